This design comes from an exercise in tuning for small area, a short achievable clock period and few clock cycles on the open sky130 flow, not from production work.
RTL that was checked went through simulation tests only; none was proved equivalent to the original.
The runs stand in the order in which they began. Some may have run side by side, so a run need not build on the results above it, and the first need not be the original design.
Not every run is shown, and edits may drop behaviour that the tests do not exercise.
No functional check of the RTL was part of runs 3 to 9.

**flow/run.sh**
```bash
#!/bin/bash
# synth_recipe.tcl (not shown) runs the flow's synth.tcl, then flattens the netlist and writes it again
# the make line also repeats each setting of config.mk as NAME=value (left out here)
make -C /OpenROAD-flow-scripts/flow DESIGN_CONFIG=/design/flow/config.mk WORK_HOME=/design/flow/orfs CLKGATE_MAP_FILE= SYNTH_SCRIPT=/design/flow/synth_recipe.tcl finish
```
**flow/config.mk**
```make
export PLATFORM = sky130hd
export DESIGN_NAME = jbang_seq
export DESIGN_NICKNAME = jbang_seq
export VERILOG_FILES = /design/flow/design.v
export SDC_FILE = /design/flow/constraint.sdc
export NUM_CORES = 4
export LEC_CHECK = 0
export CAP_MARGIN = 20
export CORE_MARGIN = 2
export CORE_UTILIZATION = 40
export PLACE_DENSITY = 0.6
export SLEW_MARGIN = 20
export SYNTH_MEMORY_MAX_BITS = 16384
```
**flow/constraint.sdc**
```tcl
create_clock -name core_clock -period 8.0 [get_ports {clk}]
set_input_delay 1.6000 -clock core_clock [delete_from_list [all_inputs] [get_ports {clk}]]
set_output_delay 1.6000 -clock core_clock [all_outputs]
set_load 0.01 [all_outputs]
```
**flow/design.v**
```verilog
module jbang_seq (
    input  wire        clk,
    input  wire        rst,           
    input  wire [2:0]  bus_addr,      
    input  wire        bus_we,
    input  wire [31:0] bus_wdata,
    output reg  [31:0] bus_rdata,
    output reg         jtag_trst_n,
    output reg         jtag_tck,
    output reg         jtag_tms,
    output reg         jtag_tdi,
    input  wire        jtag_tdo
);
    localparam [31:0] DP_CTRL_POWERUP = 32'h50000032;
    localparam [31:0] DP_SELECT_VALUE = 32'h00000000;
    localparam [31:0] AP_CSW_VALUE    = 32'h00000012;
    localparam [3:0] DAP_IR_ABORT = 4'b1000;
    localparam [3:0] DAP_IR_DPACC = 4'b1010;
    localparam [3:0] DAP_IR_APACC = 4'b1011;
    localparam [1:0] TS_RESET = 2'b00, TS_IDLE = 2'b01, TS_SHIFTING = 2'b10;
    localparam [7:0] F_TAP_IDCODE = 8'h01, F_CONNECT = 8'h02, F_ROUTER = 8'h03,
                     F_DAP_IDCODE = 8'h04, F_ACK = 8'h05, F_CSW = 8'h06,
                     F_NOT_SHIFTING = 8'h07, F_AFTER_LAST = 8'h08,
                     F_BAD_IR = 8'h09, F_ILLEGAL = 8'h0A, F_NBITS = 8'h0B;
    localparam [3:0] K_END = 4'd0, K_TRST = 4'd1, K_PULSES = 4'd2, K_COMMIT = 4'd3,
                     K_WALKIR = 4'd4, K_WALKDR = 4'd5, K_SHIFT = 4'd6, K_CHECK = 4'd7,
                     K_SAVETX = 4'd8, K_SAVED = 4'd9, K_SKIPHIT = 4'd10, K_SETIR = 4'd11,
                     K_SETTX = 4'd12, K_CALL = 4'd13, K_RET = 4'd14, K_RSTST = 4'd15;
    localparam [1:0] N_K = 2'd0, N_CMD = 2'd1, N_A0 = 2'd2;
    localparam [1:0] L_0 = 2'd0, L_1 = 2'd1, L_CMD = 2'd2;
    localparam [2:0] D_ZERO = 3'd0, D_A0 = 3'd1, D_OP3 = 3'd2, D_IRW = 3'd3,
                     D_TXARG = 3'd4, D_K = 3'd5;
    localparam [2:0] C_ACK = 3'd0, C_CSW = 3'd1, C_TAPID = 3'd2, C_CONNECT = 3'd3,
                     C_ROUTER = 3'd4, C_DAPID = 3'd5;
    localparam [1:0] R_NONE = 2'd0, R_CAP = 2'd1, R_TX = 2'd2, R_D = 2'd3;
    localparam [2:0] IR_ABORT = 3'd0, IR_DPACC = 3'd1, IR_APACC = 3'd2, IR_CMD = 3'd3;
    localparam [1:0] A_ZERO = 2'd0, A_A0 = 2'd1, A_A1 = 2'd2, A_K = 2'd3;
    reg [31:0] arg0, arg1, result, fault_value;
    reg [7:0]  fault_code;
    reg        fault, overrun, pin_init_done;
    reg [1:0]  tap_state;
    reg        shift_phase;           
    reg        ir_valid;
    reg [3:0]  ir_cache;
    reg [31:0] cmd, a0, a1;
    wire [4:0] cmd_opc    = cmd[4:0];
    wire [5:0] cmd_nbits  = cmd[10:5];
    wire [3:0] cmd_ircode = cmd[14:11];
    wire [2:0] cmd_op3    = cmd[17:15];
    wire       cmd_last   = cmd[18];
    localparam [2:0] ST_IDLE = 3'd0, ST_DECODE = 3'd1, ST_UOP = 3'd2, ST_PCHK = 3'd3,
                     ST_PHI = 3'd4, ST_PLO = 3'd5, ST_TRST1 = 3'd6;
    reg [2:0]  st;
    reg [7:0]  upc, ret_pc;
    reg [31:0] pcnt;                  
    reg [31:0] cap;                   
    reg [31:0] txres;                 
    reg [31:0] dsave;                 
    reg [3:0]  cur_ir;
    reg [2:0]  cur_op3;
    reg [31:0] tx_arg;
    wire busy = (st != ST_IDLE);
    reg [3:0]  u_kind;
    reg [5:0]  u_n;
    reg [1:0]  u_nsrc;
    reg        u_tms;
    reg [1:0]  u_last;
    reg [2:0]  u_dsrc;
    reg        u_schk;
    reg [2:0]  u_chk;
    reg [1:0]  u_rsrc;
    reg [2:0]  u_ir;
    reg [2:0]  u_op3;
    reg        u_op3_cmd;
    reg [1:0]  u_asrc;
    reg [31:0] u_k;
    always @* begin
        u_kind = K_END; u_n = 6'd0; u_nsrc = N_K; u_tms = 1'b0; u_last = L_0;
        u_dsrc = D_ZERO; u_schk = 1'b0; u_chk = C_ACK; u_rsrc = R_NONE;
        u_ir = IR_DPACC; u_op3 = 3'b000; u_op3_cmd = 1'b0; u_asrc = A_ZERO; u_k = 32'd0;
        case (upc)
            8'd0: begin u_kind = K_SKIPHIT; end  
            8'd1: begin u_kind = K_COMMIT; end  
            8'd2: begin u_kind = K_WALKIR; end  
            8'd3: begin u_kind = K_SHIFT; u_n = 6'd10; u_last = L_1; u_dsrc = D_IRW; end  
            8'd4: begin u_kind = K_COMMIT; end  
            8'd5: begin u_kind = K_SETIR; end  
            8'd6: begin u_kind = K_COMMIT; end  
            8'd7: begin u_kind = K_WALKDR; end  
            8'd8: begin u_kind = K_SHIFT; u_n = 6'd3; u_last = L_0; u_dsrc = D_OP3; end  
            8'd9: begin u_kind = K_CHECK; u_chk = C_ACK; end  
            8'd10: begin u_kind = K_SHIFT; u_n = 6'd32; u_last = L_0; u_dsrc = D_TXARG; end  
            8'd11: begin u_kind = K_SAVETX; end  
            8'd12: begin u_kind = K_SHIFT; u_n = 6'd1; u_last = L_1; u_dsrc = D_ZERO; end  
            8'd13: begin u_kind = K_COMMIT; end  
            8'd14: begin u_kind = K_PULSES; u_n = 6'd1; u_tms = 1'b0; end  
            8'd15: begin u_kind = K_RET; end  
            8'd16: begin u_kind = K_TRST; end  
            8'd17: begin u_kind = K_PULSES; u_n = 6'd5; u_tms = 1'b1; end  
            8'd18: begin u_kind = K_RSTST; end  
            8'd19: begin u_kind = K_END; end  
            8'd20: begin u_kind = K_COMMIT; end  
            8'd21: begin u_kind = K_END; end  
            8'd22: begin u_kind = K_COMMIT; end  
            8'd23: begin u_kind = K_PULSES; u_nsrc = N_A0; u_tms = 1'b0; end  
            8'd24: begin u_kind = K_END; end  
            8'd25: begin u_kind = K_COMMIT; end  
            8'd26: begin u_kind = K_WALKIR; end  
            8'd27: begin u_kind = K_END; end  
            8'd28: begin u_kind = K_COMMIT; end  
            8'd29: begin u_kind = K_WALKDR; end  
            8'd30: begin u_kind = K_END; end  
            8'd31: begin u_kind = K_SHIFT; u_nsrc = N_CMD; u_last = L_CMD; u_dsrc = D_A0; u_schk = 1'b1; end  
            8'd32: begin u_kind = K_END; u_rsrc = R_CAP; end  
            8'd33: begin u_kind = K_COMMIT; end  
            8'd34: begin u_kind = K_WALKIR; end  
            8'd35: begin u_kind = K_SHIFT; u_nsrc = N_CMD; u_last = L_1; u_dsrc = D_A0; end  
            8'd36: begin u_kind = K_COMMIT; end  
            8'd37: begin u_kind = K_END; u_rsrc = R_CAP; end  
            8'd38: begin u_kind = K_COMMIT; end  
            8'd39: begin u_kind = K_WALKDR; end  
            8'd40: begin u_kind = K_SHIFT; u_nsrc = N_CMD; u_last = L_1; u_dsrc = D_A0; end  
            8'd41: begin u_kind = K_COMMIT; end  
            8'd42: begin u_kind = K_END; u_rsrc = R_CAP; end  
            8'd43: begin u_kind = K_SETTX; u_ir = IR_CMD; u_op3 = 3'b000; u_asrc = A_ZERO; end  
            8'd44: begin u_kind = K_SKIPHIT; end  
            8'd45: begin u_kind = K_COMMIT; end  
            8'd46: begin u_kind = K_WALKIR; end  
            8'd47: begin u_kind = K_SHIFT; u_n = 6'd10; u_last = L_1; u_dsrc = D_IRW; end  
            8'd48: begin u_kind = K_COMMIT; end  
            8'd49: begin u_kind = K_SETIR; end  
            8'd50: begin u_kind = K_END; end  
            8'd51: begin u_kind = K_SETTX; u_ir = IR_CMD; u_op3_cmd = 1'b1; u_asrc = A_A0; end  
            8'd52: begin u_kind = K_CALL; u_k = 32'd0; end  
            8'd53: begin u_kind = K_END; u_rsrc = R_TX; end  
            8'd54: begin u_kind = K_SETTX; u_ir = IR_ABORT; u_op3 = 3'b000; u_asrc = A_K; u_k = 32'h00000001; end  
            8'd55: begin u_kind = K_CALL; u_k = 32'd0; end  
            8'd56: begin u_kind = K_END; u_rsrc = R_TX; end  
            8'd57: begin u_kind = K_SETTX; u_ir = IR_DPACC; u_op3 = 3'b010; u_asrc = A_A0; end  
            8'd58: begin u_kind = K_CALL; u_k = 32'd0; end  
            8'd59: begin u_kind = K_END; u_rsrc = R_TX; end  
            8'd60: begin u_kind = K_SETTX; u_ir = IR_DPACC; u_op3 = 3'b011; u_asrc = A_ZERO; end  
            8'd61: begin u_kind = K_CALL; u_k = 32'd0; end  
            8'd62: begin u_kind = K_END; u_rsrc = R_TX; end  
            8'd63: begin u_kind = K_SETTX; u_ir = IR_DPACC; u_op3 = 3'b100; u_asrc = A_A0; end  
            8'd64: begin u_kind = K_CALL; u_k = 32'd0; end  
            8'd65: begin u_kind = K_END; u_rsrc = R_TX; end  
            8'd66: begin u_kind = K_SETTX; u_ir = IR_DPACC; u_op3 = 3'b111; u_asrc = A_ZERO; end  
            8'd67: begin u_kind = K_CALL; u_k = 32'd0; end  
            8'd68: begin u_kind = K_END; u_rsrc = R_TX; end  
            8'd69: begin u_kind = K_SETTX; u_ir = IR_APACC; u_op3 = 3'b000; u_asrc = A_A0; end  
            8'd70: begin u_kind = K_CALL; u_k = 32'd0; end  
            8'd71: begin u_kind = K_END; u_rsrc = R_TX; end  
            8'd72: begin u_kind = K_SETTX; u_ir = IR_APACC; u_op3 = 3'b001; u_asrc = A_ZERO; end  
            8'd73: begin u_kind = K_CALL; u_k = 32'd0; end  
            8'd74: begin u_kind = K_END; u_rsrc = R_TX; end  
            8'd75: begin u_kind = K_SETTX; u_ir = IR_APACC; u_op3 = 3'b010; u_asrc = A_A0; end  
            8'd76: begin u_kind = K_CALL; u_k = 32'd0; end  
            8'd77: begin u_kind = K_END; u_rsrc = R_TX; end  
            8'd78: begin u_kind = K_SETTX; u_ir = IR_APACC; u_op3 = 3'b011; u_asrc = A_ZERO; end  
            8'd79: begin u_kind = K_CALL; u_k = 32'd0; end  
            8'd80: begin u_kind = K_END; u_rsrc = R_TX; end  
            8'd81: begin u_kind = K_SETTX; u_ir = IR_APACC; u_op3 = 3'b110; u_asrc = A_A0; end  
            8'd82: begin u_kind = K_CALL; u_k = 32'd0; end  
            8'd83: begin u_kind = K_END; u_rsrc = R_TX; end  
            8'd84: begin u_kind = K_SETTX; u_ir = IR_APACC; u_op3 = 3'b111; u_asrc = A_ZERO; end  
            8'd85: begin u_kind = K_CALL; u_k = 32'd0; end  
            8'd86: begin u_kind = K_END; u_rsrc = R_TX; end  
            8'd87: begin u_kind = K_SETTX; u_ir = IR_DPACC; u_op3 = 3'b111; u_asrc = A_ZERO; end  
            8'd88: begin u_kind = K_CALL; u_k = 32'd0; end  
            8'd89: begin u_kind = K_SAVED; end  
            8'd90: begin u_kind = K_SETTX; u_ir = IR_DPACC; u_op3 = 3'b011; u_asrc = A_ZERO; end  
            8'd91: begin u_kind = K_CALL; u_k = 32'd0; end  
            8'd92: begin u_kind = K_SETTX; u_ir = IR_DPACC; u_op3 = 3'b111; u_asrc = A_ZERO; end  
            8'd93: begin u_kind = K_CALL; u_k = 32'd0; end  
            8'd94: begin u_kind = K_CHECK; u_chk = C_CSW; end  
            8'd95: begin u_kind = K_END; u_rsrc = R_D; end  
            8'd96: begin u_kind = K_COMMIT; end  
            8'd97: begin u_kind = K_WALKDR; end  
            8'd98: begin u_kind = K_SHIFT; u_n = 6'd32; u_last = L_1; u_dsrc = D_ZERO; end  
            8'd99: begin u_kind = K_COMMIT; end  
            8'd100: begin u_kind = K_CHECK; u_chk = C_TAPID; end  
            8'd101: begin u_kind = K_COMMIT; end  
            8'd102: begin u_kind = K_WALKIR; end  
            8'd103: begin u_kind = K_SHIFT; u_n = 6'd6; u_last = L_1; u_dsrc = D_K; u_k = 32'h00000007; end  
            8'd104: begin u_kind = K_COMMIT; end  
            8'd105: begin u_kind = K_COMMIT; end  
            8'd106: begin u_kind = K_WALKDR; end  
            8'd107: begin u_kind = K_SHIFT; u_n = 6'd8; u_last = L_1; u_dsrc = D_K; u_k = 32'h00000089; end  
            8'd108: begin u_kind = K_COMMIT; end  
            8'd109: begin u_kind = K_COMMIT; end  
            8'd110: begin u_kind = K_WALKDR; end  
            8'd111: begin u_kind = K_SHIFT; u_n = 6'd8; u_last = L_1; u_dsrc = D_ZERO; end  
            8'd112: begin u_kind = K_COMMIT; end  
            8'd113: begin u_kind = K_CHECK; u_chk = C_CONNECT; end  
            8'd114: begin u_kind = K_COMMIT; end  
            8'd115: begin u_kind = K_WALKIR; end  
            8'd116: begin u_kind = K_SHIFT; u_n = 6'd6; u_last = L_1; u_dsrc = D_K; u_k = 32'h00000002; end  
            8'd117: begin u_kind = K_COMMIT; end  
            8'd118: begin u_kind = K_COMMIT; end  
            8'd119: begin u_kind = K_WALKDR; end  
            8'd120: begin u_kind = K_SHIFT; u_n = 6'd32; u_last = L_1; u_dsrc = D_K; u_k = 32'hE0002000; end  
            8'd121: begin u_kind = K_COMMIT; end  
            8'd122: begin u_kind = K_COMMIT; end  
            8'd123: begin u_kind = K_WALKDR; end  
            8'd124: begin u_kind = K_SHIFT; u_n = 6'd32; u_last = L_1; u_dsrc = D_K; u_k = 32'h60000000; end  
            8'd125: begin u_kind = K_COMMIT; end  
            8'd126: begin u_kind = K_CHECK; u_chk = C_ROUTER; u_k = 32'h60002000; end  
            8'd127: begin u_kind = K_COMMIT; end  
            8'd128: begin u_kind = K_PULSES; u_n = 6'd10; u_tms = 1'b0; end  
            8'd129: begin u_kind = K_COMMIT; end  
            8'd130: begin u_kind = K_WALKDR; end  
            8'd131: begin u_kind = K_SHIFT; u_n = 6'd32; u_last = L_1; u_dsrc = D_K; u_k = 32'hAC002100; end  
            8'd132: begin u_kind = K_COMMIT; end  
            8'd133: begin u_kind = K_COMMIT; end  
            8'd134: begin u_kind = K_WALKDR; end  
            8'd135: begin u_kind = K_SHIFT; u_n = 6'd32; u_last = L_1; u_dsrc = D_K; u_k = 32'h2C000000; end  
            8'd136: begin u_kind = K_COMMIT; end  
            8'd137: begin u_kind = K_CHECK; u_chk = C_ROUTER; u_k = 32'h2C002100; end  
            8'd138: begin u_kind = K_COMMIT; end  
            8'd139: begin u_kind = K_PULSES; u_n = 6'd10; u_tms = 1'b0; end  
            8'd140: begin u_kind = K_COMMIT; end  
            8'd141: begin u_kind = K_WALKIR; end  
            8'd142: begin u_kind = K_SHIFT; u_n = 6'd6; u_last = L_1; u_dsrc = D_K; u_k = 32'h0000003F; end  
            8'd143: begin u_kind = K_COMMIT; end  
            8'd144: begin u_kind = K_COMMIT; end  
            8'd145: begin u_kind = K_PULSES; u_n = 6'd10; u_tms = 1'b0; end  
            8'd146: begin u_kind = K_END; end  
            8'd147: begin u_kind = K_COMMIT; end  
            8'd148: begin u_kind = K_WALKIR; end  
            8'd149: begin u_kind = K_SHIFT; u_n = 6'd10; u_last = L_1; u_dsrc = D_K; u_k = 32'h000003FE; end  
            8'd150: begin u_kind = K_COMMIT; end  
            8'd151: begin u_kind = K_COMMIT; end  
            8'd152: begin u_kind = K_WALKDR; end  
            8'd153: begin u_kind = K_SHIFT; u_n = 6'd32; u_last = L_1; u_dsrc = D_ZERO; end  
            8'd154: begin u_kind = K_COMMIT; end  
            8'd155: begin u_kind = K_CHECK; u_chk = C_DAPID; end  
            8'd156: begin u_kind = K_SETTX; u_ir = IR_DPACC; u_op3 = 3'b010; u_asrc = A_K; u_k = DP_CTRL_POWERUP; end  
            8'd157: begin u_kind = K_CALL; u_k = 32'd0; end  
            8'd158: begin u_kind = K_SETTX; u_ir = IR_DPACC; u_op3 = 3'b111; u_asrc = A_ZERO; end  
            8'd159: begin u_kind = K_CALL; u_k = 32'd0; end  
            8'd160: begin u_kind = K_SETTX; u_ir = IR_DPACC; u_op3 = 3'b011; u_asrc = A_ZERO; end  
            8'd161: begin u_kind = K_CALL; u_k = 32'd0; end  
            8'd162: begin u_kind = K_SETTX; u_ir = IR_DPACC; u_op3 = 3'b111; u_asrc = A_ZERO; end  
            8'd163: begin u_kind = K_CALL; u_k = 32'd0; end  
            8'd164: begin u_kind = K_CHECK; u_chk = C_CSW; end  
            8'd165: begin u_kind = K_SETTX; u_ir = IR_DPACC; u_op3 = 3'b100; u_asrc = A_K; u_k = DP_SELECT_VALUE; end  
            8'd166: begin u_kind = K_CALL; u_k = 32'd0; end  
            8'd167: begin u_kind = K_SETTX; u_ir = IR_APACC; u_op3 = 3'b000; u_asrc = A_K; u_k = AP_CSW_VALUE; end  
            8'd168: begin u_kind = K_CALL; u_k = 32'd0; end  
            8'd169: begin u_kind = K_END; end  
            8'd170: begin u_kind = K_SETTX; u_ir = IR_APACC; u_op3 = 3'b010; u_asrc = A_A0; end  
            8'd171: begin u_kind = K_CALL; u_k = 32'd0; end  
            8'd172: begin u_kind = K_SETTX; u_ir = IR_APACC; u_op3 = 3'b111; u_asrc = A_ZERO; end  
            8'd173: begin u_kind = K_CALL; u_k = 32'd0; end  
            8'd174: begin u_kind = K_SETTX; u_ir = IR_DPACC; u_op3 = 3'b111; u_asrc = A_ZERO; end  
            8'd175: begin u_kind = K_CALL; u_k = 32'd0; end  
            8'd176: begin u_kind = K_SAVED; end  
            8'd177: begin u_kind = K_SETTX; u_ir = IR_DPACC; u_op3 = 3'b011; u_asrc = A_ZERO; end  
            8'd178: begin u_kind = K_CALL; u_k = 32'd0; end  
            8'd179: begin u_kind = K_SETTX; u_ir = IR_DPACC; u_op3 = 3'b111; u_asrc = A_ZERO; end  
            8'd180: begin u_kind = K_CALL; u_k = 32'd0; end  
            8'd181: begin u_kind = K_CHECK; u_chk = C_CSW; end  
            8'd182: begin u_kind = K_END; u_rsrc = R_D; end  
            8'd183: begin u_kind = K_SETTX; u_ir = IR_APACC; u_op3 = 3'b010; u_asrc = A_A0; end  
            8'd184: begin u_kind = K_CALL; u_k = 32'd0; end  
            8'd185: begin u_kind = K_SETTX; u_ir = IR_APACC; u_op3 = 3'b110; u_asrc = A_A1; end  
            8'd186: begin u_kind = K_CALL; u_k = 32'd0; end  
            8'd187: begin u_kind = K_SETTX; u_ir = IR_DPACC; u_op3 = 3'b111; u_asrc = A_ZERO; end  
            8'd188: begin u_kind = K_CALL; u_k = 32'd0; end  
            8'd189: begin u_kind = K_SETTX; u_ir = IR_DPACC; u_op3 = 3'b011; u_asrc = A_ZERO; end  
            8'd190: begin u_kind = K_CALL; u_k = 32'd0; end  
            8'd191: begin u_kind = K_SETTX; u_ir = IR_DPACC; u_op3 = 3'b111; u_asrc = A_ZERO; end  
            8'd192: begin u_kind = K_CALL; u_k = 32'd0; end  
            8'd193: begin u_kind = K_CHECK; u_chk = C_CSW; end  
            8'd194: begin u_kind = K_END; end  
            default: ;
        endcase
    end
    function [7:0] entry_of(input [4:0] opc);
        begin
            entry_of = 8'd0;
            case (opc)
                5'h01: entry_of = 8'd16;  
                5'h02: entry_of = 8'd20;  
                5'h03: entry_of = 8'd22;  
                5'h04: entry_of = 8'd25;  
                5'h05: entry_of = 8'd28;  
                5'h06: entry_of = 8'd31;  
                5'h07: entry_of = 8'd33;  
                5'h08: entry_of = 8'd38;  
                5'h09: entry_of = 8'd43;  
                5'h0A: entry_of = 8'd51;  
                5'h0B: entry_of = 8'd54;  
                5'h0C: entry_of = 8'd57;  
                5'h0D: entry_of = 8'd60;  
                5'h0E: entry_of = 8'd63;  
                5'h0F: entry_of = 8'd66;  
                5'h10: entry_of = 8'd69;  
                5'h11: entry_of = 8'd72;  
                5'h12: entry_of = 8'd75;  
                5'h13: entry_of = 8'd78;  
                5'h14: entry_of = 8'd81;  
                5'h15: entry_of = 8'd84;  
                5'h16: entry_of = 8'd87;  
                5'h17: entry_of = 8'd96;  
                5'h18: entry_of = 8'd147;  
                5'h19: entry_of = 8'd170;  
                5'h1A: entry_of = 8'd183;  
                default: entry_of = 8'd0;
            endcase
        end
    endfunction
    wire opc_reserved = (cmd_opc == 5'h00) || (cmd_opc > 5'h1A);
    wire dec_illegal  = (cmd[31:19] != 13'd0) || opc_reserved;
    wire dec_nbits    = (cmd_opc == 5'h06 || cmd_opc == 5'h07 || cmd_opc == 5'h08) &&
                        (cmd_nbits > 6'd32);
    wire dec_badir    = (cmd_opc == 5'h09 || cmd_opc == 5'h0A) &&
                        !(cmd_ircode == DAP_IR_ABORT || cmd_ircode == DAP_IR_DPACC ||
                          cmd_ircode == DAP_IR_APACC);
    reg [31:0] plen;        
    reg [3:0]  ppat;        
    always @* begin
        plen = 32'd0;
        ppat = 4'b0000;
        case (u_kind)
            K_PULSES: plen = (u_nsrc == N_A0) ? a0 : {26'd0, u_n};
            K_COMMIT: begin
                if (tap_state == TS_RESET) begin
                    plen = 32'd1; ppat = 4'b0000;
                end else if (tap_state == TS_SHIFTING) begin
                    if (shift_phase) begin plen = 32'd2; ppat = 4'b0001; end
                    else             begin plen = 32'd3; ppat = 4'b0011; end
                end
            end
            K_WALKIR: begin plen = 32'd4; ppat = 4'b0011; end
            K_WALKDR: begin plen = 32'd3; ppat = 4'b0001; end
            K_SHIFT:  plen = (u_nsrc == N_CMD) ? {26'd0, cmd_nbits} : {26'd0, u_n};
            default: ;
        endcase
    end
    wire shift_last = (u_last == L_1) || (u_last == L_CMD && cmd_last);
    reg [31:0] sdata;       
    always @* begin
        case (u_dsrc)
            D_A0:    sdata = a0;
            D_OP3:   sdata = {29'd0, cur_op3};
            D_IRW:   sdata = {22'd0, 6'h3F, cur_ir};
            D_TXARG: sdata = tx_arg;
            D_K:     sdata = u_k;
            default: sdata = 32'd0;
        endcase
    end
    reg pulse_tms;
    always @* begin
        case (u_kind)
            K_PULSES: pulse_tms = u_tms;
            K_SHIFT:  pulse_tms = shift_last && (pcnt == plen - 32'd1);
            default:  pulse_tms = ppat[pcnt[1:0]];
        endcase
    end
    wire pulse_tdi = (u_kind == K_SHIFT) ? sdata[pcnt[4:0]] : 1'b0;
    reg        chk_fail;
    reg [7:0]  chk_code;
    reg [31:0] chk_val;
    always @* begin
        chk_fail = 1'b0; chk_code = 8'h00; chk_val = cap;
        case (u_chk)
            C_ACK:     begin chk_fail = (cap[2:0] != 3'b010); chk_code = F_ACK;
                             chk_val = {29'd0, cap[2:0]}; end
            C_CSW:     begin chk_fail = (txres != 32'hF0000000); chk_code = F_CSW;
                             chk_val = txres; end
            C_TAPID:   begin chk_fail = ((cap & 32'h0FFFFFFF) != 32'h0B94402F);
                             chk_code = F_TAP_IDCODE; end
            C_CONNECT: begin chk_fail = (cap[3:0] != 4'b1001); chk_code = F_CONNECT; end
            C_ROUTER:  begin chk_fail = (cap[31:24] != u_k[31:24]); chk_code = F_ROUTER; end
            C_DAPID:   begin chk_fail = (cap != 32'h3BA00477); chk_code = F_DAP_IDCODE; end
            default: ;
        endcase
    end
    reg [3:0] settx_ir;
    always @* begin
        case (u_ir)
            IR_ABORT: settx_ir = DAP_IR_ABORT;
            IR_APACC: settx_ir = DAP_IR_APACC;
            IR_CMD:   settx_ir = cmd_ircode;
            default:  settx_ir = DAP_IR_DPACC;
        endcase
    end
    wire [31:0] status = {8'd0, fault_code, 4'd0, ir_cache, ir_valid, shift_phase,
                          tap_state, pin_init_done, overrun, fault, busy};
    always @* begin
        case (bus_addr)
            3'd1:    bus_rdata = arg0;
            3'd2:    bus_rdata = arg1;
            3'd3:    bus_rdata = result;
            3'd4:    bus_rdata = status;
            3'd5:    bus_rdata = fault_value;
            default: bus_rdata = 32'd0;
        endcase
    end
    always @(posedge clk) begin
        if (rst) begin
            arg0 <= 32'd0; arg1 <= 32'd0; result <= 32'd0; fault_value <= 32'd0;
            fault_code <= 8'd0; fault <= 1'b0; overrun <= 1'b0; pin_init_done <= 1'b0;
            tap_state <= TS_RESET; shift_phase <= 1'b0; ir_valid <= 1'b0; ir_cache <= 4'd0;
            cmd <= 32'd0; a0 <= 32'd0; a1 <= 32'd0;
            st <= ST_IDLE; upc <= 8'd0; ret_pc <= 8'd0; pcnt <= 32'd0;
            cap <= 32'd0; txres <= 32'd0; dsave <= 32'd0;
            cur_ir <= 4'd0; cur_op3 <= 3'd0; tx_arg <= 32'd0;
            jtag_trst_n <= 1'b1; jtag_tck <= 1'b0; jtag_tms <= 1'b1; jtag_tdi <= 1'b0;
        end else begin
            if (bus_we) begin
                case (bus_addr)
                    3'd0: begin
                        if (busy) overrun <= 1'b1;
                        else if (!fault) begin
                            cmd <= bus_wdata;
                            a0  <= arg0;
                            a1  <= arg1;
                            st  <= ST_DECODE;
                        end
                    end
                    3'd1: arg0 <= bus_wdata;
                    3'd2: arg1 <= bus_wdata;
                    default: ;
                endcase
            end
            case (st)
                ST_DECODE: begin
                    if (dec_illegal) begin
                        fault <= 1'b1; fault_code <= F_ILLEGAL; fault_value <= cmd;
                        st <= ST_IDLE;
                    end else if (dec_nbits) begin
                        fault <= 1'b1; fault_code <= F_NBITS;
                        fault_value <= {26'd0, cmd_nbits}; st <= ST_IDLE;
                    end else if (dec_badir) begin
                        fault <= 1'b1; fault_code <= F_BAD_IR;
                        fault_value <= {28'd0, cmd_ircode}; st <= ST_IDLE;
                    end else begin
                        pin_init_done <= 1'b1;
                        upc <= entry_of(cmd_opc);
                        st  <= ST_UOP;
                    end
                end
                ST_UOP: begin
                    case (u_kind)
                        K_END: begin
                            case (u_rsrc)
                                R_CAP: result <= cap;
                                R_TX:  result <= txres;
                                R_D:   result <= dsave;
                                default: ;
                            endcase
                            st <= ST_IDLE;
                        end
                        K_TRST: begin
                            jtag_trst_n <= 1'b0;
                            st <= ST_TRST1;
                        end
                        K_PULSES, K_COMMIT, K_WALKIR, K_WALKDR: begin
                            pcnt <= 32'd0;
                            st <= ST_PCHK;
                        end
                        K_SHIFT: begin
                            if (u_schk && tap_state != TS_SHIFTING) begin
                                fault <= 1'b1; fault_code <= F_NOT_SHIFTING;
                                fault_value <= {30'd0, tap_state}; st <= ST_IDLE;
                            end else if (u_schk && shift_phase) begin
                                fault <= 1'b1; fault_code <= F_AFTER_LAST;
                                fault_value <= 32'd0; st <= ST_IDLE;
                            end else begin
                                pcnt <= 32'd0;
                                cap  <= 32'd0;
                                st   <= ST_PCHK;
                            end
                        end
                        K_CHECK: begin
                            if (chk_fail) begin
                                fault <= 1'b1; fault_code <= chk_code; fault_value <= chk_val;
                                st <= ST_IDLE;
                            end else begin
                                upc <= upc + 8'd1;
                            end
                        end
                        K_SAVETX: begin txres <= cap;   upc <= upc + 8'd1; end
                        K_SAVED:  begin dsave <= txres; upc <= upc + 8'd1; end
                        K_SKIPHIT: begin
                            if (ir_valid && ir_cache == cur_ir) upc <= upc + 8'd6;
                            else                                 upc <= upc + 8'd1;
                        end
                        K_SETIR: begin
                            ir_cache <= cur_ir; ir_valid <= 1'b1; upc <= upc + 8'd1;
                        end
                        K_SETTX: begin
                            cur_ir  <= settx_ir;
                            cur_op3 <= u_op3_cmd ? cmd_op3 : u_op3;
                            case (u_asrc)
                                A_A0:    tx_arg <= a0;
                                A_A1:    tx_arg <= a1;
                                A_K:     tx_arg <= u_k;
                                default: tx_arg <= 32'd0;
                            endcase
                            upc <= upc + 8'd1;
                        end
                        K_CALL: begin ret_pc <= upc + 8'd1; upc <= u_k[7:0]; end
                        K_RET:  upc <= ret_pc;
                        K_RSTST: begin
                            tap_state <= TS_RESET; shift_phase <= 1'b0; ir_valid <= 1'b0;
                            upc <= upc + 8'd1;
                        end
                        default: upc <= upc + 8'd1;
                    endcase
                end
                ST_TRST1: begin
                    jtag_trst_n <= 1'b1;
                    upc <= upc + 8'd1;
                    st <= ST_UOP;
                end
                ST_PCHK: begin
                    if (pcnt == plen) begin
                        case (u_kind)
                            K_COMMIT: begin tap_state <= TS_IDLE; shift_phase <= 1'b0; end
                            K_WALKIR: begin tap_state <= TS_SHIFTING; shift_phase <= 1'b0;
                                            ir_valid <= 1'b0; end
                            K_WALKDR: begin tap_state <= TS_SHIFTING; shift_phase <= 1'b0; end
                            K_SHIFT:  if (shift_last && plen != 32'd0) shift_phase <= 1'b1;
                            default: ;
                        endcase
                        upc <= upc + 8'd1;
                        st  <= ST_UOP;
                    end else begin
                        jtag_tms <= pulse_tms;
                        jtag_tdi <= pulse_tdi;
                        st <= ST_PHI;
                    end
                end
                ST_PHI: begin
                    jtag_tck <= 1'b1;
                    st <= ST_PLO;
                end
                ST_PLO: begin
                    jtag_tck <= 1'b0;
                    if (u_kind == K_SHIFT) cap[pcnt[4:0]] <= jtag_tdo;
                    pcnt <= pcnt + 32'd1;
                    st <= ST_PCHK;
                end
                default: ;
            endcase
        end
    end
endmodule
```
==> metrics.md, run 1 <==
| Metric | Value |
|---|---|
| Final setup TNS | `0 ns` |
| Skew-Pair Late Insertion Delay | `0.62 ns` |
| Top-area cell type share of the netlist area | `35.5%` |
| Fin. Hold Viols | `0` |
| Setup violators final | `0` |
| Seq cells post-synth | `482` |
| Crit path cell chain | `or4b_4, nor2_2, buf_4, o2111ai_1, a2111o_1, nor4_2, and4_4, o21ai_4, a221oi_4, ha_1, inv_1, a21oi_1, a21oi_1, a32oi_1, o21ai_0, a311oi_1, o2111ai_1` |
| Critical Path End Type | `flop` |
| Initial core utilization | `40.5%` |
| Total track usage | `30.1%` |
| Clock tree sinks | `482` |
| Fmax | `156 MHz` |
| Number of global-route vias before repair | `25100` |
| Fin. max-slew vios | `0` |
| Max Root-Sink Buffers | `3` |
| RSZ-0062 raised after global routing | `false` |
| Largest family of logic cells by synthesized area | `compound AO/OA/AOI/OAI gates` |
| Post-CTS Setup Inserts | `0` |
| Synth cell count leaders | `694 x nand2_1, 482 x dfxtp_1, 434 x a21oi_1` |
| Routability cong. | `0.977` |
| Core Box Area | `67300 sq um` |
| Largest net degree at the start of global routing | `205` |
| Critical Path RT | `8.44 ns` |
| Cts bufs inserted | `54` |
| Cts repair resizes | `0` |
| CTS tree | `done` |
| Inserted Diodes | `0` |
| Synth area leaders | `dfxtp_1 35%, nand2_1 9.6%, a21oi_1 8.0%` |
| Synth unique cells | `110` |
| Hold_buf cts | `0` |
| Worst-margin pin slew | `1.14 ns` |
| Hold crit path type | `reg2reg` |
| Syn nets | `3733` |
| Mapped Cells | `3669` |
| Root Driver | `clkbuf_16` |
| WP data arrival | `6.84 ns` |
| Initial antenna violation count | `1` |
| Post-synth EDFFs | `0` |
| Multi-input logic area | `16200 sq um` |
| Die W | `265 um` |
| Buffers and inverters on the worst path | `2` |
| Simple-Gate Fraction of Synth Area | `23.6%` |
| Die area | `70100 sq um` |
| Crit-path leading delay family | `compound AO/OA/AOI/OAI gates` |
| Status | `no timing/DRC/antenna violations` |
| Post-synth ARST share | `0%` |
| Syn. warnings | `1` |
| Final period util | `79.9%` |
| Final min period | `6.40 ns` |
| Slowest stage delay, CP | `0.76 ns` |
| # DRC | `0` |
| H-tree depth | `2` |
| Post-synthesis compound-gate area fraction | `26.3%` |
| Global-route wire length before repair | `164000 um` |
| Adder-Cell Fraction of Synth Area | `1.22%` |
| Max Cap Violations | `0` |
| WS Path Type | `reg2reg` |
| Syn_area_per_cell | `7.42 sq um` |
| Row cnt | `95` |
| 1st-pass router iterations | `6` |
| Area grow syn2layout | `11.6%` |
| Nets@finish | `3604` |
| Via Count | `27800` |
| DP HPWL | `77300 um` |
| Routed wire length | `110000 um` |
| Final Skew | `0.0273 ns` |
| Slew headroom | `23.5%` |
| Port buffer count | `74` |
| CP Max Fanout | `47` |
| Wire per inst | `24.6 um` |
| Mux contribution to synthesized area | `4.79%` |
| Slowest cell on the critical path | `ha_1` |
| Share of cells above drive strength 1 | `7.61%` |
| Filler cell count | `6883` |
| Reg area | `9650 sq um` |
| Overflow after GRT | `0` |
| Synth Flop Type | `dfxtp_1` |
| Cell with the most instances after synthesis | `nand2_1` |
| Final antenna-violating net count | `0` |
| Crit path launch type | `flop` |
| Vias per cell | `6.24` |
| Die Y | `265 um` |
| Num ports | `75` |
| Post-synth top area cell | `dfxtp_1` |
| XOR/XNOR Fraction of Synth Area | `3.15%` |
| Register area share after synthesis | `35.5%` |
| Hold slack | `0.455 ns` |
| Synthesized area | `27200 sq um` |
| Clock transition at the registers of the reported paths | `0.06 ns` |
| DRT iter0 DRCs | `3935` |
registers in the layout (all words and copies together) (netlist names), 32 cells and up, named ones only:
signal / count
arg0: 32
dsave: 32
pcnt: 32
txres: 32
cmd: 32
a1: 32
cap: 32
fault_value: 32
result: 32
a0: 32
arg1: 32
tx_arg: 32
kinds of logic (layout without fill, tap and decap cells):
| kind of cell | after synthesis | after routing |
|---|---|---|
| AO/OA/AOI/OAI | 1105 | 1105 |
| XOR/XNOR | 98 | 98 |
| adder cells (fa/ha/maj) | 27 | 27 |
| buffers and inverters | 377 | 294 |
| flip-flops | 482 | 482 |
| multiplexers | 125 | 125 |
| AND/OR/NAND/NOR | 1455 | 1455 |
per-stage QoR:
stage / util, % / setup WS [ns] / cell area (sq um) / instances
6_report: 45.1 / 1.60 / 30400 / 4459
5_1_grt: 45.1 / 1.27 / 30400 / 4459
4_1_cts: 45.1 / 1.70 / 30400 / 4459
3_5_place_dp: 42.2 / 1.73 / 28400 / 4357
3_3_place_gp: 42.2 / 1.76 / 28400 / 4357
2_1_floorplan: - / 3.31 / 27200 / 3669
worst register-to-register path: stages (launching register included):
cell and delay [ns]:
dfxtp_1 0.73, or4b_4 0.66, nor2_2 0.14, buf_4 0.43, o2111ai_1 0.20, a2111o_1 0.47
nor4_2 0.40, and4_4 0.38, o21ai_4 0.14, a221oi_4 0.63, ha_1 0.76, inv_1 0.26
a21oi_1 0.18, a21oi_1 0.06, a32oi_1 0.18, o21ai_0 0.13, a311oi_1 0.26, o2111ai_1 0.21
final cells by class:
cell class                      instances  area share (%)
Sequential cell                       482            31.8
Multi-Input combinational cell       2810            53.3
Timing Repair Buffer                  141            4.15
Inverter                               51           0.655
Clock inverter                         29            1.37
Tap cell                              873            3.60
Clock buffer                           73            5.18
routing by layer:
| layer | vias to the layer above | track usage, % | share of wire, % |
|---|---|---|---|
| met5 | - | 0 | 0.012 |
| met2 | 1451 | 45.7 | 43 |
| met3 | 201 | 4.82 | 9.4 |
| met4 | 2 | 10.4 | 3.5 |
| met1 | 13300 | 43.0 | 44 |
| li1 | 12900 | - | - |
cell usage in the layout, fill, tap and decap left out, types with 12 or more instances in the layout:
master / count
o221ai_1: 13
nand4_1: 28
clkbuf_16: 54
a22oi_1: 46
nor3_1: 100
nand3_1: 78
and3_1: 18
inv_1: 37
nor4_1: 21
ha_1: 25
xnor2_1: 56
a21oi_1: 434
mux2i_1: 93
clkdlybuf4s50_1: 73
nand2_1: 690
a211oi_1: 80
o21ai_0: 173
dfxtp_1: 480
xor2_1: 42
nor2_1: 349
a221oi_1: 62
and2_1: 15
clkbuf_8: 15
mux2_2: 29
buf_4: 66
o31ai_1: 12
o211ai_1: 32
nand2b_1: 24
a22o_1: 25
a31oi_1: 43
or3_1: 20
a221o_1: 39
o22ai_1: 21
nor2b_1: 22
path summary, 6_finish.rpt:
path / cells after the start / endpoint / slack, ns / start
max: 17 / u_kind[2] / 1.60 / u_kind[1]
max reg2reg: 17 / u_kind[2] / 1.60 / u_kind[1]
min: 2 / dsave[25] / 0.45 / dsave[25]
min reg2reg: 2 / dsave[25] / 0.45 / dsave[25]
Testbench counts, summed over its fixed seeds: cycles 509,791.
Power of run 1 is not shown: the default activity estimate is doubtful for this run.
==> run 2: changes to the inputs <==
==> flow/design.v (replaced) <==
module jbang_seq (
    input  wire        clk,
    input  wire        rst,           
    input  wire [2:0]  bus_addr,      
    input  wire        bus_we,
    input  wire [31:0] bus_wdata,
    output reg  [31:0] bus_rdata,
    output reg         jtag_trst_n,
    output reg         jtag_tck,
    output reg         jtag_tms,
    output reg         jtag_tdi,
    input  wire        jtag_tdo
);
    localparam [3:0] F_TAP_IDCODE = 4'h1, F_CONNECT = 4'h2, F_ROUTER = 4'h3,
                     F_DAP_IDCODE = 4'h4, F_ACK = 4'h5, F_CSW = 4'h6,
                     F_NOT_SHIFTING = 4'h7, F_AFTER_LAST = 4'h8,
                     F_BAD_IR = 4'h9, F_ILLEGAL = 4'hA, F_NBITS = 4'hB;
    localparam [1:0] TS_RESET = 2'b00, TS_IDLE = 2'b01, TS_SHIFTING = 2'b10;
    localparam [3:0] S_START = 4'd0, S_A = 4'd1, S_B = 4'd2, S_C = 4'd3, S_C1 = 4'd4,
                     S_C2 = 4'd5, S_C3 = 4'd6, S_D = 4'd7, S_E = 4'd8, S_AL = 4'd9,
                     S_PT = 4'd10, S_END = 4'd15;
    localparam [1:0] K_GEN = 2'd0, K_TX = 2'd1, K_RST = 2'd2, K_SHF = 2'd3;
    localparam [2:0] C_NONE = 3'd0, C_TAPID = 3'd1, C_CONNECT = 3'd2, C_R60 = 3'd3,
                     C_R2C = 3'd4, C_DAPID = 3'd5, C_CSW = 3'd6;
    localparam [1:0] I_ABORT = 2'd0, I_DPACC = 2'd1, I_APACC = 2'd2, I_CMD = 2'd3;
    reg [31:0] arg0, arg1, result;
    reg [31:0] X, Y;
    reg [2:0]  O;                     
    reg        busy, fault, overrun, pin_init_done;
    reg [3:0]  fcode;
    reg [1:0]  tap_state;
    reg        shift_phase, ir_valid;
    reg [3:0]  ir_cache;
    reg [5:0]  c_nbits;
    reg [3:0]  c_ir;
    reg [2:0]  c_op3;
    reg        c_last;
    reg [1:0]  decf;                  
    reg [5:0]  upc;
    reg [3:0]  ph;
    reg [5:0]  cnt;
    reg        txp;                   
    reg [1:0] o_kind;
    reg       o_enB, o_wir, o_enC, o_nsel, o_lastsel, o_enD, o_enE, o_ea0, o_etms, o_enAL;
    reg [5:0] o_n;
    reg [3:0] o_cid;                  
    reg       o_dx;                   
    reg [3:0] o_ek;
    reg [2:0] o_chk;
    reg       o_last, o_res;
    reg [1:0] o_irsel;
    reg [2:0] o_op3;
    reg       o_op3cmd, o_y, o_iro;
    always @* begin
        o_kind = K_GEN; o_enB = 1'b0; o_wir = 1'b0; o_enC = 1'b0; o_nsel = 1'b0;
        o_lastsel = 1'b0; o_enD = 1'b0; o_enE = 1'b0; o_ea0 = 1'b0; o_etms = 1'b0;
        o_enAL = 1'b0; o_n = 6'd32; o_cid = 4'd0; o_dx = 1'b0; o_ek = 4'd10; o_chk = C_NONE;
        o_last = 1'b0; o_res = 1'b0; o_irsel = I_DPACC; o_op3 = 3'b000; o_op3cmd = 1'b0;
        o_y = 1'b0; o_iro = 1'b0;
        case (upc)
            6'd0:  begin o_kind = K_RST; o_enE = 1'b1; o_ek = 4'd5; o_etms = 1'b1; o_last = 1'b1; end
            6'd1:  begin o_last = 1'b1; end
            6'd2:  begin o_enE = 1'b1; o_ea0 = 1'b1; o_last = 1'b1; end
            6'd3:  begin o_enB = 1'b1; o_wir = 1'b1; o_last = 1'b1; end
            6'd4:  begin o_enB = 1'b1; o_last = 1'b1; end
            6'd5:  begin o_kind = K_SHF; o_enC = 1'b1; o_nsel = 1'b1; o_dx = 1'b1; o_lastsel = 1'b1;
                         o_enAL = 1'b1; o_last = 1'b1; o_res = 1'b1; end
            6'd6:  begin o_enB = 1'b1; o_wir = 1'b1; o_enC = 1'b1; o_nsel = 1'b1; o_dx = 1'b1;
                         o_enD = 1'b1; o_enAL = 1'b1; o_last = 1'b1; o_res = 1'b1; end
            6'd7:  begin o_enB = 1'b1; o_enC = 1'b1; o_nsel = 1'b1; o_dx = 1'b1;
                         o_enD = 1'b1; o_enAL = 1'b1; o_last = 1'b1; o_res = 1'b1; end
            6'd8:  begin o_kind = K_TX; o_iro = 1'b1; o_irsel = I_CMD; o_last = 1'b1; end
            6'd9:  begin o_kind = K_TX; o_irsel = I_CMD; o_op3cmd = 1'b1; o_dx = 1'b1; o_last = 1'b1; o_res = 1'b1; end
            6'd10: begin o_kind = K_TX; o_irsel = I_ABORT; o_op3 = 3'b000; o_cid = 4'd12; o_last = 1'b1; o_res = 1'b1; end
            6'd11: begin o_kind = K_TX; o_irsel = I_DPACC; o_op3 = 3'b010; o_dx = 1'b1; o_last = 1'b1; o_res = 1'b1; end
            6'd12: begin o_kind = K_TX; o_irsel = I_DPACC; o_op3 = 3'b011; o_last = 1'b1; o_res = 1'b1; end
            6'd13: begin o_kind = K_TX; o_irsel = I_DPACC; o_op3 = 3'b100; o_dx = 1'b1; o_last = 1'b1; o_res = 1'b1; end
            6'd14: begin o_kind = K_TX; o_irsel = I_DPACC; o_op3 = 3'b111; o_last = 1'b1; o_res = 1'b1; end
            6'd15: begin o_kind = K_TX; o_irsel = I_APACC; o_op3 = 3'b000; o_dx = 1'b1; o_last = 1'b1; o_res = 1'b1; end
            6'd16: begin o_kind = K_TX; o_irsel = I_APACC; o_op3 = 3'b001; o_last = 1'b1; o_res = 1'b1; end
            6'd17: begin o_kind = K_TX; o_irsel = I_APACC; o_op3 = 3'b010; o_dx = 1'b1; o_last = 1'b1; o_res = 1'b1; end
            6'd18: begin o_kind = K_TX; o_irsel = I_APACC; o_op3 = 3'b011; o_last = 1'b1; o_res = 1'b1; end
            6'd19: begin o_kind = K_TX; o_irsel = I_APACC; o_op3 = 3'b110; o_dx = 1'b1; o_last = 1'b1; o_res = 1'b1; end
            6'd20: begin o_kind = K_TX; o_irsel = I_APACC; o_op3 = 3'b111; o_last = 1'b1; o_res = 1'b1; end
            6'd21: begin o_kind = K_TX; o_irsel = I_DPACC; o_op3 = 3'b111; end
            6'd22: begin o_kind = K_TX; o_irsel = I_DPACC; o_op3 = 3'b011; o_y = 1'b1; end
            6'd23: begin o_kind = K_TX; o_irsel = I_DPACC; o_op3 = 3'b111; o_y = 1'b1; o_chk = C_CSW;
                         o_last = 1'b1; o_res = 1'b1; end
            6'd24: begin o_enB = 1'b1; o_enC = 1'b1; o_enD = 1'b1; o_chk = C_TAPID; end
            6'd25: begin o_enB = 1'b1; o_wir = 1'b1; o_enC = 1'b1; o_n = 6'd6; o_cid = 4'd1; o_enD = 1'b1; end
            6'd26: begin o_enB = 1'b1; o_enC = 1'b1; o_n = 6'd8; o_cid = 4'd2; o_enD = 1'b1; end
            6'd27: begin o_enB = 1'b1; o_enC = 1'b1; o_n = 6'd8; o_enD = 1'b1; o_enAL = 1'b1; o_chk = C_CONNECT; end
            6'd28: begin o_enB = 1'b1; o_wir = 1'b1; o_enC = 1'b1; o_n = 6'd6; o_cid = 4'd3; o_enD = 1'b1; end
            6'd29: begin o_enB = 1'b1; o_enC = 1'b1; o_cid = 4'd4; o_enD = 1'b1; end
            6'd30: begin o_enB = 1'b1; o_enC = 1'b1; o_cid = 4'd5; o_enD = 1'b1; o_chk = C_R60; end
            6'd31: begin o_enE = 1'b1; end
            6'd32: begin o_enB = 1'b1; o_enC = 1'b1; o_cid = 4'd6; o_enD = 1'b1; end
            6'd33: begin o_enB = 1'b1; o_enC = 1'b1; o_cid = 4'd7; o_enD = 1'b1; o_chk = C_R2C; end
            6'd34: begin o_enE = 1'b1; end
            6'd35: begin o_enB = 1'b1; o_wir = 1'b1; o_enC = 1'b1; o_n = 6'd6; o_cid = 4'd8; o_enD = 1'b1;
                         o_enE = 1'b1; o_last = 1'b1; end
            6'd36: begin o_enB = 1'b1; o_wir = 1'b1; o_enC = 1'b1; o_n = 6'd10; o_cid = 4'd9; o_enD = 1'b1; end
            6'd37: begin o_enB = 1'b1; o_enC = 1'b1; o_enD = 1'b1; o_chk = C_DAPID; end
            6'd38: begin o_kind = K_TX; o_irsel = I_DPACC; o_op3 = 3'b010; o_cid = 4'd10; end
            6'd39: begin o_kind = K_TX; o_irsel = I_DPACC; o_op3 = 3'b111; end
            6'd40: begin o_kind = K_TX; o_irsel = I_DPACC; o_op3 = 3'b011; o_y = 1'b1; end
            6'd41: begin o_kind = K_TX; o_irsel = I_DPACC; o_op3 = 3'b111; o_y = 1'b1; o_chk = C_CSW; end
            6'd42: begin o_kind = K_TX; o_irsel = I_DPACC; o_op3 = 3'b100; end
            6'd43: begin o_kind = K_TX; o_irsel = I_APACC; o_op3 = 3'b000; o_cid = 4'd11; o_last = 1'b1; end
            6'd44: begin o_kind = K_TX; o_irsel = I_APACC; o_op3 = 3'b010; o_dx = 1'b1; end
            6'd45: begin o_kind = K_TX; o_irsel = I_APACC; o_op3 = 3'b111; end
            6'd46: begin o_kind = K_TX; o_irsel = I_DPACC; o_op3 = 3'b111; end
            6'd47: begin o_kind = K_TX; o_irsel = I_DPACC; o_op3 = 3'b011; o_y = 1'b1; end
            6'd48: begin o_kind = K_TX; o_irsel = I_DPACC; o_op3 = 3'b111; o_y = 1'b1; o_chk = C_CSW;
                         o_last = 1'b1; o_res = 1'b1; end
            6'd49: begin o_kind = K_TX; o_irsel = I_APACC; o_op3 = 3'b010; o_dx = 1'b1; end
            6'd50: begin o_kind = K_TX; o_irsel = I_APACC; o_op3 = 3'b110; o_dx = 1'b1; o_y = 1'b1; end
            6'd51: begin o_kind = K_TX; o_irsel = I_DPACC; o_op3 = 3'b111; end
            6'd52: begin o_kind = K_TX; o_irsel = I_DPACC; o_op3 = 3'b011; o_y = 1'b1; end
            6'd53: begin o_kind = K_TX; o_irsel = I_DPACC; o_op3 = 3'b111; o_y = 1'b1; o_chk = C_CSW;
                         o_last = 1'b1; end
            default: begin o_last = 1'b1; end
        endcase
    end
    reg kbit;
    always @* begin
        case (o_cid)
            4'd1:  kbit = 32'h00000007 >> cnt[4:0];
            4'd2:  kbit = 32'h00000089 >> cnt[4:0];
            4'd3:  kbit = 32'h00000002 >> cnt[4:0];
            4'd4:  kbit = 32'hE0002000 >> cnt[4:0];
            4'd5:  kbit = 32'h60000000 >> cnt[4:0];
            4'd6:  kbit = 32'hAC002100 >> cnt[4:0];
            4'd7:  kbit = 32'h2C000000 >> cnt[4:0];
            4'd8:  kbit = 32'h0000003F >> cnt[4:0];
            4'd9:  kbit = 32'h000003FE >> cnt[4:0];
            4'd10: kbit = 32'h50000032 >> cnt[4:0];
            4'd11: kbit = 32'h00000012 >> cnt[4:0];
            4'd12: kbit = 32'h00000001 >> cnt[4:0];
            default: kbit = 1'b0;
        endcase
    end
    wire is_tx  = (o_kind == K_TX);
    wire [5:0] n_gen = o_nsel ? c_nbits : o_n;
    wire last_gen = o_lastsel ? c_last : 1'b1;
    reg [3:0] cur_ir;
    always @* begin
        case (o_irsel)
            I_ABORT: cur_ir = 4'b1000;
            I_APACC: cur_ir = 4'b1011;
            I_CMD:   cur_ir = c_ir;
            default: cur_ir = 4'b1010;
        endcase
    end
    wire [2:0] cur_op3 = o_op3cmd ? c_op3 : o_op3;
    wire ir_hit = ir_valid && (ir_cache == cur_ir);
    wire tap_idle = (tap_state == TS_IDLE);
    wire x_zero   = (X == 32'd0);
    wire x_one    = (X == 32'd1);
    wire vA  = (o_kind == K_GEN) && !tap_idle;
    wire vB  = o_enB;
    wire vC  = o_enC && (n_gen != 6'd0);
    wire vD  = o_enD;
    wire vE  = o_enE && !(o_ea0 && x_zero);
    wire vAL = o_enAL && (n_gen != 6'd32 || !o_enD);
    wire walk_ir = is_tx ? !txp : o_wir;
    reg [5:0] plast;
    always @* begin
        case (ph)
            S_A, S_D: plast = (tap_state == TS_RESET) ? 6'd0 : (shift_phase ? 6'd1 : 6'd2);
            S_B:      plast = walk_ir ? 6'd3 : 6'd2;
            S_C:      plast = is_tx ? 6'd9 : n_gen - 6'd1;
            S_C1:     plast = 6'd2;
            S_C2:     plast = 6'd31;
            S_E:      plast = is_tx ? 6'd0 : {2'b00, o_ek} - 6'd1;
            default:  plast = 6'd0;
        endcase
    end
    wire pend = (ph == S_E && o_ea0) ? x_one : (cnt == plast);
    reg [3:0] first_ph;
    always @* begin
        if (is_tx)
            first_ph = !tap_idle ? S_A : S_B;
        else if (vA)  first_ph = S_A;
        else if (vB)  first_ph = S_B;
        else if (vC)  first_ph = S_C;
        else if (vD)  first_ph = S_D;
        else if (vE)  first_ph = S_E;
        else if (vAL) first_ph = S_AL;
        else          first_ph = S_END;
    end
    reg [3:0] next_ph;
    always @* begin
        next_ph = S_END;
        if (is_tx) begin
            case (ph)
                S_A:  next_ph = S_B;
                S_B:  next_ph = txp ? S_C1 : S_C;
                S_C:  next_ph = S_D;
                S_C1: next_ph = S_C2;
                S_C2: next_ph = S_C3;
                S_C3: next_ph = S_D;
                S_D:  next_ph = txp ? S_E : (o_iro ? S_END : S_B);
                default: next_ph = S_END;
            endcase
        end else begin
            case (ph)
                S_A: next_ph = vB ? S_B : vC ? S_C : vD ? S_D : vE ? S_E : vAL ? S_AL : S_END;
                S_B: next_ph = vC ? S_C : vD ? S_D : vE ? S_E : vAL ? S_AL : S_END;
                S_C: next_ph = vD ? S_D : vE ? S_E : vAL ? S_AL : S_END;
                S_D: next_ph = vE ? S_E : vAL ? S_AL : S_END;
                S_E: next_ph = vAL ? S_AL : S_END;
                default: next_ph = S_END;
            endcase
        end
    end
    wire [5:0] plast_commit = (tap_state == TS_RESET) ? 6'd0 : (shift_phase ? 6'd1 : 6'd2);
    function pulse_tms(input [3:0] p, input [5:0] c);
        begin
            case (p)
                S_A, S_D: pulse_tms = (c != plast_commit);
                S_B:      pulse_tms = (c == 6'd0) || (walk_ir && c == 6'd1);
                S_C:      pulse_tms = (is_tx || last_gen) && (c == (is_tx ? 6'd9 : n_gen - 6'd1));
                S_C3:     pulse_tms = 1'b1;
                S_E:      pulse_tms = is_tx ? 1'b0 : o_etms;
                default:  pulse_tms = 1'b0;
            endcase
        end
    endfunction
    wire dreg = o_y ? Y[0] : X[0];
    function pulse_tdi(input [3:0] p, input [5:0] c);
        begin
            case (p)
                S_C:  pulse_tdi = is_tx ? ((c < 6'd4) ? cur_ir[c[1:0]] : 1'b1)
                                        : (o_dx ? X[0] : kbit);
                S_C1: pulse_tdi = O[0];
                S_C2: pulse_tdi = o_dx ? dreg : kbit;
                default: pulse_tdi = 1'b0;
            endcase
        end
    endfunction
    reg       chk_fail;
    reg [3:0] chk_code;
    always @* begin
        chk_fail = 1'b0; chk_code = F_CSW;
        case (o_chk)
            C_TAPID:   begin chk_fail = (X[27:0] != 28'hB94402F); chk_code = F_TAP_IDCODE; end
            C_CONNECT: begin chk_fail = (X[3:0] != 4'b1001); chk_code = F_CONNECT; end
            C_R60:     begin chk_fail = (X[31:24] != 8'h60); chk_code = F_ROUTER; end
            C_R2C:     begin chk_fail = (X[31:24] != 8'h2C); chk_code = F_ROUTER; end
            C_DAPID:   begin chk_fail = (X != 32'h3BA00477); chk_code = F_DAP_IDCODE; end
            C_CSW:     begin chk_fail = (Y != 32'hF0000000); chk_code = F_CSW; end
            default: ;
        endcase
    end
    wire [4:0] w_opc = bus_wdata[4:0];
    wire w_illegal = (bus_wdata[31:19] != 13'd0) || (w_opc == 5'h00) || (w_opc > 5'h1A);
    wire w_nbits   = (w_opc == 5'h06 || w_opc == 5'h07 || w_opc == 5'h08) && (bus_wdata[10:5] > 6'd32);
    wire w_badir   = (w_opc == 5'h09 || w_opc == 5'h0A) &&
                     !(bus_wdata[14:11] == 4'b1000 || bus_wdata[14:11] == 4'b1010 ||
                       bus_wdata[14:11] == 4'b1011);
    reg [5:0] w_entry;
    always @* begin
        case (w_opc)
            5'h16:   w_entry = 6'd21;
            5'h17:   w_entry = 6'd24;
            5'h18:   w_entry = 6'd36;
            5'h19:   w_entry = 6'd44;
            5'h1A:   w_entry = 6'd49;
            default: w_entry = {1'b0, w_opc} - 6'd1;
        endcase
    end
    reg [31:0] fval;
    always @* begin
        case (fcode)
            F_ILLEGAL, F_CSW: fval = Y;
            F_NBITS:          fval = {26'd0, c_nbits};
            F_BAD_IR:         fval = {28'd0, c_ir};
            F_ACK:            fval = {29'd0, O};
            F_NOT_SHIFTING:   fval = {30'd0, tap_state};
            F_AFTER_LAST:     fval = 32'd0;
            default:          fval = X;
        endcase
    end
    wire [31:0] status = {8'd0, 4'd0, fcode, 4'd0, ir_cache, ir_valid, shift_phase,
                          tap_state, pin_init_done, overrun, fault, busy};
    always @* begin
        case (bus_addr)
            3'd1:    bus_rdata = arg0;
            3'd2:    bus_rdata = arg1;
            3'd3:    bus_rdata = result;
            3'd4:    bus_rdata = status;
            3'd5:    bus_rdata = fault ? fval : 32'd0;
            default: bus_rdata = 32'd0;
        endcase
    end
    reg [3:0] np;        
    reg       op_end;    
    reg       go;        
    always @(posedge clk) begin
        if (rst) begin
            arg0 <= 32'd0; arg1 <= 32'd0; result <= 32'd0; X <= 32'd0; Y <= 32'd0; O <= 3'd0;
            busy <= 1'b0; fault <= 1'b0; overrun <= 1'b0; pin_init_done <= 1'b0; fcode <= 4'd0;
            tap_state <= TS_RESET; shift_phase <= 1'b0; ir_valid <= 1'b0; ir_cache <= 4'd0;
            c_nbits <= 6'd0; c_ir <= 4'd0; c_op3 <= 3'd0; c_last <= 1'b0; decf <= 2'd0;
            upc <= 6'd0; ph <= S_START; cnt <= 6'd0; txp <= 1'b0;
            jtag_trst_n <= 1'b1; jtag_tck <= 1'b0; jtag_tms <= 1'b1; jtag_tdi <= 1'b0;
        end else begin
            op_end = 1'b0;
            go = 1'b0;
            np = S_END;
            if (busy) begin
                if (jtag_tck) begin
                    jtag_tck <= 1'b0;
                    case (ph)
                        S_C:  if (!is_tx) X <= {jtag_tdo, X[31:1]};
                        S_C1: O <= {jtag_tdo, O[2:1]};
                        S_C2: if (o_y) Y <= {jtag_tdo, Y[31:1]};
                              else     X <= {jtag_tdo, X[31:1]};
                        S_E:  if (o_ea0) X <= X - 32'd1;
                        default: ;
                    endcase
                    if (pend) begin
                        case (ph)
                            S_A, S_D: begin tap_state <= TS_IDLE; shift_phase <= 1'b0; end
                            S_B: begin
                                tap_state <= TS_SHIFTING; shift_phase <= 1'b0;
                                if (walk_ir) ir_valid <= 1'b0;
                            end
                            S_C:  if (is_tx || last_gen) shift_phase <= 1'b1;
                            S_C3: shift_phase <= 1'b1;
                            default: ;
                        endcase
                        if (is_tx && ph == S_D && !txp) begin
                            ir_cache <= cur_ir; ir_valid <= 1'b1; txp <= 1'b1;
                        end
                        np = next_ph;
                        if (np == S_END) op_end = 1'b1;
                        else if (np == S_AL) begin ph <= S_AL; cnt <= n_gen; end
                        else begin ph <= np; cnt <= 6'd0; end
                    end else begin
                        cnt <= cnt + 6'd1;
                    end
                end else begin
                    case (ph)
                        S_START: begin
                            if (decf != 2'd0) begin
                                fault <= 1'b1; busy <= 1'b0;
                                fcode <= (decf == 2'd1) ? F_ILLEGAL :
                                         (decf == 2'd2) ? F_NBITS : F_BAD_IR;
                            end else begin
                                pin_init_done <= 1'b1;
                                O <= cur_op3;
                                txp <= ir_hit;
                                if (o_kind == K_SHF && tap_state != TS_SHIFTING) begin
                                    fault <= 1'b1; busy <= 1'b0; fcode <= F_NOT_SHIFTING;
                                end else if (o_kind == K_SHF && shift_phase) begin
                                    fault <= 1'b1; busy <= 1'b0; fcode <= F_AFTER_LAST;
                                end else if (is_tx && o_iro && ir_hit) begin
                                    op_end = 1'b1;
                                end else if (o_kind == K_RST) begin
                                    jtag_trst_n <= 1'b0;
                                    ph <= S_PT;
                                end else begin
                                    np = first_ph;
                                    if (np == S_END) op_end = 1'b1;
                                    else if (np == S_AL) begin ph <= S_AL; cnt <= n_gen; end
                                    else go = 1'b1;
                                end
                            end
                        end
                        S_PT: begin
                            jtag_trst_n <= 1'b1;
                            ph <= S_E; cnt <= 6'd0;
                        end
                        S_AL: begin
                            if (cnt == 6'd32) op_end = 1'b1;
                            else begin
                                X <= {1'b0, X[31:1]};
                                cnt <= cnt + 6'd1;
                            end
                        end
                        default: begin
                            if (ph == S_C2 && cnt == 6'd0 && O != 3'b010) begin
                                fault <= 1'b1; busy <= 1'b0; fcode <= F_ACK;
                            end else begin
                                jtag_tck <= 1'b1;
                                jtag_tms <= pulse_tms(ph, cnt);
                                jtag_tdi <= pulse_tdi(ph, cnt);
                            end
                        end
                    endcase
                end
                if (go) begin
                    jtag_tck <= 1'b1;
                    jtag_tms <= pulse_tms(np, 6'd0);
                    jtag_tdi <= pulse_tdi(np, 6'd0);
                    ph <= np; cnt <= 6'd0;
                end
                if (op_end) begin
                    if (chk_fail) begin
                        fault <= 1'b1; busy <= 1'b0; fcode <= chk_code;
                    end else if (o_last) begin
                        busy <= 1'b0;
                        if (o_res) result <= X;
                        if (o_kind == K_RST) begin
                            tap_state <= TS_RESET; shift_phase <= 1'b0; ir_valid <= 1'b0;
                        end
                    end else begin
                        upc <= upc + 6'd1;
                        ph <= S_START; cnt <= 6'd0;
                    end
                end
            end
            if (bus_we) begin
                case (bus_addr)
                    3'd0: begin
                        if (busy) overrun <= 1'b1;
                        else if (!fault) begin
                            busy <= 1'b1;
                            upc <= w_entry; ph <= S_START; cnt <= 6'd0;
                            c_nbits <= bus_wdata[10:5]; c_ir <= bus_wdata[14:11];
                            c_op3 <= bus_wdata[17:15]; c_last <= bus_wdata[18];
                            decf <= w_illegal ? 2'd1 : w_nbits ? 2'd2 : w_badir ? 2'd3 : 2'd0;
                            X <= arg0;
                            Y <= w_illegal ? bus_wdata : arg1;
                        end
                    end
                    3'd1: arg0 <= bus_wdata;
                    3'd2: arg1 <= bus_wdata;
                    default: ;
                endcase
            end
        end
    end
endmodule
==> run 2 against run 1 <==
First-iteration DRC count down 33%. Highest routed layer is now met4. Cell area shrank 37%. Fmax decreased by 1.5%. Clock skew barely moved. Register-to-register slack improved by 0.35 ns. Non-clock buffer count decreased by 27. Utilization grew 0.26 points. Clock-buffer cell count is 30 lower. Largest cell class unchanged. Critical path type is now in2out. Critical path depth down 11. Sequential share of layout area decreased by 5.4 points. Sequential cell count shrank 231.
==> metrics.md, run 2 <==
| Metric | Value |
|---|---|
| Critical Path End Type | `output port` |
| Initial core utilization | `40.5%` |
| Clock transition at the registers of the reported paths | `0.06 ns` |
| RSZ-0062 raised after global routing | `false` |
| Cts repair resizes | `0` |
| Post-synth ARST share | `0%` |
| Slew headroom | `25.1%` |
| Setup violators final | `0` |
| Synth cell count leaders | `322 x nand2_1, 251 x dfxtp_1, 220 x a21oi_1` |
| Commonest non-fill, non-tap cell in the layout | `nand2_1` |
| Clock tree sinks | `251` |
| Critical Path RT | `6.40 ns` |
| Area grow syn2layout | `12.2%` |
| Final antenna-violating net count | `0` |
| Synth Flop Type | `dfxtp_1` |
| Via Count | `18200` |
| Final Skew | `0.0272 ns` |
| Die Y | `210 um` |
| Syn_area_per_cell | `7.39 sq um` |
| Wire per inst | `24.6 um` |
| Die area | `44100 sq um` |
| DRT iter0 DRCs | `2639` |
| Core Box Area | `41900 sq um` |
| Synth unique cells | `90` |
| Fin. Hold Viols | `0` |
| Routed wire length | `68600 um` |
| Top-area cell type share of the netlist area | `29.6%` |
| Post-synth top area cell | `dfxtp_1` |
| Max Root-Sink Buffers | `3` |
| Synthesized area | `17000 sq um` |
| WS Path Type | `in2out` |
| Overflow after GRT | `0` |
| Placed Area | `17900 sq um` |
| Largest net degree at the start of global routing | `119` |
| Fin. max-slew vios | `0` |
| Most frequent cells in the layout | `322 x nand2_1, 251 x dfxtp_1, 219 x a21oi_1` |
| CP Max Fanout | `15` |
| Register area share after synthesis | `29.6%` |
| Final period util | `81.2%` |
| Num ports | `75` |
| # DRC | `0` |
| Cts bufs inserted | `30` |
| Nets@finish | `2293` |
| DP HPWL | `48500 um` |
| Port buffer count | `74` |
| Hold crit path type | `reg2reg` |
| 1st-pass router iterations | `7` |
| Initial antenna violation count | `1` |
| Synth area leaders | `dfxtp_1 30%, nand2_1 7.1%, a21oi_1 6.5%` |
| Final min period | `6.49 ns` |
| Final setup TNS | `0 ns` |
| Hold_buf cts | `0` |
| CTS tree | `done` |
| Post-synth EDFFs | `0` |
| Fmax | `154 MHz` |
| Post-CTS Setup Inserts | `0` |
| Syn nets | `2359` |
| Vias per cell | `6.53` |
| Mapped Cells | `2295` |
| Status | `no timing/DRC/antenna violations` |
| Row cnt | `75` |
| H-tree depth | `1` |
| Worst-margin pin slew | `1.12 ns` |
| Number of global-route vias before repair | `16600` |
| WP data arrival | `4.89 ns` |
| Total track usage | `30.2%` |
| Seq cells post-synth | `251` |
| Global-route wire length before repair | `105000 um` |
| Share of cells above drive strength 1 | `7.68%` |
| Cell with the most instances after synthesis | `nand2_1` |
| Crit path launch type | `input port` |
| Routability cong. | `1.01` |
| Filler cell count | `4255` |
| Syn. warnings | `1` |
| Max Cap Violations | `0` |
| Root Driver | `clkbuf_16` |
| Post-route design area | `19000 sq um` |
| Die W | `210 um` |
| Hold slack | `0.454 ns` |
| Skew-Pair Late Insertion Delay | `0.59 ns` |
==> run 2: changes by cell type after synthesis, moves of 35 or more <==
cell      previous run  this run
a21oi_1            434       220
a221oi_1            62        18
clkbuf_1           280       164
dfxtp_1            482       251
nand2_1            694       322
nand3_1             79        38
nor2_1             353       215
o21ai_0            173        99
xnor2_1             56        19
xor2_1              42         7
==> run 2: worst max-delay path: stages <==
cell,delay [ns]
clkdlybuf4s50_1,0.92
buf_4,0.32
nor2b_1,0.90
a22oi_1,0.21
o221ai_1,0.32
clkdlybuf4s50_1,0.60
==> run 2: worst paths after layout <==
kind / start / to / slack (ns) / depth (start not counted)
hold / removal: decf[1] / decf[1] / 0.45 / 2
setup / recovery: bus_addr[2] / bus_rdata[0] / 1.51 / 6
setup reg to reg: o_nsel / o_n[5] / 1.95 / 16
hold reg to reg: decf[1] / decf[1] / 0.45 / 2
==> run 2: layout make-up <==
type	instances	area, sq um	area share (%)
Antenna cell	1	2.50	0.0131
Sequential cell	251	5020	26.4
Timing Repair Buffer	114	1040	5.45
Multi-Input combinational cell	1784	11000	57.7
Inverter	48	180	0.946
Clock buffer	43	921	4.84
Clock inverter	13	223	1.17
Tap cell	539	674	3.54
==> run 2: stage by stage <==
stage               std cells  setup slack [ns]  utilization, %
floorplan                2295              3.19               -
global placement         2736              1.59            42.6
detailed placement       2736              1.60            42.6
CTS                      2792              1.60            45.4
global route             2792              1.42            45.4
finish                   2793              1.51            45.4
==> run 2: kinds of logic (layout without fill, tap and decap cells) <==
family          count (synthesis)  after routing  synth area share (%)
flops                         251            251                  29.6
other cells                     0              1                     0
buf+inv                       260            218                  6.12
simple gates                  864            864                  24.1
xor+xnor                       26             26                  1.34
compound gates                747            747                  29.5
mux                           122            122                  7.46
fa+ha+maj                      25             25                  1.84
==> run 2: routing by layer <==
metal / routed length [um] / vias up / global-route usage [%]
li1: - / 8320 / -
met1: 30200 / 8797 / 43.6
met2: 29800 / 957 / 46.1
met3: 6000 / 157 / 4.05
met4: 2650 / 0 / 10.7
met5: 0 / - / 0
Testbench counts for the RTL of run 2, summed over its fixed seeds: cycles 293,260.
Power of run 2 is not shown: the default activity estimate is doubtful for this run.
==> run 3: changes to the inputs <==
--- a/flow/design.v
+++ b/flow/design.v
@@ -24,22 +24,23 @@
                      C_R2C = 3'd4, C_DAPID = 3'd5, C_CSW = 3'd6;
     localparam [1:0] I_ABORT = 2'd0, I_DPACC = 2'd1, I_APACC = 2'd2, I_CMD = 2'd3;
     reg [31:0] arg0, arg1, result;
-    reg [31:0] X, Y;
-    reg [2:0]  O;                     
     reg        busy, fault, overrun, pin_init_done;
     reg [3:0]  fcode;
     reg [1:0]  tap_state;
     reg        shift_phase, ir_valid;
     reg [3:0]  ir_cache;
-    reg [5:0]  c_nbits;
-    reg [3:0]  c_ir;
-    reg [2:0]  c_op3;
-    reg        c_last;
+    reg [31:0] X, Y;
+    reg [2:0]  O;                     
     reg [1:0]  decf;                  
     reg [5:0]  upc;
     reg [3:0]  ph;
     reg [5:0]  cnt;
     reg        txp;                   
+    reg        eh, bw, nz;            
+    wire [5:0] c_nbits = Y[10:5];
+    wire [3:0] c_ir    = Y[14:11];
+    wire [2:0] c_op3   = Y[17:15];
+    wire       c_last  = Y[18];
     reg [1:0] o_kind;
     reg       o_enB, o_wir, o_enC, o_nsel, o_lastsel, o_enD, o_enE, o_ea0, o_etms, o_enAL;
     reg [5:0] o_n;
@@ -122,24 +123,6 @@
             default: begin o_last = 1'b1; end
         endcase
     end
-    reg kbit;
-    always @* begin
-        case (o_cid)
-            4'd1:  kbit = 32'h00000007 >> cnt[4:0];
-            4'd2:  kbit = 32'h00000089 >> cnt[4:0];
-            4'd3:  kbit = 32'h00000002 >> cnt[4:0];
-            4'd4:  kbit = 32'hE0002000 >> cnt[4:0];
-            4'd5:  kbit = 32'h60000000 >> cnt[4:0];
-            4'd6:  kbit = 32'hAC002100 >> cnt[4:0];
-            4'd7:  kbit = 32'h2C000000 >> cnt[4:0];
-            4'd8:  kbit = 32'h0000003F >> cnt[4:0];
-            4'd9:  kbit = 32'h000003FE >> cnt[4:0];
-            4'd10: kbit = 32'h50000032 >> cnt[4:0];
-            4'd11: kbit = 32'h00000012 >> cnt[4:0];
-            4'd12: kbit = 32'h00000001 >> cnt[4:0];
-            default: kbit = 1'b0;
-        endcase
-    end
     wire is_tx  = (o_kind == K_TX);
     wire [5:0] n_gen = o_nsel ? c_nbits : o_n;
     wire last_gen = o_lastsel ? c_last : 1'b1;
@@ -155,19 +138,20 @@
     wire [2:0] cur_op3 = o_op3cmd ? c_op3 : o_op3;
     wire ir_hit = ir_valid && (ir_cache == cur_ir);
     wire tap_idle = (tap_state == TS_IDLE);
-    wire x_zero   = (X == 32'd0);
-    wire x_one    = (X == 32'd1);
+    wire xlo_nz   = (X[3:0] != 4'd0);
+    wire xhi_nz   = (X[31:4] != 28'd0);
     wire vA  = (o_kind == K_GEN) && !tap_idle;
     wire vB  = o_enB;
     wire vC  = o_enC && (n_gen != 6'd0);
     wire vD  = o_enD;
-    wire vE  = o_enE && !(o_ea0 && x_zero);
+    wire vE  = o_enE && !(o_ea0 && !xlo_nz && !xhi_nz);
     wire vAL = o_enAL && (n_gen != 6'd32 || !o_enD);
     wire walk_ir = is_tx ? !txp : o_wir;
+    wire [5:0] plast_commit = (tap_state == TS_RESET) ? 6'd0 : (shift_phase ? 6'd1 : 6'd2);
     reg [5:0] plast;
     always @* begin
         case (ph)
-            S_A, S_D: plast = (tap_state == TS_RESET) ? 6'd0 : (shift_phase ? 6'd1 : 6'd2);
+            S_A, S_D: plast = plast_commit;
             S_B:      plast = walk_ir ? 6'd3 : 6'd2;
             S_C:      plast = is_tx ? 6'd9 : n_gen - 6'd1;
             S_C1:     plast = 6'd2;
@@ -176,7 +160,12 @@
             default:  plast = 6'd0;
         endcase
     end
-    wire pend = (ph == S_E && o_ea0) ? x_one : (cnt == plast);
+    wire e_a0   = (ph == S_E) && o_ea0;
+    wire [3:0] xlo_m1 = X[3:0] - 4'd1;
+    wire pend   = e_a0 ? (eh ? (cnt[3:0] == 4'd15) : (cnt[3:0] == xlo_m1)) : (cnt == plast);
+    wire rot_hi = (cnt[3:0] >= 4'd2);           
+    wire rot_out = rot_hi ? (X[0] ^ bw) : X[0];
+    wire e_more = eh ? (nz | rot_out) : xhi_nz;
     reg [3:0] first_ph;
     always @* begin
         if (is_tx)
@@ -214,7 +203,6 @@
             endcase
         end
     end
-    wire [5:0] plast_commit = (tap_state == TS_RESET) ? 6'd0 : (shift_phase ? 6'd1 : 6'd2);
     function pulse_tms(input [3:0] p, input [5:0] c);
         begin
             case (p)
@@ -227,6 +215,24 @@
             endcase
         end
     endfunction
+    reg kbit;
+    always @* begin
+        case (o_cid)
+            4'd1:  kbit = 32'h00000007 >> cnt[4:0];
+            4'd2:  kbit = 32'h00000089 >> cnt[4:0];
+            4'd3:  kbit = 32'h00000002 >> cnt[4:0];
+            4'd4:  kbit = 32'hE0002000 >> cnt[4:0];
+            4'd5:  kbit = 32'h60000000 >> cnt[4:0];
+            4'd6:  kbit = 32'hAC002100 >> cnt[4:0];
+            4'd7:  kbit = 32'h2C000000 >> cnt[4:0];
+            4'd8:  kbit = 32'h0000003F >> cnt[4:0];
+            4'd9:  kbit = 32'h000003FE >> cnt[4:0];
+            4'd10: kbit = 32'h50000032 >> cnt[4:0];
+            4'd11: kbit = 32'h00000012 >> cnt[4:0];
+            4'd12: kbit = 32'h00000001 >> cnt[4:0];
+            default: kbit = 1'b0;
+        endcase
+    end
     wire dreg = o_y ? Y[0] : X[0];
     function pulse_tdi(input [3:0] p, input [5:0] c);
         begin
@@ -259,6 +265,7 @@
     wire w_badir   = (w_opc == 5'h09 || w_opc == 5'h0A) &&
                      !(bus_wdata[14:11] == 4'b1000 || bus_wdata[14:11] == 4'b1010 ||
                        bus_wdata[14:11] == 4'b1011);
+    wire w_apwrite = !w_illegal && (w_opc == 5'h1A);
     reg [5:0] w_entry;
     always @* begin
         case (w_opc)
@@ -270,167 +277,198 @@
             default: w_entry = {1'b0, w_opc} - 6'd1;
         endcase
     end
-    reg [31:0] fval;
-    always @* begin
-        case (fcode)
-            F_ILLEGAL, F_CSW: fval = Y;
-            F_NBITS:          fval = {26'd0, c_nbits};
-            F_BAD_IR:         fval = {28'd0, c_ir};
-            F_ACK:            fval = {29'd0, O};
-            F_NOT_SHIFTING:   fval = {30'd0, tap_state};
-            F_AFTER_LAST:     fval = 32'd0;
-            default:          fval = X;
-        endcase
-    end
+    wire rd_fv  = (bus_addr == 3'd5) && fault;
+    wire sel_a0 = (bus_addr == 3'd1);
+    wire sel_a1 = (bus_addr == 3'd2);
+    wire sel_r  = (bus_addr == 3'd3);
+    wire sel_st = (bus_addr == 3'd4);
+    wire sel_y  = rd_fv && (fcode == F_ILLEGAL || fcode == F_CSW);
+    wire sel_x  = rd_fv && (fcode == F_TAP_IDCODE || fcode == F_CONNECT ||
+                            fcode == F_ROUTER || fcode == F_DAP_IDCODE);
+    wire sel_nb = rd_fv && (fcode == F_NBITS);
+    wire sel_ir = rd_fv && (fcode == F_BAD_IR);
+    wire sel_o  = rd_fv && (fcode == F_ACK);
+    wire sel_ts = rd_fv && (fcode == F_NOT_SHIFTING);
     wire [31:0] status = {8'd0, 4'd0, fcode, 4'd0, ir_cache, ir_valid, shift_phase,
                           tap_state, pin_init_done, overrun, fault, busy};
     always @* begin
-        case (bus_addr)
-            3'd1:    bus_rdata = arg0;
-            3'd2:    bus_rdata = arg1;
-            3'd3:    bus_rdata = result;
-            3'd4:    bus_rdata = status;
-            3'd5:    bus_rdata = fault ? fval : 32'd0;
-            default: bus_rdata = 32'd0;
-        endcase
-    end
-    reg [3:0] np;        
-    reg       op_end;    
-    reg       go;        
-    always @(posedge clk) begin
-        if (rst) begin
-            arg0 <= 32'd0; arg1 <= 32'd0; result <= 32'd0; X <= 32'd0; Y <= 32'd0; O <= 3'd0;
-            busy <= 1'b0; fault <= 1'b0; overrun <= 1'b0; pin_init_done <= 1'b0; fcode <= 4'd0;
-            tap_state <= TS_RESET; shift_phase <= 1'b0; ir_valid <= 1'b0; ir_cache <= 4'd0;
-            c_nbits <= 6'd0; c_ir <= 4'd0; c_op3 <= 3'd0; c_last <= 1'b0; decf <= 2'd0;
-            upc <= 6'd0; ph <= S_START; cnt <= 6'd0; txp <= 1'b0;
-            jtag_trst_n <= 1'b1; jtag_tck <= 1'b0; jtag_tms <= 1'b1; jtag_tdi <= 1'b0;
-        end else begin
-            op_end = 1'b0;
-            go = 1'b0;
-            np = S_END;
-            if (busy) begin
-                if (jtag_tck) begin
-                    jtag_tck <= 1'b0;
-                    case (ph)
-                        S_C:  if (!is_tx) X <= {jtag_tdo, X[31:1]};
-                        S_C1: O <= {jtag_tdo, O[2:1]};
-                        S_C2: if (o_y) Y <= {jtag_tdo, Y[31:1]};
-                              else     X <= {jtag_tdo, X[31:1]};
-                        S_E:  if (o_ea0) X <= X - 32'd1;
-                        default: ;
-                    endcase
-                    if (pend) begin
+        bus_rdata = ({32{sel_a0}} & arg0) | ({32{sel_a1}} & arg1) | ({32{sel_r}} & result) |
+                    ({32{sel_x}} & X) | ({32{sel_y}} & Y) | ({32{sel_st}} & status) |
+                    ({32{sel_nb}} & {26'd0, c_nbits}) | ({32{sel_ir}} & {28'd0, c_ir}) |
+                    ({32{sel_o}} & {29'd0, O}) | ({32{sel_ts}} & {30'd0, tap_state});
+    end
+    reg [31:0] n_arg0, n_arg1, n_result, n_X, n_Y;
+    reg        n_busy, n_fault, n_overrun, n_pid, n_sp, n_irv, n_txp, n_eh, n_bw, n_nz;
+    reg [3:0]  n_fcode, n_irc, n_ph;
+    reg [1:0]  n_tap, n_decf;
+    reg [2:0]  n_O;
+    reg [5:0]  n_upc, n_cnt;
+    reg        n_trst, n_tck, n_tms, n_tdi;
+    reg [3:0]  np;        
+    reg        op_end;    
+    reg        go;        
+    reg        enter;     
+    reg        rot;       
+    always @* begin
+        n_arg0 = arg0; n_arg1 = arg1; n_result = result; n_X = X; n_Y = Y; n_O = O;
+        n_busy = busy; n_fault = fault; n_fcode = fcode; n_overrun = overrun; n_pid = pin_init_done;
+        n_tap = tap_state; n_sp = shift_phase; n_irv = ir_valid; n_irc = ir_cache;
+        n_decf = decf; n_upc = upc; n_ph = ph; n_cnt = cnt; n_txp = txp;
+        n_eh = eh; n_bw = bw; n_nz = nz;
+        n_trst = jtag_trst_n; n_tck = jtag_tck; n_tms = jtag_tms; n_tdi = jtag_tdi;
+        op_end = 1'b0; go = 1'b0; enter = 1'b0; np = S_END;
+        rot = e_a0 && eh;
+        if (busy) begin
+            if (rot) begin
+                n_X = {rot_out, X[31:1]};
+                if (rot_hi) begin
+                    n_bw = bw & ~X[0];
+                    n_nz = nz | rot_out;
+                end
+            end
+            if (jtag_tck) begin
+                n_tck = 1'b0;
+                case (ph)
+                    S_C:  if (!is_tx) n_X = {jtag_tdo, X[31:1]};
+                    S_C1: n_O = {jtag_tdo, O[2:1]};
+                    S_C2: if (o_y) n_Y = {jtag_tdo, Y[31:1]};
+                          else     n_X = {jtag_tdo, X[31:1]};
+                    default: ;
+                endcase
+                if (pend) begin
+                    if (e_a0 && e_more) begin
+                        n_eh = 1'b1; n_cnt = 6'd0; n_bw = 1'b1; n_nz = 1'b0;
+                    end else begin
                         case (ph)
-                            S_A, S_D: begin tap_state <= TS_IDLE; shift_phase <= 1'b0; end
+                            S_A, S_D: begin n_tap = TS_IDLE; n_sp = 1'b0; end
                             S_B: begin
-                                tap_state <= TS_SHIFTING; shift_phase <= 1'b0;
-                                if (walk_ir) ir_valid <= 1'b0;
+                                n_tap = TS_SHIFTING; n_sp = 1'b0;
+                                if (walk_ir) n_irv = 1'b0;
                             end
-                            S_C:  if (is_tx || last_gen) shift_phase <= 1'b1;
-                            S_C3: shift_phase <= 1'b1;
+                            S_C:  if (is_tx || last_gen) n_sp = 1'b1;
+                            S_C3: n_sp = 1'b1;
                             default: ;
                         endcase
                         if (is_tx && ph == S_D && !txp) begin
-                            ir_cache <= cur_ir; ir_valid <= 1'b1; txp <= 1'b1;
+                            n_irc = cur_ir; n_irv = 1'b1; n_txp = 1'b1;
                         end
                         np = next_ph;
                         if (np == S_END) op_end = 1'b1;
-                        else if (np == S_AL) begin ph <= S_AL; cnt <= n_gen; end
-                        else begin ph <= np; cnt <= 6'd0; end
-                    end else begin
-                        cnt <= cnt + 6'd1;
+                        else enter = 1'b1;
                     end
                 end else begin
-                    case (ph)
-                        S_START: begin
-                            if (decf != 2'd0) begin
-                                fault <= 1'b1; busy <= 1'b0;
-                                fcode <= (decf == 2'd1) ? F_ILLEGAL :
-                                         (decf == 2'd2) ? F_NBITS : F_BAD_IR;
-                            end else begin
-                                pin_init_done <= 1'b1;
-                                O <= cur_op3;
-                                txp <= ir_hit;
-                                if (o_kind == K_SHF && tap_state != TS_SHIFTING) begin
-                                    fault <= 1'b1; busy <= 1'b0; fcode <= F_NOT_SHIFTING;
-                                end else if (o_kind == K_SHF && shift_phase) begin
-                                    fault <= 1'b1; busy <= 1'b0; fcode <= F_AFTER_LAST;
-                                end else if (is_tx && o_iro && ir_hit) begin
-                                    op_end = 1'b1;
-                                end else if (o_kind == K_RST) begin
-                                    jtag_trst_n <= 1'b0;
-                                    ph <= S_PT;
-                                end else begin
-                                    np = first_ph;
-                                    if (np == S_END) op_end = 1'b1;
-                                    else if (np == S_AL) begin ph <= S_AL; cnt <= n_gen; end
-                                    else go = 1'b1;
-                                end
-                            end
-                        end
-                        S_PT: begin
-                            jtag_trst_n <= 1'b1;
-                            ph <= S_E; cnt <= 6'd0;
-                        end
-                        S_AL: begin
-                            if (cnt == 6'd32) op_end = 1'b1;
-                            else begin
-                                X <= {1'b0, X[31:1]};
-                                cnt <= cnt + 6'd1;
-                            end
-                        end
-                        default: begin
-                            if (ph == S_C2 && cnt == 6'd0 && O != 3'b010) begin
-                                fault <= 1'b1; busy <= 1'b0; fcode <= F_ACK;
+                    n_cnt = cnt + 6'd1;
+                end
+            end else begin
+                case (ph)
+                    S_START: begin
+                        if (decf != 2'd0) begin
+                            n_fault = 1'b1; n_busy = 1'b0;
+                            n_fcode = (decf == 2'd1) ? F_ILLEGAL :
+                                      (decf == 2'd2) ? F_NBITS : F_BAD_IR;
+                        end else begin
+                            n_pid = 1'b1;
+                            n_O = cur_op3;
+                            n_txp = ir_hit;
+                            if (o_kind == K_SHF && tap_state != TS_SHIFTING) begin
+                                n_fault = 1'b1; n_busy = 1'b0; n_fcode = F_NOT_SHIFTING;
+                            end else if (o_kind == K_SHF && shift_phase) begin
+                                n_fault = 1'b1; n_busy = 1'b0; n_fcode = F_AFTER_LAST;
+                            end else if (is_tx && o_iro && ir_hit) begin
+                                op_end = 1'b1;
+                            end else if (o_kind == K_RST) begin
+                                n_trst = 1'b0;
+                                n_ph = S_PT;
                             end else begin
-                                jtag_tck <= 1'b1;
-                                jtag_tms <= pulse_tms(ph, cnt);
-                                jtag_tdi <= pulse_tdi(ph, cnt);
+                                np = first_ph;
+                                if (np == S_END) op_end = 1'b1;
+                                else if (np == S_AL || np == S_E) enter = 1'b1;
+                                else go = 1'b1;
                             end
                         end
-                    endcase
-                end
-                if (go) begin
-                    jtag_tck <= 1'b1;
-                    jtag_tms <= pulse_tms(np, 6'd0);
-                    jtag_tdi <= pulse_tdi(np, 6'd0);
-                    ph <= np; cnt <= 6'd0;
-                end
-                if (op_end) begin
-                    if (chk_fail) begin
-                        fault <= 1'b1; busy <= 1'b0; fcode <= chk_code;
-                    end else if (o_last) begin
-                        busy <= 1'b0;
-                        if (o_res) result <= X;
-                        if (o_kind == K_RST) begin
-                            tap_state <= TS_RESET; shift_phase <= 1'b0; ir_valid <= 1'b0;
+                    end
+                    S_PT: begin
+                        n_trst = 1'b1;
+                        np = S_E; enter = 1'b1;
+                    end
+                    S_AL: begin
+                        if (cnt == 6'd32) op_end = 1'b1;
+                        else begin
+                            n_X = {1'b0, X[31:1]};
+                            n_cnt = cnt + 6'd1;
                         end
-                    end else begin
-                        upc <= upc + 6'd1;
-                        ph <= S_START; cnt <= 6'd0;
                     end
-                end
-            end
-            if (bus_we) begin
-                case (bus_addr)
-                    3'd0: begin
-                        if (busy) overrun <= 1'b1;
-                        else if (!fault) begin
-                            busy <= 1'b1;
-                            upc <= w_entry; ph <= S_START; cnt <= 6'd0;
-                            c_nbits <= bus_wdata[10:5]; c_ir <= bus_wdata[14:11];
-                            c_op3 <= bus_wdata[17:15]; c_last <= bus_wdata[18];
-                            decf <= w_illegal ? 2'd1 : w_nbits ? 2'd2 : w_badir ? 2'd3 : 2'd0;
-                            X <= arg0;
-                            Y <= w_illegal ? bus_wdata : arg1;
+                    default: begin
+                        if (ph == S_C2 && cnt == 6'd0 && O != 3'b010) begin
+                            n_fault = 1'b1; n_busy = 1'b0; n_fcode = F_ACK;
+                        end else begin
+                            n_tck = 1'b1;
+                            n_tms = pulse_tms(ph, cnt);
+                            n_tdi = pulse_tdi(ph, cnt);
                         end
                     end
-                    3'd1: arg0 <= bus_wdata;
-                    3'd2: arg1 <= bus_wdata;
-                    default: ;
                 endcase
             end
+            if (go) begin
+                n_tck = 1'b1;
+                n_tms = pulse_tms(np, 6'd0);
+                n_tdi = pulse_tdi(np, 6'd0);
+                n_ph = np; n_cnt = 6'd0;
+            end
+            if (enter) begin
+                n_ph = np;
+                n_cnt = (np == S_AL) ? n_gen : 6'd0;
+                n_eh = !xlo_nz; n_bw = 1'b1; n_nz = 1'b0;
+            end
+            if (op_end) begin
+                if (chk_fail) begin
+                    n_fault = 1'b1; n_busy = 1'b0; n_fcode = chk_code;
+                end else if (o_last) begin
+                    n_busy = 1'b0;
+                    if (o_res) n_result = X;
+                    if (o_kind == K_RST) begin
+                        n_tap = TS_RESET; n_sp = 1'b0; n_irv = 1'b0;
+                    end
+                end else begin
+                    n_upc = upc + 6'd1;
+                    n_ph = S_START; n_cnt = 6'd0;
+                end
+            end
         end
+        if (bus_we) begin
+            case (bus_addr)
+                3'd0: begin
+                    if (busy) n_overrun = 1'b1;
+                    else if (!fault) begin
+                        n_busy = 1'b1;
+                        n_upc = w_entry; n_ph = S_START; n_cnt = 6'd0;
+                        n_decf = w_illegal ? 2'd1 : w_nbits ? 2'd2 : w_badir ? 2'd3 : 2'd0;
+                        n_X = arg0;
+                        n_Y = w_apwrite ? arg1 : bus_wdata;
+                    end
+                end
+                3'd1: n_arg0 = bus_wdata;
+                3'd2: n_arg1 = bus_wdata;
+                default: ;
+            endcase
+        end
+    end
+    always @(posedge clk) begin
+        if (rst) begin
+            arg0 <= 32'd0; arg1 <= 32'd0; result <= 32'd0;
+            busy <= 1'b0; fault <= 1'b0; overrun <= 1'b0; pin_init_done <= 1'b0; fcode <= 4'd0;
+            tap_state <= TS_RESET; shift_phase <= 1'b0; ir_valid <= 1'b0; ir_cache <= 4'd0;
+            jtag_trst_n <= 1'b1; jtag_tck <= 1'b0; jtag_tms <= 1'b1; jtag_tdi <= 1'b0;
+        end else begin
+            arg0 <= n_arg0; arg1 <= n_arg1; result <= n_result;
+            busy <= n_busy; fault <= n_fault; overrun <= n_overrun; pin_init_done <= n_pid;
+            fcode <= n_fcode; tap_state <= n_tap; shift_phase <= n_sp; ir_valid <= n_irv;
+            ir_cache <= n_irc;
+            jtag_trst_n <= n_trst; jtag_tck <= n_tck; jtag_tms <= n_tms; jtag_tdi <= n_tdi;
+        end
+    end
+    always @(posedge clk) begin
+        X <= n_X; Y <= n_Y; O <= n_O; decf <= n_decf; upc <= n_upc; ph <= n_ph; cnt <= n_cnt;
+        txp <= n_txp; eh <= n_eh; bw <= n_bw; nz <= n_nz;
     end
 endmodule
--- a/flow/config.mk
+++ b/flow/config.mk
@@ -9,5 +9,6 @@
 export CORE_MARGIN = 2
 export CORE_UTILIZATION = 40
 export PLACE_DENSITY = 0.6
+export SETUP_SLACK_MARGIN = 3.5
 export SLEW_MARGIN = 20
 export SYNTH_MEMORY_MAX_BITS = 16384
==> run 3 against run 2 <==
Hold slack better by 0.016 ns. Via count is 14% lower. Cell area is 4.8% lower. Highest routed layer is now met5. Synthesized area is 12% lower. Wire length is 14% lower. Register-to-register slack better by 1.7 ns. Still clean.
==> metrics.md, run 3 <==
| Metric | Value |
|---|---|
| Status | `no timing/DRC/antenna violations` |
| Synth unique cells | `88` |
| Die area | `38900 sq um` |
| Final antenna-violating net count | `0` |
| H-tree depth | `1` |
| Root Driver | `clkbuf_16` |
| Cts bufs inserted | `28` |
| Synth Flop Type | `dfxtp_1` |
| CTS tree | `done` |
| Final min period | `4.70 ns` |
| Core Box Area | `36700 sq um` |
| Inserted Diodes | `0` |
| Critical Path RT | `6.40 ns` |
| Vias per cell | `6.28` |
| Overflow after GRT | `0` |
| # DRC | `0` |
| Share of cells above drive strength 1 | `17.3%` |
| Nets@finish | `2074` |
| Syn. warnings | `1` |
| Final period util | `58.7%` |
| Top sig layer | `met5` |
| DRT iter0 DRCs | `1698` |
| Final Skew | `0.0330 ns` |
| Synth cell count leaders | `333 x nand2_1, 231 x dfxtp_1, 174 x nor2_1` |
| Post-synth EDFFs | `9` |
| Register area share after synthesis | `32.8%` |
| Cell with the most instances after synthesis | `nand2_1` |
| Clock transition at the registers of the reported paths | `0.06 ns` |
| WS Path Type | `in2out` |
| Wire per inst | `23.6 um` |
| Filler cell count | `3555` |
| Max Root-Sink Buffers | `3` |
| Routability cong. | `0.985` |
| Port buffer count | `74` |
| Max Cap Violations | `0` |
| Hold slack | `0.470 ns` |
| Final non-filler cell total | `2496` |
| Slew headroom | `28.8%` |
| Post-synth ARST share | `0%` |
| Post-synth top area cell | `dfxtp_1` |
| Setup violators final | `0` |
| Worst-margin pin slew | `1.07 ns` |
| Row cnt | `70` |
| Number of global-route vias before repair | `14400` |
| Fin. Hold Viols | `0` |
| Top-area cell type share of the netlist area | `31.0%` |
| Synthesized area | `14900 sq um` |
| Initial antenna violation count | `1` |
| Skew-Pair Late Insertion Delay | `0.59 ns` |
| Met1 wire length | `25800 um` |
| Met2 wire len | `26000 um` |
| Routed wire length | `59000 um` |
| Critical Path End Type | `output port` |
| DP HPWL | `40000 um` |
| Fmax | `213 MHz` |
| Area grow syn2layout | `21.4%` |
| Mapped Cells | `1956` |
| 1st-pass router iterations | `5` |
| WP data arrival | `3.10 ns` |
| Crit path launch type | `input port` |
| Seq cells post-synth | `240` |
| Die Y | `197 um` |
| Post-placement cell count | `2377` |
| RSZ-0062 raised after global routing | `true` |
| Largest net degree at the start of global routing | `75` |
| Hold crit path type | `reg2reg` |
| Via Count | `15700` |
| Syn nets | `2022` |
| Die W | `197 um` |
| Total track usage | `29.7%` |
| CP Max Fanout | `5` |
| Initial core utilization | `40.7%` |
| Global-route wire length before repair | `89600 um` |
| Syn_area_per_cell | `7.63 sq um` |
| Num ports | `75` |
| Hold_buf cts | `0` |
| Clock tree sinks | `240` |
| Met3 wire len | `5210 um` |
| Commonest non-fill, non-tap cell in the layout | `nand2_1` |
| Util after Layout | `49.4%` |
| Synth area leaders | `dfxtp_1 31%, nand2_1 8.4%, mux2i_1 5.4%` |
| Most frequent cells in the layout | `325 x nand2_1, 225 x dfxtp_1, 170 x nor2_1` |
| Final setup TNS | `0 ns` |
| Fin. max-slew vios | `0` |
==> run 3: cell count changes after synthesis, sizes merged, moves of 11 or more <==
cell,change
nand2,+11
a22oi,+21
a211oi,-47
dfxtp,-20
clkbuf,-50
a31oi,+13
o221ai,-20
a221o,-21
a21oi,-68
nor3,-32
o22ai,-21
nor2,-37
o211ai,-13
==> run 3: critical path, cell delays in order <==
cell	delay [ns]
buf_8	0.08
nor2b_4	0.21
nand3_4	0.12
nor3_4	0.19
buf_6	0.14
buf_12	0.11
buf_6	0.10
nand2_2	0.05
o21ai_2	0.08
a221o_1	0.23
buf_2	0.17
==> run 3: final cells by class <==
cell class	count	area (sq um)	area share, %
tap	468	586	3.23
clock buffer	40	847	4.67
multi-input combinational	1523	9830	54.2
clock inverter	10	111	0.614
sequential	240	4910	27.1
inverter	40	169	0.932
timing repair buffer	175	1670	9.23
==> run 3: path summary, 6_finish.rpt <==
kind / to / slack, ns / cells past startpoint / from
setup / recovery: bus_rdata[6] / 3.30 / 11 / bus_addr[0]
hold / removal: arg1[19] / 0.47 / 2 / arg1[19]
hold reg to reg: arg1[19] / 0.47 / 2 / arg1[19]
setup reg to reg: o_op3[0] / 3.62 / 15 / X[7]
==> run 3: cells by family (layout without fill, tap and decap cells) <==
family	after synthesis	in the layout	synth area share (%)
and+or+nand+nor	775	775	24.0
AOI/OAI and AO/OA	572	572	25.2
DFF	240	240	32.8
buffers and inverters	193	265	5.43
muxes	124	124	8.78
adders and majority gates	28	28	2.34
xor gates and xnor gates	24	24	1.41
==> run 3: routing by layer <==
layer | global-route usage, % | vias to the layer above
met5 | 0 | -
li1 | - | 7212
met3 | 4.29 | 118
met4 | 9.02 | 2
met2 | 46.3 | 782
met1 | 42.4 | 7563
==> run 3: what timing repair did <==
action	in CTS	in global routing
gates resized for setup	264	58
endpoints found under the setup margin	162	122
cloned	6	1
pin swaps	14	23
setup buffers	37	25
==> run 3: stage by stage <==
step | setup slack [ns] | area (sq um)
2_1_floorplan | 3.51 | 15000
3_3_place_gp | 1.74 | 15900
3_5_place_dp | 1.66 | 15900
4_1_cts | 3.32 | 17600
5_1_grt | 3.25 | 18100
6_report | 3.30 | 18100
Power of run 3 is not shown: the default activity estimate is doubtful for this run.
==> run 4: changes to the inputs <==
--- a/flow/config.mk
+++ b/flow/config.mk
@@ -9,6 +9,6 @@
 export CORE_MARGIN = 2
 export CORE_UTILIZATION = 40
 export PLACE_DENSITY = 0.6
-export SETUP_SLACK_MARGIN = 3.5
+export SETUP_SLACK_MARGIN = 2.5
 export SLEW_MARGIN = 20
 export SYNTH_MEMORY_MAX_BITS = 16384
==> run 4 against run 3 <==
Synthesized area is the same. Worst setup slack got worse by 0.70 ns. Cell area is 6.2% lower. Critical path depth shrank 2. Die area stayed put. Clock-buffer cell count unchanged. First-iteration DRC count grew 0.77%. Non-clock buffer count down 59. Final cell count fell by 2.4%. Clock skew is 0.0012 ns lower. Utilization shrank 3.0 points. Via count fell by 1.0%.
==> metrics.md, run 4 <==
| Metric | Value |
|---|---|
| Final antenna-violating net count | `0` |
| Final Worst Setup Slack | `2.60 ns` |
| Nets@finish | `2015` |
| CTS tree | `done` |
| Hold crit path type | `reg2reg` |
| Cell with the most instances after synthesis | `nand2_1` |
| Commonest non-fill, non-tap cell in the layout | `nand2_1` |
| Adder-Cell Fraction of Synth Area | `2.34%` |
| Slowest stage delay, CP | `0.57 ns` |
| Critical Path RT | `6.40 ns` |
| Worst flop-to-flop path startpoint | `ph[3]` |
| RSZ-0062 raised after global routing | `true` |
| Post-synth ARST share | `0%` |
| Number of global-route vias before repair | `14200` |
| Wire per inst | `23.7 um` |
| Syn nets | `2022` |
| Largest family of logic cells by synthesized area | `compound AO/OA/AOI/OAI gates` |
| Port buffer count | `74` |
| DP HPWL | `39700 um` |
| Synthesized area | `14900 sq um` |
| Simple-Gate Fraction of Synth Area | `24.0%` |
| Mux contribution to synthesized area | `8.78%` |
| Slowest cell on the critical path | `clkdlybuf4s50_1` |
| Core Box Area | `36700 sq um` |
| Overflow after GRT | `0` |
| Routed wire length | `57600 um` |
| Seq cells post-synth | `240` |
| HP Start | `arg1[15]` |
| Crit path cell chain | `clkdlybuf4s15_2, nand3_2, nor3_4, buf_4, buf_12, nand2_1, o21ai_0, a221o_1, clkdlybuf4s50_1` |
| Dpl ws | `1.40 ns` |
| Via Count | `15500` |
| Most frequent cells in the layout | `332 x nand2_1, 227 x dfxtp_1, 170 x nor2_1` |
| CP Max Fanout | `18` |
| Cts bufs inserted | `28` |
| DRT iter0 DRCs | `1711` |
| Worst-margin pin slew | `1.07 ns` |
| Critical Path End Type | `output port` |
| XOR/XNOR Fraction of Synth Area | `1.41%` |
| Final setup TNS | `0 ns` |
| Worst Setup SP | `bus_addr[2]` |
| Clock transition at the registers of the reported paths | `0.06 ns` |
| Root Driver | `clkbuf_16` |
| Global-route wire length before repair | `87900 um` |
| Routability cong. | `0.980` |
| Synth area leaders | `dfxtp_1 31%, nand2_1 8.4%, mux2i_1 5.4%` |
| Hold_buf cts | `0` |
| # DRC | `0` |
| R2R depth | `17` |
| Synth Flop Type | `dfxtp_1` |
| Fmax | `185 MHz` |
| Total track usage | `28.9%` |
| Syn. warnings | `1` |
| Setup violators final | `0` |
| Reg2reg setup slack | `2.74 ns` |
| Max Root-Sink Buffers | `3` |
| Syn_area_per_cell | `7.63 sq um` |
| Register area share after synthesis | `32.8%` |
| Inserted Diodes | `0` |
| Die W | `197 um` |
| Initial antenna violation count | `1` |
| WS Path Type | `in2out` |
| Max Cap Violations | `0` |
| Final Skew | `0.0317 ns` |
| 1st-pass router iterations | `5` |
| Fin. max-slew vios | `0` |
| Clock tree sinks | `240` |
| Share of cells above drive strength 1 | `9.35%` |
| Status | `no timing/DRC/antenna violations` |
| Setup crit end | `bus_rdata[10]` |
| Initial core utilization | `40.7%` |
| Vias per cell | `6.37` |
| WP data arrival | `3.80 ns` |
| Crit path launch type | `input port` |
| Num ports | `75` |
| Skew-Pair Late Insertion Delay | `0.58 ns` |
| Post-synth EDFFs | `9` |
| Hold slack | `0.474 ns` |
| Largest net degree at the start of global routing | `76` |
| Row cnt | `70` |
| Die area | `38900 sq um` |
| Final min period | `5.40 ns` |
| Die Y | `197 um` |
| Mapped Cells | `1956` |
| H-tree depth | `1` |
| Fin. Hold Viols | `0` |
| Synth cell count leaders | `333 x nand2_1, 231 x dfxtp_1, 174 x nor2_1` |
| Post-synth top area cell | `dfxtp_1` |
| Synth unique cells | `88` |
| Slew headroom | `26.6%` |
| Post-synthesis compound-gate area fraction | `25.2%` |
| Top-area cell type share of the netlist area | `31.0%` |
| Area grow syn2layout | `13.9%` |
| Reg-to-Reg End | `o_irsel[1]` |
| Final period util | `67.5%` |
-- run 4: what timing repair did --
| item | 4_1_cts | 5_1_grt |
|---|---|---|
| pin swaps | 3 | 0 |
| resized for setup | 28 | 17 |
| setup endpoints to repair | 67 | 53 |
| gates cloned | 2 | 0 |
| setup buffers | 4 | 1 |
-- run 4: cell families (layout without fill, tap and decap cells) --
family                     after synthesis  in the layout
adders and majority gates               28             28
buffers and inverters                  193            205
and+or+nand+nor                        775            775
xor gates and xnor gates                24             24
DFF                                    240            240
muxes                                  124            124
AOI/OAI and AO/OA                      572            572
-- run 4: worst min-delay path by stage --
stage,cells after the start,to,slack [ns]
3_5_place_dp,2,arg0[29],0.47
3_3_place_gp,2,arg1[18],0.46
5_1_grt,2,arg0[27],0.49
4_1_cts,2,arg1[0],0.47
6_report,2,arg1[15],0.47
2_1_floorplan,2,overrun,0.44
-- run 4: cell type report --
type,count,area [sq um]
inverter,40,159
timing repair buffer,116,1100
fill,3619,19700
sequential,240,4900
tap,468,586
clock inverter,9,86.3
multi-input combinational,1523,9340
clock buffer,40,827
-- run 4: through the flow --
step / cells / cell area (sq um) / util (%)
after floorplan: 1956 / 14900 / -
after global placement: 2380 / 15900 / 43.3
after detailed placement: 2380 / 15900 / 43.3
after CTS: 2435 / 16900 / 46.2
after global routing: 2436 / 17000 / 46.3
final: 2436 / 17000 / 46.3
-- run 4: worst max-delay path: cells and delay by family --
family                 cells  cell delay (ns)
and+or+nand+nor            3             0.45
buffers and inverters      4             1.34
AOI/OAI and AO/OA          2             0.39
-- run 4: layer usage --
metal	global-route usage (%)	vias to the layer above	routed length, um
li1	-	7081	-
met1	41.5	7509	25800
met2	44.2	795	25100
met3	4.35	132	4810
met4	9.25	0	1870
met5	0	-	0
Power of run 4 is not shown: the default activity estimate is doubtful for this run.
==> run 5: changes to the inputs <==
--- a/flow/design.v
+++ b/flow/design.v
@@ -57,7 +57,7 @@
         o_lastsel = 1'b0; o_enD = 1'b0; o_enE = 1'b0; o_ea0 = 1'b0; o_etms = 1'b0;
         o_enAL = 1'b0; o_n = 6'd32; o_cid = 4'd0; o_dx = 1'b0; o_ek = 4'd10; o_chk = C_NONE;
         o_last = 1'b0; o_res = 1'b0; o_irsel = I_DPACC; o_op3 = 3'b000; o_op3cmd = 1'b0;
-        o_y = 1'b0; o_iro = 1'b0;
+        o_y = 1'b0; o_iro = 1'b0; o_op3cmd = 1'b0;
         case (upc)
             6'd0:  begin o_kind = K_RST; o_enE = 1'b1; o_ek = 4'd5; o_etms = 1'b1; o_last = 1'b1; end
             6'd1:  begin o_last = 1'b1; end
@@ -71,7 +71,7 @@
             6'd7:  begin o_enB = 1'b1; o_enC = 1'b1; o_nsel = 1'b1; o_dx = 1'b1;
                          o_enD = 1'b1; o_enAL = 1'b1; o_last = 1'b1; o_res = 1'b1; end
             6'd8:  begin o_kind = K_TX; o_iro = 1'b1; o_irsel = I_CMD; o_last = 1'b1; end
-            6'd9:  begin o_kind = K_TX; o_irsel = I_CMD; o_op3cmd = 1'b1; o_dx = 1'b1; o_last = 1'b1; o_res = 1'b1; end
+            6'd9:  begin o_kind = K_TX; o_irsel = I_CMD; o_op3 = c_op3; o_dx = 1'b1; o_last = 1'b1; o_res = 1'b1; end
             6'd10: begin o_kind = K_TX; o_irsel = I_ABORT; o_op3 = 3'b000; o_cid = 4'd12; o_last = 1'b1; o_res = 1'b1; end
             6'd11: begin o_kind = K_TX; o_irsel = I_DPACC; o_op3 = 3'b010; o_dx = 1'b1; o_last = 1'b1; o_res = 1'b1; end
             6'd12: begin o_kind = K_TX; o_irsel = I_DPACC; o_op3 = 3'b011; o_last = 1'b1; o_res = 1'b1; end
@@ -135,7 +135,7 @@
             default: cur_ir = 4'b1010;
         endcase
     end
-    wire [2:0] cur_op3 = o_op3cmd ? c_op3 : o_op3;
+    wire [2:0] cur_op3 = o_op3;
     wire ir_hit = ir_valid && (ir_cache == cur_ir);
     wire tap_idle = (tap_state == TS_IDLE);
     wire xlo_nz   = (X[3:0] != 4'd0);
@@ -411,8 +411,9 @@
             end
             if (go) begin
                 n_tck = 1'b1;
-                n_tms = pulse_tms(np, 6'd0);
-                n_tdi = pulse_tdi(np, 6'd0);
+                n_tms = (np == S_C) ? (last_gen && n_gen == 6'd1)
+                                    : (np == S_B || tap_state != TS_RESET);
+                n_tdi = (np == S_C) && X[0];
                 n_ph = np; n_cnt = 6'd0;
             end
             if (enter) begin
--- a/flow/config.mk
+++ b/flow/config.mk
@@ -9,6 +9,6 @@
 export CORE_MARGIN = 2
 export CORE_UTILIZATION = 40
 export PLACE_DENSITY = 0.6
-export SETUP_SLACK_MARGIN = 2.5
+export SETUP_SLACK_MARGIN = 4.5
 export SLEW_MARGIN = 20
 export SYNTH_MEMORY_MAX_BITS = 16384
==> run 5 against run 4 <==
Still clean. Hold slack got worse by 0.0035 ns. Final cell count up 2.3%. Cell area increased by 12%. Critical path depth is 3 higher. Utilization grew 8.9 points. Sequential cell count shrank 35. Synthesized cell count is 3.9% lower. Fmax is 11% higher. Clock skew is 0.011 ns lower. Register-to-register slack improved by 1.1 ns. Synthesized area shrank 5.4%. Worst setup slack improved by 0.53 ns. Critical endpoint is now bus_rdata[3]. Highest routed layer is now met5.
==> metrics.md, run 5 <==
| Metric | Value |
|---|---|
| Share of cells above drive strength 1 | `26.9%` |
| Filler cell count | `3139` |
| Hold Path Depth | `2` |
| Max Root-Sink Buffers | `3` |
| Total track usage | `34.9%` |
| Fin. Hold Viols | `0` |
| # DRC | `0` |
| Initial core utilization | `40.8%` |
| Synth cell count leaders | `291 x nand2_1, 196 x dfxtp_1, 146 x nor2_1` |
| Synth unique cells | `90` |
| Cts bufs inserted | `26` |
| Mapped Cells | `1880` |
| Post-placement cell count | `2293` |
| DRT iter0 DRCs | `2313` |
| Reg2reg setup slack | `3.81 ns` |
| Post-synth top area cell | `dfxtp_1` |
| H-tree depth | `1` |
| Register area share after synthesis | `29.7%` |
| Post-synth EDFFs | `9` |
| HP Start | `arg1[19]` |
| Fmax | `205 MHz` |
| Root Driver | `clkbuf_16` |
| Core Box Area | `34600 sq um` |
| Post-synth ARST share | `0%` |
| Synthesized area | `14100 sq um` |
| Most frequent cells in the layout | `278 x nand2_1, 187 x dfxtp_1, 135 x nor2_1` |
| Area grow syn2layout | `35.3%` |
| Hold_buf cts | `0` |
| WS Path Type | `in2out` |
| DP HPWL | `42100 um` |
| Final period util | `60.9%` |
| Reg area | `4220 sq um` |
| Vias per cell | `6.77` |
| Clock transition at the registers of the reported paths | `0.06 ns` |
| R2R depth | `14` |
| Hold crit path type | `reg2reg` |
| Cell with the most instances after synthesis | `nand2_1` |
| Critical Path RT | `6.40 ns` |
| Top-area cell type share of the netlist area | `27.8%` |
| 1st-pass router iterations | `8` |
| Setup violators final | `0` |
| Final antenna-violating net count | `0` |
| Crit path launch type | `input port` |
| RSZ-0062 raised after global routing | `true` |
| Clock tree sinks | `205` |
| Die W | `192 um` |
| Via Count | `16900` |
| Crit path cell chain | `buf_8, buf_12, nor2b_4, buf_6, buf_12, nand4_1, nor3b_4, buf_6, a22oi_2, o21ai_1, a221o_1, buf_2` |
| Slowest cell on the critical path | `nor3b_4` |
| Skew-Pair Late Insertion Delay | `0.56 ns` |
| Critical Path End Type | `output port` |
| CTS tree | `done` |
| Number of global-route vias before repair | `15700` |
| Commonest non-fill, non-tap cell in the layout | `nand2_1` |
| CP Max Fanout | `3` |
| Row cnt | `68` |
| Worst-margin pin slew | `1.06 ns` |
| Seq cells post-synth | `205` |
| Hold path endpoint | `arg1[19]` |
| Routed wire length | `67600 um` |
| Die Y | `192 um` |
| Syn. warnings | `1` |
| WP data arrival | `3.27 ns` |
| Fin. max-slew vios | `0` |
| Routability cong. | `0.981` |
| Global-route wire length before repair | `98200 um` |
| Syn nets | `1940` |
| Reg-to-Reg End | `cnt[2]` |
| Slowest stage delay, CP | `0.33 ns` |
| Synth Flop Type | `dfxtp_1` |
| Num ports | `75` |
| Largest net degree at the start of global routing | `74` |
| Worst flop-to-flop path startpoint | `X[1]` |
| Final setup TNS | `0 ns` |
| Wire per inst | `27.1 um` |
| Slew headroom | `28.8%` |
| Overflow after GRT | `0` |
| Status | `no timing/DRC/antenna violations` |
| Synth area leaders | `dfxtp_1 28%, nand2_1 7.7%, a21oi_1 5.0%` |
| Initial antenna violation count | `3` |
| Multi-input logic area | `10200 sq um` |
| Max Cap Violations | `0` |
| Nets@finish | `2074` |
| Final min period | `4.87 ns` |
| Syn_area_per_cell | `7.51 sq um` |
| Die area | `36800 sq um` |
| Final non-filler cell total | `2491` |
| Final Skew | `0.0212 ns` |
| Port buffer count | `74` |
==> run 5: per-stage QoR <==
stage | cell area (sq um) | hold slack [ns] | util, % | worst slack [ns]
3_5_place_dp | 15400 | 0.465 | 44.4 | 1.77
5_1_grt | 19100 | 0.499 | 55.2 | 3.09
6_report | 19100 | 0.471 | 55.2 | 3.13
4_1_cts | 18200 | 0.473 | 52.6 | 3.23
2_1_floorplan | 14500 | 0.437 | - | 3.47
3_3_place_gp | 15300 | 0.459 | 44.2 | 1.86
==> run 5: worst max path at each step <==
stage | from | to | depth (start not counted)
floorplan | bus_addr[0] | bus_rdata[13] | 8
global placement | bus_addr[1] | bus_rdata[7] | 8
detailed placement | bus_addr[1] | bus_rdata[11] | 8
CTS | bus_addr[1] | bus_rdata[3] | 12
global route | bus_addr[1] | bus_rdata[3] | 12
finish | bus_addr[1] | bus_rdata[3] | 12
==> run 5: critical path: cells and delay by family <==
| family | cells | cell delay (ns) |
|---|---|---|
| compound gates | 3 | 0.28 |
| simple gates | 3 | 0.66 |
| buf+inv | 6 | 0.73 |
==> run 5: layer usage <==
metal,routed length [um],track usage (%)
met1,26400,45.8
met4,4610,18.2
met3,7050,6.25
met2,29500,54.7
met5,30,0
==> run 5: logic make-up after synthesis <==
family                   count (synthesis)  synth area share [%]
AND/OR/NAND/NOR                        728                  25.0
AO/OA/AOI/OAI                          579                  28.3
buffers and inverters                  229                  6.63
flip-flops                             205                  29.7
multiplexers                            94                  7.01
XOR/XNOR                                24                  1.49
adder cells (fa/ha/maj)                 21                  1.86
==> run 5: layout make-up <==
class                           count  share of cell area [%]
Tap cell                          455                    2.98
Antenna cell                        2                  0.0262
Clock inverter                     14                   0.524
Clock buffer                       34                    3.88
Inverter                           70                    1.49
Multi-Input combinational cell   1447                    53.6
Sequential cell                   205                    22.1
Timing Repair Buffer              264                    15.4
==> run 5: timing repair <==
action                                  4_1_cts  5_1_grt
gates resized for setup                     345      139
endpoints found under the setup margin      211      162
setup buffers                                99       29
cloned                                       16        4
pin swaps                                    40       56
Power of run 5 is not shown: the default activity estimate is doubtful for this run.
==> run 6: changes to the inputs <==
--- a/flow/config.mk
+++ b/flow/config.mk
@@ -9,6 +9,6 @@
 export CORE_MARGIN = 2
 export CORE_UTILIZATION = 40
 export PLACE_DENSITY = 0.6
-export SETUP_SLACK_MARGIN = 4.5
+export SETUP_SLACK_MARGIN = 3.5
 export SLEW_MARGIN = 20
 export SYNTH_MEMORY_MAX_BITS = 16384
==> run 6 against run 5 <==
Non-clock buffer count fell by 71. Worst setup slack got worse by 0.0057 ns. Cell area is 9.4% lower. Highest routed layer is now met4. Utilization down 5.2 points. Synthesized cell count unchanged. First-iteration DRC count rose by 4.7%. Wire length shrank 9.5%. Die area unchanged. Synthesized area is the same. Critical path depth grew 1.
==> metrics.md, run 6 <==
| Metric | Value |
|---|---|
| Status | `no timing/DRC/antenna violations` |
| Commonest non-fill, non-tap cell in the layout | `nand2_1` |
| Number of global-route vias before repair | `14700` |
| Placed Area | `15100 sq um` |
| Hold_buf cts | `0` |
| Total track usage | `32.4%` |
| DRT iter0 DRCs | `2421` |
| Fmax | `205 MHz` |
| Simple-Gate Fraction of Synth Area | `25.0%` |
| Root Driver | `clkbuf_16` |
| Hold Path Depth | `2` |
| Hold slack | `0.474 ns` |
| Syn nets | `1940` |
| Nets@finish | `2003` |
| Hold crit path type | `reg2reg` |
| Mapped Cells | `1880` |
| Post-synthesis compound-gate area fraction | `28.3%` |
| Global-route wire length before repair | `91500 um` |
| Slew headroom | `26.8%` |
| Post-synth EDFFs | `9` |
| Worst-margin pin slew | `1.08 ns` |
| Most frequent cells in the layout | `288 x nand2_1, 191 x dfxtp_1, 141 x nor2_1` |
| Initial antenna violation count | `1` |
| Final Skew | `0.0300 ns` |
| Final period util | `60.9%` |
| Post-route design area | `17300 sq um` |
| WS Path Type | `in2out` |
| Routed wire length | `61200 um` |
| Cts bufs inserted | `25` |
| Port buffer count | `74` |
| Num ports | `75` |
| XOR/XNOR Fraction of Synth Area | `1.49%` |
| R2R depth | `14` |
| Synth unique cells | `90` |
| Area grow syn2layout | `22.6%` |
| H-tree depth | `1` |
| Final min period | `4.87 ns` |
| Vias per cell | `6.68` |
| Post-synth ARST share | `0%` |
| Mux contribution to synthesized area | `7.01%` |
| Fin. Hold Viols | `0` |
| Setup violators final | `0` |
| Syn_area_per_cell | `7.51 sq um` |
| CTS tree | `done` |
| Critical Path RT | `6.40 ns` |
| 1st-pass router iterations | `9` |
| Final setup TNS | `0 ns` |
| Max Cap Violations | `0` |
| # DRC | `0` |
| Synthesized area | `14100 sq um` |
| DP HPWL | `40500 um` |
| Share of cells above drive strength 1 | `17.9%` |
| Clock tree sinks | `205` |
| Die area | `36800 sq um` |
| Util after Layout | `50.0%` |
| Filler cell count | `3307` |
| Synth area leaders | `dfxtp_1 28%, nand2_1 7.7%, a21oi_1 5.0%` |
| Adder-Cell Fraction of Synth Area | `1.86%` |
| Core Box Area | `34600 sq um` |
| Crit path launch type | `input port` |
| Critical Path End Type | `output port` |
| Synth Flop Type | `dfxtp_1` |
| Max Root-Sink Buffers | `3` |
| Largest net degree at the start of global routing | `74` |
| Synth cell count leaders | `291 x nand2_1, 196 x dfxtp_1, 146 x nor2_1` |
| Seq cells post-synth | `205` |
| RSZ-0062 raised after global routing | `true` |
| Wire per inst | `25.3 um` |
| Skew-Pair Late Insertion Delay | `0.55 ns` |
| Post-synth top area cell | `dfxtp_1` |
| CP Max Fanout | `7` |
| Initial core utilization | `40.8%` |
| Cell with the most instances after synthesis | `nand2_1` |
| Overflow after GRT | `0` |
| Syn. warnings | `1` |
| Die Y | `192 um` |
| Final antenna-violating net count | `0` |
| Row cnt | `68` |
| Top-area cell type share of the netlist area | `27.8%` |
| WP data arrival | `3.27 ns` |
| Largest family of logic cells by synthesized area | `compound AO/OA/AOI/OAI gates` |
| Via Count | `16100` |
| Register area share after synthesis | `29.7%` |
| Routability cong. | `1.00` |
| Clock transition at the registers of the reported paths | `0.06 ns` |
| Fin. max-slew vios | `0` |
| Die W | `192 um` |
-- run 6: cell types whose count changed in the layout (fill, tap and decap cells not counted), moves of 10 or more --
cell	previous run	this run
clkdlybuf4s50_1	20	38
a22oi_1	30	51
nand2_1	278	288
buf_4	103	85
buf_12	22	9
a22oi_2	29	8
buf_6	38	23
o21ai_0	45	61
-- run 6: worst paths after layout --
check               from       endpoint  slack [ns]
max reg2reg       upc[5]         cnt[2]        3.64
min reg2reg     arg1[14]       arg1[14]        0.47
max          bus_addr[1]  bus_rdata[10]        3.13
min             arg1[14]       arg1[14]        0.47
-- run 6: timing repair --
| item | in CTS | in global routing |
|---|---|---|
| setup buffers | 50 | 21 |
| pin swaps | 26 | 24 |
| endpoints found under the setup margin | 101 | 99 |
| gates resized for setup | 232 | 55 |
| endpoints found under the hold margin | 0 | 0 |
| gates cloned | 8 | 0 |
-- run 6: logic make-up after synthesis --
family / Yosys count
buf+inv: 229
compound gates: 579
flops: 205
simple gates: 728
xor+xnor: 24
mux: 94
fa+ha+maj: 21
-- run 6: critical path, stage by stage --
cell and delay [ns]:
buf_8 0.10, buf_12 0.12, nor2b_4 0.17, nand3_4 0.11, buf_4 0.17, buf_6 0.11, nor3_4 0.17, buf_6 0.16
buf_4 0.10, nand2_1 0.04, o21ai_1 0.09, a221o_1 0.17, buf_2 0.15
-- run 6: metrics by stage --
| step | cells | worst slack (ns) |
|---|---|---|
| 2_1_floorplan | 1880 | 3.47 |
| 3_3_place_gp | 2292 | 1.69 |
| 3_5_place_dp | 2292 | 1.66 |
| 4_1_cts | 2394 | 3.21 |
| 5_1_grt | 2415 | 3.08 |
| 6_report | 2417 | 3.13 |
-- run 6: layer usage --
metal  wire [um]  vias up  share of wire [%]  track usage, %
met5           0        -                  0               0
met4        2960        0                4.8            14.6
met3        6340      178                 10            5.28
met2       26900     1124                 44            50.0
met1       25000     7699                 41            44.2
li1            -     7148                  -               -
-- run 6: final cells by class --
| cell class | count | area, sq um | share of cell area, % |
|---|---|---|---|
| timing repair buffer | 193 | 1820 | 10.5 |
| multi-input combinational | 1448 | 9550 | 55.2 |
| clock inverter | 10 | 166 | 0.961 |
| inverter | 70 | 267 | 1.54 |
| sequential | 205 | 4200 | 24.3 |
| antenna | 2 | 5.00 | 0.0289 |
| tap | 455 | 569 | 3.29 |
| clock buffer | 34 | 731 | 4.22 |
Power of run 6 is not shown: the default activity estimate is doubtful for this run.
==> run 7: changes to the inputs <==
--- a/flow/design.v
+++ b/flow/design.v
@@ -31,7 +31,6 @@
     reg [3:0]  ir_cache;
     reg [31:0] X, Y;
     reg [2:0]  O;                     
-    reg [1:0]  decf;                  
     reg [5:0]  upc;
     reg [3:0]  ph;
     reg [5:0]  cnt;
@@ -147,22 +146,22 @@
     wire vE  = o_enE && !(o_ea0 && !xlo_nz && !xhi_nz);
     wire vAL = o_enAL && (n_gen != 6'd32 || !o_enD);
     wire walk_ir = is_tx ? !txp : o_wir;
-    wire [5:0] plast_commit = (tap_state == TS_RESET) ? 6'd0 : (shift_phase ? 6'd1 : 6'd2);
-    reg [5:0] plast;
+    wire [5:0] cnt_inc = cnt + 6'd1;
+    wire [1:0] plen_commit = (tap_state == TS_RESET) ? 2'd1 : (shift_phase ? 2'd2 : 2'd3);
+    reg [5:0] plen;      
     always @* begin
         case (ph)
-            S_A, S_D: plast = plast_commit;
-            S_B:      plast = walk_ir ? 6'd3 : 6'd2;
-            S_C:      plast = is_tx ? 6'd9 : n_gen - 6'd1;
-            S_C1:     plast = 6'd2;
-            S_C2:     plast = 6'd31;
-            S_E:      plast = is_tx ? 6'd0 : {2'b00, o_ek} - 6'd1;
-            default:  plast = 6'd0;
+            S_A, S_D: plen = {4'd0, plen_commit};
+            S_B:      plen = walk_ir ? 6'd4 : 6'd3;
+            S_C:      plen = is_tx ? 6'd10 : n_gen;
+            S_C1:     plen = 6'd3;
+            S_C2:     plen = 6'd32;
+            S_E:      plen = is_tx ? 6'd1 : {2'b00, o_ek};
+            default:  plen = 6'd1;
         endcase
     end
     wire e_a0   = (ph == S_E) && o_ea0;
-    wire [3:0] xlo_m1 = X[3:0] - 4'd1;
-    wire pend   = e_a0 ? (eh ? (cnt[3:0] == 4'd15) : (cnt[3:0] == xlo_m1)) : (cnt == plast);
+    wire pend   = e_a0 ? (cnt_inc[3:0] == (eh ? 4'd0 : X[3:0])) : (cnt_inc == plen);
     wire rot_hi = (cnt[3:0] >= 4'd2);           
     wire rot_out = rot_hi ? (X[0] ^ bw) : X[0];
     wire e_more = eh ? (nz | rot_out) : xhi_nz;
@@ -203,18 +202,17 @@
             endcase
         end
     end
-    function pulse_tms(input [3:0] p, input [5:0] c);
-        begin
-            case (p)
-                S_A, S_D: pulse_tms = (c != plast_commit);
-                S_B:      pulse_tms = (c == 6'd0) || (walk_ir && c == 6'd1);
-                S_C:      pulse_tms = (is_tx || last_gen) && (c == (is_tx ? 6'd9 : n_gen - 6'd1));
-                S_C3:     pulse_tms = 1'b1;
-                S_E:      pulse_tms = is_tx ? 1'b0 : o_etms;
-                default:  pulse_tms = 1'b0;
-            endcase
-        end
-    endfunction
+    reg pulse_tms;
+    always @* begin
+        case (ph)
+            S_A, S_D: pulse_tms = !pend;
+            S_B:      pulse_tms = (cnt == 6'd0) || (walk_ir && cnt == 6'd1);
+            S_C:      pulse_tms = (is_tx || last_gen) && pend;
+            S_C3:     pulse_tms = 1'b1;
+            S_E:      pulse_tms = !is_tx && o_etms;
+            default:  pulse_tms = 1'b0;
+        endcase
+    end
     reg kbit;
     always @* begin
         case (o_cid)
@@ -234,17 +232,16 @@
         endcase
     end
     wire dreg = o_y ? Y[0] : X[0];
-    function pulse_tdi(input [3:0] p, input [5:0] c);
-        begin
-            case (p)
-                S_C:  pulse_tdi = is_tx ? ((c < 6'd4) ? cur_ir[c[1:0]] : 1'b1)
-                                        : (o_dx ? X[0] : kbit);
-                S_C1: pulse_tdi = O[0];
-                S_C2: pulse_tdi = o_dx ? dreg : kbit;
-                default: pulse_tdi = 1'b0;
-            endcase
-        end
-    endfunction
+    reg pulse_tdi;
+    always @* begin
+        case (ph)
+            S_C:  pulse_tdi = is_tx ? ((cnt < 6'd4) ? cur_ir[cnt[1:0]] : 1'b1)
+                                    : (o_dx ? X[0] : kbit);
+            S_C1: pulse_tdi = O[0];
+            S_C2: pulse_tdi = o_dx ? dreg : kbit;
+            default: pulse_tdi = 1'b0;
+        endcase
+    end
     reg       chk_fail;
     reg [3:0] chk_code;
     always @* begin
@@ -277,30 +274,24 @@
             default: w_entry = {1'b0, w_opc} - 6'd1;
         endcase
     end
-    wire rd_fv  = (bus_addr == 3'd5) && fault;
-    wire sel_a0 = (bus_addr == 3'd1);
-    wire sel_a1 = (bus_addr == 3'd2);
-    wire sel_r  = (bus_addr == 3'd3);
-    wire sel_st = (bus_addr == 3'd4);
-    wire sel_y  = rd_fv && (fcode == F_ILLEGAL || fcode == F_CSW);
-    wire sel_x  = rd_fv && (fcode == F_TAP_IDCODE || fcode == F_CONNECT ||
-                            fcode == F_ROUTER || fcode == F_DAP_IDCODE);
-    wire sel_nb = rd_fv && (fcode == F_NBITS);
-    wire sel_ir = rd_fv && (fcode == F_BAD_IR);
-    wire sel_o  = rd_fv && (fcode == F_ACK);
-    wire sel_ts = rd_fv && (fcode == F_NOT_SHIFTING);
-    wire [31:0] status = {8'd0, 4'd0, fcode, 4'd0, ir_cache, ir_valid, shift_phase,
-                          tap_state, pin_init_done, overrun, fault, busy};
-    always @* begin
-        bus_rdata = ({32{sel_a0}} & arg0) | ({32{sel_a1}} & arg1) | ({32{sel_r}} & result) |
-                    ({32{sel_x}} & X) | ({32{sel_y}} & Y) | ({32{sel_st}} & status) |
-                    ({32{sel_nb}} & {26'd0, c_nbits}) | ({32{sel_ir}} & {28'd0, c_ir}) |
-                    ({32{sel_o}} & {29'd0, O}) | ({32{sel_ts}} & {30'd0, tap_state});
-    end
+    wire fv_y  = fault && (fcode == F_ILLEGAL || fcode == F_CSW);
+    wire fv_x  = fault && (fcode == F_TAP_IDCODE || fcode == F_CONNECT ||
+                           fcode == F_ROUTER || fcode == F_DAP_IDCODE);
+    wire [31:0] fv = ({32{fv_x}} & X) | ({32{fv_y}} & Y) |
+                     ({32{fault && fcode == F_NBITS}} & {26'd0, c_nbits}) |
+                     ({32{fault && fcode == F_BAD_IR}} & {28'd0, c_ir}) |
+                     ({32{fault && fcode == F_ACK}} & {29'd0, O}) |
+                     ({32{fault && fcode == F_NOT_SHIFTING}} & {30'd0, tap_state});
+    wire [31:0] rdata;
+    jbang_seq_rdmux u_rdmux (
+        .addr(bus_addr), .arg0(arg0), .arg1(arg1), .result(result), .fv(fv),
+        .st_lo({ir_cache, ir_valid, shift_phase, tap_state, pin_init_done, overrun, fault, busy}),
+        .st_fc(fcode), .rdata(rdata));
+    always @* bus_rdata = rdata;
     reg [31:0] n_arg0, n_arg1, n_result, n_X, n_Y;
     reg        n_busy, n_fault, n_overrun, n_pid, n_sp, n_irv, n_txp, n_eh, n_bw, n_nz;
     reg [3:0]  n_fcode, n_irc, n_ph;
-    reg [1:0]  n_tap, n_decf;
+    reg [1:0]  n_tap;
     reg [2:0]  n_O;
     reg [5:0]  n_upc, n_cnt;
     reg        n_trst, n_tck, n_tms, n_tdi;
@@ -313,7 +304,7 @@
         n_arg0 = arg0; n_arg1 = arg1; n_result = result; n_X = X; n_Y = Y; n_O = O;
         n_busy = busy; n_fault = fault; n_fcode = fcode; n_overrun = overrun; n_pid = pin_init_done;
         n_tap = tap_state; n_sp = shift_phase; n_irv = ir_valid; n_irc = ir_cache;
-        n_decf = decf; n_upc = upc; n_ph = ph; n_cnt = cnt; n_txp = txp;
+        n_upc = upc; n_ph = ph; n_cnt = cnt; n_txp = txp;
         n_eh = eh; n_bw = bw; n_nz = nz;
         n_trst = jtag_trst_n; n_tck = jtag_tck; n_tms = jtag_tms; n_tdi = jtag_tdi;
         op_end = 1'b0; go = 1'b0; enter = 1'b0; np = S_END;
@@ -362,10 +353,8 @@
             end else begin
                 case (ph)
                     S_START: begin
-                        if (decf != 2'd0) begin
-                            n_fault = 1'b1; n_busy = 1'b0;
-                            n_fcode = (decf == 2'd1) ? F_ILLEGAL :
-                                      (decf == 2'd2) ? F_NBITS : F_BAD_IR;
+                        if (fault) begin
+                            n_busy = 1'b0;
                         end else begin
                             n_pid = 1'b1;
                             n_O = cur_op3;
@@ -403,8 +392,8 @@
                             n_fault = 1'b1; n_busy = 1'b0; n_fcode = F_ACK;
                         end else begin
                             n_tck = 1'b1;
-                            n_tms = pulse_tms(ph, cnt);
-                            n_tdi = pulse_tdi(ph, cnt);
+                            n_tms = pulse_tms;
+                            n_tdi = pulse_tdi;
                         end
                     end
                 endcase
@@ -443,7 +432,8 @@
                     else if (!fault) begin
                         n_busy = 1'b1;
                         n_upc = w_entry; n_ph = S_START; n_cnt = 6'd0;
-                        n_decf = w_illegal ? 2'd1 : w_nbits ? 2'd2 : w_badir ? 2'd3 : 2'd0;
+                        n_fault = w_illegal || w_nbits || w_badir;
+                        n_fcode = w_illegal ? F_ILLEGAL : w_nbits ? F_NBITS : w_badir ? F_BAD_IR : 4'd0;
                         n_X = arg0;
                         n_Y = w_apwrite ? arg1 : bus_wdata;
                     end
@@ -469,7 +459,22 @@
         end
     end
     always @(posedge clk) begin
-        X <= n_X; Y <= n_Y; O <= n_O; decf <= n_decf; upc <= n_upc; ph <= n_ph; cnt <= n_cnt;
+        X <= n_X; Y <= n_Y; O <= n_O; upc <= n_upc; ph <= n_ph; cnt <= n_cnt;
         txp <= n_txp; eh <= n_eh; bw <= n_bw; nz <= n_nz;
     end
 endmodule
+module jbang_seq_rdmux (
+    input  wire [2:0]  addr,
+    input  wire [31:0] arg0,
+    input  wire [31:0] arg1,
+    input  wire [31:0] result,
+    input  wire [31:0] fv,
+    input  wire [11:0] st_lo,
+    input  wire [3:0]  st_fc,
+    output wire [31:0] rdata
+);
+    wire [31:0] status = {12'd0, st_fc, 4'd0, st_lo};
+    assign rdata = ({32{addr == 3'd1}} & arg0) | ({32{addr == 3'd2}} & arg1) |
+                   ({32{addr == 3'd3}} & result) | ({32{addr == 3'd4}} & status) |
+                   ({32{addr == 3'd5}} & fv);
+endmodule
--- a/flow/config.mk
+++ b/flow/config.mk
@@ -11,4 +11,5 @@
 export PLACE_DENSITY = 0.6
 export SETUP_SLACK_MARGIN = 3.5
 export SLEW_MARGIN = 20
+export SYNTH_HIERARCHICAL = 1
 export SYNTH_MEMORY_MAX_BITS = 16384
==> run 7 against run 6 <==
Synthesized area decreased by 1.2%. Wire length increased by 1.0%. Synthesized cell count decreased by 2.3%. Sequential share of layout area about the same. Clock skew decreased by 0.0083 ns. Critical path type unchanged. Sequential cell count decreased by 2. Utilization decreased by 0.25 points. Global-route usage increased by 0.12 points.
==> metrics.md, run 7 <==
| Metric | Value |
|---|---|
| Final min period | `4.49 ns` |
| Num ports | `75` |
| Syn. warnings | `7` |
| Skew-Pair Late Insertion Delay | `0.56 ns` |
| Clock transition at the registers of the reported paths | `0.06 ns` |
| Buffers and inverters on the worst path | `5` |
| Adder-Cell Fraction of Synth Area | `1.26%` |
| Critical Path End Type | `output port` |
| Slowest cell on the critical path | `dlygate4sd2_1` |
| Fin. Hold Viols | `0` |
| DP HPWL | `41800 um` |
| Hold crit path type | `reg2reg` |
| Simple-Gate Fraction of Synth Area | `24.1%` |
| CP Max Fanout | `11` |
| Initial core utilization | `40.5%` |
| Filler cell count | `3389` |
| Largest net degree at the start of global routing | `76` |
| Mux contribution to synthesized area | `8.21%` |
| Post-synth ARST share | `0%` |
| Crit-path leading delay family | `buffers and inverters` |
| Cts bufs inserted | `25` |
| Worst-margin pin slew | `1.10 ns` |
| 1st-pass router iterations | `8` |
| Wire per inst | `26.1 um` |
| Crit path launch type | `input port` |
| Post-synth top area cell | `dfxtp_1` |
| Global-route wire length before repair | `90800 um` |
| Synth cell count leaders | `272 x nand2_1, 196 x dfxtp_1, 159 x a21oi_1` |
| Area grow syn2layout | `22.8%` |
| Share of cells above drive strength 1 | `14.6%` |
| Top-area cell type share of the netlist area | `28.1%` |
| Slowest stage delay, CP | `0.30 ns` |
| Crit path cell chain | `buf_16, buf_12, buf_6, nor2b_4, buf_4, a22oi_1, o221ai_1, dlygate4sd2_1` |
| Die Y | `191 um` |
| XOR/XNOR Fraction of Synth Area | `1.19%` |
| Synth Flop Type | `dfxtp_1` |
| WP data arrival | `2.89 ns` |
| Status | `no timing/DRC/antenna violations` |
| Nets@finish | `1943` |
| Synthesized area | `14000 sq um` |
| Root Driver | `clkbuf_16` |
| Via Count | `15700` |
| Setup violators final | `0` |
| Port buffer count | `74` |
| Post-synthesis compound-gate area fraction | `29.0%` |
| Max Cap Violations | `0` |
| Commonest non-fill, non-tap cell in the layout | `nand2_1` |
| # DRC | `0` |
| DRT iter0 DRCs | `1861` |
| Die area | `36400 sq um` |
| Post-synth EDFFs | `7` |
| Syn_area_per_cell | `7.60 sq um` |
| CTS tree | `done` |
| Most frequent cells in the layout | `271 x nand2_1, 183 x dfxtp_1, 154 x a21oi_1` |
| Fmax | `223 MHz` |
| H-tree depth | `1` |
| Seq cells post-synth | `203` |
| Register area share after synthesis | `29.6%` |
| Max Root-Sink Buffers | `3` |
| Vias per cell | `6.63` |
| Row cnt | `68` |
| Routed wire length | `61800 um` |
| Final setup TNS | `0 ns` |
| Core Box Area | `34500 sq um` |
| Mapped Cells | `1836` |
| Synth unique cells | `104` |
| Clock tree sinks | `203` |
| Initial antenna violation count | `0` |
| Die W | `191 um` |
| Overflow after GRT | `0` |
| Final period util | `56.1%` |
| Slew headroom | `26.2%` |
| Final Skew | `0.0217 ns` |
| Largest family of logic cells by synthesized area | `compound AO/OA/AOI/OAI gates` |
| Critical Path RT | `6.40 ns` |
| Syn nets | `1889` |
| Total track usage | `32.5%` |
| Synth area leaders | `dfxtp_1 28%, nand2_1 7.3%, mux2i_1 7.0%` |
| Final antenna-violating net count | `0` |
| Inserted Diodes | `0` |
| Fin. max-slew vios | `0` |
| Cell with the most instances after synthesis | `nand2_1` |
| Number of global-route vias before repair | `14400` |
| RSZ-0062 raised after global routing | `true` |
| Routability cong. | `0.994` |
| WS Path Type | `in2out` |
## run 7: cell count changes in the layout (fill, tap and decap cells not counted), sizes merged, moves of 16 or more
cell | before | now
a21oi | 143 | 159
a22o | 5 | 30
a22oi | 59 | 39
buf | 151 | 104
dlygate4sd2 | 0 | 25
mux2 | 36 | 12
mux2i | 58 | 98
nand2 | 292 | 272
nor2 | 146 | 122
## run 7: cell type report
| type | count | area, sq um | share of cell area (%) |
|---|---|---|---|
| Inverter | 70 | 267 | 1.55 |
| Clock inverter | 14 | 170 | 0.993 |
| Tap cell | 455 | 569 | 3.32 |
| Sequential cell | 203 | 4170 | 24.3 |
| Multi-Input combinational cell | 1412 | 9460 | 55.2 |
| Timing Repair Buffer | 178 | 1820 | 10.6 |
| Clock buffer | 32 | 692 | 4.04 |
## run 7: repair_timing
item,in CTS,in global routing
hold buffers,0,0
gates resized for setup,144,65
setup endpoints to repair,101,82
setup buffers,40,27
pin swaps,17,14
gates cloned,5,2
## run 7: metal layers
metal,vias to the layer above,global-route usage [%],share of wire (%)
met4,0,17.7,6.5
met3,246,3.83,8.9
li1,6995,-,-
met1,7464,42.3,39
met5,-,0,0
met2,972,52.3,45
## run 7: worst register-to-register path: cells and delay by family, from the launching register on
kind                   cells  cell delay (ns)
AOI/OAI and AO/OA          5             1.21
buffers and inverters      3             0.72
DFF                        1             0.42
muxes                      1             0.20
and+or+nand+nor            6             1.71
## run 7: Yosys stat by module, one instance, submodules excluded
module / times used / flops+latches / cells inside
jbang_seq_rdmux: 1 / 0 / 152
jbang_seq: 1 / 203 / 1684
## run 7: final timing paths
path                    to  cells after the start        start  slack [ns]
max reg2reg     result[26]                     15       upc[3]        3.61
max          bus_rdata[11]                      8  bus_addr[0]        3.51
min               arg1[10]                      2     arg1[10]        0.47
min reg2reg       arg1[10]                      2     arg1[10]        0.47
## run 7: cells by family after synthesis
| group | Yosys count |
|---|---|
| simple gates | 687 |
| compound gates | 580 |
| buf+inv | 222 |
| flops | 203 |
| mux | 111 |
| xor+xnor | 19 |
| fa+ha+maj | 14 |
## run 7: per-stage QoR
step,hold slack [ns],cell area [sq um],setup WS [ns],cells,utilization [%]
after floorplan,0.437,14000,3.73,1836,-
after global placement,0.454,14900,2.20,2244,43.2
after detailed placement,0.458,14900,2.09,2244,43.2
after CTS,0.472,16600,3.27,2335,48.3
after global routing,0.495,17100,3.44,2364,49.7
final,0.470,17100,3.51,2364,49.7
Power of run 7 is not shown: the default activity estimate is doubtful for this run.
==> run 8: changes to the inputs <==
--- a/flow/config.mk
+++ b/flow/config.mk
@@ -9,7 +9,7 @@
 export CORE_MARGIN = 2
 export CORE_UTILIZATION = 40
 export PLACE_DENSITY = 0.6
-export SETUP_SLACK_MARGIN = 3.5
+export SETUP_SLACK_MARGIN = 4.5
 export SLEW_MARGIN = 20
 export SYNTH_HIERARCHICAL = 1
 export SYNTH_MEMORY_MAX_BITS = 16384
==> run 8 against run 7 <==
Still clean. Register-to-register slack improved by 0.04 ns. Hold slack got worse by 0.0039 ns. First-iteration DRC count rose by 26%. Utilization rose by 5.9 points. Critical path type is now reg2reg. Largest cell class unchanged.
==> metrics.md, run 8 <==
| Metric | Value |
|---|---|
| Status | `no timing/DRC/antenna violations` |
| # DRC | `0` |
| Initial antenna violation count | `0` |
| Share of cells above drive strength 1 | `26.6%` |
| Final Skew | `0.0309 ns` |
| Fin. max-slew vios | `0` |
| Top-area cell type share of the netlist area | `28.1%` |
| Port buffer count | `74` |
| Worst-margin pin slew | `1.15 ns` |
| XOR/XNOR Fraction of Synth Area | `1.19%` |
| Inserted Diodes | `0` |
| Syn_area_per_cell | `7.60 sq um` |
| Post-synth EDFFs | `7` |
| Slew headroom | `23.4%` |
| Adder-Cell Fraction of Synth Area | `1.26%` |
| Commonest non-fill, non-tap cell in the layout | `nand2_1` |
| Final antenna-violating net count | `0` |
| Post-synthesis compound-gate area fraction | `29.0%` |
| Core Box Area | `34500 sq um` |
| Cts bufs inserted | `24` |
| Synth unique cells | `104` |
| Syn nets | `1889` |
| Mapped Cells | `1836` |
| Initial core utilization | `40.5%` |
| Die area | `36400 sq um` |
| DRT iter0 DRCs | `2348` |
| Synth Flop Type | `dfxtp_1` |
| Syn. warnings | `7` |
| Largest family of logic cells by synthesized area | `compound AO/OA/AOI/OAI gates` |
| Nets@finish | `2032` |
| Max Root-Sink Buffers | `3` |
| Synth area leaders | `dfxtp_1 28%, nand2_1 7.3%, mux2i_1 7.0%` |
| Max Cap Violations | `0` |
| Die W | `191 um` |
| Synthesized area | `14000 sq um` |
| Final min period | `4.35 ns` |
| Crit path launch type | `flop` |
| CTS tree | `done` |
| Number of global-route vias before repair | `15500` |
| Cell with the most instances after synthesis | `nand2_1` |
| Fmax | `230 MHz` |
| Num ports | `75` |
| Routed wire length | `66800 um` |
| Final setup TNS | `0 ns` |
| WS Path Type | `reg2reg` |
| Most frequent cells in the layout | `268 x nand2_1, 183 x dfxtp_1, 144 x a21oi_1` |
| Largest net degree at the start of global routing | `74` |
| Area grow syn2layout | `37.5%` |
| Setup violators final | `0` |
| Register area share after synthesis | `29.6%` |
| Seq cells post-synth | `203` |
| Simple-Gate Fraction of Synth Area | `24.1%` |
| Final period util | `54.3%` |
| Hold crit path type | `reg2reg` |
| Total track usage | `35.1%` |
| Hold slack | `0.466 ns` |
| Reg2reg setup slack | `3.65 ns` |
| RSZ-0062 raised after global routing | `true` |
| Clock transition at the registers of the reported paths | `0.07 ns` |
| Global-route wire length before repair | `97400 um` |
| Post-synth top area cell | `dfxtp_1` |
| Mux contribution to synthesized area | `8.21%` |
| 1st-pass router iterations | `13` |
| Critical Path End Type | `flop` |
| Post-synth ARST share | `0%` |
| Fin. Hold Viols | `0` |
| CP Max Fanout | `7` |
| Root Driver | `clkbuf_16` |
| Critical Path RT | `8.42 ns` |
| Overflow after GRT | `0` |
| H-tree depth | `1` |
| Via Count | `16400` |
| Routability cong. | `0.990` |
| Wire per inst | `27.3 um` |
| Clock tree sinks | `203` |
| WP data arrival | `4.77 ns` |
| Hold_buf cts | `0` |
| Die Y | `191 um` |
| Skew-Pair Late Insertion Delay | `0.56 ns` |
| DP HPWL | `41900 um` |
| Vias per cell | `6.71` |
| Synth cell count leaders | `272 x nand2_1, 196 x dfxtp_1, 159 x a21oi_1` |
| Row cnt | `68` |
-- run 8: cell counts after synthesis --
No cell type changed its count.
-- run 8: logic make-up (layout without fill, tap and decap cells) --
kind of cell | Yosys count | in the layout
AND/OR/NAND/NOR | 687 | 691
XOR/XNOR | 19 | 19
adder cells (fa/ha/maj) | 14 | 14
flip-flops | 203 | 203
multiplexers | 111 | 111
buffers and inverters | 222 | 378
AO/OA/AOI/OAI | 580 | 580
-- run 8: worst max-delay path, stage by stage, from the launching register on --
cell	delay [ns]
dfxtp_4	0.40
inv_4	0.06
ha_4	0.18
or2_1	0.22
and3_4	0.21
or4_4	0.57
o311a_1	0.37
a211oi_4	0.26
xnor2_1	0.17
a41oi_2	0.21
or3_4	0.48
o41ai_4	0.37
and4bb_2	0.30
buf_4	0.15
a22oi_2	0.16
o21ai_1	0.09
-- run 8: metrics by stage --
stage	std cells	util (%)	setup slack, ns	area [sq um]
after floorplan	1836	-	4.02	14500
after global placement	2242	44.4	2.12	15300
after detailed placement	2242	44.4	2.10	15300
after CTS	2405	53.1	3.68	18300
after global routing	2451	55.7	3.55	19200
final	2451	55.7	3.65	19200
-- run 8: area by class of cell --
type / count / area, sq um
inverter: 70 / 275
tap: 455 / 569
clock inverter: 9 / 93.8
clock buffer: 34 / 658
fill: 3135 / 15300
multi-input combinational: 1415 / 10500
sequential: 203 / 4180
timing repair buffer: 265 / 2900
-- run 8: path summary, 6_finish.rpt --
kind / start / end / depth (start not counted)
worst min register to register: jtag_trst_n / jtag_trst_n / 2
worst max register to register: upc[1] / cnt[5] / 15
worst max-delay path: upc[1] / cnt[5] / 15
worst min-delay path: jtag_trst_n / jtag_trst_n / 2
-- run 8: modules after synthesis (local to each module, per instance) --
module / cells / flip-flops and latches
jbang_seq: 1684 / 203
jbang_seq_rdmux: 152 / 0
-- run 8: routing by layer --
layer | GRT usage [%] | vias up | wire length (um)
met5 | 0 | - | 0
met4 | 22.5 | 0 | 5370
met3 | 6.13 | 321 | 6480
met2 | 57.5 | 1088 | 30300
met1 | 42.3 | 7876 | 24700
li1 | - | 7161 | -
-- run 8: what timing repair did --
item,4_1_cts,5_1_grt
gates resized for setup,367,101
setup buffers,105,42
pin swaps,62,60
hold endpoints to repair,0,0
setup endpoints to repair,216,164
cloned,15,4
Power of run 8 is not shown: the default activity estimate is doubtful for this run.
==> run 9: changes to the inputs <==
--- a/flow/config.mk
+++ b/flow/config.mk
@@ -7,9 +7,11 @@
 export LEC_CHECK = 0
 export CAP_MARGIN = 20
 export CORE_MARGIN = 2
-export CORE_UTILIZATION = 40
-export PLACE_DENSITY = 0.6
-export SETUP_SLACK_MARGIN = 4.5
+export CORE_UTILIZATION = 55
+export CTS_BUF_LIST = sky130_fd_sc_hd__clkbuf_4 sky130_fd_sc_hd__clkbuf_8
+export CTS_CLUSTER_SIZE = 30
+export PLACE_DENSITY = 0.7
+export SETUP_SLACK_MARGIN = 4.0
 export SLEW_MARGIN = 20
 export SYNTH_HIERARCHICAL = 1
 export SYNTH_MEMORY_MAX_BITS = 16384
==> run 9 against run 8 <==
Highest routed layer unchanged. Synthesized cell count is the same. Fmax decreased by 1.4%. Largest cell class unchanged. Via count grew 4.3%. Non-clock buffer count decreased by 12. Critical endpoint is now bus_rdata[4].
==> metrics.md, run 9 <==
| Metric | Value |
|---|---|
| Status | `no timing/DRC/antenna violations` |
| Hold crit path type | `reg2reg` |
| Buffers and inverters on the worst path | `5` |
| Global-route wire length before repair | `95800 um` |
| Vias per cell | `7.36` |
| Largest net degree at the start of global routing | `75` |
| Final period util | `55.1%` |
| Die area | `26700 sq um` |
| Area grow syn2layout | `32.2%` |
| Final setup TNS | `0 ns` |
| WS Path Type | `in2out` |
| Slowest stage delay, CP | `0.29 ns` |
| DRT iter0 DRCs | `2909` |
| Die Y | `163 um` |
| Critical Path RT | `6.40 ns` |
| RSZ-0062 raised after global routing | `true` |
| Register area share after synthesis | `29.6%` |
| Most frequent cells in the layout | `271 x nand2_1, 184 x dfxtp_1, 141 x a21oi_1` |
| Post-synth EDFFs | `7` |
| Syn_area_per_cell | `7.60 sq um` |
| Number of global-route vias before repair | `16000` |
| Max Root-Sink Buffers | `3` |
| Routability cong. | `1.02` |
| Synth cell count leaders | `272 x nand2_1, 196 x dfxtp_1, 159 x a21oi_1` |
| Hold_buf cts | `0` |
| Synth Flop Type | `dfxtp_1` |
| CTS tree | `done` |
| Setup violators final | `0` |
| Syn nets | `1889` |
| Crit path cell chain | `buf_16, buf_12, nor2b_4, buf_6, buf_4, a22oi_2, o221ai_2, buf_2` |
| Cell with the most instances after synthesis | `nand2_1` |
| Routed wire length | `65400 um` |
| Skew-Pair Late Insertion Delay | `0.57 ns` |
| Cts bufs inserted | `35` |
| Commonest non-fill, non-tap cell in the layout | `nand2_1` |
| Filler cell count | `1912` |
| Post-synth ARST share | `0%` |
| Fmax | `227 MHz` |
| Row cnt | `58` |
| Synth area leaders | `dfxtp_1 28%, nand2_1 7.3%, mux2i_1 7.0%` |
| Hold slack | `0.475 ns` |
| Initial antenna violation count | `1` |
| Slew headroom | `33.7%` |
| WP data arrival | `2.81 ns` |
| Seq cells post-synth | `203` |
| Inserted Diodes | `0` |
| Share of cells above drive strength 1 | `25.7%` |
| Clock tree sinks | `203` |
| Final Skew | `0.0279 ns` |
| R2R depth | `18` |
| Crit path launch type | `input port` |
| Wire per inst | `28.0 um` |
| Root Driver | `clkbuf_8` |
| Mapped Cells | `1836` |
| Worst-margin pin slew | `0.995 ns` |
| Initial core utilization | `55.7%` |
| Critical path depth | `8` |
| Clock transition at the registers of the reported paths | `0.07 ns` |
| Overflow after GRT | `0` |
| Synth unique cells | `104` |
| Total track usage | `46.9%` |
| Crit-path leading delay family | `buffers and inverters` |
| Final antenna-violating net count | `0` |
| Num ports | `75` |
| Critical Path End Type | `output port` |
| Hold Path Depth | `2` |
| Post-synth top area cell | `dfxtp_1` |
| DP HPWL | `39100 um` |
| Syn. warnings | `7` |
| Core Box Area | `25000 sq um` |
| Via Count | `17200` |
| 1st-pass router iterations | `10` |
| Port buffer count | `74` |
| Util after Layout | `73.7%` |
| Nets@finish | `2032` |
| CP Max Fanout | `5` |
| # DRC | `0` |
| Final min period | `4.41 ns` |
| Top-area cell type share of the netlist area | `28.1%` |
| Max Cap Violations | `0` |
| Synthesized area | `14000 sq um` |
| Slowest cell on the critical path | `nor2b_4` |
| Fin. max-slew vios | `0` |
| Fin. Hold Viols | `0` |
| H-tree depth | `2` |
| Die W | `163 um` |
run 9: per-stage QoR:
stage | instance area [sq um] | setup WS (ns) | instances
4_1_cts | 17800 | 3.67 | 2310
5_1_grt | 18400 | 3.58 | 2332
6_report | 18400 | 3.59 | 2332
3_5_place_dp | 14800 | 2.07 | 2124
3_3_place_gp | 14800 | 2.14 | 2124
2_1_floorplan | 14000 | 3.98 | 1836
run 9: final timing paths:
| path | start | endpoint | slack, ns |
|---|---|---|---|
| hold reg to reg | arg1[26] | arg1[26] | 0.47 |
| setup reg to reg | upc[1] | result[17] | 3.64 |
| hold / removal | arg1[26] | arg1[26] | 0.47 |
| setup / recovery | bus_addr[2] | bus_rdata[4] | 3.59 |
run 9: cells by family after synthesis:
kind of cell	share of synthesized area (%)
and+or+nand+nor	24.1
AOI/OAI and AO/OA	29.0
DFF	29.6
muxes	8.21
buffers and inverters	6.53
xor gates and xnor gates	1.19
adders and majority gates	1.26
run 9: repair_timing:
action	in CTS	in global routing
pin swaps	79	54
setup buffers	111	21
gates resized for setup	410	101
setup endpoints to repair	164	127
cloned	15	1
run 9: per-module statistics from Yosys, one instance, submodules excluded:
module | flip-flops and latches | cells inside | copies in the design
jbang_seq | 203 | 1684 | 1
jbang_seq_rdmux | 0 | 152 | 1
run 9: final cells by class:
cell class,count,area (sq um),area share [%]
multi-input cells,1416,10300,55.9
flip-flops and latches,203,4160,22.6
repair buffers,253,2570,13.9
clock buffers,54,656,3.55
well taps,330,413,2.24
inverters,70,269,1.46
clock inverters,6,57.6,0.312
run 9: per-layer routing:
layer	vias up	track usage, %	wire length (um)
met4	0	36.0	6120
li1	7150	-	-
met2	1458	73.6	28600
met1	8060	55.6	22400
met3	491	10.8	8260
met5	-	0	0
run 9: worst register-to-register path, stage by stage (launching register included):
cell and delay, ns:
dfxtp_4 0.37, buf_6 0.13, ha_4 0.19, buf_6 0.15, nor3_4 0.20, o32ai_4 0.13
or4_4 0.50, or4_4 0.56, a2111oi_4 0.41, and3_1 0.23, o21ai_2 0.07, a21oi_2 0.26
a31o_4 0.16, nand4_1 0.11, buf_6 0.20, buf_6 0.14, buf_16 0.16, mux2i_1 0.18
nor2_1 0.07
Power of run 9 is not shown: the default activity estimate is doubtful for this run.
==> run 10: changes to the inputs <==
--- a/flow/design.v
+++ b/flow/design.v
@@ -243,6 +243,7 @@
         endcase
     end
     reg       chk_fail;
+    reg       chk_r;       
     reg [3:0] chk_code;
     always @* begin
         chk_fail = 1'b0; chk_code = F_CSW;
@@ -381,9 +382,9 @@
                         np = S_E; enter = 1'b1;
                     end
                     S_AL: begin
-                        if (cnt == 6'd32) op_end = 1'b1;
+                        if (cnt == 6'd33) op_end = 1'b1;
                         else begin
-                            n_X = {1'b0, X[31:1]};
+                            if (!cnt[5]) n_X = {1'b0, X[31:1]};
                             n_cnt = cnt + 6'd1;
                         end
                     end
@@ -411,7 +412,7 @@
                 n_eh = !xlo_nz; n_bw = 1'b1; n_nz = 1'b0;
             end
             if (op_end) begin
-                if (chk_fail) begin
+                if (chk_r) begin
                     n_fault = 1'b1; n_busy = 1'b0; n_fcode = chk_code;
                 end else if (o_last) begin
                     n_busy = 1'b0;
@@ -460,7 +461,7 @@
     end
     always @(posedge clk) begin
         X <= n_X; Y <= n_Y; O <= n_O; upc <= n_upc; ph <= n_ph; cnt <= n_cnt;
-        txp <= n_txp; eh <= n_eh; bw <= n_bw; nz <= n_nz;
+        txp <= n_txp; chk_r <= chk_fail; eh <= n_eh; bw <= n_bw; nz <= n_nz;
     end
 endmodule
 module jbang_seq_rdmux (
==> flow/config.mk (replaced) <==
export PLATFORM = sky130hd
export DESIGN_NAME = jbang_seq
export DESIGN_NICKNAME = jbang_seq
export VERILOG_FILES = /design/flow/design.v
export SDC_FILE = /design/flow/constraint.sdc
export NUM_CORES = 4
export LEC_CHECK = 0
export CAP_MARGIN = 20
export CORE_MARGIN = 2
export CORE_UTILIZATION = 40
export PLACE_DENSITY = 0.6
export SETUP_SLACK_MARGIN = 3.5
export SLEW_MARGIN = 20
export SYNTH_HIERARCHICAL = 1
export SYNTH_MEMORY_MAX_BITS = 16384
==> run 10 against run 9 <==
Still clean. Critical path depth down 1. Sequential share of layout area up 2.1 points. Sequential cell count is 1 higher. Clock-buffer cell count down 23. First-iteration DRC count is 26% lower. Global-route usage fell by 15 points. Critical path type unchanged. Largest cell class unchanged.
==> metrics.md, run 10 <==
| Metric | Value |
|---|---|
| Worst-margin pin slew | `1.05 ns` |
| Slowest stage delay, CP | `0.28 ns` |
| Most frequent CP cell | `buf_4` |
| Post-synth EDFFs | `7` |
| Reg-to-Reg End | `result[3]` |
| Root Driver | `clkbuf_16` |
| Setup violators final | `0` |
| Hold slack | `0.476 ns` |
| Slowest cell on the critical path | `dlygate4sd2_1` |
| Worst Setup SP | `bus_addr[0]` |
| Critical Path RT | `6.40 ns` |
| Critical Path End Type | `output port` |
| CTS tree | `done` |
| DP HPWL | `41000 um` |
| WP data arrival | `2.88 ns` |
| Number of global-route vias before repair | `14400` |
| DRT iter0 DRCs | `2152` |
| Overflow after GRT | `0` |
| Filler cell count | `3398` |
| Seq cells post-synth | `204` |
| Nets@finish | `1937` |
| Mapped Cells | `1855` |
| Final setup TNS | `0 ns` |
| Synth unique cells | `101` |
| Post-synth ARST share | `0%` |
| Port buffer count | `74` |
| Buffers and inverters on the worst path | `4` |
| Multi-input logic area | `9420 sq um` |
| Synth Flop Type | `dfxtp_1` |
| Final min period | `4.48 ns` |
| Top-area cell type share of the netlist area | `27.9%` |
| Global-route wire length before repair | `91300 um` |
| Syn nets | `1908` |
| Skew-Pair Late Insertion Delay | `0.57 ns` |
| Reg2reg setup slack | `3.53 ns` |
| Slew headroom | `29.2%` |
| Commonest non-fill, non-tap cell in the layout | `nand2_1` |
| Syn_area_per_cell | `7.63 sq um` |
| Cts bufs inserted | `24` |
| Routed wire length | `61700 um` |
| Setup crit end | `bus_rdata[21]` |
| Share of cells above drive strength 1 | `14.0%` |
| Die area | `36900 sq um` |
| Clock tree sinks | `204` |
| Die Y | `192 um` |
| Core Box Area | `34700 sq um` |
| Fin. Hold Viols | `0` |
| RSZ-0062 raised after global routing | `true` |
| Syn. warnings | `7` |
| Crit path launch type | `input port` |
| Hold crit path type | `reg2reg` |
| Hold_buf cts | `0` |
| Most frequent cells in the layout | `265 x nand2_1, 184 x dfxtp_1, 145 x a21oi_1` |
| Critical path depth | `7` |
| Register area share after synthesis | `29.3%` |
| Clock transition at the registers of the reported paths | `0.06 ns` |
| Fin. max-slew vios | `0` |
| Vias per cell | `6.65` |
| Reg area | `4180 sq um` |
| Initial antenna violation count | `1` |
| H-tree depth | `1` |
| Crit-path leading delay family | `buffers and inverters` |
| Row cnt | `68` |
| WS Path Type | `in2out` |
| Synth cell count leaders | `268 x nand2_1, 197 x dfxtp_1, 148 x a21oi_1` |
| Synthesized area | `14200 sq um` |
| Max Cap Violations | `0` |
| Routability cong. | `1.01` |
| Num ports | `75` |
| Final Skew | `0.0149 ns` |
| Worst flop-to-flop path startpoint | `upc[0]` |
| Synth area leaders | `dfxtp_1 28%, nand2_1 7.1%, mux2i_1 6.6%` |
| Inserted Diodes | `0` |
| Status | `no timing/DRC/antenna violations` |
| Die W | `192 um` |
| R2R depth | `19` |
| Final antenna-violating net count | `0` |
| Via Count | `15700` |
| Wire per inst | `26.2 um` |
| Max Root-Sink Buffers | `3` |
| 1st-pass router iterations | `10` |
| # DRC | `0` |
| CP Max Fanout | `14` |
| Crit path cell chain | `buf_8, nor2b_4, buf_4, buf_4, a32o_1, a31o_1, dlygate4sd2_1` |
| Cell with the most instances after synthesis | `nand2_1` |
| Final period util | `56.0%` |
| Fmax | `223 MHz` |
| Post-synth top area cell | `dfxtp_1` |
| Area grow syn2layout | `19.8%` |
| Largest net degree at the start of global routing | `73` |
| Initial core utilization | `40.8%` |
| Total track usage | `32.3%` |
==> run 10: repair_timing <==
item,4_1_cts,5_1_grt
endpoints found under the setup margin,133,86
setup buffers,30,22
gates resized for setup,140,61
pin swaps,7,6
gates cloned,6,5
==> run 10: worst min-delay path by stage <==
stage / startpoint / cells after the start / end
4_1_cts: arg1[31] / 2 / arg1[31]
6_report: arg1[15] / 2 / arg1[15]
3_5_place_dp: arg1[31] / 2 / arg1[31]
3_3_place_gp: arg1[18] / 2 / arg1[18]
5_1_grt: arg1[11] / 2 / arg1[11]
2_1_floorplan: pin_init_done / 2 / pin_init_done
==> run 10: final cells by class <==
type	count	area share [%]
Multi-Input combinational cell	1425	55.5
Clock buffer	31	4.05
Inverter	68	1.54
Tap cell	455	3.36
Sequential cell	204	24.7
Timing Repair Buffer	161	9.97
Clock inverter	12	0.878
==> run 10: layer usage <==
| metal | part of all wire [%] | GRT usage (%) |
|---|---|---|
| met5 | 0.023 | 0 |
| met4 | 5.6 | 18.3 |
| met3 | 9.9 | 5.63 |
| met2 | 44 | 49.9 |
| met1 | 40 | 42.3 |
==> run 10: through the flow <==
step / cell area [sq um] / utilization, % / setup WS (ns) / instances
6_report: 17000 / 48.9 / 3.52 / 2356
5_1_grt: 17000 / 48.9 / 3.44 / 2356
4_1_cts: 16500 / 47.6 / 3.27 / 2329
3_5_place_dp: 14900 / 42.9 / 1.86 / 2250
3_3_place_gp: 14900 / 42.9 / 1.88 / 2250
2_1_floorplan: 14200 / - / 3.97 / 1855
==> run 10: worst reg2reg max path, cell delays in order (launching register included) <==
cell,delay (ns)
dfxtp_2,0.36
inv_2,0.14
ha_4,0.23
buf_4,0.13
nand2_2,0.05
o22a_1,0.21
o2111a_1,0.26
and3b_2,0.28
or4_4,0.54
and4_4,0.19
nor4_4,0.31
buf_4,0.18
a41oi_4,0.13
buf_12,0.18
o21ai_4,0.20
nor3b_4,0.20
buf_4,0.23
buf_16,0.24
mux2i_1,0.22
nor2_1,0.06
==> run 10: logic make-up after synthesis <==
kind of cell               count (synthesis)  synth area share (%)
adders and majority gates                 14                  1.24
DFF                                      204                  29.3
buffers and inverters                    227                  7.33
muxes                                    100                  7.20
and+or+nand+nor                          712                  25.0
xor gates and xnor gates                  23                  1.42
AOI/OAI and AO/OA                        575                  28.4
==> run 10: modules after synthesis, one instance, submodules excluded <==
module           cells inside  copies in the design  cell area [sq um]
jbang_seq_rdmux           152                     1               1120
jbang_seq                1703                     1              13000
Testbench counts for the RTL of run 10, summed over its fixed seeds: cycles 293,374.
Power of run 10 is not shown: the default activity estimate is doubtful for this run.
==> run 11: changes to the inputs <==
--- a/flow/config.mk
+++ b/flow/config.mk
@@ -9,7 +9,7 @@
 export CORE_MARGIN = 2
 export CORE_UTILIZATION = 40
 export PLACE_DENSITY = 0.6
-export SETUP_SLACK_MARGIN = 3.5
+export SETUP_SLACK_MARGIN = 3.0
 export SLEW_MARGIN = 20
 export SYNTH_HIERARCHICAL = 1
 export SYNTH_MEMORY_MAX_BITS = 16384
==> run 11 against run 10 <==
Largest cell class unchanged. Synthesized area unchanged. Final cell count fell by 2.1%. Worst setup slack got worse by 0.49 ns. Sequential cell count unchanged. Utilization decreased by 2.3 points. Non-clock buffer count fell by 50. Via count down 2.7%. Wire length fell by 3.5%. Still clean. Hold slack got worse by 0.0014 ns.
==> metrics.md, run 11 <==
| Metric | Value |
|---|---|
| Global-route wire length before repair | `88800 um` |
| R2R depth | `15` |
| Root Driver | `clkbuf_16` |
| Cts bufs inserted | `24` |
| Final min period | `4.97 ns` |
| Slowest cell on the critical path | `clkdlybuf4s50_1` |
| Worst-margin pin slew | `0.961 ns` |
| Post-synth ARST share | `0%` |
| Commonest non-fill, non-tap cell in the layout | `nand2_1` |
| Register area share after synthesis | `29.3%` |
| Top-area cell type share of the netlist area | `27.9%` |
| Port buffer count | `74` |
| Most frequent cells in the layout | `267 x nand2_1, 189 x dfxtp_1, 146 x a21oi_1` |
| Synth unique cells | `101` |
| Crit path cell chain | `buf_8, buf_6, nor2b_4, a22oi_1, o221ai_1, clkdlybuf4s50_1` |
| WP data arrival | `3.37 ns` |
| Max Root-Sink Buffers | `3` |
| Nets@finish | `1887` |
| Slew headroom | `35.4%` |
| Die Y | `192 um` |
| Critical Path End Type | `output port` |
| Mux contribution to synthesized area | `7.20%` |
| Syn_area_per_cell | `7.63 sq um` |
| Die area | `36900 sq um` |
| CP Max Fanout | `28` |
| Fin. max-slew vios | `0` |
| Synth area leaders | `dfxtp_1 28%, nand2_1 7.1%, mux2i_1 6.6%` |
| Syn. warnings | `7` |
| Wire per inst | `25.8 um` |
| Synth Flop Type | `dfxtp_1` |
| Seq cells post-synth | `204` |
| Buffers and inverters on the worst path | `3` |
| DRT iter0 DRCs | `1990` |
| Slowest stage delay, CP | `0.60 ns` |
| Reg2reg setup slack | `3.06 ns` |
| RSZ-0062 raised after global routing | `true` |
| Total track usage | `31.3%` |
| Routability cong. | `1.01` |
| DP HPWL | `41000 um` |
| Post-synthesis compound-gate area fraction | `28.4%` |
| Final Skew | `0.0197 ns` |
| Worst flop-to-flop path startpoint | `upc[5]` |
| Final antenna-violating net count | `0` |
| Mapped Cells | `1855` |
| Final period util | `62.1%` |
| Overflow after GRT | `0` |
| Hold_buf cts | `0` |
| Skew-Pair Late Insertion Delay | `0.57 ns` |
| Post-synth top area cell | `dfxtp_1` |
| 1st-pass router iterations | `7` |
| XOR/XNOR Fraction of Synth Area | `1.42%` |
| H-tree depth | `1` |
| Row cnt | `68` |
| Setup crit end | `bus_rdata[0]` |
| Fmax | `201 MHz` |
| Largest family of logic cells by synthesized area | `compound AO/OA/AOI/OAI gates` |
| Synth cell count leaders | `268 x nand2_1, 197 x dfxtp_1, 148 x a21oi_1` |
| Clock transition at the registers of the reported paths | `0.06 ns` |
| Max Cap Violations | `0` |
| Simple-Gate Fraction of Synth Area | `25.0%` |
| Share of cells above drive strength 1 | `9.62%` |
| Inserted Diodes | `0` |
| Fin. Hold Viols | `0` |
| Via Count | `15300` |
| Critical Path RT | `6.40 ns` |
| Routed wire length | `59500 um` |
| Hold crit path type | `reg2reg` |
| Final non-filler cell total | `2306` |
| Setup violators final | `0` |
| Syn nets | `1908` |
| Worst Setup SP | `bus_addr[2]` |
| Crit path launch type | `input port` |
| Initial antenna violation count | `1` |
| Reg-to-Reg End | `result[20]` |
| Status | `no timing/DRC/antenna violations` |
| WS Path Type | `in2out` |
| Post-synth EDFFs | `7` |
| Post-placement cell count | `2250` |
| Core Box Area | `34700 sq um` |
| Clock tree sinks | `204` |
| Die W | `192 um` |
| # DRC | `0` |
| Number of global-route vias before repair | `14000` |
| Crit-path leading delay family | `buffers and inverters` |
| Final setup TNS | `0 ns` |
| Largest net degree at the start of global routing | `73` |
| Vias per cell | `6.62` |
| Cell with the most instances after synthesis | `nand2_1` |
| Area grow syn2layout | `14.2%` |
| Initial core utilization | `40.8%` |
| Synthesized area | `14200 sq um` |
| CTS tree | `done` |
| Adder-Cell Fraction of Synth Area | `1.24%` |
| Critical path depth | `6` |
| Num ports | `75` |
## run 11: final cells by class
cell class	instances	area (sq um)
clock inverter	12	149
fill	3491	18500
clock buffer	31	687
multi-input combinational	1425	9230
timing repair buffer	111	1100
inverter	68	256
tap	455	569
sequential	204	4170
## run 11: what timing repair did
action | 4_1_cts | 5_1_grt
setup buffers | 5 | 5
cloned | 0 | 3
setup endpoints to repair | 93 | 63
resized for setup | 54 | 28
pin swaps | 0 | 2
## run 11: how the worst min path moves through the flow
stage                  startpoint            end  cells after the start
floorplan           pin_init_done  pin_init_done                      2
global route             arg1[11]       arg1[11]                      2
CTS                      arg1[31]       arg1[31]                      2
global placement         arg1[18]       arg1[18]                      2
finish                   arg1[15]       arg1[15]                      2
detailed placement       arg1[31]       arg1[31]                      2
## run 11: per-stage QoR
stage | instance area, sq um | utilization, % | setup slack (ns) | hold WS, ns
after floorplan | 14200 | - | 3.97 | 0.437
after global placement | 14900 | 42.9 | 1.88 | 0.458
after detailed placement | 14900 | 42.9 | 1.86 | 0.465
after CTS | 16000 | 46.0 | 2.98 | 0.473
after global routing | 16200 | 46.6 | 2.98 | 0.486
final | 16200 | 46.6 | 3.03 | 0.474
## run 11: cells by family after synthesis
kind of cell | after synthesis
DFF | 204
muxes | 100
AOI/OAI and AO/OA | 575
adders and majority gates | 14
buffers and inverters | 227
xor gates and xnor gates | 23
and+or+nand+nor | 712
## run 11: per-module statistics from Yosys (local to each module, per instance)
| module | times used | flip-flops and latches | cell area (sq um) |
|---|---|---|---|
| jbang_seq | 1 | 204 | 13000 |
| jbang_seq_rdmux | 1 | 0 | 1120 |
## run 11: layer usage
layer	wire length (um)	vias up	global-route usage (%)
met5	17	-	0
met4	3360	2	16.6
met3	4850	163	4.79
met2	26300	825	48.4
met1	25000	7402	41.9
li1	-	6863	-
## run 11: worst min-delay path: cells and delay by family, from the launching register on
kind               cells  cell delay (ns)
DFF                    1             0.32
and+or+nand+nor        1             0.06
AOI/OAI and AO/OA      1             0.05
Power of run 11 is not shown: the default activity estimate is doubtful for this run.
==> run 12: changes to the inputs <==
--- a/flow/config.mk
+++ b/flow/config.mk
@@ -8,8 +8,10 @@
 export CAP_MARGIN = 20
 export CORE_MARGIN = 2
 export CORE_UTILIZATION = 40
+export CTS_CLUSTER_DIAMETER = 60
+export CTS_CLUSTER_SIZE = 25
 export PLACE_DENSITY = 0.6
-export SETUP_SLACK_MARGIN = 3.0
+export SETUP_SLACK_MARGIN = 3.5
 export SLEW_MARGIN = 20
 export SYNTH_HIERARCHICAL = 1
 export SYNTH_MEMORY_MAX_BITS = 16384
==> run 12 against run 11 <==
Die area did not move. Cell area rose by 5.5%. Via count rose by 2.4%. Hold slack improved by 0.0014 ns. Sequential cell count did not move. Global-route usage rose by 0.77 points. Synthesized cell count did not move. Clock-buffer cell count fell by 6. Worst setup slack improved by 0.50 ns. Sequential share of layout area fell by 1.2 points. First-iteration DRC count rose by 5.8%.
==> metrics.md, run 12 <==
| Metric | Value |
|---|---|
| Reg2reg setup slack | `3.62 ns` |
| Final period util | `55.8%` |
| Routability cong. | `1.01` |
| Clock transition at the registers of the reported paths | `0.08 ns` |
| Syn_area_per_cell | `7.63 sq um` |
| Final antenna-violating net count | `0` |
| Util after Layout | `49.1%` |
| Setup violators final | `0` |
| Fin. Hold Viols | `0` |
| Hold slack | `0.476 ns` |
| Mapped Cells | `1855` |
| Initial antenna violation count | `1` |
| Cts bufs inserted | `22` |
| Syn. warnings | `7` |
| Fin. max-slew vios | `0` |
| Routed wire length | `61200 um` |
| Slew headroom | `33.3%` |
| Crit path launch type | `input port` |
| Synth cell count leaders | `268 x nand2_1, 197 x dfxtp_1, 148 x a21oi_1` |
| Clock tree sinks | `204` |
| Root Driver | `clkbuf_16` |
| Slowest cell on the critical path | `dlygate4sd2_1` |
| Post-synth ARST share | `0%` |
| Fmax | `224 MHz` |
| Largest net degree at the start of global routing | `73` |
| Cell with the most instances after synthesis | `nand2_1` |
| CP Max Fanout | `16` |
| CTS tree | `done` |
| Skew-Pair Late Insertion Delay | `0.57 ns` |
| Most frequent cells in the layout | `266 x nand2_1, 185 x dfxtp_1, 144 x a21oi_1` |
| Row cnt | `68` |
| Synthesized area | `14200 sq um` |
| Placed Area | `14900 sq um` |
| Max Cap Violations | `0` |
| Inserted Diodes | `0` |
| Number of global-route vias before repair | `14400` |
| Wire per inst | `25.9 um` |
| Register area share after synthesis | `29.3%` |
| Initial core utilization | `40.8%` |
| Vias per cell | `6.60` |
| Final setup TNS | `0 ns` |
| Slowest stage delay, CP | `0.29 ns` |
| Syn nets | `1908` |
| DP HPWL | `41000 um` |
| Num ports | `75` |
| Worst-margin pin slew | `0.991 ns` |
| Nets@finish | `1949` |
| Status | `no timing/DRC/antenna violations` |
| DRT iter0 DRCs | `2105` |
| Core Box Area | `34700 sq um` |
| Via Count | `15600` |
| Die area | `36900 sq um` |
| Commonest non-fill, non-tap cell in the layout | `nand2_1` |
| WS Path Type | `in2out` |
| Hold crit path type | `reg2reg` |
| RSZ-0062 raised after global routing | `false` |
| Seq cells post-synth | `204` |
| Critical Path End Type | `output port` |
| Area grow syn2layout | `20.4%` |
| WP data arrival | `2.87 ns` |
| Die W | `192 um` |
| Hold_buf cts | `0` |
| Post-synth top area cell | `dfxtp_1` |
| Synth Flop Type | `dfxtp_1` |
| Global-route wire length before repair | `90800 um` |
| Total track usage | `32.1%` |
| Overflow after GRT | `0` |
| Port buffer count | `74` |
| # DRC | `0` |
| Critical Path RT | `6.40 ns` |
| Share of cells above drive strength 1 | `14.5%` |
| Die Y | `192 um` |
| Final Skew | `0.0602 ns` |
| 1st-pass router iterations | `9` |
| Synth area leaders | `dfxtp_1 28%, nand2_1 7.1%, mux2i_1 6.6%` |
| H-tree depth | `1` |
| Post-route design area | `17100 sq um` |
| Crit path cell chain | `buf_8, buf_16, and2b_4, buf_12, a22oi_1, o22ai_1, dlygate4sd2_1` |
| Top-area cell type share of the netlist area | `27.9%` |
| Post-synth EDFFs | `7` |
| Max Root-Sink Buffers | `3` |
| Synth unique cells | `101` |
| Final min period | `4.47 ns` |
## run 12: routing by layer
| layer | track usage (%) | share of wire, % |
|---|---|---|
| met1 | 42.8 | 41 |
| met4 | 16.6 | 5.7 |
| met5 | 0 | 0.021 |
| met3 | 5.24 | 9.5 |
| met2 | 49.7 | 44 |
## run 12: stage by stage
| step | setup WS, ns | instances |
|---|---|---|
| 4_1_cts | 3.27 | 2329 |
| 3_5_place_dp | 1.86 | 2250 |
| 2_1_floorplan | 3.97 | 1855 |
| 3_3_place_gp | 1.88 | 2250 |
| 6_report | 3.53 | 2367 |
| 5_1_grt | 3.47 | 2367 |
## run 12: kinds of logic after synthesis
family / Yosys count / share of synthesized area [%]
flip-flops: 204 / 29.3
AO/OA/AOI/OAI: 575 / 28.4
adder cells (fa/ha/maj): 14 / 1.24
AND/OR/NAND/NOR: 712 / 25.0
multiplexers: 100 / 7.20
XOR/XNOR: 23 / 1.42
buffers and inverters: 227 / 7.33
## run 12: final timing paths
check                                 start            end  depth (start not counted)
worst max register to register       upc[0]         cnt[4]                         16
worst min-delay path               arg1[15]       arg1[15]                          2
worst min register to register     arg1[15]       arg1[15]                          2
worst max-delay path            bus_addr[0]  bus_rdata[15]                          7
## run 12: area by class of cell
type / instances / area [sq um]
multi-input cells: 1425 / 9430
flip-flops and latches: 204 / 4190
clock inverters: 15 / 194
fillers: 3396 / 17700
well taps: 455 / 569
repair buffers: 175 / 1800
inverters: 68 / 262
clock buffers: 25 / 603
## run 12: what timing repair did
| action | 4_1_cts | 5_1_grt |
|---|---|---|
| gates resized for setup | 148 | 57 |
| endpoints found under the setup margin | 133 | 85 |
| setup buffers | 33 | 33 |
| cloned | 6 | 5 |
| pin swaps | 9 | 9 |
## run 12: per-module statistics from Yosys, one instance, submodules excluded
module / flip-flops and latches / cells
jbang_seq_rdmux: 0 / 152
jbang_seq: 204 / 1703
## run 12: critical path: cells and delay by family
| family | cells | cell delay, ns |
|---|---|---|
| buffers and inverters | 4 | 0.80 |
| AO/OA/AOI/OAI | 2 | 0.24 |
| AND/OR/NAND/NOR | 1 | 0.20 |
Power of run 12 is not shown: the default activity estimate is doubtful for this run.
==> run 13: changes to the inputs <==
--- a/flow/config.mk
+++ b/flow/config.mk
@@ -8,8 +8,8 @@
 export CAP_MARGIN = 20
 export CORE_MARGIN = 2
 export CORE_UTILIZATION = 40
-export CTS_CLUSTER_DIAMETER = 60
-export CTS_CLUSTER_SIZE = 25
+export CTS_CLUSTER_DIAMETER = 50
+export CTS_CLUSTER_SIZE = 30
 export PLACE_DENSITY = 0.6
 export SETUP_SLACK_MARGIN = 3.5
 export SLEW_MARGIN = 20
==> run 13 against run 12 <==
Still clean on timing, DRC and antenna. Synthesized area did not move. Critical path depth fell by 1. Sequential share of layout area rose by 0.095 points. Clock skew fell by 0.016 ns. Via count fell by 0.20%. Non-clock buffer count fell by 17. Largest cell class unchanged.
==> metrics.md, run 13 <==
| Metric | Value |
|---|---|
| Status | `no timing/DRC/antenna violations` |
| Commonest non-fill, non-tap cell in the layout | `nand2_1` |
| Seq cells post-synth | `204` |
| Clock transition at the registers of the reported paths | `0.07 ns` |
| Cts bufs inserted | `27` |
| DP HPWL | `41000 um` |
| Post-synth EDFFs | `7` |
| Syn_area_per_cell | `7.63 sq um` |
| Cell with the most instances after synthesis | `nand2_1` |
| Port buffer count | `74` |
| Top-area cell type share of the netlist area | `27.9%` |
| H-tree depth | `1` |
| WS Path Type | `in2out` |
| Mapped Cells | `1855` |
| Global-route wire length before repair | `91100 um` |
| R2R depth | `14` |
| Hold crit path type | `reg2reg` |
| Synthesized area | `14200 sq um` |
| Reg2reg setup slack | `3.61 ns` |
| Routability cong. | `1.01` |
| Core Box Area | `34700 sq um` |
| Die Y | `192 um` |
| Number of global-route vias before repair | `14400` |
| Syn. warnings | `7` |
| Most frequent cells in the layout | `266 x nand2_1, 186 x dfxtp_1, 145 x a21oi_1` |
| Fin. max-slew vios | `0` |
| RSZ-0062 raised after global routing | `false` |
| Total track usage | `32.2%` |
| Crit path launch type | `input port` |
| CTS tree | `done` |
| Via Count | `15600` |
| Setup violators final | `0` |
| Placed Area | `14900 sq um` |
| Post-route design area | `17000 sq um` |
| Num ports | `75` |
| Syn nets | `1908` |
| Slew headroom | `33.9%` |
| Die W | `192 um` |
| Share of cells above drive strength 1 | `14.1%` |
| Routed wire length | `61000 um` |
| Initial core utilization | `40.8%` |
| Vias per cell | `6.61` |
| Hold Path Depth | `2` |
| Max Cap Violations | `0` |
| Synth Flop Type | `dfxtp_1` |
| Final min period | `4.47 ns` |
| 1st-pass router iterations | `7` |
| Largest net degree at the start of global routing | `73` |
| Fin. Hold Viols | `0` |
| Row cnt | `68` |
| # DRC | `0` |
| Wire per inst | `25.8 um` |
| Nets@finish | `1937` |
| Post-synth ARST share | `0%` |
| Hold_buf cts | `0` |
| Critical Path RT | `6.40 ns` |
| Post-synth top area cell | `dfxtp_1` |
| Register area share after synthesis | `29.3%` |
| Root Driver | `clkbuf_16` |
| WP data arrival | `2.87 ns` |
| Final period util | `55.9%` |
| Inserted Diodes | `0` |
| Synth area leaders | `dfxtp_1 28%, nand2_1 7.1%, mux2i_1 6.6%` |
| Overflow after GRT | `0` |
| Synth unique cells | `101` |
| Clock tree sinks | `204` |
| Final setup TNS | `0 ns` |
| DRT iter0 DRCs | `2095` |
| Util after Layout | `48.9%` |
| Skew-Pair Late Insertion Delay | `0.59 ns` |
| CP Max Fanout | `11` |
| Final Skew | `0.0446 ns` |
| Initial antenna violation count | `3` |
| Max Root-Sink Buffers | `3` |
| Final antenna-violating net count | `0` |
| Critical Path End Type | `output port` |
| Area grow syn2layout | `19.8%` |
| Fmax | `223 MHz` |
| Worst-margin pin slew | `0.983 ns` |
| Die area | `36900 sq um` |
| Synth cell count leaders | `268 x nand2_1, 197 x dfxtp_1, 148 x a21oi_1` |
-- run 13: timing repair --
item / CTS / global route
gates cloned: 7 / 2
endpoints found under the hold margin: 0 / 0
pin swaps: 8 / 7
setup buffers: 33 / 18
setup endpoints to repair: 133 / 81
gates resized for setup: 147 / 51
-- run 13: per-module statistics from Yosys (local to each module, per instance) --
module	cells	times used
jbang_seq	1703	1
jbang_seq_rdmux	152	1
-- run 13: worst max-delay path, stage by stage --
cell	delay, ns
buf_6	0.16
buf_12	0.13
buf_4	0.21
nand2b_4	0.19
o22ai_2	0.26
dlygate4sd2_1	0.31
-- run 13: logic make-up (layout without fill, tap and decap cells) --
| family | Yosys count | in the layout | synth area share, % |
|---|---|---|---|
| AOI/OAI and AO/OA | 575 | 575 | 28.4 |
| xor gates and xnor gates | 23 | 23 | 1.42 |
| adders and majority gates | 14 | 14 | 1.24 |
| buffers and inverters | 227 | 275 | 7.33 |
| DFF | 204 | 204 | 29.3 |
| muxes | 100 | 100 | 7.20 |
| and+or+nand+nor | 712 | 713 | 25.0 |
-- run 13: cell type report --
type	count	area, sq um
clock inverter	21	260
timing repair buffer	158	1610
multi-input combinational	1425	9390
fill	3410	17800
inverter	68	268
clock buffer	28	679
sequential	204	4180
tap	455	569
-- run 13: path summary, 6_finish.rpt --
check,from,end
setup / recovery,bus_addr[1],bus_rdata[28]
hold / removal,arg1[15],arg1[15]
setup reg to reg,X[26],result[5]
hold reg to reg,arg1[15],arg1[15]
-- run 13: metrics by stage --
| step | instances | hold WS, ns | setup WS (ns) |
|---|---|---|---|
| finish | 2359 | 0.477 | 3.53 |
| global route | 2359 | 0.489 | 3.50 |
| CTS | 2339 | 0.474 | 3.27 |
| detailed placement | 2250 | 0.465 | 1.86 |
| global placement | 2250 | 0.458 | 1.88 |
| floorplan | 1855 | 0.437 | 3.97 |
-- run 13: per-layer routing --
layer | track usage (%) | wire length, um | vias up
met2 | 49.9 | 26700 | 926
met3 | 5.79 | 5530 | 201
li1 | - | - | 6981
met4 | 17.6 | 3680 | 6
met1 | 42.3 | 25000 | 7479
met5 | 0 | 42 | -
Power of run 13 is not shown: the default activity estimate is doubtful for this run.
==> run 14: changes to the inputs <==
--- a/flow/config.mk
+++ b/flow/config.mk
@@ -7,10 +7,8 @@
 export LEC_CHECK = 0
 export CAP_MARGIN = 20
 export CORE_MARGIN = 2
-export CORE_UTILIZATION = 40
-export CTS_CLUSTER_DIAMETER = 50
-export CTS_CLUSTER_SIZE = 30
-export PLACE_DENSITY = 0.6
+export CORE_UTILIZATION = 60
+export PLACE_DENSITY = 0.75
 export SETUP_SLACK_MARGIN = 3.5
 export SLEW_MARGIN = 20
 export SYNTH_HIERARCHICAL = 1
==> run 14 against run 13 <==
Clock-buffer cell count increased by 6. Via count grew 5.0%. Synthesized area unchanged. Non-clock buffer count decreased by 5. Die area down 33%. Fmax fell by 1.3%. Wire length shrank 1.1%. Still clean on timing, DRC and antenna. First-iteration DRC count rose by 20%. Sequential cell count stayed put. Worst setup slack worse by 0.059 ns. Global-route usage grew 14 points. Final cell count decreased by 6.1%.
==> metrics.md, run 14 <==
| Metric | Value |
|---|---|
| RSZ-0062 raised after global routing | `true` |
| Synth area leaders | `dfxtp_1 28%, nand2_1 7.1%, mux2i_1 6.6%` |
| Syn_area_per_cell | `7.63 sq um` |
| Post-synth ARST share | `0%` |
| Final setup TNS | `0 ns` |
| Crit path launch type | `flop` |
| Port buffer count | `74` |
| Slowest cell on the critical path | `or4_4` |
| DRT iter0 DRCs | `2520` |
| Reg area | `4180 sq um` |
| CP Max Fanout | `16` |
| Share of cells above drive strength 1 | `14.1%` |
| Synth Flop Type | `dfxtp_1` |
| Top-area cell type share of the netlist area | `27.9%` |
| CTS tree | `done` |
| Die area | `24800 sq um` |
| Wire per inst | `27.2 um` |
| Syn nets | `1908` |
| Final period util | `56.7%` |
| Setup violators final | `0` |
| Syn. warnings | `7` |
| 1st-pass router iterations | `11` |
| Most frequent cells in the layout | `266 x nand2_1, 185 x dfxtp_1, 146 x a21oi_1` |
| Overflow after GRT | `0` |
| Buffers and inverters on the worst path | `3` |
| Post-synth top area cell | `dfxtp_1` |
| WS Path Type | `reg2reg` |
| Num ports | `75` |
| Critical Path RT | `8.39 ns` |
| Crit-path leading delay family | `simple AND/OR/NAND/NOR gates` |
| Fmax | `221 MHz` |
| Cts bufs inserted | `24` |
| WP data arrival | `4.93 ns` |
| Mapped Cells | `1855` |
| Max Root-Sink Buffers | `3` |
| Fin. max-slew vios | `0` |
| Initial antenna violation count | `2` |
| Row cnt | `56` |
| Core Box Area | `23300 sq um` |
| Register area share after synthesis | `29.3%` |
| Area grow syn2layout | `17.4%` |
| Post-synth EDFFs | `7` |
| Die Y | `158 um` |
| Clock tree sinks | `204` |
| Status | `no timing/DRC/antenna violations` |
| Worst-margin pin slew | `1.11 ns` |
| Critical Path End Type | `flop` |
| Final antenna-violating net count | `0` |
| Synth cell count leaders | `268 x nand2_1, 197 x dfxtp_1, 148 x a21oi_1` |
| Global-route wire length before repair | `87800 um` |
| Vias per cell | `7.39` |
| Synthesized area | `14200 sq um` |
| Routed wire length | `60300 um` |
| Cell with the most instances after synthesis | `nand2_1` |
| Max Cap Violations | `0` |
| Nets@finish | `1931` |
| # DRC | `0` |
| Clock transition at the registers of the reported paths | `0.06 ns` |
| Slew headroom | `26.1%` |
| Hold crit path type | `reg2reg` |
| Number of global-route vias before repair | `14900` |
| Via Count | `16400` |
| Multi-input logic area | `9480 sq um` |
| Routability cong. | `1.00` |
| Synth unique cells | `101` |
| Final min period | `4.53 ns` |
| Crit path cell chain | `inv_2, ha_4, nand2_1, o22a_1, o2111a_1, and3b_2, or4_4, and4_4, nor4_4, a41oi_4, o21ai_4, nor3b_4, buf_4, clkbuf_16, mux2i_1, nor2_1` |
| Commonest non-fill, non-tap cell in the layout | `nand2_1` |
| Root Driver | `clkbuf_16` |
| Slowest stage delay, CP | `0.54 ns` |
| Final Skew | `0.0240 ns` |
| DP HPWL | `38700 um` |
| H-tree depth | `1` |
| Seq cells post-synth | `204` |
| Total track usage | `46.1%` |
| Filler cell count | `1908` |
| Hold_buf cts | `0` |
| Skew-Pair Late Insertion Delay | `0.56 ns` |
| Fin. Hold Viols | `0` |
| Initial core utilization | `60.7%` |
| Die W | `158 um` |
| Largest net degree at the start of global routing | `67` |
[run 14: cell counts after synthesis]
Identical to the previous run, type by type.
[run 14: cell families after synthesis]
group | Yosys count | synth area share, %
DFF | 204 | 29.3
AOI/OAI and AO/OA | 575 | 28.4
xor gates and xnor gates | 23 | 1.42
muxes | 100 | 7.20
buffers and inverters | 227 | 7.33
adders and majority gates | 14 | 1.24
and+or+nand+nor | 712 | 25.0
[run 14: what timing repair did]
item                                    in CTS  in global routing
pin swaps                                   12                 16
gates cloned                                 6                  3
gates resized for setup                    126                 84
setup buffers                               14                 33
endpoints found under the setup margin     118                 90
[run 14: per-module statistics from Yosys, one instance, submodules excluded]
| module | times used | flops+latches | cell area (sq um) |
|---|---|---|---|
| jbang_seq_rdmux | 1 | 0 | 1120 |
| jbang_seq | 1 | 204 | 13000 |
[run 14: layer usage]
layer	vias up	part of all wire, %	track usage [%]
met5	-	0.028	0
met4	2	9.4	33.3
met3	435	14	10.6
met2	1433	43	70.0
met1	7554	34	57.4
li1	6943	-	-
[run 14: layout make-up]
| type | instances | area share [%] |
|---|---|---|
| Antenna cell | 1 | 0.0151 |
| Timing Repair Buffer | 153 | 9.09 |
| Sequential cell | 204 | 25.2 |
| Clock buffer | 34 | 4.20 |
| Clock inverter | 9 | 0.467 |
| Inverter | 68 | 1.57 |
| Timing Repair inverter | 1 | 0.0452 |
| Tap cell | 319 | 2.40 |
| Multi-Input combinational cell | 1426 | 57.1 |
[run 14: final timing paths]
kind	from	to	slack, ns	depth (start not counted)
worst max-delay path	upc[1]	result[23]	3.47	16
worst min-delay path	arg1[1]	arg1[1]	0.47	2
worst max register to register	upc[1]	result[23]	3.47	16
worst min register to register	arg1[1]	arg1[1]	0.47	2
[run 14: through the flow]
stage	hold slack (ns)	worst slack (ns)	utilization, %	std cells	area (sq um)
final	0.473	3.47	71.2	2215	16600
after detailed placement	0.463	2.23	63.2	2115	14700
after global routing	0.493	3.39	71.2	2214	16600
after CTS	0.471	3.38	68.8	2178	16100
after global placement	0.460	2.28	63.2	2115	14700
after floorplan	0.437	3.97	-	1855	14200
[run 14: worst register-to-register path, delay by kind of cell (launching register included)]
family | cells | cell delay (ns)
AOI/OAI and AO/OA | 4 | 1.07
DFF | 1 | 0.38
muxes | 1 | 0.24
adders and majority gates | 1 | 0.22
and+or+nand+nor | 7 | 1.90
buffers and inverters | 3 | 0.58
Power of run 14 is not shown: the default activity estimate is doubtful for this run.
==> run 15: changes to the inputs <==
--- a/flow/design.v
+++ b/flow/design.v
@@ -372,8 +372,7 @@
                             end else begin
                                 np = first_ph;
                                 if (np == S_END) op_end = 1'b1;
-                                else if (np == S_AL || np == S_E) enter = 1'b1;
-                                else go = 1'b1;
+                                else enter = 1'b1;
                             end
                         end
                     end
--- a/flow/config.mk
+++ b/flow/config.mk
@@ -7,8 +7,8 @@
 export LEC_CHECK = 0
 export CAP_MARGIN = 20
 export CORE_MARGIN = 2
-export CORE_UTILIZATION = 60
-export PLACE_DENSITY = 0.75
+export CORE_UTILIZATION = 40
+export PLACE_DENSITY = 0.6
 export SETUP_SLACK_MARGIN = 3.5
 export SLEW_MARGIN = 20
 export SYNTH_HIERARCHICAL = 1
==> run 15 against run 14 <==
Still clean on timing, DRC and antenna. Non-clock buffer count down 14. Final cell count rose by 2.3%. Clock skew increased by 0.019 ns. Hold slack got worse by 0.0031 ns. Fmax rose by 0.68%. Worst setup slack better by 0.031 ns. Sequential cell count is the same. Critical path type is now in2out. Largest cell class unchanged.
==> metrics.md, run 15 <==
| Metric | Value |
|---|---|
| Row cnt | `67` |
| Via Count | `14700` |
| Post-synth EDFFs | `7` |
| Hold slack | `0.470 ns` |
| Slowest cell on the critical path | `dlygate4sd2_1` |
| Mapped Cells | `1776` |
| Crit-path leading delay family | `buffers and inverters` |
| Final min period | `4.50 ns` |
| Die W | `188 um` |
| Post-synth top area cell | `dfxtp_1` |
| Global route hottest layer | `met2` |
| Total track usage | `30.7%` |
| Register area share after synthesis | `30.7%` |
| Fin. max-slew vios | `0` |
| Clock tree sinks | `204` |
| Grt met1 use | `40.4%` |
| Final antenna-violating net count | `0` |
| Synthesized area | `13500 sq um` |
| Syn. warnings | `7` |
| Fin. Hold Viols | `0` |
| Slew headroom | `25.0%` |
| Cell with the most instances after synthesis | `nand2_1` |
| Synth area leaders | `dfxtp_1 29%, mux2i_1 8.1%, nand2_1 7.4%` |
| Hold crit path type | `reg2reg` |
| Synth cell count leaders | `266 x nand2_1, 197 x dfxtp_1, 175 x a21oi_1` |
| Wire per inst | `24.8 um` |
| Reg2reg setup slack | `3.62 ns` |
| # DRC | `0` |
| Top-area cell type share of the netlist area | `29.1%` |
| Root Driver | `clkbuf_16` |
| Vias per cell | `6.49` |
| Met2 GRT Util | `49.1%` |
| Slowest stage delay, CP | `0.29 ns` |
| Setup violators final | `0` |
| Crit path launch type | `input port` |
| WS Path Type | `in2out` |
| Share of cells above drive strength 1 | `12.7%` |
| Die area | `35300 sq um` |
| H-tree depth | `1` |
| Max Cap Violations | `0` |
| Met3 usage | `4.44%` |
| Overflow after GRT | `0` |
| Largest net degree at the start of global routing | `93` |
| Most frequent CP cell | `buf_6` |
| Final Skew | `0.0432 ns` |
| Worst-margin pin slew | `1.13 ns` |
| Global-route wire length before repair | `84900 um` |
| Routed wire length | `56200 um` |
| Buffers and inverters on the worst path | `5` |
| Syn_area_per_cell | `7.62 sq um` |
| Port buffer count | `74` |
| 1st-pass router iterations | `6` |
| Crit path cell chain | `buf_6, buf_12, nor2b_1, buf_6, buf_4, a22oi_2, o22ai_1, dlygate4sd2_1` |
| Cts bufs inserted | `26` |
| Skew-Pair Late Insertion Delay | `0.58 ns` |
| Clock transition at the registers of the reported paths | `0.06 ns` |
| Synth Flop Type | `dfxtp_1` |
| Critical Path RT | `6.40 ns` |
| Area grow syn2layout | `19.2%` |
| RSZ-0062 raised after global routing | `true` |
| Most frequent cells in the layout | `263 x nand2_1, 191 x dfxtp_1, 172 x a21oi_1` |
| Routability cong. | `1.02` |
| Num ports | `75` |
| Syn nets | `1829` |
| Seq cells post-synth | `204` |
| Status | `no timing/DRC/antenna violations` |
| Nets@finish | `1851` |
| Synth unique cells | `88` |
| Die Y | `188 um` |
| Commonest non-fill, non-tap cell in the layout | `nand2_1` |
| DRT iter0 DRCs | `1972` |
| Final period util | `56.3%` |
| Number of global-route vias before repair | `13900` |
| CP Max Fanout | `11` |
| Fmax | `222 MHz` |
| Initial core utilization | `40.5%` |
| Max Root-Sink Buffers | `3` |
| Critical Path End Type | `output port` |
| Inserted Diodes | `0` |
| Core Box Area | `33400 sq um` |
| WP data arrival | `2.90 ns` |
| Post-synth ARST share | `0%` |
| DP HPWL | `37300 um` |
| CTS tree | `done` |
| Final setup TNS | `0 ns` |
| Initial antenna violation count | `0` |
[run 15: changes by cell type after synthesis, sizes merged, moves of 12 or more]
cell	previous run	this run
nor2b	40	19
clkbuf	111	99
a211oi	40	22
a21oi	148	176
a31oi	45	24
mux2i	94	110
[run 15: layout make-up]
type / instances / area [sq um]
Fill cell: 3322 / 17300
Multi-Input combinational cell: 1369 / 8870
Sequential cell: 204 / 4170
Timing Repair Buffer: 139 / 1440
Clock buffer: 37 / 782
Tap cell: 448 / 561
Inverter: 58 / 221
Clock inverter: 11 / 95.1
[run 15: worst paths after layout]
kind	startpoint	to	cells after the start
worst min register to register	arg1[11]	arg1[11]	2
worst min-delay path	arg1[11]	arg1[11]	2
worst max-delay path	bus_addr[1]	bus_rdata[25]	8
worst max register to register	upc[0]	cnt[5]	15
[run 15: timing repair]
| item | in CTS | in global routing |
|---|---|---|
| pin swaps | 10 | 7 |
| setup buffers | 24 | 5 |
| gates resized for setup | 128 | 53 |
| hold buffers | 0 | 0 |
| setup endpoints to repair | 100 | 79 |
| cloned | 2 | 2 |
[run 15: layer usage]
layer	routed length, um	share of wire [%]	vias to the layer above
met5	0	0	-
met4	2980	5.3	0
met3	5310	9.5	178
met2	25500	45	930
met1	22400	40	6987
li1	-	-	6603
[run 15: worst reg2reg max path, stage by stage, from the launching register on]
cell	delay, ns
dfxtp_2	0.35
ha_2	0.32
or2_4	0.33
o2bb2ai_1	0.13
a211o_1	0.34
or4b_4	0.59
mux2_4	0.34
o32ai_4	0.17
a211oi_2	0.09
o311ai_4	0.38
a21oi_4	0.12
buf_4	0.20
o22a_2	0.29
a211o_4	0.33
nor4_4	0.22
a211o_1	0.12
[run 15: metrics by stage]
stage	cell area [sq um]	util, %	cells	worst slack, ns
floorplan	13500	-	1776	3.76
global placement	14400	43.2	2185	2.14
detailed placement	14400	43.2	2185	2.11
CTS	15800	47.3	2259	3.42
global route	16100	48.3	2266	3.47
finish	16100	48.3	2266	3.50
[run 15: modules after synthesis, one instance, submodules excluded]
module	cells	area, sq um
jbang_seq	1624	12400
jbang_seq_rdmux	152	1120
[run 15: kinds of logic after synthesis]
family / count (synthesis) / synth area share (%)
buf+inv: 203 / 6.48
compound gates: 537 / 27.2
xor+xnor: 23 / 1.49
simple gates: 672 / 23.5
fa+ha+maj: 14 / 1.29
flops: 204 / 30.7
mux: 123 / 9.32
Testbench counts for the RTL of run 15, summed over its fixed seeds: cycles 296,555.
Power of run 15 is not shown: the default activity estimate is doubtful for this run.
==> run 16: changes to the inputs <==
--- a/flow/config.mk
+++ b/flow/config.mk
@@ -9,7 +9,7 @@
 export CORE_MARGIN = 2
 export CORE_UTILIZATION = 40
 export PLACE_DENSITY = 0.6
-export SETUP_SLACK_MARGIN = 3.5
+export SETUP_SLACK_MARGIN = 3.3
 export SLEW_MARGIN = 20
 export SYNTH_HIERARCHICAL = 1
 export SYNTH_MEMORY_MAX_BITS = 16384
==> run 16 against run 15 <==
Clock skew shrank 0.0073 ns. Worst setup slack lost 0.18 ns. Register-to-register slack got worse by 0.25 ns. Fmax is 3.8% lower. Still clean. Cell area down 1.9%. Via count down 0.99%. Critical endpoint is now bus_rdata[28]. Utilization is 0.91 points lower. First-iteration DRC count shrank 2.4%. Sequential share of layout area grew 0.49 points.
==> metrics.md, run 16 <==
| Metric | Value |
|---|---|
| Final non-filler cell total | `2253` |
| Fin. max-slew vios | `0` |
| Critical Path RT | `6.40 ns` |
| Area grow syn2layout | `17.0%` |
| Syn nets | `1829` |
| WS Path Type | `in2out` |
| Global-route wire length before repair | `84600 um` |
| # DRC | `0` |
| Initial antenna violation count | `0` |
| Filler cell count | `3336` |
| Multi-input logic area | `8720 sq um` |
| Post-synth ARST share | `0%` |
| Share of cells above drive strength 1 | `10.2%` |
| Cts bufs inserted | `26` |
| Total track usage | `30.5%` |
| Cell with the most instances after synthesis | `nand2_1` |
| Die W | `188 um` |
| Top-area cell type share of the netlist area | `29.1%` |
| Routed wire length | `55700 um` |
| Num ports | `75` |
| Dpl ws | `2.11 ns` |
| Slowest stage delay, CP | `0.56 ns` |
| Hold crit path type | `reg2reg` |
| Critical Path End Type | `output port` |
| Post-placement cell count | `2185` |
| Synth area leaders | `dfxtp_1 29%, mux2i_1 8.1%, nand2_1 7.4%` |
| Nets@finish | `1838` |
| Hold_buf cts | `0` |
| Largest net degree at the start of global routing | `93` |
| Fin. Hold Viols | `0` |
| Final period util | `58.5%` |
| Final Skew | `0.0360 ns` |
| Crit path launch type | `input port` |
| Final antenna-violating net count | `0` |
| Inserted Diodes | `0` |
| Overflow after GRT | `0` |
| Most frequent CP cell | `buf_4` |
| DRT iter0 DRCs | `1924` |
| Reg area | `4170 sq um` |
| Routability cong. | `1.02` |
| Die area | `35300 sq um` |
| Skew-Pair Late Insertion Delay | `0.58 ns` |
| Register area share after synthesis | `30.7%` |
| Worst-margin pin slew | `1.13 ns` |
| Max Root-Sink Buffers | `3` |
| Syn. warnings | `7` |
| Vias per cell | `6.46` |
| Final Worst Setup Slack | `3.32 ns` |
| Post-synth EDFFs | `7` |
| Max Cap Violations | `0` |
| Synthesized area | `13500 sq um` |
| Wire per inst | `24.7 um` |
| Number of global-route vias before repair | `13800` |
| Syn_area_per_cell | `7.62 sq um` |
| Mapped Cells | `1776` |
| Commonest non-fill, non-tap cell in the layout | `nand2_1` |
| Status | `no timing/DRC/antenna violations` |
| Synth cell count leaders | `266 x nand2_1, 197 x dfxtp_1, 175 x a21oi_1` |
| Synth unique cells | `88` |
| CTS tree | `done` |
| Final setup TNS | `0 ns` |
| Via Count | `14600` |
| Port buffer count | `74` |
| DP HPWL | `37300 um` |
| Clock tree sinks | `204` |
| Final min period | `4.68 ns` |
| Core Box Area | `33400 sq um` |
| Synth Flop Type | `dfxtp_1` |
| Seq cells post-synth | `204` |
| Root Driver | `clkbuf_16` |
| H-tree depth | `1` |
| Crit path cell chain | `buf_4, buf_8, nand2b_1, buf_4, o22ai_2, clkdlybuf4s50_1` |
| CP Max Fanout | `21` |
| Slew headroom | `24.5%` |
| Die Y | `188 um` |
| Row cnt | `67` |
| Fmax | `214 MHz` |
| WP data arrival | `3.08 ns` |
| Hold slack | `0.473 ns` |
| RSZ-0062 raised after global routing | `true` |
| Setup violators final | `0` |
| Post-synth top area cell | `dfxtp_1` |
| Initial core utilization | `40.5%` |
| 1st-pass router iterations | `9` |
| Slowest cell on the critical path | `clkdlybuf4s50_1` |
| Most frequent cells in the layout | `264 x nand2_1, 190 x dfxtp_1, 173 x a21oi_1` |
| Clock transition at the registers of the reported paths | `0.06 ns` |
-- run 16: timing repair --
action / CTS / global route
resized for setup: 68 / 41
setup buffers: 15 / 3
endpoints found under the setup margin: 98 / 60
gates cloned: 2 / 0
pin swaps: 5 / 5
-- run 16: logic make-up (layout without fill, tap and decap cells) --
logic type                 count (synthesis)  count (layout)  share of synthesized area, %
AOI/OAI and AO/OA                        537             537                          27.2
xor gates and xnor gates                  23              23                          1.49
adders and majority gates                 14              14                          1.29
buffers and inverters                    203             232                          6.48
DFF                                      204             204                          30.7
muxes                                    123             123                          9.32
and+or+nand+nor                          672             672                          23.5
-- run 16: layout make-up --
class,count,share of cell area [%]
clock inverter,11,0.600
tap,448,3.54
inverter,58,1.40
multi-input combinational,1369,55.0
clock buffer,37,4.94
timing repair buffer,126,8.19
sequential,204,26.3
-- run 16: worst paths after layout --
check | depth (start not counted) | to | from | slack [ns]
max | 6 | bus_rdata[28] | bus_addr[1] | 3.32
min | 2 | arg1[22] | arg1[22] | 0.47
max reg2reg | 17 | cnt[0] | upc[0] | 3.37
min reg2reg | 2 | arg1[22] | arg1[22] | 0.47
-- run 16: metrics by stage --
stage | area, sq um | util [%]
2_1_floorplan | 13500 | -
3_3_place_gp | 14400 | 43.2
3_5_place_dp | 14400 | 43.2
4_1_cts | 15700 | 46.9
5_1_grt | 15800 | 47.4
6_report | 15800 | 47.4
-- run 16: worst max-delay path: cells and delay by family --
family,cells,cell delay (ns)
AOI/OAI and AO/OA,1,0.22
buffers and inverters,4,1.18
and+or+nand+nor,1,0.07
-- run 16: modules after synthesis, one instance, submodules excluded --
module	area (sq um)	times used	flops+latches
jbang_seq	12400	1	204
jbang_seq_rdmux	1120	1	0
-- run 16: metal layers --
metal	share of wire [%]	GRT usage, %	up-vias
met4	4.6	14.1	0
met2	46	49.2	897
met3	9.4	4.44	165
li1	-	-	6573
met1	40	40.2	6917
met5	0	0	-
Power of run 16 is not shown: the default activity estimate is doubtful for this run.

==> separate check: timing with driven ports <==
The results above use ideal ports. As a check the final layouts listed here were re-extracted and re-timed, cells and wires unchanged. Step 1, drivers: a clkbuf_16 drives clk and a buf_2 each remaining input, both assumed. Step 2 also shifts input and output timing later by t, the mid clock arrival at the registers, as if the neighbouring blocks saw the same clock. a / b / c = ideal ports / drivers / drivers and shift; a / b = the first two.
| run | t (ns) | slack for setup (ns) | hold WS [ns] | clock arrival spread, ns |
|---|---|---|---|---|
| run 1 | 0.668 | 1.605 / 1.605 / 1.605 | 0.455 / 0.455 / 0.455 | 0.028 / 0.028 |
| run 2 | 0.631 | 1.506 / 1.479 / 1.479 | 0.454 / 0.454 / 0.454 | 0.027 / 0.027 |
| run 3 | 0.628 | 3.301 / 3.248 / 3.087 | 0.470 / 0.470 / 0.470 | 0.033 / 0.032 |
| run 4 | 0.626 | 2.597 / 2.572 / 2.402 | 0.474 / 0.474 / 0.474 | 0.031 / 0.032 |
| run 5 | 0.607 | 3.132 / 3.075 / 3.075 | 0.471 / 0.471 / 0.471 | 0.022 / 0.022 |
| run 6 | 0.592 | 3.126 / 3.002 / 3.002 | 0.474 / 0.474 / 0.474 | 0.030 / 0.030 |
| run 7 | 0.611 | 3.512 / 3.377 / 3.062 | 0.470 / 0.470 / 0.470 | 0.023 / 0.023 |
| run 8 | 0.597 | 3.654 / 3.604 / 3.457 | 0.466 / 0.466 / 0.466 | 0.031 / 0.031 |
| run 9 | 0.600 | 3.593 / 3.510 / 3.447 | 0.475 / 0.475 / 0.475 | 0.028 / 0.028 |
| run 10 | 0.613 | 3.520 / 3.432 / 3.003 | 0.476 / 0.476 / 0.476 | 0.015 / 0.015 |
| run 11 | 0.616 | 3.028 / 2.989 / 2.862 | 0.474 / 0.474 / 0.474 | 0.020 / 0.020 |
| run 12 | 0.592 | 3.533 / 3.439 / 3.192 | 0.476 / 0.476 / 0.476 | 0.060 / 0.060 |
| run 13 | 0.625 | 3.525 / 3.435 / 2.963 | 0.477 / 0.477 / 0.477 | 0.045 / 0.045 |
| run 14 | 0.600 | 3.466 / 3.414 / 3.141 | 0.473 / 0.473 / 0.473 | 0.024 / 0.024 |
| run 15 | 0.617 | 3.496 / 3.462 / 3.185 | 0.470 / 0.470 / 0.470 | 0.044 / 0.043 |
| run 16 | 0.614 | 3.318 / 3.289 / 3.168 | 0.473 / 0.473 / 0.473 | 0.036 / 0.036 |
After both steps setup and hold are still met in every run listed. The setup slack of run 13, which loses most, moves by -0.090 ns with the drivers and by -0.562 ns with both steps.
